This design comes from an exercise in tuning for small area on the open sky130 flow, not from production work. Where RTL was checked, it was by simulation tests only, not by an equivalence proof against the original. Order is by start time. A run may have started before the one above it ended, and the first run may already hold edits. The series may have gaps, and a smaller design here may also do less where the tests do not look. Function not checked in runs 1 to 3: the RTL went through the layout flow alone. The flow treats the clock pin as an ideal source, which a real chip does not have.

$ cat design/flow/design.v
module ps1_sampler #(
    parameter RAW_WIDTH  = 8,
    parameter N_AVG      = 3,
    parameter SAMPLE_MAX = 254
) (
    input  wire                 clk,
    input  wire                 rst,
    input  wire                 start,       
    output wire                 adc_start,   
    input  wire                 adc_busy,    
    input  wire [RAW_WIDTH-1:0] adc_data,    
    output wire                 done,        
    output wire                 res_valid,
    output wire [RAW_WIDTH-1:0] res_value
);
    localparam SUM_WIDTH = RAW_WIDTH + $clog2(N_AVG + 1);
    localparam S_IDLE  = 2'd0;
    localparam S_START = 2'd1;
    localparam S_WAIT  = 2'd2;
    localparam S_DONE  = 2'd3;
    reg [1:0]           st;
    reg [SUM_WIDTH-1:0] acc;
    reg [7:0]           cnt;
    always @(posedge clk) begin
        if (rst) begin
            st  <= S_IDLE;
            acc <= 0;
            cnt <= 0;
        end else begin
            case (st)
                S_IDLE: if (start) begin
                    st  <= S_START;
                    acc <= 0;
                    cnt <= 0;
                end
                S_START: st <= S_WAIT;
                S_WAIT: if (!adc_busy) begin
                    acc <= acc + adc_data;
                    if (cnt == N_AVG - 1) begin
                        st <= S_DONE;
                    end else begin
                        cnt <= cnt + 1'b1;
                        st  <= S_START;
                    end
                end
                default: st <= S_IDLE;   
            endcase
        end
    end
    wire [SUM_WIDTH-1:0] avg = acc / N_AVG;
    assign adc_start = (st == S_START);
    assign done      = (st == S_DONE);
    assign res_valid = (avg != 0) && (avg <= SAMPLE_MAX);
    assign res_value = res_valid ? avg[RAW_WIDTH-1:0] : {RAW_WIDTH{1'b0}};
endmodule
module ps1_weak #(
    parameter RAW_WIDTH  = 8,
    parameter N_AVG      = 3,
    parameter SAMPLE_MAX = 254,
    parameter ETMR_WIDTH = 11,
    parameter T_TRIG     = 24,
    parameter T_DWELL    = 2,
    parameter T_HOLD     = 1100
) (
    input  wire                 clk,
    input  wire                 rst,
    input  wire                 wake,
    output wire                 adc_start,
    input  wire                 adc_busy,
    input  wire [RAW_WIDTH-1:0] adc_data,
    output wire                 line_drv_low,
    output wire [1:0]           status,
    output wire                 tx_done_o,
    output wire                 sleep
);
    localparam ST_OFF = 2'b00, ST_ACTIVITY = 2'b01, ST_SUCCESS = 2'b10, ST_ERROR = 2'b11;
    localparam E_IDLE = 3'd0, E_TRIG = 3'd1, E_HIGH = 3'd2, E_LOW = 3'd3, E_HOLD = 3'd4;
    localparam W_SLEEP = 2'd0, W_ACTIVE = 2'd1, W_SAMPLE = 2'd2;
    reg [1:0]            w_st;
    reg [ETMR_WIDTH-1:0] w_tmr;
    reg [2:0]            enc_st;
    reg [ETMR_WIDTH-1:0] enc_tmr;
    reg [RAW_WIDTH-1:0]  enc_n;
    reg                  drv_low;
    reg                  tx_done;
    reg [1:0]            stat_w;
    wire                 smp_start = (w_st == W_SLEEP) && wake;
    wire                 smp_done;
    wire                 smp_valid;
    wire [RAW_WIDTH-1:0] smp_value;
    ps1_sampler #(.RAW_WIDTH(RAW_WIDTH), .N_AVG(N_AVG), .SAMPLE_MAX(SAMPLE_MAX)) u_smp (
        .clk(clk), .rst(rst), .start(smp_start),
        .adc_start(adc_start), .adc_busy(adc_busy), .adc_data(adc_data),
        .done(smp_done), .res_valid(smp_valid), .res_value(smp_value)
    );
    reg [1:0]            n_w_st;
    reg [ETMR_WIDTH-1:0] n_w_tmr;
    reg [2:0]            n_enc_st;
    reg [ETMR_WIDTH-1:0] n_enc_tmr;
    reg [RAW_WIDTH-1:0]  n_enc_n;
    reg                  n_drv_low;
    reg                  n_tx_done;
    reg [1:0]            n_stat_w;
    reg                  send_cmd;
    reg                  release_cmd;
    always @(*) begin
        n_w_st      = w_st;
        n_w_tmr     = w_tmr;
        n_enc_st    = enc_st;
        n_enc_tmr   = enc_tmr;
        n_enc_n     = enc_n;
        n_drv_low   = drv_low;
        n_tx_done   = tx_done;
        n_stat_w    = stat_w;
        send_cmd    = 1'b0;
        release_cmd = 1'b0;
        case (w_st)
            W_SLEEP: if (wake) n_w_st = W_SAMPLE;
            W_SAMPLE: if (smp_done) begin
                n_w_st   = W_ACTIVE;
                n_w_tmr  = T_HOLD;
                send_cmd = 1'b1;
            end
            default: begin   
                if (enc_st == E_IDLE) begin
                    n_w_st = W_SLEEP;
                end else if (enc_st == E_HOLD) begin
                    if (w_tmr == 1) begin
                        release_cmd = 1'b1;
                        n_w_st      = W_SLEEP;
                    end else begin
                        n_w_tmr = w_tmr - 1'b1;
                    end
                end
            end
        endcase
        if (enc_st == E_TRIG || enc_st == E_HIGH || enc_st == E_LOW) begin
            if (enc_tmr == 1) begin
                case (enc_st)
                    E_TRIG: begin
                        n_enc_st  = E_HIGH;
                        n_drv_low = 1'b0;
                        n_enc_tmr = T_DWELL;
                    end
                    E_HIGH: begin
                        if (enc_n == 0) begin
                            n_enc_st  = E_IDLE;
                            n_tx_done = 1'b1;
                            n_stat_w  = ST_SUCCESS;
                        end else begin
                            n_enc_st  = E_LOW;
                            n_drv_low = 1'b1;
                            n_enc_tmr = T_DWELL;
                            n_enc_n   = enc_n - 1'b1;
                        end
                    end
                    default: begin   
                        n_enc_st  = E_HIGH;
                        n_drv_low = 1'b0;
                        n_enc_tmr = T_DWELL;
                    end
                endcase
            end else begin
                n_enc_tmr = enc_tmr - 1'b1;
            end
        end
        if (send_cmd && n_enc_st == E_IDLE) begin
            n_tx_done = 1'b0;
            n_drv_low = 1'b1;
            if (!smp_valid) begin
                n_enc_st = E_HOLD;
                n_stat_w = ST_ERROR;
            end else begin
                n_enc_st  = E_TRIG;
                n_enc_tmr = T_TRIG;
                n_enc_n   = smp_value;
                n_stat_w  = ST_ACTIVITY;
            end
        end
        if (release_cmd && n_enc_st == E_HOLD) begin
            n_enc_st  = E_IDLE;
            n_drv_low = 1'b0;
        end
    end
    always @(posedge clk) begin
        if (rst) begin
            w_st    <= W_SLEEP;
            w_tmr   <= 0;
            enc_st  <= E_IDLE;
            enc_tmr <= 0;
            enc_n   <= 0;
            drv_low <= 1'b0;
            tx_done <= 1'b0;
            stat_w  <= ST_OFF;
        end else begin
            w_st    <= n_w_st;
            w_tmr   <= n_w_tmr;
            enc_st  <= n_enc_st;
            enc_tmr <= n_enc_tmr;
            enc_n   <= n_enc_n;
            drv_low <= n_drv_low;
            tx_done <= n_tx_done;
            stat_w  <= n_stat_w;
        end
    end
    assign line_drv_low = drv_low;
    assign status       = stat_w;
    assign tx_done_o    = tx_done;
    assign sleep        = (w_st == W_SLEEP);
endmodule
module ps1_master #(
    parameter RAW_WIDTH   = 8,
    parameter N_AVG       = 3,
    parameter SAMPLE_MAX  = 254,
    parameter COUNT_WIDTH = 16,
    parameter TMR_WIDTH   = 11,
    parameter IDLE_WIDTH  = 2,
    parameter MAX_IDLE    = 3,
    parameter T_OVF       = 2000,
    parameter T_GLITCH    = 8,
    parameter T_READ      = 1048,
    parameter T_HIGH      = 7,
    parameter T_LOW       = 4,
    parameter V_CHG_MAX   = 232,
    parameter T_INIT      = 1'b0
) (
    input  wire                   clk,
    input  wire                   rst,
    input  wire                   wake,
    input  wire                   line_in,
    output wire                   adc_start,
    input  wire                   adc_busy,
    input  wire [RAW_WIDTH-1:0]   adc_data,
    output wire                   charge_en_o,
    output wire                   retry_o,
    output wire [1:0]             status,
    output wire [2:0]             dec_state,
    output wire [COUNT_WIDTH-1:0] edge_count,
    output wire                   sleep
);
    localparam ST_OFF = 2'b00, ST_ACTIVITY = 2'b01, ST_SUCCESS = 2'b10, ST_ERROR = 2'b11;
    localparam D_IDLE = 3'd0, D_VERIFY = 3'd1, D_READING = 3'd2, D_TIMEOUT = 3'd3, D_ERROR = 3'd4;
    localparam M_SLEEP = 2'd0, M_DECODE = 2'd1, M_SAMPLE = 2'd2;
    localparam SENSE_ANY = 1'b0, SENSE_FALLING = 1'b1;
    reg [2:0]             dec_st;
    reg [COUNT_WIDTH-1:0] edge_cnt;
    reg [IDLE_WIDTH-1:0]  idle_cnt;
    reg                   edge_en;
    reg                   edge_sense;
    reg                   win_armed;
    reg [TMR_WIDTH-1:0]   win_cnt;
    reg [TMR_WIDTH-1:0]   ovf_cnt;
    reg                   sync1, sync2;
    reg                   line_p;
    reg                   thr_sel;
    reg                   charge_en;
    reg                   retry;
    reg [1:0]             stat_m;
    reg [1:0]             m_st;
    wire                 smp_start = (m_st == M_DECODE) && (dec_st == D_TIMEOUT);
    wire                 smp_done;
    wire                 smp_valid;
    wire [RAW_WIDTH-1:0] smp_value;
    ps1_sampler #(.RAW_WIDTH(RAW_WIDTH), .N_AVG(N_AVG), .SAMPLE_MAX(SAMPLE_MAX)) u_smp (
        .clk(clk), .rst(rst), .start(smp_start),
        .adc_start(adc_start), .adc_busy(adc_busy), .adc_data(adc_data),
        .done(smp_done), .res_valid(smp_valid), .res_value(smp_value)
    );
    wire [COUNT_WIDTH:0] thr_sum = smp_value + (thr_sel ? T_HIGH : T_LOW);
    wire keep = (edge_cnt < thr_sum) && (edge_cnt < V_CHG_MAX);
    reg [2:0]             n_dec_st;
    reg [COUNT_WIDTH-1:0] n_edge_cnt;
    reg [IDLE_WIDTH-1:0]  n_idle_cnt;
    reg                   n_edge_en;
    reg                   n_edge_sense;
    reg                   n_win_armed;
    reg [TMR_WIDTH-1:0]   n_win_cnt;
    reg [TMR_WIDTH-1:0]   n_ovf_cnt;
    reg                   n_thr_sel;
    reg                   n_charge_en;
    reg                   n_retry;
    reg [1:0]             n_stat_m;
    reg [1:0]             n_m_st;
    reg                   rst_cmd;
    reg                   line_s, fall, win_exp, ovf;
    always @(*) begin
        n_dec_st     = dec_st;
        n_edge_cnt   = edge_cnt;
        n_idle_cnt   = idle_cnt;
        n_edge_en    = edge_en;
        n_edge_sense = edge_sense;
        n_win_armed  = win_armed;
        n_win_cnt    = win_cnt;
        n_thr_sel    = thr_sel;
        n_charge_en  = charge_en;
        n_retry      = retry;
        n_stat_m     = stat_m;
        n_m_st       = m_st;
        rst_cmd      = 1'b0;
        case (m_st)
            M_SLEEP: if (wake) begin
                n_m_st   = M_DECODE;
                n_stat_m = ST_ACTIVITY;
                rst_cmd  = 1'b1;
            end
            M_DECODE: begin
                if (dec_st == D_ERROR) begin
                    n_charge_en = 1'b0;
                    n_retry     = 1'b0;
                    n_stat_m    = ST_ERROR;
                    n_m_st      = M_SLEEP;
                end else if (dec_st == D_TIMEOUT) begin
                    n_m_st = M_SAMPLE;
                end
            end
            default: if (smp_done) begin   
                if (!smp_valid) begin
                    n_charge_en = 1'b0;
                    n_retry     = 1'b0;
                    n_stat_m    = ST_ERROR;
                    n_m_st      = M_SLEEP;
                end else if (keep) begin
                    n_charge_en = 1'b1;
                    n_thr_sel   = 1'b1;
                    n_retry     = 1'b1;
                    n_stat_m    = ST_ACTIVITY;
                    n_m_st      = M_DECODE;
                    rst_cmd     = 1'b1;
                end else begin
                    n_charge_en = 1'b0;
                    n_thr_sel   = 1'b0;
                    n_retry     = 1'b0;
                    n_stat_m    = ST_SUCCESS;
                    n_m_st      = M_SLEEP;
                end
            end
        endcase
        line_s = sync2;
        fall   = line_p && !line_s;
        win_exp = 1'b0;
        if (win_armed) begin
            if (win_cnt == 1) begin
                win_exp     = 1'b1;
                n_win_armed = 1'b0;
                n_win_cnt   = 0;
            end else begin
                n_win_cnt = win_cnt - 1'b1;
            end
        end
        ovf       = (ovf_cnt == 1);
        n_ovf_cnt = ovf ? T_OVF : ovf_cnt - 1'b1;
        if (rst_cmd) begin
            n_dec_st     = D_IDLE;
            n_edge_cnt   = 0;
            n_idle_cnt   = 0;
            n_edge_en    = 1'b1;
            n_edge_sense = SENSE_ANY;
            n_win_armed  = 1'b0;
            n_win_cnt    = 0;
        end
        if (fall && n_edge_en) begin
            if (n_dec_st == D_IDLE) begin
                n_edge_en   = 1'b0;
                n_win_armed = 1'b1;
                n_win_cnt   = T_GLITCH;
                n_dec_st    = D_VERIFY;
            end else if (n_dec_st == D_READING) begin
                if (n_edge_cnt != {COUNT_WIDTH{1'b1}})
                    n_edge_cnt = n_edge_cnt + 1'b1;
            end
        end
        if (win_exp) begin
            if (n_dec_st == D_VERIFY) begin
                n_win_armed = 1'b0;
                n_win_cnt   = 0;
                if (line_s) begin
                    n_edge_en    = 1'b1;
                    n_edge_sense = SENSE_ANY;
                    n_dec_st     = D_IDLE;
                end else begin
                    n_edge_cnt   = 0;
                    n_win_armed  = 1'b1;
                    n_win_cnt    = T_READ;
                    n_edge_en    = 1'b1;
                    n_edge_sense = SENSE_FALLING;
                    n_dec_st     = D_READING;
                end
            end else if (n_dec_st == D_READING) begin
                n_win_armed = 1'b0;
                n_win_cnt   = 0;
                n_edge_en   = 1'b0;
                n_dec_st    = line_s ? D_TIMEOUT : D_ERROR;
            end
        end
        if (ovf && n_dec_st == D_IDLE) begin
            n_idle_cnt = n_idle_cnt + 1'b1;
            if (n_idle_cnt >= MAX_IDLE) begin
                n_edge_en = 1'b0;
                n_dec_st  = D_ERROR;
            end
        end
    end
    always @(posedge clk) begin
        if (rst) begin
            dec_st     <= D_IDLE;
            edge_cnt   <= 0;
            idle_cnt   <= 0;
            edge_en    <= 1'b1;
            edge_sense <= SENSE_ANY;
            win_armed  <= 1'b0;
            win_cnt    <= 0;
            ovf_cnt    <= T_OVF;
            sync1      <= 1'b1;
            sync2      <= 1'b1;
            line_p     <= 1'b1;
            thr_sel    <= T_INIT;
            charge_en  <= 1'b0;
            retry      <= 1'b0;
            stat_m     <= ST_OFF;
            m_st       <= M_SLEEP;
        end else begin
            dec_st     <= n_dec_st;
            edge_cnt   <= n_edge_cnt;
            idle_cnt   <= n_idle_cnt;
            edge_en    <= n_edge_en;
            edge_sense <= n_edge_sense;
            win_armed  <= n_win_armed;
            win_cnt    <= n_win_cnt;
            ovf_cnt    <= n_ovf_cnt;
            sync1      <= line_in;
            sync2      <= sync1;
            line_p     <= line_s;
            thr_sel    <= n_thr_sel;
            charge_en  <= n_charge_en;
            retry      <= n_retry;
            stat_m     <= n_stat_m;
            m_st       <= n_m_st;
        end
    end
    assign charge_en_o = charge_en;
    assign retry_o     = retry;
    assign status      = stat_m;
    assign dec_state   = dec_st;
    assign edge_count  = edge_cnt;
    assign sleep       = (m_st == M_SLEEP);
endmodule
module ps1_core (
    input  wire        clk,
    input  wire        rst,
    input  wire        wake_w,
    output wire        adc_start_w,
    input  wire        adc_busy_w,
    input  wire [7:0]  adc_data_w,
    output wire        line_drv_low,
    output wire [1:0]  status_w,
    output wire        tx_done_w,
    output wire        sleep_w,
    input  wire        wake_m,
    input  wire        line_in,
    output wire        adc_start_m,
    input  wire        adc_busy_m,
    input  wire [7:0]  adc_data_m,
    output wire        charge_en,
    output wire        retry_m,
    output wire [1:0]  status_m,
    output wire [2:0]  dec_state,
    output wire [15:0] edge_count,
    output wire        sleep_m
);
    ps1_weak u_weak (
        .clk(clk), .rst(rst), .wake(wake_w),
        .adc_start(adc_start_w), .adc_busy(adc_busy_w), .adc_data(adc_data_w),
        .line_drv_low(line_drv_low), .status(status_w), .tx_done_o(tx_done_w),
        .sleep(sleep_w)
    );
    ps1_master u_master (
        .clk(clk), .rst(rst), .wake(wake_m), .line_in(line_in),
        .adc_start(adc_start_m), .adc_busy(adc_busy_m), .adc_data(adc_data_m),
        .charge_en_o(charge_en), .retry_o(retry_m), .status(status_m),
        .dec_state(dec_state), .edge_count(edge_count), .sleep(sleep_m)
    );
endmodule
$ cat design/flow/run.sh
#!/bin/bash
# synth_recipe.tcl (not shown) runs the flow's synth.tcl, then flattens the netlist and writes it again
# the make line also repeats each setting of config.mk as NAME=value (left out here)
make -C /OpenROAD-flow-scripts/flow DESIGN_CONFIG=/design/flow/config.mk WORK_HOME=/design/flow/orfs CLKGATE_MAP_FILE= SYNTH_SCRIPT=/design/flow/synth_recipe.tcl finish
$ cat design/flow/config.mk
export PLATFORM = sky130hd
export DESIGN_NAME = ps1_core
export DESIGN_NICKNAME = ps1_core
export VERILOG_FILES = /design/flow/design.v
export SDC_FILE = /design/flow/constraint.sdc
export NUM_CORES = 4
export LEC_CHECK = 0
export CAP_MARGIN = 20
export CORE_MARGIN = 2
export CORE_UTILIZATION = 40
export SLEW_MARGIN = 20
$ cat design/flow/constraint.sdc
create_clock -name core_clock -period 12.0 [get_ports {clk}]
set_input_delay 2.4000 -clock core_clock [delete_from_list [all_inputs] [get_ports {clk}]]
set_output_delay 2.4000 -clock core_clock [all_outputs]
set_load 0.01 [all_outputs]
==> reports/metrics.cfg, run 1 <==
[run_status]
status = finished clean

[synthesis]
ys_types = 103
syn_area_per_cell_um2 = 7.80
synthCells = 1263
synth_area_mm2 = 0.00985
async_flop_share_pct = 0
seq_area_frac_synth_pct = 27.0
yosys_warnings = 3
yosys_most_used_dff = dfxtp_1
synth-edff-count = 0
synth_seq_cells = 133

[final_layout]
area_growth_pct = 13.4
final_common_cell = nor2_1
drive_gt1_share_pct = 7.38
diodes = 0
finalNetCount = 1346
final_cell_mix = nor2_1, dfxtp_1, nand2_1

[sta]
period_minus_slack_ns = 10.92
fmax_ghz = 0.0916
finalSetupViolations = 0
relSlewSlack_pct = 38.0
hold_viol = 0
worstMarginPinSlew_ns = 0.923
drv_slew = 0
rsz0062_at_grt = false
finalSetupTns_ns = 0
finClkSkew_ns = 0.0130
finalCritPeriodShare_pct = 91.0

[floorplan]
fp-row-count = 57
die_y_um = 161
core-area_mm2 = 0.0242
die_w_um = 161
die_area_mm2 = 0.0259
initial_core_util_pct = 40.6
ios = 54

[place]
dpl.hpwl_um = 18000
numPortBuffers = 53
gp_congestion = 0.874

[global_routing]
antenna_found_initial = 0
first_global_vias = 8550
globalRouteOverflowTotal = 0
grt_usage_pct = 19.1
grt_pass1_wl_um = 41400
grt_max_degree = 61

[cts]
ctsHoldBuffers = 0
clock_sinks = 133
cts_max_level = 4
root_buffer = clkbuf_16
path_clk_slew_ns = 0.06
cts_tree = built
clockBufferDepth = 2
clk_latency_ns = 0.42
cts-buffers-inserted = 17

[routing]
final_antenna_net_count = 0
drc_errors = 0
drt-pass1-iter-count = 7
drt-wirelength-per-cell_um = 15.3
vias_per_cell = 5.63
drt_iter0_markers = 482
vias = 9082
routed_wl_um = 24600

[critical_path]
path_class = flip-flop to flip-flop
slowest_delay_ns = 0.82
worst_setup_path_end_kind = flip-flop
path_max_fanout = 24
crit_path_frequent_cell = a21o_1
worst_path_max_delay_cell = dfxtp_1
worstSetupStartpointType = flip-flop
worstPathRequired_ns = 12.30
cp.arrival_ns = 11.21

[flow_run]
maxCapViolCount = 0

[hold_path]
hold_class = flip-flop to flip-flop

-- flip-flops by register name (all words and copies together), names as in the netlist, 2 cells and up --
| name | cells |
|---|---|
| u_weak.w_tmr | 11 |
| u_master.win_cnt | 11 |
| u_weak.u_smp.cnt | 8 |
| u_weak.stat_w | 2 |
| u_weak.u_smp.st | 2 |
| u_master.idle_cnt | 2 |
| u_weak.enc_tmr | 11 |
| u_master.u_smp.cnt | 8 |
| u_weak.u_smp.acc | 10 |
| u_master.u_smp.acc | 10 |
| u_master.stat_m | 2 |
| u_master.m_st | 2 |
| u_master.ovf_cnt | 11 |
| u_master.dec_st | 3 |
| u_weak.enc_st | 3 |
| u_master.u_smp.st | 2 |
| u_weak.w_st | 2 |
| u_master.edge_cnt | 16 |
| u_weak.enc_n | 8 |
-- critical path: cells and delay by family, from the launching register on --
| family | cells | cell delay (ns) |
|---|---|---|
| mux | 1 | 0.25 |
| flops | 1 | 0.82 |
| compound gates | 18 | 4.44 |
| simple gates | 12 | 2.72 |
| fa+ha+maj | 6 | 1.75 |
| xor+xnor | 1 | 0.23 |
| buf+inv | 4 | 0.58 |
-- final timing paths --
path,from,end,slack [ns],cells past startpoint
setup / recovery,u_master.u_smp.acc[9],u_master.edge_cnt[15],1.08,42
hold / removal,u_master.sync1,u_master.sync2,0.41,1
setup reg to reg,u_master.u_smp.acc[9],u_master.edge_cnt[15],1.08,42
hold reg to reg,u_master.sync1,u_master.sync2,0.41,1
-- metrics by stage --
stage	hold slack, ns	instances	utilization (%)	setup slack [ns]	instance area, µm²
floorplan	0.389	1263	-	1.59	9850
global placement	0.399	1580	43.5	1.35	10500
detailed placement	0.402	1580	43.5	1.04	10500
CTS	0.417	1612	46.1	0.996	11200
global route	0.439	1612	46.1	0.0753	11200
finish	0.413	1612	46.1	1.08	11200
-- what timing repair did --
item | 4_1_cts | 5_1_grt
setup buffers | 0 | 0
endpoints found under the setup margin | 0 | 1
resized for setup | 0 | 1
-- layout make-up --
type                       instances  area [µm²]
tap                              324         405
timing repair buffer              63         601
inverter                          44         165
sequential                       133        2660
clock inverter                    15         194
clock buffer                      17         425
fill                            2462       13100
multi-input combinational       1016        6720
-- cells by family (layout without fill, tap and decap cells) --
group / count (synthesis) / after routing / synth area share, %
buffers and inverters: 114 / 139 / 4.81
xor gates and xnor gates: 87 / 87 / 7.74
adders and majority gates: 49 / 49 / 6.43
AOI/OAI and AO/OA: 323 / 323 / 23.2
DFF: 133 / 133 / 27.0
muxes: 26 / 26 / 2.69
and+or+nand+nor: 531 / 531 / 28.1
-- cell usage after synthesis, drive strengths merged, types with 10 or more instances --
library cell | count | area, µm²
xnor2 | 52 | 455
a21o | 24 | 180
a31oi | 15 | 100
dfxtp | 133 | 2660
nand3b | 10 | 75.1
a22oi | 19 | 143
a21oi | 85 | 429
nor2b | 22 | 138
clkbuf | 49 | 184
a2111oi | 10 | 138
nor4 | 15 | 93.8
nand2 | 88 | 338
o31ai | 13 | 111
nor2 | 177 | 749
inv | 42 | 158
a211oi | 20 | 160
nor3 | 53 | 270
ha | 45 | 563
xor2 | 35 | 307
and2 | 14 | 87.6
nand4 | 14 | 87.6
nand3 | 49 | 268
o211ai | 12 | 95.1
buf | 21 | 125
o21ai | 47 | 239
and3 | 16 | 100
mux2i | 22 | 220
nand2b | 19 | 119
-- layer usage --
metal	global-route usage (%)	up-vias	wire length, µm
met1	24.8	4222	11600
met3	3.41	43	1090
met4	6.05	0	438
met5	0	-	0
met2	32.0	192	11400
li1	-	4625	-
Power of run 1 is not shown: the default activity estimate is doubtful for this run.
==> run 2: changes to the inputs <==
==> design/flow/design.v (replaced) <==
module ps1_sampler (
    input  wire [9:0] sum,
    output wire       ge3,
    output wire       valid
);
    assign ge3   = (sum[9:2] != 8'd0) || (sum[1:0] == 2'd3);
    assign valid = ge3 && (sum != 10'd765);
endmodule
module ps1_weak (
    input  wire       clk,
    input  wire       rst,
    input  wire       wake,
    output wire       adc_start,
    input  wire       adc_busy,
    input  wire [7:0] adc_data,
    output wire       line_drv_low,
    output wire [1:0] status,
    output wire       tx_done_o,
    output wire       sleep
);
    localparam ST_OFF = 2'b00, ST_ACTIVITY = 2'b01, ST_SUCCESS = 2'b10, ST_ERROR = 2'b11;
    localparam SLEEP = 3'd0, START = 3'd1, WAIT = 3'd2, DONE = 3'd3, HIGH = 3'd4, LOW = 3'd5;
    reg [2:0] ws;
    reg [4:0] t;
    reg [9:0] acc;
    reg [1:0] stat;
    wire t_exp   = (t == 5'd1);
    wire hold    = (stat == ST_ERROR);
    wire acc_ge3, valid;
    wire acc_lt3 = !acc_ge3;
    ps1_sampler u_val (.sum(acc), .ge3(acc_ge3), .valid(valid));
    wire [9:0] addend = (ws == WAIT) ? {2'b00, adc_data} : {8'hff, hold, 1'b1};
    wire [9:0] acc_sum = acc + addend;
    wire [4:0] t_dec   = t - 1'b1;
    reg [2:0] n_ws;
    reg [4:0] n_t;
    reg [9:0] n_acc;
    reg [1:0] n_stat;
    always @(*) begin
        n_ws   = ws;
        n_t    = t_dec;
        n_acc  = acc;
        n_stat = stat;
        case (ws)
            SLEEP: if (wake) begin
                n_ws  = START;
                n_acc = 10'd0;
                n_t   = 5'd3;
            end
            START: begin
                n_ws = WAIT;
                n_t  = t;
            end
            WAIT: if (!adc_busy) begin
                n_acc = acc_sum;
                n_ws  = t_exp ? DONE : START;
            end else begin
                n_t = t;
            end
            DONE: begin
                n_ws = LOW;
                if (valid) begin
                    n_t    = 5'd24;
                    n_stat = ST_ACTIVITY;
                end else begin
                    n_t    = 5'd2;
                    n_acc  = 10'd551;
                    n_stat = ST_ERROR;
                end
            end
            LOW: if (t_exp) begin
                n_t = 5'd2;
                if (!hold)
                    n_ws = HIGH;
                else if (acc_lt3)
                    n_ws = SLEEP;
                else
                    n_acc = acc_sum;
            end
            default: begin   
                if (stat == ST_SUCCESS)
                    n_ws = SLEEP;
                else if (t_exp) begin
                    n_t = 5'd2;
                    if (acc_lt3)
                        n_stat = ST_SUCCESS;
                    else begin
                        n_ws  = LOW;
                        n_acc = acc_sum;
                    end
                end
            end
        endcase
    end
    always @(posedge clk) begin
        if (rst) begin
            ws   <= SLEEP;
            stat <= ST_OFF;
        end else begin
            ws   <= n_ws;
            stat <= n_stat;
        end
        t   <= n_t;
        acc <= n_acc;
    end
    assign adc_start    = (ws == START);
    assign line_drv_low = (ws == LOW);
    assign status       = stat;
    assign tx_done_o    = (stat == ST_SUCCESS);
    assign sleep        = (ws == SLEEP);
endmodule
module ps1_master (
    input  wire        clk,
    input  wire        rst,
    input  wire        wake,
    input  wire        line_in,
    output wire        adc_start,
    input  wire        adc_busy,
    input  wire [7:0]  adc_data,
    output wire        charge_en_o,
    output wire        retry_o,
    output wire [1:0]  status,
    output wire [2:0]  dec_state,
    output wire [15:0] edge_count,
    output wire        sleep
);
    localparam ST_OFF = 2'b00, ST_ACTIVITY = 2'b01, ST_SUCCESS = 2'b10, ST_ERROR = 2'b11;
    localparam D_IDLE = 3'd0, D_VERIFY = 3'd1, D_READING = 3'd2, D_TIMEOUT = 3'd3, D_ERROR = 3'd4;
    localparam M_SLEEP = 3'd0, M_DECODE = 3'd1, M_START = 3'd2, M_WAIT = 3'd3, M_DONE = 3'd4;
    localparam [10:0] OVF_INIT = 11'h7ff, OVF_LAST = 11'h22c;
    reg [2:0]  dec_st;
    reg [9:0]  edge_cnt;
    reg [1:0]  idle_cnt;
    reg [10:0] win;
    reg [10:0] ovf_q;
    reg        sync1, sync2, line_p;
    reg        thr_sel;
    reg        charge;
    reg [1:0]  stat_m;
    reg [2:0]  m_st;
    wire       smp_ge3, smp_valid;
    ps1_sampler u_val (.sum(win[9:0]), .ge3(smp_ge3), .valid(smp_valid));
    wire [9:0]  v3   = {1'b0, edge_cnt[7:0], 1'b0} + {2'b00, edge_cnt[7:0]};
    wire [10:0] rhs  = {1'b0, win[9:0]} + (thr_sel ? 11'd18 : 11'd9);
    wire        keep = (edge_cnt < 10'd232) && ({1'b0, v3} <= rhs);
    wire smp_run = (m_st == M_START) || (m_st == M_WAIT);
    wire take    = (m_st == M_WAIT) && !adc_busy;
    wire [10:0] addend  = smp_run ? {3'b000, adc_data & {8{take}}} : 11'h7ff;
    wire [10:0] win_sum = win + addend;
    reg [2:0]  n_dec_st;
    reg [9:0]  n_edge_cnt;
    reg [1:0]  n_idle_cnt;
    reg [10:0] n_win;
    reg        n_thr_sel, n_charge;
    reg [1:0]  n_stat_m;
    reg [2:0]  n_m_st;
    reg        rst_cmd, line_s, fall, win_exp, ovf, idle_inc;
    always @(*) begin
        n_dec_st   = dec_st;
        n_edge_cnt = edge_cnt;
        n_idle_cnt = idle_cnt;
        n_win      = win_sum;
        n_thr_sel  = thr_sel;
        n_charge   = charge;
        n_stat_m   = stat_m;
        n_m_st     = m_st;
        rst_cmd    = 1'b0;
        idle_inc   = 1'b0;
        case (m_st)
            M_SLEEP: if (wake) begin
                n_m_st   = M_DECODE;
                n_stat_m = ST_ACTIVITY;
                rst_cmd  = 1'b1;
            end
            M_DECODE: begin
                if (dec_st == D_ERROR) begin
                    n_charge = 1'b0;
                    n_stat_m = ST_ERROR;
                    n_m_st   = M_SLEEP;
                end else if (dec_st == D_TIMEOUT) begin
                    n_m_st     = M_START;
                    n_win      = 11'd0;
                    n_idle_cnt = 2'd0;
                end
            end
            M_START: n_m_st = M_WAIT;
            M_WAIT: if (!adc_busy) begin
                if (idle_cnt == 2'd2)
                    n_m_st = M_DONE;
                else begin
                    n_m_st   = M_START;
                    idle_inc = 1'b1;
                end
            end
            default: begin   
                if (!smp_valid) begin
                    n_charge = 1'b0;
                    n_stat_m = ST_ERROR;
                    n_m_st   = M_SLEEP;
                end else if (keep) begin
                    n_charge  = 1'b1;
                    n_thr_sel = 1'b1;
                    n_stat_m  = ST_ACTIVITY;
                    n_m_st    = M_DECODE;
                    rst_cmd   = 1'b1;
                end else begin
                    n_charge  = 1'b0;
                    n_thr_sel = 1'b0;
                    n_stat_m  = ST_SUCCESS;
                    n_m_st    = M_SLEEP;
                end
            end
        endcase
        line_s  = sync2;
        fall    = line_p && !line_s;
        win_exp = (dec_st == D_VERIFY || dec_st == D_READING) && (win == 11'd1);
        ovf     = (ovf_q == OVF_LAST);
        if (rst_cmd) begin
            n_dec_st   = D_IDLE;
            n_edge_cnt = 10'd0;
            n_idle_cnt = 2'd0;
        end
        if (fall) begin
            if (n_dec_st == D_IDLE) begin
                n_win    = 11'd8;
                n_dec_st = D_VERIFY;
            end else if (n_dec_st == D_READING) begin
                n_edge_cnt = n_edge_cnt + 1'b1;
            end
        end
        if (win_exp) begin
            if (n_dec_st == D_VERIFY) begin
                if (line_s)
                    n_dec_st = D_IDLE;
                else begin
                    n_edge_cnt = 10'd0;
                    n_win      = 11'd1048;
                    n_dec_st   = D_READING;
                end
            end else if (n_dec_st == D_READING) begin
                n_dec_st = line_s ? D_TIMEOUT : D_ERROR;
            end
        end
        if (ovf && n_dec_st == D_IDLE) begin
            idle_inc = 1'b1;
            if (n_idle_cnt == 2'd2)
                n_dec_st = D_ERROR;
        end
        if (idle_inc)
            n_idle_cnt = n_idle_cnt + 1'b1;
    end
    always @(posedge clk) begin
        if (rst) begin
            dec_st   <= D_IDLE;
            edge_cnt <= 10'd0;
            idle_cnt <= 2'd0;
            ovf_q    <= OVF_INIT;
            sync1    <= 1'b1;
            sync2    <= 1'b1;
            line_p   <= 1'b1;
            thr_sel  <= 1'b0;
            charge   <= 1'b0;
            stat_m   <= ST_OFF;
            m_st     <= M_SLEEP;
        end else begin
            dec_st   <= n_dec_st;
            edge_cnt <= n_edge_cnt;
            idle_cnt <= n_idle_cnt;
            ovf_q    <= ovf ? OVF_INIT : {ovf_q[9:0], ovf_q[10] ^ ovf_q[8]};
            sync1    <= line_in;
            sync2    <= sync1;
            line_p   <= line_s;
            thr_sel  <= n_thr_sel;
            charge   <= n_charge;
            stat_m   <= n_stat_m;
            m_st     <= n_m_st;
        end
        win <= n_win;
    end
    assign adc_start   = (m_st == M_START);
    assign charge_en_o = charge;
    assign retry_o     = charge;
    assign status      = stat_m;
    assign dec_state   = dec_st;
    assign edge_count  = {6'd0, edge_cnt};
    assign sleep       = (m_st == M_SLEEP);
endmodule
module ps1_core (
    input  wire        clk,
    input  wire        rst,
    input  wire        wake_w,
    output wire        adc_start_w,
    input  wire        adc_busy_w,
    input  wire [7:0]  adc_data_w,
    output wire        line_drv_low,
    output wire [1:0]  status_w,
    output wire        tx_done_w,
    output wire        sleep_w,
    input  wire        wake_m,
    input  wire        line_in,
    output wire        adc_start_m,
    input  wire        adc_busy_m,
    input  wire [7:0]  adc_data_m,
    output wire        charge_en,
    output wire        retry_m,
    output wire [1:0]  status_m,
    output wire [2:0]  dec_state,
    output wire [15:0] edge_count,
    output wire        sleep_m
);
    ps1_weak u_weak (
        .clk(clk), .rst(rst), .wake(wake_w),
        .adc_start(adc_start_w), .adc_busy(adc_busy_w), .adc_data(adc_data_w),
        .line_drv_low(line_drv_low), .status(status_w), .tx_done_o(tx_done_w),
        .sleep(sleep_w)
    );
    ps1_master u_master (
        .clk(clk), .rst(rst), .wake(wake_m), .line_in(line_in),
        .adc_start(adc_start_m), .adc_busy(adc_busy_m), .adc_data(adc_data_m),
        .charge_en_o(charge_en), .retry_o(retry_m), .status(status_m),
        .dec_state(dec_state), .edge_count(edge_count), .sleep(sleep_m)
    );
endmodule
==> run 2 against run 1 <==
Critical path depth is 26 lower. Critical endpoint is now u_master.win[10]. Non-clock buffer count is 14 lower. Maximum frequency is 100% higher. Synthesized cell count is 55% lower. Sequential share of layout area is 2.6 points higher. Flip-flop and latch count is 66 lower.
==> reports/metrics.cfg, run 2 <==
[cts]
cts_max_level = 3  ; -1
cts_tree = built
clk_latency_ns = 0.33  ; -0.09 ns
cts.repair.resized = 0  ; unchanged
cts-buffers-inserted = 9  ; -8
clock_sinks = 67  ; -50%
root_buffer = clkbuf_16
path_clk_slew_ns = 0.06  ; about the same
ctsHoldBuffers = 0  ; unchanged
clockBufferDepth = 2  ; unchanged
postCtsSetupBuffers = 0  ; unchanged

[final_layout]
diodes = 0  ; unchanged
final-seq-area_mm2 = 0.00149  ; -44%
nFillCells = 1144  ; -54%
area_growth_pct = 18.0
final_cell_mix = nand2_1, nor2_1, dfxtp_1
final_common_cell = nand2_1
multi_input_area_mm2 = 0.00307  ; -54%
reg_top3 = u_master.ovf_q (11), u_master.win (11)
finalNetCount = 691  ; -49%
drive_gt1_share_pct = 5.63  ; -1.7 points

[global_routing]
antenna_found_initial = 0  ; unchanged
grt_max_degree = 36  ; -41%
grt_usage_pct = 17.4  ; -1.7 points
grt_pass1_wl_um = 18400  ; -56%
first_global_vias = 4004  ; -53%
globalRouteOverflowTotal = 0  ; unchanged

[sta]
rsz0062_at_grt = false
finalSetupViolations = 0  ; unchanged
finClkSkew_ns = 0.00776  ; -0.00523 ns
worstMarginPinSlew_ns = 0.782  ; -0.141 ns
hold_viol = 0  ; unchanged
finalSetupTns_ns = 0  ; unchanged
relSlewSlack_pct = 47.2  ; +9.2 points
period_minus_slack_ns = 5.45  ; -5.47 ns
fmax_ghz = 0.184  ; +100%
finalCritPeriodShare_pct = 45.4  ; -46 points
drv_slew = 0  ; unchanged

[critical_path]
worst_setup_path_end_kind = flip-flop
path_max_fanout = 9  ; -63%
worstPathRequired_ns = 12.24  ; -0.06 ns
cp.arrival_ns = 5.68  ; -5.53 ns
worstSetupStartpointType = input pin
path_class = input pin to flip-flop

[routing]
drc_errors = 0  ; unchanged
drt_iter0_markers = 207  ; -57%
final_antenna_net_count = 0  ; unchanged
routed_wl_um = 10800  ; -56%
vias = 4116  ; -55%
vias_per_cell = 5.38  ; -4.5%
drt-pass1-iter-count = 4  ; -3
drt-wirelength-per-cell_um = 14.1  ; -7.6%

[floorplan]
fp-row-count = 39  ; -32%
die_area_mm2 = 0.0128  ; -50%
die_w_um = 113  ; -30%
die_y_um = 113  ; -30%
ios = 54  ; unchanged
core-area_mm2 = 0.0115  ; -53%
initial_core_util_pct = 41.5  ; +0.86 points

[place]
dpl.hpwl_um = 8280  ; -54%
gp_congestion = 0.874  ; about the same
numPortBuffers = 47  ; -11%

[synthesis]
synth-edff-count = 15  ; +15
ys_types = 64  ; -38%
yosys-top-cells-area = dfxtp_1, ha_1, edfxtp_1
async_flop_share_pct = 0  ; unchanged
synth_top_area_share_pct = 21.8  ; -5.2 points
seq_area_frac_synth_pct = 31.2  ; +4.2 points
synth.most_common_cell = nand2_1
yosys_warnings = 2  ; -1
synth_seq_cells = 67  ; -50%
synthTopCellsByCount = nand2_1, nor2_1, dfxtp_1, ha_1
yosys_most_used_dff = dfxtp_1
synth_area_mm2 = 0.00478  ; -51%
syn_area_per_cell_um2 = 8.32  ; +6.7%
synthCells = 574  ; -55%
synth_area_leader_cell = dfxtp_1

[flow_run]
maxCapViolCount = 0  ; unchanged

[run_status]
status = finished clean

[hold_path]
hold_class = flip-flop to flip-flop

-- run 2: cell count changes after synthesis, moves of 19 or more --
cell	before	now
a21oi_1	84	34
clkbuf_1	49	11
dfxtp_1	133	52
mux2i_1	22	3
nand2_1	87	60
nand3_1	46	10
nor2_1	165	53
nor3_1	52	18
o21ai_0	42	20
xnor2_1	52	24
-- run 2: cell families after synthesis --
group	synth area share (%)
compound gates	15.6
xor+xnor	7.52
fa+ha+maj	13.7
buf+inv	4.98
flops	31.2
mux	0.629
other cells	0.0785
simple gates	26.3
-- run 2: routing by layer --
layer | part of all wire, % | track usage [%] | up-vias | wire length, µm
met1 | 50 | 23.6 | 1919 | 5370
li1 | - | - | 2113 | -
met5 | 0 | 0 | - | 0
met2 | 45 | 28.5 | 78 | 4900
met4 | 0.91 | 4.96 | 0 | 98
met3 | 3.9 | 3.11 | 6 | 417
-- run 2: final cells by class --
type	count	share of cell area [%]
clock buffer	10	4.44
sequential	67	26.5
clock inverter	5	0.622
timing repair buffer	49	8.61
multi-input combinational	457	54.4
inverter	34	2.26
tap	143	3.17
-- run 2: per-stage QoR --
step                      hold slack [ns]  instances  utilization, %  setup WS, ns  area, µm²
after floorplan                     0.389        579               -          7.05       4800
after global placement              0.398        750            46.5          6.37       5350
after detailed placement            0.400        750            46.5          6.21       5350
after CTS                           0.414        765            48.9          6.55       5640
after global routing                0.429        765            48.9          6.25       5640
final                               0.410        765            48.9          6.55       5640
-- run 2: worst paths after layout --
path,from,end,slack [ns],cells after the start
worst max-delay path,adc_busy_m,u_master.win[10],6.55,16
worst min-delay path,u_master.sync1,u_master.sync2,0.41,1
worst max register to register,u_master.win[0],u_master.edge_cnt[8],7.64,20
worst min register to register,u_master.sync1,u_master.sync2,0.41,1
-- run 2: worst max-delay path, stage by stage --
cell,delay (ns)
clkdlybuf4s50_1,0.42
nand2b_1,0.18
nor2_1,0.41
nand2_1,0.10
nand2_1,0.08
ha_1,0.16
inv_1,0.05
fa_1,0.37
nor2b_1,0.16
o21ai_0,0.13
a21boi_0,0.24
o21ai_0,0.17
a211oi_1,0.28
o21ai_0,0.14
and3_1,0.20
o31ai_1,0.19
Power of run 2 is not shown: the default activity estimate is doubtful for this run.
==> run 3: changes to the inputs <==
--- a/design/flow/config.mk
+++ b/design/flow/config.mk
@@ -9,3 +9,4 @@
 export CORE_MARGIN = 2
 export CORE_UTILIZATION = 40
+export CTS_BUF_LIST = sky130_fd_sc_hd__clkbuf_4
 export SLEW_MARGIN = 20
==> run 3 against run 2 <==
Largest cell class unchanged. Flip-flop and latch count is the same. Highest routed layer unchanged. Global-route usage shrank 0.053 points. First-iteration DRC count grew 13%. Critical path depth is the same.
==> reports/metrics.cfg, run 3 <==
[critical_path]
path_max_fanout = 9  ; unchanged
worst_path_max_delay_cell = clkdlybuf4s50_1
crit_buf_inv = 2  ; unchanged
crit_path_frequent_cell = o21ai_0
crit_family = compound AO/OA/AOI/OAI gates
r2r_end = u_master.edge_cnt[8]
reg2reg_slack_ns = 7.67  ; +0.03 ns
worstPathRequired_ns = 12.34  ; +0.10 ns
cp.arrival_ns = 5.68  ; about the same
slowest_delay_ns = 0.42  ; about the same
worstSetupStartpointType = input pin
reg2reg_depth = 21  ; +5.0%
crit_chain = clkdlybuf4s50_1 > nand2b_1 > nor2_1 > nand2_1 > nand2_1 > ha_1 > inv_1 > fa_1 > nor2b_1 > o21ai_0 > a21boi_0 > o21ai_0 > a211oi_1 > o21ai_0 > and3_1 > o31ai_1
worst_setup_path_end_kind = flip-flop
path_class = input pin to flip-flop
reg2reg_from = u_master.thr_sel

[synthesis]
synth_area_mm2 = 0.00478  ; unchanged
synth_top_area_share_pct = 21.8  ; unchanged
yosys_warnings = 2  ; unchanged
ys_types = 64  ; unchanged
syn_area_per_cell_um2 = 8.32  ; unchanged
synth.most_common_cell = nand2_1
seq_area_frac_synth_pct = 31.2  ; unchanged
yosys_most_used_dff = dfxtp_1
synthCells = 574  ; unchanged
async_flop_share_pct = 0  ; unchanged
yosys-top-cells-area = dfxtp_1, ha_1, edfxtp_1
synthTopCellsByCount = nand2_1, nor2_1, dfxtp_1, ha_1
synth-edff-count = 15  ; unchanged
synth_seq_cells = 67  ; unchanged
synth_area_leader_cell = dfxtp_1

[cts]
cts-buffers-inserted = 9  ; unchanged
cts_tree = built
root_buffer = clkbuf_4
cts_max_level = 3  ; unchanged
clock_sinks = 67  ; unchanged
cts.repair.resized = 0  ; unchanged
clk_latency_ns = 0.43  ; +0.10 ns
postCtsSetupBuffers = 0  ; unchanged
ctsHoldBuffers = 0  ; unchanged
path_clk_slew_ns = 0.12  ; +0.06 ns
clockBufferDepth = 2  ; unchanged

[sta]
finalCritPeriodShare_pct = 44.5  ; -0.93 points
period_minus_slack_ns = 5.33  ; -0.112 ns
finClkSkew_ns = 0.0169  ; +0.00913 ns
finalSetupTns_ns = 0  ; unchanged
rsz0062_at_grt = false
drv_slew = 0  ; unchanged
relSlewSlack_pct = 47.9  ; +0.70 points
fmax_ghz = 0.187  ; +2.1%
worstMarginPinSlew_ns = 0.771  ; -0.0104 ns
finalSetupViolations = 0  ; unchanged
hold_viol = 0  ; unchanged

[routing]
vias = 4129  ; +0.32%
drt_iter0_markers = 234  ; +13%
drc_errors = 0  ; unchanged
vias_per_cell = 5.40  ; +0.32%
final_antenna_net_count = 0  ; unchanged
drt-pass1-iter-count = 4  ; unchanged
wl_met1_um = 5300  ; -1.3%
routed_wl_um = 10700  ; -0.38%
drt-wirelength-per-cell_um = 14.0  ; -0.38%
dr_wl_met2_um = 4800  ; -1.9%
routed.top_layer = met4
met3_wirelength_um = 504  ; +21%

[hold_path]
hp-start = u_master.sync1
hold_depth = 1  ; unchanged
hold_class = flip-flop to flip-flop
hold_end = u_master.sync2

[floorplan]
die_area_mm2 = 0.0128  ; unchanged
core-area_mm2 = 0.0115  ; unchanged
die_w_um = 113  ; unchanged
die_y_um = 113  ; unchanged
initial_core_util_pct = 41.5  ; unchanged
fp-row-count = 39  ; unchanged
ios = 54  ; unchanged

[global_routing]
grt_pass1_wl_um = 18300  ; -0.34%
first_global_vias = 3999  ; -0.12%
grt_max_degree = 36  ; unchanged
globalRouteOverflowTotal = 0  ; unchanged
grt_usage_pct = 17.3  ; -0.053 points
antenna_found_initial = 0  ; unchanged

[final_layout]
reg_top3 = u_master.ovf_q (11), u_master.win (11)
final_common_cell = nand2_1
multi_input_area_mm2 = 0.00307  ; unchanged
area_growth_pct = 14.8
instances_no_fill = 765  ; unchanged
finalNetCount = 691  ; unchanged
nFillCells = 1167  ; +2.0%
final-seq-area_mm2 = 0.00149  ; unchanged
diodes = 0  ; unchanged
stdcell_area_mm2 = 0.00548  ; -2.7%
final_cell_mix = nand2_1, nor2_1, dfxtp_1
drive_gt1_share_pct = 5.63  ; unchanged

[place]
dpl.hpwl_um = 8280  ; unchanged
numPortBuffers = 47  ; unchanged
gp_congestion = 0.874  ; unchanged
dp.cells = 750  ; unchanged
place_area_mm2 = 0.00535  ; unchanged

[run_status]
status = finished clean

[flow_run]
maxCapViolCount = 0  ; unchanged

==> run 3: cell type report <==
| type | count | share of cell area (%) |
|---|---|---|
| Multi-Input combinational cell | 457 | 55.9 |
| Sequential cell | 67 | 27.2 |
| Timing Repair Buffer | 49 | 8.85 |
| Tap cell | 143 | 3.26 |
| Inverter | 34 | 2.33 |
| Clock buffer | 9 | 1.23 |
| Clock inverter | 6 | 1.19 |
==> run 3: how the worst max path moves through the flow <==
stage | start | end | slack [ns] | depth (start not counted)
2_1_floorplan | adc_busy_m | u_master.win[10] | 7.05 | 15
5_1_grt | adc_busy_m | u_master.win[10] | 6.37 | 16
6_report | adc_busy_m | u_master.win[10] | 6.67 | 16
3_3_place_gp | adc_busy_m | u_master.win[10] | 6.37 | 16
4_1_cts | adc_busy_m | u_master.win[10] | 6.66 | 16
3_5_place_dp | adc_busy_m | u_master.win[10] | 6.21 | 16
==> run 3: stage by stage <==
step / hold WS, ns / util [%] / setup slack [ns]
detailed placement: 0.400 / 46.5 / 6.21
global route: 0.446 / 47.6 / 6.37
floorplan: 0.389 / - / 7.05
global placement: 0.398 / 46.5 / 6.37
finish: 0.424 / 47.6 / 6.67
CTS: 0.430 / 47.6 / 6.66
==> run 3: logic make-up after synthesis <==
logic type / after synthesis / share of synthesized area (%)
xor gates and xnor gates: 41 / 7.52
other: 1 / 0.0785
and+or+nand+nor: 243 / 26.3
AOI/OAI and AO/OA: 114 / 15.6
DFF: 67 / 31.2
buffers and inverters: 55 / 4.98
muxes: 3 / 0.629
adders and majority gates: 50 / 13.7
==> run 3: metal layers <==
layer / up-vias / GRT usage [%]
met1: 1919 / 23.4
li1: 2110 / -
met3: 12 / 2.95
met4: 0 / 5.45
met2: 88 / 28.4
met5: - / 0
Power of run 3 is not shown: the default activity estimate is doubtful for this run.
==> run 4: changes to the inputs <==
--- a/design/flow/design.v
+++ b/design/flow/design.v
@@ -139,13 +139,14 @@
     reg [1:0]  stat_m;
     reg [2:0]  m_st;
-    wire       smp_ge3, smp_valid;
-    ps1_sampler u_val (.sum(win[9:0]), .ge3(smp_ge3), .valid(smp_valid));
-    wire [9:0]  v3   = {1'b0, edge_cnt[7:0], 1'b0} + {2'b00, edge_cnt[7:0]};
-    wire [10:0] rhs  = {1'b0, win[9:0]} + (thr_sel ? 11'd18 : 11'd9);
-    wire        keep = (edge_cnt < 10'd232) && ({1'b0, v3} <= rhs);
-    wire smp_run = (m_st == M_START) || (m_st == M_WAIT);
-    wire take    = (m_st == M_WAIT) && !adc_busy;
-    wire [10:0] addend  = smp_run ? {3'b000, adc_data & {8{take}}} : 11'h7ff;
-    wire [10:0] win_sum = win + addend;
+    reg  [1:0] smp_z;
+    reg        smp_a;
+    wire       smp_valid = (smp_z == 2'd3) && !smp_a;
+    wire       keep      = (edge_cnt < 10'd232) && !win[10];
+    wire st_start = (m_st == M_START);
+    wire st_wait  = (m_st == M_WAIT);
+    wire take     = st_wait && !adc_busy;
+    wire [7:0]  add_lo  = st_start ? ~edge_cnt[7:0] : st_wait ? (adc_data & {8{~adc_busy}}) : 8'hff;
+    wire [10:0] win_sum = win + {{3{~st_wait}}, add_lo} + st_start;
+    wire [2:0]  z_sum   = {1'b0, smp_z} + {1'b0, adc_data[1:0]};
     reg [2:0]  n_dec_st;
     reg [9:0]  n_edge_cnt;
@@ -180,5 +181,5 @@
                 end else if (dec_st == D_TIMEOUT) begin
                     n_m_st     = M_START;
-                    n_win      = 11'd0;
+                    n_win      = thr_sel ? 11'd18 : 11'd9;
                     n_idle_cnt = 2'd0;
                 end
@@ -277,4 +278,11 @@
         end
         win <= n_win;
+        if (m_st == M_DECODE) begin
+            smp_z <= 2'd0;
+            smp_a <= 1'b1;
+        end else if (take) begin
+            smp_z <= (adc_data[7:2] != 6'd0 || z_sum[2]) ? 2'd3 : z_sum[1:0];
+            smp_a <= smp_a && (adc_data == 8'hff);
+        end
     end
     assign adc_start   = (m_st == M_START);
==> design/flow/flow/run.sh (new file) <==
#!/bin/bash
# Layout flow: the standard flow (standard.sh) with two changes:
# - synthesis maps the logic with an area-oriented abc script (area.abc)
#   instead of ORFS's speed script, and leaves adders to abc instead of
#   mapping them to half/full-adder cells first; everything else in the
#   synthesis (flip-flop mapping, flattening, renaming) is the standard flow's own;
# - ports are buffered with sky130_fd_sc_hd__buf_1.
# Each tool's output goes to the ORFS logs under orfs/logs; make's own output
# goes to standard.log here.
set -euo pipefail
HERE=$PWD
sed -e '/^source .*synth_preamble.tcl/a set abc_args [lreplace $abc_args 1 1 '"$HERE"'/flow/area.abc]' \
    "$FLOW_HOME/scripts/synth.tcl" > "$HERE/synth_area.tcl"
sed -e "s#source \$::env(SCRIPTS_DIR)/synth.tcl#source $HERE/synth_area.tcl#" \
    "$HERE/synth_recipe.tcl" > "$HERE/synth_recipe_area.tcl"
bash standard.sh SYNTH_SCRIPT="$HERE/synth_recipe_area.tcl" ADDER_MAP_FILE= \
    "BUFFER_PORTS_ARGS=-buffer_cell sky130_fd_sc_hd__buf_1" finish > standard.log 2>&1
==> design/flow/flow/area.abc (new file) <==
strash
&get -n
&fraig -x
&put
scorr
dc2
dretime
strash
&get -n
&dch -f
&nf -R 1000
&put
strash
dc2
&get -n
&dch -f
&nf -R 1000
&put
==> design/flow/standard.sh (new file) <==
#!/bin/bash
# synth_recipe.tcl (not shown) runs the flow's synth.tcl, then flattens the netlist and writes it again
# the make line also repeats each setting of config.mk as NAME=value (left out here)
make -C /OpenROAD-flow-scripts/flow DESIGN_CONFIG=/design/flow/config.mk WORK_HOME=/design/flow/orfs CLKGATE_MAP_FILE= SYNTH_SCRIPT=/design/flow/synth_recipe.tcl "${@:-finish}"
removed: design/flow/run.sh
==> run 4 against run 3 <==
Critical path depth grew 3. Final area shrank 26%. Critical path type unchanged. Hold slack improved by 0.0035 ns.
==> reports/metrics.cfg, run 4 <==
[cts]
ctsHoldBuffers = 0  ; unchanged
cts_max_level = 3  ; unchanged
cts_tree = built
postCtsSetupBuffers = 0  ; unchanged
path_clk_slew_ns = 0.10  ; -0.02 ns
clock_sinks = 70  ; +4.5%
root_buffer = clkbuf_4
cts-buffers-inserted = 9  ; unchanged
cts.repair.resized = 0  ; unchanged
clk_latency_ns = 0.41  ; -0.02 ns
clockBufferDepth = 2  ; unchanged

[place]
dp.cells = 590  ; -21%
dpl.hpwl_um = 6220  ; -25%
gp_congestion = 0.817  ; -6.5%
numPortBuffers = 47  ; unchanged
place_area_mm2 = 0.00392  ; -27%

[synthesis]
seq_area_frac_synth_pct = 42.9  ; +12 points
synthTopCellsByCount = dfxtp_1, nor2_1, a21oi_1, nand2_1, o21ai_0
yosys-top-cells-area = dfxtp_1, edfxtp_1, xnor2_1
yosys_most_used_dff = dfxtp_1
syn_area_per_cell_um2 = 8.33  ; about the same
synth-edff-count = 15  ; unchanged
yosys_warnings = 2  ; unchanged
synth_seq_cells = 70  ; +4.5%
synth_top_area_share_pct = 30.5  ; +8.7 points
ys_types = 39  ; -39%
synthCells = 434  ; -24%
synth_area_mm2 = 0.00361  ; -24%
async_flop_share_pct = 0  ; unchanged
synth_area_leader_cell = dfxtp_1

[floorplan]
fp-row-count = 34  ; -13%
die_area_mm2 = 0.00981  ; -24%
initial_core_util_pct = 41.4  ; -0.047 points
ios = 54  ; unchanged
core-area_mm2 = 0.00872  ; -24%
die_w_um = 99.0  ; -13%
die_y_um = 99.0  ; -13%

[routing]
final_antenna_net_count = 0  ; unchanged
drt-pass1-iter-count = 4  ; unchanged
vias = 3208  ; -22%
vias_per_cell = 5.29  ; -1.9%
drt-wirelength-per-cell_um = 13.9  ; -0.78%
drt_iter0_markers = 173  ; -26%
routed_wl_um = 8440  ; -21%
drc_errors = 0  ; unchanged

[critical_path]
cp.arrival_ns = 6.56  ; +0.88 ns
worst_setup_path_end_kind = flip-flop
crit_path_frequent_cell = a21oi_1
worstPathRequired_ns = 12.31  ; -0.03 ns
path_max_fanout = 8  ; -1
crit_chain = buf_1 > clkinv_1 > a21oi_1 > a21oi_1 > a21o_1 > o21ai_0 > o21ai_0 > maj3_1 > a21o_1 > o21ai_0 > a21oi_1 > maj3_1 > o21a_1 > a21oi_1 > a21oi_1 > maj3_1 > maj3_1 > xnor2_1 > a21o_1
worst_path_max_delay_cell = maj3_1
path_class = input pin to flip-flop
worstSetupStartpointType = input pin
slowest_delay_ns = 0.41  ; about the same

[flow_run]
maxCapViolCount = 0  ; unchanged

[final_layout]
reg_top3 = u_master.ovf_q (11), u_master.win (11)
multi_input_area_mm2 = 0.00202  ; -34%
fin_util_pct = 46.5  ; -1.1 points
area_growth_pct = 12.2
finalNetCount = 516  ; -25%
drive_gt1_share_pct = 3.61  ; -2.0 points
final-seq-area_mm2 = 0.00155  ; +4.0%
nFillCells = 894  ; -23%
final_cell_mix = nor2_1, dfxtp_1, buf_1
stdcell_area_mm2 = 0.00405  ; -26%
diodes = 0  ; unchanged
instances_no_fill = 606  ; -21%

[global_routing]
antenna_found_initial = 0  ; unchanged
globalRouteOverflowTotal = 0  ; unchanged
grt_usage_pct = 17.7  ; +0.34 points
grt_max_degree = 33  ; -8.3%
grt_pass1_wl_um = 14200  ; -23%
first_global_vias = 2943  ; -26%

[sta]
finalSetupViolations = 0  ; unchanged
hold_viol = 0  ; unchanged
drv_slew = 0  ; unchanged
worstMarginPinSlew_ns = 0.953  ; +0.181 ns
finalSetupTns_ns = 0  ; unchanged
fmax_ghz = 0.160  ; -15%
period_minus_slack_ns = 6.25  ; +0.916 ns
finClkSkew_ns = 0.0169  ; +0.0000369 ns
finalCritPeriodShare_pct = 52.1  ; +7.6 points
rsz0062_at_grt = false
relSlewSlack_pct = 35.8  ; -12 points

[run_status]
status = finished clean

[hold_path]
hold_class = flip-flop to flip-flop

## run 4: logic make-up (layout without fill, tap and decap cells)
group                    count (synthesis)  count (layout)  synth area share (%)
AND/OR/NAND/NOR                        204             204                  28.2
other                                    1               6                 0.104
AO/OA/AOI/OAI                          107             107                  17.0
multiplexers                             1               1                 0.277
buffers and inverters                   12              71                  1.97
adder cells (fa/ha/maj)                  4               4                  1.11
flip-flops                              70              70                  42.9
XOR/XNOR                                35              35                  8.48
## run 4: area by class of cell
type                       instances  share of cell area (%)
multi-input combinational        357                    49.7
sequential                        70                    38.3
tap                              108                    3.33
timing repair buffer              50                    4.91
clock inverter                     5                    1.27
inverter                           5                   0.463
clock buffer                      11                    2.04
## run 4: metal layers
layer | wire length [µm] | GRT usage [%] | up-vias
met4 | 78 | 5.16 | 0
met1 | 4300 | 26.9 | 1456
met3 | 403 | 3.05 | 7
li1 | - | - | 1669
met5 | 0 | 0 | -
met2 | 3670 | 25.6 | 76
## run 4: metrics by stage
step / setup slack [ns] / hold WS, ns
4_1_cts: 5.80 / 0.431
3_3_place_gp: 5.55 / 0.394
2_1_floorplan: 6.01 / 0.391
3_5_place_dp: 5.44 / 0.404
5_1_grt: 5.55 / 0.446
6_report: 5.75 / 0.428
## run 4: worst paths after layout
path	start	to	slack, ns	depth (start not counted)
max	adc_busy_m	u_master.win[10]	5.75	19
min	u_master.sync1	u_master.sync2	0.43	1
max reg2reg	u_master.m_st[1]	u_master.win[10]	7.01	18
min reg2reg	u_master.sync1	u_master.sync2	0.43	1
## run 4: worst max-delay path, delay by kind of cell
kind            cells  cell delay [ns]
compound gates     12             1.93
fa+ha+maj           4             1.60
buf+inv             2             0.48
xor+xnor            1             0.14
Power of run 4 is not shown: the default activity estimate is doubtful for this run.
==> run 5: changes to the inputs <==
--- a/design/flow/design.v
+++ b/design/flow/design.v
@@ -20,6 +20,7 @@
 );
     localparam ST_OFF = 2'b00, ST_ACTIVITY = 2'b01, ST_SUCCESS = 2'b10, ST_ERROR = 2'b11;
-    localparam SLEEP = 3'd0, START = 3'd1, WAIT = 3'd2, DONE = 3'd3, HIGH = 3'd4, LOW = 3'd5;
-    reg [2:0] ws;
+    localparam SLEEP = 4'd0, START = 4'd1, WAIT = 4'd2, START1 = 4'd3, WAIT1 = 4'd4, START2 = 4'd5, WAIT2 = 4'd6,
+               DONE = 4'd7, HIGH = 4'd8, LOW = 4'd9;
+    reg [3:0] ws;
     reg [4:0] t;
     reg [9:0] acc;
@@ -30,8 +31,11 @@
     wire acc_lt3 = !acc_ge3;
     ps1_sampler u_val (.sum(acc), .ge3(acc_ge3), .valid(valid));
-    wire [9:0] addend = (ws == WAIT) ? {2'b00, adc_data} : {8'hff, hold, 1'b1};
+    wire in_wait = (ws == WAIT) || (ws == WAIT1) || (ws == WAIT2);
+    wire take   = in_wait && !adc_busy;
+    wire count  = t_exp && acc_ge3 && ((ws == LOW && hold) || (ws == HIGH && stat != ST_SUCCESS));
+    wire [9:0] addend = take ? {2'b00, adc_data} : count ? {8'hff, hold, 1'b1} : 10'd0;
     wire [9:0] acc_sum = acc + addend;
-    wire [4:0] t_dec   = t - 1'b1;
-    reg [2:0] n_ws;
+    wire [4:0] t_step  = {t[3:0], t[4] ^ t[2]};
+    reg [3:0] n_ws;
     reg [4:0] n_t;
     reg [9:0] n_acc;
@@ -39,6 +43,6 @@
     always @(*) begin
         n_ws   = ws;
-        n_t    = t_dec;
-        n_acc  = acc;
+        n_t    = t_step;
+        n_acc  = acc_sum;
         n_stat = stat;
         case (ws)
@@ -46,23 +50,18 @@
                 n_ws  = START;
                 n_acc = 10'd0;
-                n_t   = 5'd3;
-            end
-            START: begin
-                n_ws = WAIT;
-                n_t  = t;
-            end
-            WAIT: if (!adc_busy) begin
-                n_acc = acc_sum;
-                n_ws  = t_exp ? DONE : START;
-            end else begin
-                n_t = t;
             end
+            START:  n_ws = WAIT;
+            WAIT:   if (!adc_busy) n_ws = START1;
+            START1: n_ws = WAIT1;
+            WAIT1:  if (!adc_busy) n_ws = START2;
+            START2: n_ws = WAIT2;
+            WAIT2:  if (!adc_busy) n_ws = DONE;
             DONE: begin
                 n_ws = LOW;
                 if (valid) begin
-                    n_t    = 5'd24;
+                    n_t    = 5'd12;   
                     n_stat = ST_ACTIVITY;
                 end else begin
-                    n_t    = 5'd2;
+                    n_t    = 5'd16;   
                     n_acc  = 10'd551;
                     n_stat = ST_ERROR;
@@ -70,25 +69,22 @@
             end
             LOW: if (t_exp) begin
-                n_t = 5'd2;
+                n_t = 5'd16;
                 if (!hold)
                     n_ws = HIGH;
                 else if (acc_lt3)
                     n_ws = SLEEP;
-                else
-                    n_acc = acc_sum;
             end
-            default: begin   
+            HIGH: begin
                 if (stat == ST_SUCCESS)
                     n_ws = SLEEP;
                 else if (t_exp) begin
-                    n_t = 5'd2;
+                    n_t = 5'd16;
                     if (acc_lt3)
                         n_stat = ST_SUCCESS;
-                    else begin
+                    else
                         n_ws  = LOW;
-                        n_acc = acc_sum;
-                    end
                 end
             end
+            default: ;
         endcase
     end
@@ -104,5 +100,5 @@
         acc <= n_acc;
     end
-    assign adc_start    = (ws == START);
+    assign adc_start    = (ws == START) || (ws == START1) || (ws == START2);
     assign line_drv_low = (ws == LOW);
     assign status       = stat;
@@ -127,5 +123,5 @@
     localparam ST_OFF = 2'b00, ST_ACTIVITY = 2'b01, ST_SUCCESS = 2'b10, ST_ERROR = 2'b11;
     localparam D_IDLE = 3'd0, D_VERIFY = 3'd1, D_READING = 3'd2, D_TIMEOUT = 3'd3, D_ERROR = 3'd4;
-    localparam M_SLEEP = 3'd0, M_DECODE = 3'd1, M_START = 3'd2, M_WAIT = 3'd3, M_DONE = 3'd4;
+    localparam M_SLEEP = 3'd0, M_DECODE = 3'd4, M_START = 3'd2, M_WAIT = 3'd3, M_DONE = 3'd1;
     localparam [10:0] OVF_INIT = 11'h7ff, OVF_LAST = 11'h22c;
     reg [2:0]  dec_st;
--- a/design/flow/flow/run.sh
+++ b/design/flow/flow/run.sh
@@ -5,5 +5,6 @@
 #   mapping them to half/full-adder cells first; everything else in the
 #   synthesis (flip-flop mapping, flattening, renaming) is the standard flow's own;
-# - ports are buffered with sky130_fd_sc_hd__buf_1.
+# - ports are buffered with sky130_fd_sc_hd__buf_1;
+# - clock tree synthesis inserts no dummy loads.
 # Each tool's output goes to the ORFS logs under orfs/logs; make's own output
 # goes to standard.log here.
@@ -15,3 +16,5 @@
     "$HERE/synth_recipe.tcl" > "$HERE/synth_recipe_area.tcl"
 bash standard.sh SYNTH_SCRIPT="$HERE/synth_recipe_area.tcl" ADDER_MAP_FILE= \
-    "BUFFER_PORTS_ARGS=-buffer_cell sky130_fd_sc_hd__buf_1" finish > standard.log 2>&1
+    "BUFFER_PORTS_ARGS=-buffer_cell sky130_fd_sc_hd__buf_1" \
+    "CTS_ARGS=-sink_clustering_enable -repair_clock_nets -buf_list sky130_fd_sc_hd__clkbuf_4 -dont_use_dummy_load" \
+    finish > standard.log 2>&1
==> run 5 against run 4 <==
Still clean. Die area is 3.7% lower. Final area is 5.4% lower. Flip-flop and latch count is 1 higher. Utilization is 1.6 points lower. Largest cell class unchanged. Highest routed layer unchanged.
==> reports/metrics.cfg, run 5 <==
[routing]
vias = 3196  ; -0.37%
drc_errors = 0  ; unchanged
drt-pass1-iter-count = 4  ; unchanged
drt-wirelength-per-cell_um = 13.8  ; -0.75%
routed_wl_um = 8230  ; -2.5%
final_antenna_net_count = 0  ; unchanged
drt_iter0_markers = 140  ; -19%
vias_per_cell = 5.37  ; +1.5%

[synthesis]
synth_area_leader_cell = dfxtp_1
synth_area_mm2 = 0.00348  ; -3.8%
synthCells = 431  ; -0.69%
synth.most_common_cell = dfxtp_1
syn_area_per_cell_um2 = 8.06  ; -3.1%
synth-edff-count = 0  ; -15
seq_area_frac_synth_pct = 40.9  ; -2.0 points
async_flop_share_pct = 0  ; unchanged
ys_types = 42  ; +7.7%
synth_seq_cells = 71  ; +1.4%
yosys_most_used_dff = dfxtp_1
synthTopCellsByCount = dfxtp_1, a21oi_1, nand2_1, nor2_1, o21ai_0
yosys-top-cells-area = dfxtp_1, a21oi_1, xnor2_1
yosys_warnings = 2  ; unchanged
synth_top_area_share_pct = 40.9  ; +10 points

[critical_path]
worstSetupStartpointType = input pin
crit_chain = buf_1 > or4_1 > nand2_1 > o21ai_0 > nor2_1 > maj3_1 > nand2_1 > o21ai_0 > nand2_1 > o21ai_0 > nand2_1 > a21oi_1 > o21a_1 > clkinv_1 > maj3_1 > maj3_1 > a21oi_1 > a21oi_1 > xnor2_1 > nand2_1 > nand2_1 > o31ai_1
worstPathRequired_ns = 12.26  ; -0.05 ns
crit_buf_inv = 2  ; unchanged
reg2reg_from = u_weak.t[3]
worst_path_max_delay_cell = or4_1
cp.arrival_ns = 6.31  ; -0.25 ns
reg2reg_depth = 24  ; +6
reg2reg_slack_ns = 7.10  ; +0.09 ns
path_max_fanout = 11  ; +3
path_class = input pin to flip-flop
crit_family = simple AND/OR/NAND/NOR gates
r2r_end = u_weak.acc[9]
crit_path_frequent_cell = nand2_1
worst_setup_path_end_kind = flip-flop
slowest_delay_ns = 0.63  ; +0.22 ns

[cts]
clockBufferDepth = 2  ; unchanged
cts-buffers-inserted = 9  ; unchanged
root_buffer = clkbuf_4
cts_max_level = 3  ; unchanged
clock_sinks = 71  ; +1.4%
cts.repair.resized = 0  ; unchanged
ctsHoldBuffers = 0  ; unchanged
clk_latency_ns = 0.40  ; about the same
cts_tree = built
path_clk_slew_ns = 0.12  ; +0.02 ns
postCtsSetupBuffers = 0  ; unchanged

[final_layout]
final_cell_mix = dfxtp_1, a21oi_1, buf_1
finalNetCount = 512  ; -0.78%
drive_gt1_share_pct = 2.26  ; -1.4 points
diodes = 0  ; unchanged
area_growth_pct = 10.4
final_common_cell = dfxtp_1
nFillCells = 875  ; -2.1%
reg_top3 = u_master.ovf_q (11), u_master.win (11)

[place]
numPortBuffers = 47  ; unchanged
dpl.hpwl_um = 6200  ; -0.37%
gp_congestion = 0.903  ; +11%

[sta]
finalCritPeriodShare_pct = 50.4  ; -1.7 points
hold_viol = 0  ; unchanged
drv_slew = 0  ; unchanged
rsz0062_at_grt = false
fmax_ghz = 0.165  ; +3.4%
relSlewSlack_pct = 43.9  ; +8.1 points
worstMarginPinSlew_ns = 0.834  ; -0.118 ns
finClkSkew_ns = 0.0292  ; +0.0123 ns
finalSetupTns_ns = 0  ; unchanged
finalSetupViolations = 0  ; unchanged
period_minus_slack_ns = 6.05  ; -0.204 ns

[flow_run]
maxCapViolCount = 0  ; unchanged

[global_routing]
grt_pass1_wl_um = 13900  ; -1.8%
antenna_found_initial = 0  ; unchanged
first_global_vias = 3025  ; +2.8%
grt_max_degree = 28  ; -15%
grt_usage_pct = 17.8  ; +0.10 points
globalRouteOverflowTotal = 0  ; unchanged

[floorplan]
die_y_um = 97.2  ; -1.8%
initial_core_util_pct = 40.6  ; -0.79 points
fp-row-count = 34  ; unchanged
die_w_um = 97.2  ; -1.8%
ios = 54  ; unchanged
core-area_mm2 = 0.00855  ; -2.0%
die_area_mm2 = 0.00945  ; -3.7%

[run_status]
status = finished clean

[hold_path]
hold_class = flip-flop to flip-flop
hold_end = u_master.ovf_q[5]
hold_depth = 1  ; unchanged
hp-start = u_master.ovf_q[4]

## run 5: changes by cell type in the layout (fill, tap and decap cells not counted), sizes merged, moves of 7 or more
cell    change
dfxtp      +16
nor2       -16
edfxtp     -15
or3        -10
nand3       +7
## run 5: kinds of logic after synthesis
family / share of synthesized area, %
AOI/OAI and AO/OA: 18.9
xor gates and xnor gates: 7.81
adders and majority gates: 1.44
buffers and inverters: 2.59
DFF: 40.9
muxes: 0.288
other: 0.108
and+or+nand+nor: 28.0
## run 5: cell type report
cell class,count,area [µm²],area share [%]
multi-input cells,348,1980,51.7
flip-flops and latches,71,1420,37.1
repair buffers,49,191,4.99
well taps,108,135,3.52
clock buffers,9,67.6,1.76
inverters,10,37.5,0.978
## run 5: how the worst max path moves through the flow
| stage | slack, ns | depth (start not counted) | start | end |
|---|---|---|---|---|
| final | 5.95 | 22 | adc_busy_w | u_weak.acc[9] |
| after global routing | 5.53 | 22 | adc_busy_w | u_weak.acc[9] |
| after detailed placement | 5.58 | 22 | adc_busy_w | u_weak.acc[9] |
| after CTS | 5.99 | 22 | adc_busy_w | u_weak.acc[9] |
| after global placement | 5.73 | 22 | adc_busy_w | u_weak.acc[9] |
| after floorplan | 6.04 | 21 | adc_busy_w | u_weak.acc[9] |
## run 5: worst register-to-register path: stages, from the launching register on
cell      delay, ns
dfxtp_1        0.32
nand2b_1       0.13
nor4_1         0.63
and2_0         0.23
o21ai_0        0.24
nand2_1        0.26
o21ai_0        0.17
nor2_1         0.19
maj3_1         0.24
nand2_1        0.06
o21ai_0        0.11
nand2_1        0.10
o21ai_0        0.11
nand2_1        0.12
a21oi_1        0.21
o21a_1         0.18
clkinv_1       0.08
maj3_1         0.39
maj3_1         0.42
a21oi_1        0.14
a21oi_1        0.07
xnor2_1        0.18
nand2_1        0.07
nand2_1        0.07
o31ai_1        0.06
## run 5: metal layers
layer / vias up / global-route usage [%] / share of wire (%)
met5: - / 0 / 0
li1: 1647 / - / -
met4: 0 / 6.73 / 1.4
met3: 10 / 3.31 / 4.2
met2: 66 / 29.4 / 45
met1: 1473 / 23.2 / 49
## run 5: metrics by stage
step | instance area, µm² | hold WS [ns] | setup WS, ns | util (%) | instances
4_1_cts | 3840 | 0.431 | 5.99 | 44.9 | 595
2_1_floorplan | 3490 | 0.391 | 6.04 | - | 436
3_3_place_gp | 3770 | 0.394 | 5.73 | 44.1 | 586
3_5_place_dp | 3770 | 0.409 | 5.58 | 44.1 | 586
6_report | 3840 | 0.426 | 5.95 | 44.9 | 595
5_1_grt | 3840 | 0.448 | 5.53 | 44.9 | 595
Power of run 5 is not shown: the default activity estimate is doubtful for this run.
==> run 6: changes to the inputs <==
--- a/design/flow/flow/run.sh
+++ b/design/flow/flow/run.sh
@@ -1,5 +1,6 @@
 #!/bin/bash
 # Layout flow: the standard flow (standard.sh) with two changes:
-# - synthesis maps the logic with an area-oriented abc script (area.abc)
+# - synthesis maps the logic with an area-oriented abc script (area.abc,
+#   with a 60-second &deepsyn pass)
 #   instead of ORFS's speed script, and leaves adders to abc instead of
 #   mapping them to half/full-adder cells first; everything else in the
@@ -17,4 +18,4 @@
 bash standard.sh SYNTH_SCRIPT="$HERE/synth_recipe_area.tcl" ADDER_MAP_FILE= \
     "BUFFER_PORTS_ARGS=-buffer_cell sky130_fd_sc_hd__buf_1" \
-    "CTS_ARGS=-sink_clustering_enable -repair_clock_nets -buf_list sky130_fd_sc_hd__clkbuf_4 -dont_use_dummy_load" \
+    "CTS_ARGS=-sink_clustering_enable -repair_clock_nets -buf_list sky130_fd_sc_hd__clkbuf_8 -dont_use_dummy_load" \
     finish > standard.log 2>&1
==> design/flow/flow/area.abc (replaced) <==
strash
&get -n
&fraig -x
&put
scorr
dc2
dretime
strash
&get -n
&deepsyn -T 60
&put
strash
&get -n
&dch -f
&nf -R 1000
&put
==> run 6 against run 5 <==
Still clean. Worst setup slack improved by 0.29 ns. Via count is 6.7% lower. Routed wire length shrank 4.9%. Largest cell class unchanged. Highest routed layer unchanged.
==> reports/metrics.cfg, run 6 <==
[critical_path]
worstSetupStartpointType = input pin
path_class = input pin to flip-flop
path_max_fanout = 10  ; -1
crit_chain = buf_1 > nor2b_1 > and3_1 > nor2_1 > nor2_1 > and2_0 > o21bai_1 > maj3_1 > nand2_1 > and3_1 > o21ai_0 > o21ai_0 > and2_0 > o21ai_0 > o21ai_0 > mux2i_1 > nand2_1 > xor2_1 > o21ai_0
worstPathRequired_ns = 12.24  ; -0.02 ns
crit_buf_inv = 1  ; -1
worst_path_max_delay_cell = nor2b_1
cp.arrival_ns = 6.00  ; -0.31 ns
slowest_delay_ns = 0.52  ; -0.11 ns
crit_family = simple AND/OR/NAND/NOR gates
crit_path_frequent_cell = o21ai_0
worst_setup_path_end_kind = flip-flop

[synthesis]
async_flop_share_pct = 0  ; unchanged
synthCells = 409  ; -5.1%
synth_area_leader_cell = dfxtp_1
synth_compound_area_share_pct = 16.0  ; -2.9 points
synth.most_common_cell = dfxtp_1
seq_area_frac_synth_pct = 42.2  ; +1.3 points
synth_top_area_share_pct = 42.2  ; +1.3 points
synth_fa_ha_area_share_pct = 0.892  ; -0.55 points
synth_seq_cells = 71  ; unchanged
yosys_most_used_dff = dfxtp_1
yosys-top-cells-area = dfxtp_1, a21oi_1, nor2_1
syn_area_per_cell_um2 = 8.23  ; +2.0%
synthTopCellsByCount = dfxtp_1, nor2_1, nand2_1, a21oi_1, o21ai_0
synth_comb_area_leader = simple AND/OR/NAND/NOR gates
synth-edff-count = 0  ; unchanged
muxShareOfSynthArea_pct = 0.595  ; +0.31 points
yosys_warnings = 2  ; unchanged
synthSimpleGateAreaFrac_pct = 30.2  ; +2.2 points
synth_xor_area_share_pct = 7.96  ; +0.14 points
synth_area_mm2 = 0.00337  ; -3.2%
ys_types = 40  ; -4.8%

[floorplan]
fp-row-count = 33  ; -2.9%
core-area_mm2 = 0.00818  ; -4.4%
die_y_um = 95.7  ; -1.5%
initial_core_util_pct = 41.2  ; +0.52 points
ios = 54  ; unchanged
die_area_mm2 = 0.00916  ; -3.0%
die_w_um = 95.7  ; -1.5%

[flow_run]
maxCapViolCount = 0  ; unchanged

[final_layout]
final_common_cell = dfxtp_1
final_cell_mix = dfxtp_1, buf_1, nor2_1
reg_top3 = u_master.ovf_q (11), u_master.win (11)
finalNetCount = 490  ; -4.3%
drive_gt1_share_pct = 2.58  ; +0.32 points
diodes = 0  ; unchanged
fin_util_pct = 46.3  ; +1.4 points
area_growth_pct = 12.5

[sta]
fin_ws_ns = 6.24  ; +0.292 ns
finalSetupTns_ns = 0  ; unchanged
finClkSkew_ns = 0.0244  ; -0.00479 ns
drv_slew = 0  ; unchanged
finalSetupViolations = 0  ; unchanged
period_minus_slack_ns = 5.76  ; -0.292 ns
whs_ns = 0.443  ; +0.0174 ns
finalCritPeriodShare_pct = 48.0  ; -2.4 points
hold_viol = 0  ; unchanged
relSlewSlack_pct = 37.1  ; -6.8 points
fmax_ghz = 0.174  ; +5.1%
worstMarginPinSlew_ns = 0.944  ; +0.110 ns
rsz0062_at_grt = false

[hold_path]
hold_class = flip-flop to flip-flop

[cts]
ctsHoldBuffers = 0  ; unchanged
cts_tree = built
cts-buffers-inserted = 9  ; unchanged
path_clk_slew_ns = 0.08  ; -0.04 ns
cts_max_level = 3  ; unchanged
clock_sinks = 71  ; unchanged
clockBufferDepth = 2  ; unchanged
root_buffer = clkbuf_8
cts.repair.resized = 0  ; unchanged
clk_latency_ns = 0.34  ; -0.06 ns
postCtsSetupBuffers = 0  ; unchanged

[global_routing]
grt_pass1_wl_um = 12900  ; -7.3%
grt_max_degree = 32  ; +14%
first_global_vias = 2723  ; -10%
grt_usage_pct = 17.9  ; +0.13 points
antenna_found_initial = 0  ; unchanged
globalRouteOverflowTotal = 0  ; unchanged

[routing]
vias_per_cell = 5.23  ; -2.6%
final_antenna_net_count = 0  ; unchanged
drc_errors = 0  ; unchanged
drt_iter0_markers = 71  ; -49%
vias = 2981  ; -6.7%
drt-pass1-iter-count = 5  ; +1
drt-wirelength-per-cell_um = 13.7  ; -0.74%
routed_wl_um = 7820  ; -4.9%

[place]
numPortBuffers = 47  ; unchanged
gp_congestion = 0.827  ; -8.4%
post-place-ws_ns = 6.01  ; +0.430 ns
dpl.hpwl_um = 5780  ; -6.8%

[run_status]
status = finished clean

[run 6: cell families (layout without fill, tap and decap cells)]
kind of cell | Yosys count | after routing
DFF | 71 | 71
other | 1 | 6
buffers and inverters | 11 | 62
muxes | 2 | 2
xor gates and xnor gates | 29 | 29
and+or+nand+nor | 201 | 201
AOI/OAI and AO/OA | 91 | 91
adders and majority gates | 3 | 3
[run 6: metrics by stage]
stage	instance area (µm²)	std cells
after floorplan	3380	414
after global placement	3650	561
after detailed placement	3650	561
after CTS	3780	570
after global routing	3780	570
final	3780	570
[run 6: worst paths after layout]
kind	start	endpoint	slack, ns	cells after the start
setup / recovery	adc_busy_m	u_master.win[10]	6.24	19
hold / removal	u_master.ovf_q[4]	u_master.ovf_q[5]	0.44	1
setup reg to reg	u_weak.ws[2]	u_weak.acc[9]	7.37	20
hold reg to reg	u_master.ovf_q[4]	u_master.ovf_q[5]	0.44	1
[run 6: layout make-up]
class / count / area [µm²]
well taps: 105 / 131
clock buffers: 9 / 124
inverters: 4 / 15.0
repair buffers: 49 / 191
fillers: 831 / 4390
flip-flops and latches: 71 / 1420
multi-input cells: 332 / 1900
[run 6: routing by layer]
layer	GRT usage [%]	wire, µm	vias up
met5	0	0	-
met4	6.31	79	0
met3	2.82	279	6
met2	28.0	3540	56
met1	25.1	3920	1371
li1	-	-	1548
Power of run 6 is not shown: the default activity estimate is doubtful for this run.
==> run 7: changes to the inputs <==
--- a/design/flow/design.v
+++ b/design/flow/design.v
@@ -20,10 +20,16 @@
 );
     localparam ST_OFF = 2'b00, ST_ACTIVITY = 2'b01, ST_SUCCESS = 2'b10, ST_ERROR = 2'b11;
-    localparam SLEEP = 4'd0, START = 4'd1, WAIT = 4'd2, START1 = 4'd3, WAIT1 = 4'd4, START2 = 4'd5, WAIT2 = 4'd6,
-               DONE = 4'd7, HIGH = 4'd8, LOW = 4'd9;
+    localparam SLEEP = 4'd0, LOW = 4'd8;
     reg [3:0] ws;
     reg [4:0] t;
     reg [9:0] acc;
     reg [1:0] stat;
+    wire w_line  = ws[3];                   
+    wire w_low   = ws[3] && !ws[0];
+    wire w_high  = ws[3] && ws[0];
+    wire w_sleep = (ws == SLEEP);
+    wire w_start = !ws[3] && ws[0] && !(ws[1] && ws[2]);
+    wire w_wait  = !ws[3] && !ws[0] && (ws[1] || ws[2]);
+    wire w_done  = !ws[3] && ws[0] && ws[1] && ws[2];
     wire t_exp   = (t == 5'd1);
     wire hold    = (stat == ST_ERROR);
@@ -31,7 +37,6 @@
     wire acc_lt3 = !acc_ge3;
     ps1_sampler u_val (.sum(acc), .ge3(acc_ge3), .valid(valid));
-    wire in_wait = (ws == WAIT) || (ws == WAIT1) || (ws == WAIT2);
-    wire take   = in_wait && !adc_busy;
-    wire count  = t_exp && acc_ge3 && ((ws == LOW && hold) || (ws == HIGH && stat != ST_SUCCESS));
+    wire take   = w_wait && !adc_busy;
+    wire count  = t_exp && acc_ge3 && (w_low ? hold : stat != ST_SUCCESS) && w_line;
     wire [9:0] addend = take ? {2'b00, adc_data} : count ? {8'hff, hold, 1'b1} : 10'd0;
     wire [9:0] acc_sum = acc + addend;
@@ -46,17 +51,10 @@
         n_acc  = acc_sum;
         n_stat = stat;
-        case (ws)
-            SLEEP: if (wake) begin
-                n_ws  = START;
+        if (!w_line) begin
+            if (ws[0] || (w_sleep ? wake : !adc_busy))
+                n_ws = ws + 1'b1;
+            if (w_sleep)
                 n_acc = 10'd0;
-            end
-            START:  n_ws = WAIT;
-            WAIT:   if (!adc_busy) n_ws = START1;
-            START1: n_ws = WAIT1;
-            WAIT1:  if (!adc_busy) n_ws = START2;
-            START2: n_ws = WAIT2;
-            WAIT2:  if (!adc_busy) n_ws = DONE;
-            DONE: begin
-                n_ws = LOW;
+            if (w_done) begin
                 if (valid) begin
                     n_t    = 5'd12;   
@@ -68,24 +66,23 @@
                 end
             end
-            LOW: if (t_exp) begin
+        end else if (w_low) begin
+            if (t_exp) begin
                 n_t = 5'd16;
                 if (!hold)
-                    n_ws = HIGH;
+                    n_ws = ws + 1'b1;   
                 else if (acc_lt3)
                     n_ws = SLEEP;
             end
-            HIGH: begin
-                if (stat == ST_SUCCESS)
-                    n_ws = SLEEP;
-                else if (t_exp) begin
-                    n_t = 5'd16;
-                    if (acc_lt3)
-                        n_stat = ST_SUCCESS;
-                    else
-                        n_ws  = LOW;
-                end
+        end else begin   
+            if (stat == ST_SUCCESS)
+                n_ws = SLEEP;
+            else if (t_exp) begin
+                n_t = 5'd16;
+                if (acc_lt3)
+                    n_stat = ST_SUCCESS;
+                else
+                    n_ws = LOW;
             end
-            default: ;
-        endcase
+        end
     end
     always @(posedge clk) begin
@@ -100,9 +97,9 @@
         acc <= n_acc;
     end
-    assign adc_start    = (ws == START) || (ws == START1) || (ws == START2);
-    assign line_drv_low = (ws == LOW);
+    assign adc_start    = w_start;
+    assign line_drv_low = w_low;
     assign status       = stat;
     assign tx_done_o    = (stat == ST_SUCCESS);
-    assign sleep        = (ws == SLEEP);
+    assign sleep        = w_sleep;
 endmodule
 module ps1_master (
@@ -139,6 +136,14 @@
     wire       smp_valid = (smp_z == 2'd3) && !smp_a;
     wire       keep      = (edge_cnt < 10'd232) && !win[10];
-    wire st_start = (m_st == M_START);
-    wire st_wait  = (m_st == M_WAIT);
+    wire d_idle   = (dec_st == D_IDLE);
+    wire d_verify = dec_st[0] && !dec_st[1];
+    wire d_read   = dec_st[1] && !dec_st[0];
+    wire d_tmo    = dec_st[0] && dec_st[1];
+    wire d_err    = dec_st[2];
+    wire m_sleep  = (m_st == M_SLEEP);
+    wire m_decode = m_st[2];
+    wire m_done   = m_st[0] && !m_st[1];
+    wire st_start = m_st[1] && !m_st[0];
+    wire st_wait  = m_st[1] && m_st[0];
     wire take     = st_wait && !adc_busy;
     wire [7:0]  add_lo  = st_start ? ~edge_cnt[7:0] : st_wait ? (adc_data & {8{~adc_busy}}) : 8'hff;
@@ -152,5 +157,5 @@
     reg [1:0]  n_stat_m;
     reg [2:0]  n_m_st;
-    reg        rst_cmd, line_s, fall, win_exp, ovf, idle_inc;
+    reg        rst_cmd, line_s, fall, win_exp, ovf, idle_inc, b_idle, b_read;
     always @(*) begin
         n_dec_st   = dec_st;
@@ -164,24 +169,25 @@
         rst_cmd    = 1'b0;
         idle_inc   = 1'b0;
-        case (m_st)
-            M_SLEEP: if (wake) begin
+        if (m_sleep) begin
+            if (wake) begin
                 n_m_st   = M_DECODE;
                 n_stat_m = ST_ACTIVITY;
                 rst_cmd  = 1'b1;
             end
-            M_DECODE: begin
-                if (dec_st == D_ERROR) begin
+        end else if (m_decode) begin
+                if (d_err) begin
                     n_charge = 1'b0;
                     n_stat_m = ST_ERROR;
                     n_m_st   = M_SLEEP;
-                end else if (dec_st == D_TIMEOUT) begin
+                end else if (d_tmo) begin
                     n_m_st     = M_START;
                     n_win      = thr_sel ? 11'd18 : 11'd9;
                     n_idle_cnt = 2'd0;
                 end
-            end
-            M_START: n_m_st = M_WAIT;
-            M_WAIT: if (!adc_busy) begin
-                if (idle_cnt == 2'd2)
+        end else if (st_start) begin
+            n_m_st = M_WAIT;
+        end else if (st_wait) begin
+            if (!adc_busy) begin
+                if (idle_cnt[1])
                     n_m_st = M_DONE;
                 else begin
@@ -190,5 +196,5 @@
                 end
             end
-            default: begin   
+        end else begin   
                 if (!smp_valid) begin
                     n_charge = 1'b0;
@@ -207,9 +213,8 @@
                     n_m_st    = M_SLEEP;
                 end
-            end
-        endcase
+        end
         line_s  = sync2;
         fall    = line_p && !line_s;
-        win_exp = (dec_st == D_VERIFY || dec_st == D_READING) && (win == 11'd1);
+        win_exp = (dec_st[0] ^ dec_st[1]) && (win == 11'd1);
         ovf     = (ovf_q == OVF_LAST);
         if (rst_cmd) begin
@@ -218,28 +223,32 @@
             n_idle_cnt = 2'd0;
         end
-        if (fall) begin
-            if (n_dec_st == D_IDLE) begin
+        b_idle = rst_cmd || d_idle;
+        b_read = !rst_cmd && d_read;
+        if (fall && b_idle) begin
+            if (win_exp) begin
+                n_edge_cnt = 10'd0;
+                n_win      = 11'd1048;
+                n_dec_st   = D_READING;
+            end else begin
                 n_win    = 11'd8;
                 n_dec_st = D_VERIFY;
-            end else if (n_dec_st == D_READING) begin
-                n_edge_cnt = n_edge_cnt + 1'b1;
             end
-        end
-        if (win_exp) begin
-            if (n_dec_st == D_VERIFY) begin
-                if (line_s)
-                    n_dec_st = D_IDLE;
-                else begin
-                    n_edge_cnt = 10'd0;
-                    n_win      = 11'd1048;
-                    n_dec_st   = D_READING;
-                end
-            end else if (n_dec_st == D_READING) begin
+        end else if (b_read) begin
+            if (fall)
+                n_edge_cnt = edge_cnt + 1'b1;
+            if (win_exp)
                 n_dec_st = line_s ? D_TIMEOUT : D_ERROR;
+        end else if (!rst_cmd && d_verify && win_exp) begin
+            if (line_s)
+                n_dec_st = D_IDLE;
+            else begin
+                n_edge_cnt = 10'd0;
+                n_win      = 11'd1048;
+                n_dec_st   = D_READING;
             end
         end
-        if (ovf && n_dec_st == D_IDLE) begin
+        if (ovf && (b_idle ? !fall : (!rst_cmd && d_verify && win_exp && line_s))) begin
             idle_inc = 1'b1;
-            if (n_idle_cnt == 2'd2)
+            if (idle_cnt[1] && !rst_cmd)
                 n_dec_st = D_ERROR;
         end
@@ -282,5 +291,5 @@
         end
     end
-    assign adc_start   = (m_st == M_START);
+    assign adc_start   = st_start;
     assign charge_en_o = charge;
     assign retry_o     = charge;
@@ -288,5 +297,5 @@
     assign dec_state   = dec_st;
     assign edge_count  = {6'd0, edge_cnt};
-    assign sleep       = (m_st == M_SLEEP);
+    assign sleep       = m_sleep;
 endmodule
 module ps1_core (
--- a/design/flow/flow/run.sh
+++ b/design/flow/flow/run.sh
@@ -1,4 +1,4 @@
 #!/bin/bash
-# Layout flow: the standard flow (standard.sh) with two changes:
+# Layout flow: the standard flow (standard.sh) with these changes:
 # - synthesis maps the logic with an area-oriented abc script (area.abc,
 #   with a 60-second &deepsyn pass)
@@ -7,5 +7,8 @@
 #   synthesis (flip-flop mapping, flattening, renaming) is the standard flow's own;
 # - ports are buffered with sky130_fd_sc_hd__buf_1;
-# - clock tree synthesis inserts no dummy loads.
+# - clock tree synthesis inserts no dummy loads, and a leaf clock buffer
+#   that drives 10 or more flip-flops is then upsized (post_cts.tcl);
+# - the constant outputs share synthesis's one tie cell (no tie fan-out
+#   repair).
 # Each tool's output goes to the ORFS logs under orfs/logs; make's own output
 # goes to standard.log here.
@@ -18,4 +21,5 @@
 bash standard.sh SYNTH_SCRIPT="$HERE/synth_recipe_area.tcl" ADDER_MAP_FILE= \
     "BUFFER_PORTS_ARGS=-buffer_cell sky130_fd_sc_hd__buf_1" \
-    "CTS_ARGS=-sink_clustering_enable -repair_clock_nets -buf_list sky130_fd_sc_hd__clkbuf_8 -dont_use_dummy_load" \
+    "CTS_ARGS=-sink_clustering_enable -repair_clock_nets -buf_list sky130_fd_sc_hd__clkbuf_4 -dont_use_dummy_load" \
+    POST_CTS_TCL="$HERE/flow/post_cts.tcl" SKIP_REPAIR_TIE_FANOUT=1 \
     finish > standard.log 2>&1
==> design/flow/flow/post_cts.tcl (new file) <==
# Runs at the end of the CTS step. A leaf clock buffer (clkbuf_4) that drives
# 10 or more flip-flops gives them too slow a clock edge; it is swapped for a
# clkbuf_8, and the placement is legalised again.
set upsized 0
foreach inst [get_cells clkbuf_*] {
  if {[get_property $inst ref_name] ne "sky130_fd_sc_hd__clkbuf_4"} { continue }
  set out [get_pins -of_objects $inst -filter "direction==output"]
  set n [llength [get_pins -of_objects [get_nets -of_objects $out] -filter "direction==input"]]
  if {$n >= 10} {
    replace_cell $inst sky130_fd_sc_hd__clkbuf_8
    puts "post_cts: [get_name $inst] drives $n sinks, now clkbuf_8"
    incr upsized
  }
}
if {$upsized > 0} {
  detailed_placement
  check_placement -verbose
}
==> run 7 against run 6 <==
Non-clock buffer count up 2. Utilization down 0.98 points. Global-route usage is essentially flat. Critical endpoint unchanged.
==> reports/metrics.cfg, run 7 <==
[final_layout]
stdcell_area_mm2 = 0.00370  ; -2.1%
final_cell_mix = dfxtp_1, buf_1, nor2_1
area_growth_pct = 10.9
instances_no_fill = 565  ; -0.88%
diodes = 0  ; unchanged
final_common_cell = dfxtp_1
drive_gt1_share_pct = 2.83  ; +0.25 points
reg_top3 = u_master.ovf_q (11), u_master.win (11)
finalNetCount = 485  ; -1.0%

[sta]
worstMarginPinSlew_ns = 0.933  ; -0.0108 ns
relSlewSlack_pct = 37.1  ; +0.066 points
finalCritPeriodShare_pct = 48.4  ; +0.43 points
rsz0062_at_grt = false
hold_viol = 0  ; unchanged
period_minus_slack_ns = 5.81  ; +0.0511 ns
finalSetupTns_ns = 0  ; unchanged
finClkSkew_ns = 0.0332  ; +0.00880 ns
fmax_ghz = 0.172  ; -0.88%
finalSetupViolations = 0  ; unchanged
whs_ns = 0.441  ; -0.00158 ns
drv_slew = 0  ; unchanged

[critical_path]
path_class = input pin to flip-flop
reg2reg_depth = 21  ; +5.0%
worst_path_max_delay_cell = nor2b_1
r2r_end = u_master.win[10]
reg2reg_slack_ns = 7.56  ; +0.19 ns
worstSetupStartpointType = input pin
worst_setup_path_end_kind = flip-flop
worstPathRequired_ns = 12.25  ; about the same
path_max_fanout = 11  ; +1
crit_path_frequent_cell = o21ai_0
crit_chain = buf_1 > nor2b_1 > and3_1 > nor2_1 > xnor2_1 > a21bo_1 > nand2_1 > o21ai_0 > nand2_1 > o21ai_0 > nand2_1 > o21ai_0 > and2_0 > a21oi_1 > clkinv_1 > maj3_1 > nand2_1 > o21ai_0 > o21bai_1 > a21boi_0 > xnor2_1 > o21ai_0
reg2reg_from = u_master.m_st[0]
slowest_delay_ns = 0.51  ; about the same
cp.arrival_ns = 6.06  ; +0.06 ns

[synthesis]
seq_area_frac_synth_pct = 42.5  ; +0.32 points
syn_area_per_cell_um2 = 8.19  ; -0.50%
synth_area_mm2 = 0.00334  ; -0.74%
synthTopCellsByCount = dfxtp_1, nor2_1, a21oi_1, o21ai_0, nand2_1
synth-edff-count = 0  ; unchanged
synth.most_common_cell = dfxtp_1
ys_types = 41  ; +2.5%
yosys_most_used_dff = dfxtp_1
synth_top_area_share_pct = 42.5  ; +0.32 points
async_flop_share_pct = 0  ; unchanged
yosys-top-cells-area = dfxtp_1, xnor2_1, a21oi_1
synthCells = 408  ; -0.24%
yosys_warnings = 2  ; unchanged
synth_seq_cells = 71  ; unchanged
synth_area_leader_cell = dfxtp_1

[hold_path]
hold_depth = 1  ; unchanged
hold_class = flip-flop to flip-flop
hp-start = u_master.sync1
hold_end = u_master.sync2

[floorplan]
die_y_um = 95.4  ; -0.36%
initial_core_util_pct = 40.9  ; -0.31 points
core-area_mm2 = 0.00818  ; unchanged
fp-row-count = 33  ; unchanged
die_w_um = 95.4  ; -0.36%
ios = 54  ; unchanged
die_area_mm2 = 0.00910  ; -0.72%

[run_status]
status = finished clean

[routing]
drc_errors = 0  ; unchanged
vias_per_cell = 5.27  ; +0.75%
vias = 2977  ; -0.13%
met3_wirelength_um = 417  ; +49%
wl_met1_um = 3650  ; -7.0%
final_antenna_net_count = 0  ; unchanged
dr_wl_met2_um = 3290  ; -7.2%
drt-wirelength-per-cell_um = 13.2  ; -3.8%
routed.top_layer = met4
drt-pass1-iter-count = 4  ; -1
drt_iter0_markers = 159  ; +120%
routed_wl_um = 7460  ; -4.6%

[flow_run]
maxCapViolCount = 0  ; unchanged

[global_routing]
grt_pass1_wl_um = 12900  ; +0.32%
antenna_found_initial = 0  ; unchanged
first_global_vias = 2771  ; +1.8%
grt_max_degree = 33  ; +3.1%
grt_usage_pct = 18.0  ; +0.038 points
globalRouteOverflowTotal = 0  ; unchanged

[cts]
cts_tree = built
clock_sinks = 71  ; unchanged
path_clk_slew_ns = 0.08  ; about the same
clk_latency_ns = 0.42  ; +0.08 ns

[place]
numPortBuffers = 47  ; unchanged
dpl.hpwl_um = 5560  ; -3.7%
place_area_mm2 = 0.00362  ; -0.99%
gp_congestion = 0.817  ; -1.2%
dp.cells = 556  ; -0.89%

[run 7: cell types whose count changed in the layout (fill, tap and decap cells not counted), moves of 6 or more]
cell      change
o21ai_0      +13
clkinv_1      +8
and2_0        -6
clkbuf_4      +6
clkbuf_8      -6
xnor2_1       +6
[run 7: worst max path at each step]
stage,startpoint,end,slack (ns)
after floorplan,adc_busy_m,u_master.win[10],6.37
after global placement,adc_busy_m,u_master.win[10],5.96
after detailed placement,adc_busy_m,u_master.win[10],5.81
after global routing,adc_busy_m,u_master.win[10],5.76
final,adc_busy_m,u_master.win[10],6.19
[run 7: per-layer routing]
metal	vias up	track usage [%]
li1	1540	-
met5	-	0
met1	1342	24.4
met2	85	28.2
met4	0	7.38
met3	10	3.16
[run 7: area by class of cell]
| class | count | area [µm²] |
|---|---|---|
| clock buffers | 9 | 86.3 |
| flip-flops and latches | 71 | 1420 |
| well taps | 105 | 131 |
| multi-input cells | 317 | 1810 |
| fillers | 861 | 4470 |
| repair buffers | 51 | 206 |
| inverters | 12 | 45.0 |
[run 7: cells by family (layout without fill, tap and decap cells)]
kind of cell / after synthesis / in the layout / synth area share (%)
AOI/OAI and AO/OA: 107 / 107 / 18.7
other: 1 / 1 / 0.112
and+or+nand+nor: 174 / 174 / 26.1
buffers and inverters: 20 / 72 / 3.15
adders and majority gates: 3 / 3 / 0.899
xor gates and xnor gates: 30 / 30 / 7.87
muxes: 2 / 2 / 0.599
DFF: 71 / 71 / 42.5
[run 7: critical path, delay by kind of cell]
kind	cells	cell delay (ns)
adder cells (fa/ha/maj)	1	0.39
AND/OR/NAND/NOR	8	1.35
XOR/XNOR	2	0.30
AO/OA/AOI/OAI	9	1.43
buffers and inverters	2	0.19
[run 7: per-stage QoR]
| step | setup slack, ns | utilization, % |
|---|---|---|
| 2_1_floorplan | 6.37 | - |
| 3_3_place_gp | 5.96 | 44.3 |
| 3_5_place_dp | 5.81 | 44.3 |
| 5_1_grt | 5.76 | 45.3 |
| 6_report | 6.19 | 45.3 |
Power of run 7 is not shown: the default activity estimate is doubtful for this run.
==> run 8: changes to the inputs <==
--- a/design/flow/flow/run.sh
+++ b/design/flow/flow/run.sh
@@ -8,7 +8,5 @@
 # - ports are buffered with sky130_fd_sc_hd__buf_1;
 # - clock tree synthesis inserts no dummy loads, and a leaf clock buffer
-#   that drives 10 or more flip-flops is then upsized (post_cts.tcl);
-# - the constant outputs share synthesis's one tie cell (no tie fan-out
-#   repair).
+#   that drives 10 or more flip-flops is then upsized (post_cts.tcl).
 # Each tool's output goes to the ORFS logs under orfs/logs; make's own output
 # goes to standard.log here.
@@ -22,4 +20,4 @@
     "BUFFER_PORTS_ARGS=-buffer_cell sky130_fd_sc_hd__buf_1" \
     "CTS_ARGS=-sink_clustering_enable -repair_clock_nets -buf_list sky130_fd_sc_hd__clkbuf_4 -dont_use_dummy_load" \
-    POST_CTS_TCL="$HERE/flow/post_cts.tcl" SKIP_REPAIR_TIE_FANOUT=1 \
+    POST_CTS_TCL="$HERE/flow/post_cts.tcl" \
     finish > standard.log 2>&1
==> run 8 against run 7 <==
Critical endpoint unchanged. Global-route usage is 0.23 points lower. Still clean on timing, DRC and antenna. Die area stayed put. Flip-flop and latch count stayed put. Clock-buffer cell count stayed put. First-iteration DRC count is 18% lower. Register-to-register slack hardly changed. Area after synthesis stayed put. Worst setup slack worse by 0.049 ns. Synthesized cell count stayed put. Via count is 0.77% lower.
==> reports/metrics.cfg, run 8 <==
[synthesis]
synth_top_area_share_pct = 42.5  ; unchanged
ys_types = 41  ; unchanged
async_flop_share_pct = 0  ; unchanged
synth_area_leader_cell = dfxtp_1
synth_area_mm2 = 0.00334  ; unchanged
synthCells = 408  ; unchanged
synthTopCellsByCount = dfxtp_1, nor2_1, a21oi_1, o21ai_0, nand2_1
yosys_warnings = 2  ; unchanged
yosys-top-cells-area = dfxtp_1, xnor2_1, a21oi_1
yosys_most_used_dff = dfxtp_1
synth_seq_cells = 71  ; unchanged
synth-edff-count = 0  ; unchanged
seq_area_frac_synth_pct = 42.5  ; unchanged
syn_area_per_cell_um2 = 8.19  ; unchanged
synth.most_common_cell = dfxtp_1

[global_routing]
first_global_vias = 2848  ; +2.8%
grt_max_degree = 33  ; unchanged
use_met1_pct = 22.9  ; -1.5 points
top_usage_layer = met2
grtUsageMet3_pct = 5.53  ; +2.4 points
grt_pass1_wl_um = 12800  ; -0.80%
grt_use_met2_pct = 29.2  ; +1.0 points
antenna_found_initial = 0  ; unchanged
grt_usage_pct = 17.7  ; -0.23 points
globalRouteOverflowTotal = 0  ; unchanged

[sta]
finalSetupViolations = 0  ; unchanged
period_minus_slack_ns = 5.85  ; +0.0485 ns
finalCritPeriodShare_pct = 48.8  ; +0.40 points
hold_viol = 0  ; unchanged
rsz0062_at_grt = false
worstMarginPinSlew_ns = 0.993  ; +0.0605 ns
finClkSkew_ns = 0.0230  ; -0.0102 ns
drv_slew = 0  ; unchanged
relSlewSlack_pct = 33.1  ; -4.1 points
finalSetupTns_ns = 0  ; unchanged
fmax_ghz = 0.171  ; -0.83%

[final_layout]
fin_util_pct = 45.5  ; +0.23 points
final_cell_mix = dfxtp_1, buf_1, nor2_1
diodes = 0  ; unchanged
final_common_cell = dfxtp_1
area_growth_pct = 11.5
finalNetCount = 490  ; +1.0%
drive_gt1_share_pct = 2.80  ; -0.030 points
reg_top3 = u_master.ovf_q (11), u_master.win (11)

[routing]
drt_iter0_markers = 131  ; -18%
vias = 2954  ; -0.77%
drt-pass1-iter-count = 4  ; unchanged
final_antenna_net_count = 0  ; unchanged
drt-wirelength-per-cell_um = 12.8  ; -2.8%
vias_per_cell = 5.18  ; -1.6%
drc_errors = 0  ; unchanged
routed_wl_um = 7320  ; -1.9%

[run_status]
status = finished clean

[floorplan]
initial_core_util_pct = 40.9  ; unchanged
ios = 54  ; unchanged
fp-row-count = 33  ; unchanged
die_y_um = 95.4  ; unchanged
core-area_mm2 = 0.00818  ; unchanged
die_w_um = 95.4  ; unchanged
die_area_mm2 = 0.00910  ; unchanged

[place]
dpl.hpwl_um = 5520  ; -0.88%
numPortBuffers = 47  ; unchanged
gp_congestion = 0.836  ; +2.3%

[cts]
path_clk_slew_ns = 0.09  ; about the same
clock_sinks = 71  ; unchanged
clk_latency_ns = 0.40  ; -0.02 ns
cts_tree = built

[hold_path]
hold_class = flip-flop to flip-flop
hp-start = u_master.sync1

[critical_path]
worstPathRequired_ns = 12.25  ; about the same
worstSetupStartpointType = input pin
path_class = input pin to flip-flop
path_max_fanout = 11  ; unchanged
worst_setup_path_end_kind = flip-flop
worstSetupStartpoint = adc_busy_m
reg2reg_from = u_master.m_st[0]
cp.arrival_ns = 6.10  ; +0.04 ns

[flow_run]
maxCapViolCount = 0  ; unchanged

==> run 8: cell counts after synthesis <==
Identical to the previous run, type by type.
==> run 8: worst max-delay path, cell delays in order <==
cell	delay, ns
buf_1	0.08
nor2b_1	0.53
and3_1	0.30
nor2_1	0.08
xnor2_1	0.15
a21bo_1	0.20
nand2_1	0.06
o21ai_0	0.13
nand2_1	0.10
o21ai_0	0.13
nand2_1	0.10
o21ai_0	0.09
and2_0	0.16
a21oi_1	0.21
clkinv_1	0.10
maj3_1	0.39
nand2_1	0.08
o21ai_0	0.17
o21bai_1	0.17
a21boi_0	0.23
xnor2_1	0.14
o21ai_0	0.08
==> run 8: area by class of cell <==
type / count / area (µm²)
clock buffer: 9 / 86.3
fill: 839 / 4450
inverter: 12 / 45.0
multi-input combinational: 322 / 1830
sequential: 71 / 1420
tap: 105 / 131
timing repair buffer: 51 / 206
==> run 8: path summary, 6_finish.rpt <==
path                      endpoint  slack, ns  cells past startpoint
hold / removal      u_master.sync2       0.41                      1
setup / recovery  u_master.win[10]       6.15                     22
hold reg to reg     u_master.sync2       0.41                      1
setup reg to reg  u_master.win[10]       7.55                     21
==> run 8: per-layer routing <==
metal | share of wire [%] | wire [µm]
met3 | 5.8 | 421
met1 | 48 | 3500
met5 | 0 | 0
met2 | 45 | 3330
met4 | 0.98 | 72
==> run 8: cells by family after synthesis <==
| logic type | Yosys count | share of synthesized area, % |
|---|---|---|
| flops | 71 | 42.5 |
| xor+xnor | 30 | 7.87 |
| other cells | 1 | 0.112 |
| compound gates | 107 | 18.7 |
| simple gates | 174 | 26.1 |
| mux | 2 | 0.599 |
| fa+ha+maj | 3 | 0.899 |
| buf+inv | 20 | 3.15 |
==> run 8: through the flow <==
stage | worst slack (ns) | std cells | area [µm²] | hold WS [ns]
final | 6.15 | 570 | 3720 | 0.415
after global routing | 5.66 | 570 | 3720 | 0.451
after detailed placement | 5.83 | 561 | 3640 | 0.407
after global placement | 5.96 | 561 | 3640 | 0.398
after floorplan | 6.37 | 413 | 3360 | 0.391
Power of run 8 is not shown: the default activity estimate is doubtful for this run.
==> run 9: changes to the inputs <==
--- a/design/flow/flow/run.sh
+++ b/design/flow/flow/run.sh
@@ -8,5 +8,7 @@
 # - ports are buffered with sky130_fd_sc_hd__buf_1;
 # - clock tree synthesis inserts no dummy loads, and a leaf clock buffer
-#   that drives 10 or more flip-flops is then upsized (post_cts.tcl).
+#   that drives 10 or more flip-flops is then upsized (post_cts.tcl);
+# - the constant outputs share synthesis's one tie cell (no tie fan-out
+#   repair).
 # Each tool's output goes to the ORFS logs under orfs/logs; make's own output
 # goes to standard.log here.
@@ -20,4 +22,4 @@
     "BUFFER_PORTS_ARGS=-buffer_cell sky130_fd_sc_hd__buf_1" \
     "CTS_ARGS=-sink_clustering_enable -repair_clock_nets -buf_list sky130_fd_sc_hd__clkbuf_4 -dont_use_dummy_load" \
-    POST_CTS_TCL="$HERE/flow/post_cts.tcl" \
+    POST_CTS_TCL="$HERE/flow/post_cts.tcl" SKIP_REPAIR_TIE_FANOUT=1 \
     finish > standard.log 2>&1
--- a/design/flow/config.mk
+++ b/design/flow/config.mk
@@ -6,7 +6,7 @@
 export NUM_CORES = 4
 export LEC_CHECK = 0
-export CAP_MARGIN = 20
+export CAP_MARGIN = 0
 export CORE_MARGIN = 2
 export CORE_UTILIZATION = 40
 export CTS_BUF_LIST = sky130_fd_sc_hd__clkbuf_4
-export SLEW_MARGIN = 20
+export SLEW_MARGIN = 0
==> run 9 against run 8 <==
First-iteration DRC count increased by 21%. Area after synthesis unchanged. Sequential share of layout area increased by 0.19 points. Synthesized cell count did not move. Clock skew grew 0.010 ns. Flip-flop and latch count unchanged. Hold slack gained 0.026 ns. Maximum frequency is 0.84% higher. Utilization is 0.23 points lower.
==> reports/metrics.cfg, run 9 <==
[sta]
drv_slew = 0  ; unchanged
rsz0062_at_grt = false
finalSetupTns_ns = 0  ; unchanged
whs_ns = 0.441  ; +0.0265 ns
hold_viol = 0  ; unchanged
finalSetupViolations = 0  ; unchanged
worstMarginPinSlew_ns = 0.933  ; -0.0605 ns
fmax_ghz = 0.172  ; +0.84%
period_minus_slack_ns = 5.81  ; -0.0485 ns
relSlewSlack_pct = 37.1  ; +4.1 points
finClkSkew_ns = 0.0332  ; +0.0102 ns
finalCritPeriodShare_pct = 48.4  ; -0.40 points

[synthesis]
syn_area_per_cell_um2 = 8.19  ; unchanged
synth.most_common_cell = dfxtp_1
async_flop_share_pct = 0  ; unchanged
synthTopCellsByCount = dfxtp_1, nor2_1, a21oi_1, o21ai_0, nand2_1
synth-edff-count = 0  ; unchanged
yosys-top-cells-area = dfxtp_1, xnor2_1, a21oi_1
ys_types = 41  ; unchanged
yosys_warnings = 2  ; unchanged
synth_area_leader_cell = dfxtp_1
synth_area_mm2 = 0.00334  ; unchanged
synth_top_area_share_pct = 42.5  ; unchanged
yosys_most_used_dff = dfxtp_1
seq_area_frac_synth_pct = 42.5  ; unchanged
synthCells = 408  ; unchanged
synth_seq_cells = 71  ; unchanged

[run_status]
status = finished clean

[cts]
clock_sinks = 71  ; unchanged
path_clk_slew_ns = 0.08  ; about the same
cts_tree = built
clk_latency_ns = 0.42  ; +0.02 ns

[floorplan]
fp-row-count = 33  ; unchanged
die_w_um = 95.4  ; unchanged
die_area_mm2 = 0.00910  ; unchanged
initial_core_util_pct = 40.9  ; unchanged
ios = 54  ; unchanged
core-area_mm2 = 0.00818  ; unchanged
die_y_um = 95.4  ; unchanged

[critical_path]
r2r_end = u_master.win[10]
worst_path_max_delay_cell = nor2b_1
path_max_fanout = 11  ; unchanged
reg2reg_from = u_master.m_st[0]
crit_buf_inv = 2  ; unchanged
reg2reg_slack_ns = 7.56  ; about the same
worstSetupStartpointType = input pin
crit_chain = buf_1 > nor2b_1 > and3_1 > nor2_1 > xnor2_1 > a21bo_1 > nand2_1 > o21ai_0 > nand2_1 > o21ai_0 > nand2_1 > o21ai_0 > and2_0 > a21oi_1 > clkinv_1 > maj3_1 > nand2_1 > o21ai_0 > o21bai_1 > a21boi_0 > xnor2_1 > o21ai_0
worstPathRequired_ns = 12.25  ; about the same
slowest_delay_ns = 0.51  ; -0.02 ns
cp.arrival_ns = 6.06  ; -0.04 ns
worst_setup_path_end_kind = flip-flop
crit_family = compound AO/OA/AOI/OAI gates
reg2reg_depth = 21  ; unchanged
path_class = input pin to flip-flop
crit_path_frequent_cell = o21ai_0

[hold_path]
hold_class = flip-flop to flip-flop
hp-start = u_master.sync1
hold_depth = 1  ; unchanged
hold_end = u_master.sync2

[global_routing]
grt_max_degree = 33  ; unchanged
globalRouteOverflowTotal = 0  ; unchanged
grt_pass1_wl_um = 12900  ; +0.80%
grt_usage_pct = 18.0  ; +0.23 points
antenna_found_initial = 0  ; unchanged
first_global_vias = 2771  ; -2.7%

[routing]
routed_wl_um = 7460  ; +1.9%
drc_errors = 0  ; unchanged
vias_per_cell = 5.27  ; +1.7%
drt_iter0_markers = 159  ; +21%
drt-pass1-iter-count = 4  ; unchanged
vias = 2977  ; +0.78%
final_antenna_net_count = 0  ; unchanged
drt-wirelength-per-cell_um = 13.2  ; +2.8%

[place]
dpl.hpwl_um = 5560  ; +0.89%
numPortBuffers = 47  ; unchanged
gp_congestion = 0.817  ; -2.2%

[final_layout]
finalNetCount = 485  ; -1.0%
drive_gt1_share_pct = 2.83  ; +0.030 points
final_common_cell = dfxtp_1
final_cell_mix = dfxtp_1, buf_1, nor2_1
diodes = 0  ; unchanged
reg_top3 = u_master.ovf_q (11), u_master.win (11)
area_growth_pct = 10.9

[flow_run]
maxCapViolCount = 0  ; unchanged

==> run 9: cell type report <==
class                           count  area (µm²)
Fill cell                         861        4470
Multi-Input combinational cell    317        1810
Sequential cell                    71        1420
Timing Repair Buffer               51         206
Tap cell                          105         131
Clock buffer                        9        86.3
Inverter                           12        45.0
==> run 9: per-stage QoR <==
step                std cells  utilization, %  cell area, µm²  setup WS [ns]
floorplan                 408               -            3340           6.37
global placement          556            44.3            3620           5.96
detailed placement        556            44.3            3620           5.81
global route              565            45.3            3700           5.76
finish                    565            45.3            3700           6.19
==> run 9: per-layer routing <==
layer  wire length, µm  track usage, %  vias up
met5                 0               0        -
met4               106            7.38        0
met3               417            3.16       10
met2              3290            28.2       85
met1              3650            24.4     1342
li1                  -               -     1540
==> run 9: cells by family (layout without fill, tap and decap cells) <==
group,count (synthesis),count (layout),synth area share [%]
AND/OR/NAND/NOR,174,174,26.1
AO/OA/AOI/OAI,107,107,18.7
flip-flops,71,71,42.5
XOR/XNOR,30,30,7.87
buffers and inverters,20,72,3.15
adder cells (fa/ha/maj),3,3,0.899
multiplexers,2,2,0.599
other,1,1,0.112
==> run 9: how the worst max path moves through the flow <==
stage / from / end / slack [ns] / cells after the start
detailed placement: adc_busy_m / u_master.win[10] / 5.81 / 22
global route: adc_busy_m / u_master.win[10] / 5.76 / 22
floorplan: adc_busy_m / u_master.win[10] / 6.37 / 21
global placement: adc_busy_m / u_master.win[10] / 5.96 / 22
finish: adc_busy_m / u_master.win[10] / 6.19 / 22
Power of run 9 is not shown: the default activity estimate is doubtful for this run.
==> run 10: changes to the inputs <==
--- a/design/flow/flow/run.sh
+++ b/design/flow/flow/run.sh
@@ -22,4 +22,4 @@
     "BUFFER_PORTS_ARGS=-buffer_cell sky130_fd_sc_hd__buf_1" \
     "CTS_ARGS=-sink_clustering_enable -repair_clock_nets -buf_list sky130_fd_sc_hd__clkbuf_4 -dont_use_dummy_load" \
-    POST_CTS_TCL="$HERE/flow/post_cts.tcl" SKIP_REPAIR_TIE_FANOUT=1 \
+    POST_CTS_TCL="$HERE/flow/post_cts.tcl" SKIP_REPAIR_TIE_FANOUT=1 PRE_GLOBAL_PLACE_TCL="$HERE/flow/pre_gpl.tcl" \
     finish > standard.log 2>&1
==> design/flow/flow/pre_gpl.tcl (new file) <==
remove_buffers
--- a/design/flow/config.mk
+++ b/design/flow/config.mk
@@ -6,7 +6,8 @@
 export NUM_CORES = 4
 export LEC_CHECK = 0
-export CAP_MARGIN = 0
+export CAP_MARGIN = 20
 export CORE_MARGIN = 2
 export CORE_UTILIZATION = 40
 export CTS_BUF_LIST = sky130_fd_sc_hd__clkbuf_4
-export SLEW_MARGIN = 0
+export GPL_TIMING_DRIVEN = 0
+export SLEW_MARGIN = 20
==> run 10 against run 9 <==
Critical path type unchanged. Register-to-register slack worse by 0.10 ns. Critical path depth is the same. Clock-buffer cell count unchanged. Flip-flop and latch count stayed put. Critical endpoint unchanged.
==> reports/metrics.cfg, run 10 <==
[place]
gp_congestion = 0.813  ; -0.60%
numPortBuffers = 47  ; unchanged
dpl.hpwl_um = 5520  ; -0.75%

[final_layout]
diodes = 0  ; unchanged
reg_top3 = u_master.ovf_q (11), u_master.win (11)
final_cell_mix = dfxtp_1, buf_1, nor2_1
area_growth_pct = 10.4
fin_util_pct = 45.1  ; -0.20 points
final_common_cell = dfxtp_1
nFillCells = 890  ; +3.4%
finalNetCount = 481  ; -0.82%
drive_gt1_share_pct = 2.63  ; -0.19 points

[hold_path]
hold_class = flip-flop to flip-flop

[routing]
final_antenna_net_count = 0  ; unchanged
vias_per_cell = 5.25  ; -0.44%
drt-wirelength-per-cell_um = 13.4  ; +1.1%
routed_wl_um = 7490  ; +0.42%
vias = 2943  ; -1.1%
drt_iter0_markers = 70  ; -56%
drc_errors = 0  ; unchanged
drt-pass1-iter-count = 4  ; unchanged

[critical_path]
reg2reg_slack_ns = 7.46  ; -0.10 ns
r2r_end = u_master.win[10]
path_max_fanout = 11  ; unchanged
reg2reg_depth = 21  ; unchanged
worstPathRequired_ns = 12.29  ; +0.04 ns
cp.arrival_ns = 6.23  ; +0.17 ns
path_class = input pin to flip-flop
reg2reg_from = u_master.m_st[0]
worstSetupStartpoint = adc_busy_m
worstSetupStartpointType = input pin
worst_setup_path_end_kind = flip-flop
setup.worst_path.end = u_master.win[10]

[synthesis]
syn_area_per_cell_um2 = 8.19  ; unchanged
yosys-top-cells-area = dfxtp_1, xnor2_1, a21oi_1
muxShareOfSynthArea_pct = 0.599  ; unchanged
synth_xor_area_share_pct = 7.87  ; unchanged
synth_top_area_share_pct = 42.5  ; unchanged
synthSimpleGateAreaFrac_pct = 26.1  ; unchanged
synth_compound_area_share_pct = 18.7  ; unchanged
ys_types = 41  ; unchanged
seq_area_frac_synth_pct = 42.5  ; unchanged
synth_comb_area_leader = simple AND/OR/NAND/NOR gates
synthTopCellsByCount = dfxtp_1, nor2_1, a21oi_1, o21ai_0, nand2_1
async_flop_share_pct = 0  ; unchanged
synth_area_leader_cell = dfxtp_1
synth.most_common_cell = dfxtp_1
synth_area_mm2 = 0.00334  ; unchanged
synth-edff-count = 0  ; unchanged
synthCells = 408  ; unchanged
synth_seq_cells = 71  ; unchanged
yosys_most_used_dff = dfxtp_1
synth_fa_ha_area_share_pct = 0.899  ; unchanged
yosys_warnings = 2  ; unchanged

[cts]
path_clk_slew_ns = 0.10  ; +0.02 ns
cts_tree = built
clk_latency_ns = 0.42  ; about the same
clock_sinks = 71  ; unchanged

[sta]
hold_viol = 0  ; unchanged
fmax_ghz = 0.168  ; -2.2%
finalSetupTns_ns = 0  ; unchanged
whs_ns = 0.416  ; -0.0257 ns
period_minus_slack_ns = 5.94  ; +0.132 ns
relSlewSlack_pct = 35.7  ; -1.4 points
finalSetupViolations = 0  ; unchanged
finClkSkew_ns = 0.0328  ; -0.000429 ns
worstMarginPinSlew_ns = 0.957  ; +0.0238 ns
rsz0062_at_grt = false
finalCritPeriodShare_pct = 49.5  ; +1.1 points
drv_slew = 0  ; unchanged

[floorplan]
die_area_mm2 = 0.00910  ; unchanged
die_w_um = 95.4  ; unchanged
core-area_mm2 = 0.00818  ; unchanged
ios = 54  ; unchanged
initial_core_util_pct = 40.9  ; unchanged
die_y_um = 95.4  ; unchanged
fp-row-count = 33  ; unchanged

[global_routing]
grt_usage_pct = 17.5  ; -0.45 points
grt_max_degree = 33  ; unchanged
antenna_found_initial = 0  ; unchanged
grt_pass1_wl_um = 12400  ; -3.8%
globalRouteOverflowTotal = 0  ; unchanged
first_global_vias = 2717  ; -1.9%

[run_status]
status = finished clean

[flow_run]
maxCapViolCount = 0  ; unchanged

## run 10: how the worst min path moves through the flow
stage / startpoint / end / slack (ns) / cells after the start
2_1_floorplan: u_master.sync1 / u_master.sync2 / 0.39 / 1
3_3_place_gp: u_master.sync1 / u_master.sync2 / 0.39 / 1
3_5_place_dp: u_master.sync1 / u_master.sync2 / 0.40 / 1
5_1_grt: u_weak.t[4] / u_weak.t[0] / 0.45 / 1
6_report: u_master.sync1 / u_master.sync2 / 0.42 / 1
## run 10: cell type report
cell class	count	area (µm²)	share of cell area, %
multi-input cells	317	1830	49.5
flip-flops and latches	71	1420	38.5
repair buffers	47	178	4.82
clock buffers	9	86.3	2.34
well taps	105	131	3.56
inverters	12	45.0	1.22
## run 10: cells by family (layout without fill, tap and decap cells)
kind of cell,count (synthesis),in the layout
simple gates,174,174
compound gates,107,107
flops,71,71
xor+xnor,30,30
buf+inv,20,68
fa+ha+maj,3,3
mux,2,2
other cells,1,1
## run 10: critical path: stages
cell and delay [ns]:
buf_1 0.09, nor2b_1 0.55, and3_1 0.31, nor2_1 0.07
xnor2_1 0.16, a21bo_1 0.21, nand2_1 0.07, o21ai_0 0.12
nand2_1 0.09, o21ai_0 0.12, nand2_1 0.09, o21ai_0 0.10
and2_0 0.17, a21oi_1 0.21, clkinv_1 0.10, maj3_1 0.40
nand2_1 0.08, o21ai_0 0.20, o21bai_1 0.19, a21boi_0 0.28
xnor2_1 0.15, o21ai_0 0.09
## run 10: routing by layer
layer | part of all wire [%] | global-route usage [%] | up-vias
met1 | 49 | 23.1 | 1338
met5 | 0 | 0 | -
met3 | 5.2 | 4.27 | 11
met2 | 44 | 27.9 | 60
met4 | 1.2 | 6.19 | 0
li1 | - | - | 1534
## run 10: per-stage QoR
step | area [µm²] | worst slack [ns] | cells
2_1_floorplan | 3340 | 6.37 | 408
3_3_place_gp | 3590 | 5.69 | 552
3_5_place_dp | 3600 | 5.63 | 552
5_1_grt | 3690 | 5.69 | 561
6_report | 3690 | 6.06 | 561
Power of run 10 is not shown: the default activity estimate is doubtful for this run.
==> run 11: changes to the inputs <==
--- a/design/flow/flow/run.sh
+++ b/design/flow/flow/run.sh
@@ -10,7 +10,5 @@
 #   that drives 10 or more flip-flops is then upsized (post_cts.tcl);
 # - the constant outputs share synthesis's one tie cell (no tie fan-out
-#   repair).
-# Each tool's output goes to the ORFS logs under orfs/logs; make's own output
-# goes to standard.log here.
+#   repair);
 set -euo pipefail
 HERE=$PWD
==> run 11 against run 10 <==
Final cell count stayed put. Synthesized cell count stayed put. Register-to-register slack about the same. Via count stayed put. Hold slack unchanged. Utilization stayed put. Flip-flop and latch count is the same. Critical endpoint unchanged.
==> reports/metrics.cfg, run 11 <==
[synthesis]
synth_seq_cells = 71  ; unchanged
synthTopCellsByCount = dfxtp_1, nor2_1, a21oi_1, o21ai_0, nand2_1
synth_top_area_share_pct = 42.5  ; unchanged
synthCells = 408  ; unchanged
async_flop_share_pct = 0  ; unchanged
syn_area_per_cell_um2 = 8.19  ; unchanged
synth.most_common_cell = dfxtp_1
synth_area_leader_cell = dfxtp_1
seq_area_frac_synth_pct = 42.5  ; unchanged
yosys_warnings = 2  ; unchanged
yosys-top-cells-area = dfxtp_1, xnor2_1, a21oi_1
synth-edff-count = 0  ; unchanged
yosys_most_used_dff = dfxtp_1
synth_area_mm2 = 0.00334  ; unchanged
ys_types = 41  ; unchanged

[routing]
vias_per_cell = 5.25  ; unchanged
vias = 2943  ; unchanged
final_antenna_net_count = 0  ; unchanged
drt-pass1-iter-count = 4  ; unchanged
routed_wl_um = 7490  ; unchanged
drt-wirelength-per-cell_um = 13.4  ; unchanged
drc_errors = 0  ; unchanged
drt_iter0_markers = 70  ; unchanged

[final_layout]
area_growth_pct = 10.4  ; unchanged
drive_gt1_share_pct = 2.63  ; unchanged
finalNetCount = 481  ; unchanged
nFillCells = 890  ; unchanged
final_common_cell = dfxtp_1
diodes = 0  ; unchanged
reg_top3 = u_master.ovf_q (11), u_master.win (11)
final_cell_mix = dfxtp_1, buf_1, nor2_1

[sta]
worstMarginPinSlew_ns = 0.957  ; unchanged
fmax_ghz = 0.168  ; unchanged
finalSetupTns_ns = 0  ; unchanged
period_minus_slack_ns = 5.94  ; unchanged
finalCritPeriodShare_pct = 49.5  ; unchanged
finalSetupViolations = 0  ; unchanged
drv_slew = 0  ; unchanged
relSlewSlack_pct = 35.7  ; unchanged
hold_viol = 0  ; unchanged
finClkSkew_ns = 0.0328  ; unchanged
rsz0062_at_grt = false

[critical_path]
reg2reg_depth = 21  ; unchanged
r2r_end = u_master.win[10]
worstPathRequired_ns = 12.29  ; about the same
worst_path_max_delay_cell = nor2b_1
path_class = input pin to flip-flop
crit_path_frequent_cell = o21ai_0
setup.worst_path.end = u_master.win[10]
reg2reg_from = u_master.m_st[0]
worstSetupStartpoint = adc_busy_m
crit_chain = buf_1 > nor2b_1 > and3_1 > nor2_1 > xnor2_1 > a21bo_1 > nand2_1 > o21ai_0 > nand2_1 > o21ai_0 > nand2_1 > o21ai_0 > and2_0 > a21oi_1 > clkinv_1 > maj3_1 > nand2_1 > o21ai_0 > o21bai_1 > a21boi_0 > xnor2_1 > o21ai_0
worst_setup_path_end_kind = flip-flop
path_max_fanout = 11  ; unchanged
worstSetupStartpointType = input pin
slowest_delay_ns = 0.55  ; about the same
cp.arrival_ns = 6.23  ; about the same
reg2reg_slack_ns = 7.46  ; about the same

[floorplan]
die_w_um = 95.4  ; unchanged
core-area_mm2 = 0.00818  ; unchanged
ios = 54  ; unchanged
initial_core_util_pct = 40.9  ; unchanged
fp-row-count = 33  ; unchanged
die_area_mm2 = 0.00910  ; unchanged
die_y_um = 95.4  ; unchanged

[cts]
clock_sinks = 71  ; unchanged
cts_tree = built
clk_latency_ns = 0.42  ; about the same
path_clk_slew_ns = 0.10  ; about the same

[place]
numPortBuffers = 47  ; unchanged
gp_congestion = 0.813  ; unchanged
dpl.hpwl_um = 5520  ; unchanged

[global_routing]
grt_pass1_wl_um = 12400  ; unchanged
first_global_vias = 2717  ; unchanged
grt_usage_pct = 17.5  ; unchanged
globalRouteOverflowTotal = 0  ; unchanged
grt_max_degree = 33  ; unchanged
antenna_found_initial = 0  ; unchanged

[run_status]
status = finished clean

[hold_path]
hold_class = flip-flop to flip-flop

[flow_run]
maxCapViolCount = 0  ; unchanged

[run 11: cell counts in the layout (fill, tap and decap cells not counted)]
No cell type changed its count.
[run 11: worst min path at each step]
stage | startpoint | to | slack [ns] | cells after the start
final | u_master.sync1 | u_master.sync2 | 0.42 | 1
after floorplan | u_master.sync1 | u_master.sync2 | 0.39 | 1
after global routing | u_weak.t[4] | u_weak.t[0] | 0.45 | 1
after detailed placement | u_master.sync1 | u_master.sync2 | 0.40 | 1
after global placement | u_master.sync1 | u_master.sync2 | 0.39 | 1
[run 11: per-layer routing]
metal | global-route usage (%) | vias to the layer above | routed length (µm)
li1 | - | 1534 | -
met1 | 23.1 | 1338 | 3690
met2 | 27.9 | 60 | 3320
met3 | 4.27 | 11 | 391
met4 | 6.19 | 0 | 89
met5 | 0 | - | 0
[run 11: through the flow]
stage	cell area, µm²	std cells	setup slack, ns	hold slack [ns]	util [%]
5_1_grt	3690	561	5.69	0.446	45.1
2_1_floorplan	3340	408	6.37	0.391	-
3_5_place_dp	3600	552	5.63	0.400	44.0
3_3_place_gp	3590	552	5.69	0.392	43.9
6_report	3690	561	6.06	0.416	45.1
[run 11: layout make-up]
cell class / instances / area, µm² / share of cell area [%]
Tap cell: 105 / 131 / 3.56
Clock buffer: 9 / 86.3 / 2.34
Multi-Input combinational cell: 317 / 1830 / 49.5
Timing Repair Buffer: 47 / 178 / 4.82
Inverter: 12 / 45.0 / 1.22
Sequential cell: 71 / 1420 / 38.5
[run 11: worst max-delay path, delay by kind of cell]
kind,cells,cell delay [ns]
AO/OA/AOI/OAI,9,1.52
XOR/XNOR,2,0.31
adder cells (fa/ha/maj),1,0.40
buffers and inverters,2,0.19
AND/OR/NAND/NOR,8,1.43
[run 11: cells by family after synthesis]
| family | after synthesis | synth area share (%) |
|---|---|---|
| simple gates | 174 | 26.1 |
| compound gates | 107 | 18.7 |
| flops | 71 | 42.5 |
| xor+xnor | 30 | 7.87 |
| buf+inv | 20 | 3.15 |
| fa+ha+maj | 3 | 0.899 |
| mux | 2 | 0.599 |
| other cells | 1 | 0.112 |
Power of run 11 is not shown: the default activity estimate is doubtful for this run.
==> run 12: changes to the inputs <==
==> design/flow/run.sh (new file) <==
#!/bin/bash
# synth_recipe.tcl (not shown) runs the flow's synth.tcl, then flattens the netlist and writes it again
# the make line also repeats each setting of config.mk as NAME=value (left out here)
make -C /OpenROAD-flow-scripts/flow DESIGN_CONFIG=/design/flow/config.mk WORK_HOME=/design/flow/orfs CLKGATE_MAP_FILE= SYNTH_SCRIPT=/design/flow/synth_recipe.tcl finish
--- a/design/flow/config.mk
+++ b/design/flow/config.mk
@@ -9,5 +9,3 @@
 export CORE_MARGIN = 2
 export CORE_UTILIZATION = 40
-export CTS_BUF_LIST = sky130_fd_sc_hd__clkbuf_4
-export GPL_TIMING_DRIVEN = 0
 export SLEW_MARGIN = 20
removed: design/flow/flow/run.sh
removed: design/flow/flow/area.abc
removed: design/flow/flow/post_cts.tcl
removed: design/flow/flow/pre_gpl.tcl
removed: design/flow/standard.sh
==> run 12 against run 11 <==
Routed wire length grew 45%. Final cell count grew 28%. Global-route usage grew 1.9 points. Clock-buffer cell count grew 3. Critical path depth shrank 12. Area after synthesis grew 31%. Critical path type unchanged.
==> reports/metrics.cfg, run 12 <==
[cts]
cts_max_level = 3
path_clk_slew_ns = 0.08  ; -0.02 ns
clock_sinks = 71  ; unchanged
cts-buffers-inserted = 9
clk_latency_ns = 0.36  ; -0.06 ns
ctsHoldBuffers = 0
cts.repair.resized = 0
postCtsSetupBuffers = 0
clockBufferDepth = 2
cts_tree = built
root_buffer = clkbuf_8

[synthesis]
synth_xor_area_share_pct = 4.56  ; -3.3 points
seq_area_frac_synth_pct = 32.4  ; -10 points
yosys-top-cells-area = dfxtp_1, ha_1, nand2_1
synth_comb_area_leader = simple AND/OR/NAND/NOR gates
synthTopCellsByCount = dfxtp_1, nand2_1, a21oi_1, nor2_1, ha_1
synthCells = 537  ; +32%
synth_compound_area_share_pct = 22.0  ; +3.3 points
synth_seq_cells = 71  ; unchanged
synth_fa_ha_area_share_pct = 9.23  ; +8.3 points
ys_types = 72  ; +76%
muxShareOfSynthArea_pct = 0.256  ; -0.34 points
yosys_warnings = 2  ; unchanged
synth_area_leader_cell = dfxtp_1
synth.most_common_cell = dfxtp_1
yosys_most_used_dff = dfxtp_1
synth-edff-count = 0  ; unchanged
async_flop_share_pct = 0  ; unchanged
syn_area_per_cell_um2 = 8.18  ; -0.15%
synthSimpleGateAreaFrac_pct = 26.4  ; +0.30 points
synth_top_area_share_pct = 32.4  ; -10 points
synth_area_mm2 = 0.00439  ; +31%

[critical_path]
crit_family = compound AO/OA/AOI/OAI gates
worst_setup_path_end_kind = flip-flop
worstSetupStartpointType = input pin
reg2reg_slack_ns = 8.49  ; +1.03 ns
crit_buf_inv = 1  ; -1
slowest_delay_ns = 0.70  ; +0.15 ns
worst_path_max_delay_cell = nor4_2
path_max_fanout = 8  ; -3
worstPathRequired_ns = 12.24  ; -0.05 ns
crit_chain = clkdlybuf4s50_1 > nor4_2 > a32o_2 > ha_1 > a211oi_1 > o21ai_0 > a2111oi_0 > nor2_1 > xnor2_1 > o21ai_1
path_class = input pin to flip-flop
cp.arrival_ns = 5.31  ; -0.92 ns

[place]
dpl.hpwl_um = 8070  ; +46%
gp_congestion = 0.879  ; +8.1%
numPortBuffers = 47  ; unchanged

[routing]
drc_errors = 0  ; unchanged
vias = 4011  ; +36%
drt-pass1-iter-count = 7  ; +3
final_antenna_net_count = 0  ; unchanged
routed_wl_um = 10900  ; +45%
drt-wirelength-per-cell_um = 15.2  ; +14%
vias_per_cell = 5.60  ; +6.8%
drt_iter0_markers = 185  ; +160%

[sta]
relSlewSlack_pct = 45.8  ; +10 points
finalCritPeriodShare_pct = 42.2  ; -7.3 points
hold_viol = 0  ; unchanged
finalSetupTns_ns = 0  ; unchanged
finalSetupViolations = 0  ; unchanged
fmax_ghz = 0.197  ; +17%
drv_slew = 0  ; unchanged
rsz0062_at_grt = false
period_minus_slack_ns = 5.07  ; -0.872 ns
worstMarginPinSlew_ns = 0.806  ; -0.151 ns
finClkSkew_ns = 0.0142  ; -0.0185 ns

[final_layout]
drive_gt1_share_pct = 8.51  ; +5.9 points
reg_top3 = u_master.ovf_q (11), u_master.win (11)
area_growth_pct = 16.4
final_cell_mix = dfxtp_1, nand2_1, clkdlybuf4s50_1
finalNetCount = 625  ; +30%
final_common_cell = dfxtp_1
multi_input_area_mm2 = 0.00277  ; +52%
final-seq-area_mm2 = 0.00142  ; unchanged
diodes = 0  ; unchanged
nFillCells = 1074  ; +21%
fin_util_pct = 47.4  ; +2.2 points

[floorplan]
die_w_um = 109  ; +14%
die_area_mm2 = 0.0118  ; +30%
fp-row-count = 38  ; +15%
initial_core_util_pct = 40.7  ; -0.18 points
core-area_mm2 = 0.0108  ; +32%
die_y_um = 109  ; +14%
ios = 54  ; unchanged

[global_routing]
antenna_found_initial = 0  ; unchanged
grt_usage_pct = 19.4  ; +1.9 points
grt_use_met2_pct = 31.7  ; +3.8 points
grtUsageMet3_pct = 4.60  ; +0.33 points
use_met1_pct = 25.1  ; +2.0 points
grt_pass1_wl_um = 18000  ; +45%
top_usage_layer = met2
first_global_vias = 3731  ; +37%
globalRouteOverflowTotal = 0  ; unchanged
grt_max_degree = 32  ; -3.0%

[hold_path]
hold_class = flip-flop to flip-flop

[run_status]
status = finished clean

[flow_run]
maxCapViolCount = 0  ; unchanged

[run 12: changes by cell type in the layout (fill, tap and decap cells not counted), moves of 8 or more]
cell and delta:
clkdlybuf4s50_1 +47, buf_1 -46, nand2_1 +27, ha_1 +26
inv_1 +17, clkinv_1 -12, o211ai_1 +12, o21ai_0 -12
a21o_2 +8, clkbuf_8 +8, or2_0 -8, or2_2 +8
xnor2_1 -8
[run 12: final cells by class]
class	count	area share [%]
clock inverter	3	0.832
clock buffer	12	3.04
tap	140	3.43
inverter	18	1.32
multi-input combinational	424	54.2
timing repair buffer	48	9.35
sequential	71	27.8
[run 12: kinds of logic after synthesis]
group / Yosys count
AO/OA/AOI/OAI: 146
multiplexers: 1
buffers and inverters: 47
flip-flops: 71
adder cells (fa/ha/maj): 30
XOR/XNOR: 22
other: 1
AND/OR/NAND/NOR: 219
[run 12: routing by layer]
layer,up-vias,wire length [µm],share of wire [%]
met3,8,421,3.9
met1,1903,5140,47
li1,1999,-,-
met5,-,0,0
met2,101,5200,48
met4,0,92,0.85
[run 12: per-stage QoR]
stage	hold slack (ns)	instance area, µm²	setup slack, ns	std cells
3_5_place_dp	0.396	4910	6.19	701
5_1_grt	0.436	5110	6.58	716
3_3_place_gp	0.405	4910	6.37	701
6_report	0.434	5110	6.93	716
2_1_floorplan	0.389	4410	7.24	542
4_1_cts	0.432	5100	6.58	716
[run 12: final timing paths]
path	from	to	cells after the start
setup / recovery	adc_busy_w	u_weak.acc[9]	10
hold / removal	u_master.sync1	u_master.sync2	1
setup reg to reg	u_weak.ws[3]	u_weak.acc[9]	10
hold reg to reg	u_master.sync1	u_master.sync2	1
Power of run 12 is not shown: the default activity estimate is doubtful for this run.
==> run 13: changes to the inputs <==
--- a/design/flow/design.v
+++ b/design/flow/design.v
@@ -120,5 +120,5 @@
     localparam ST_OFF = 2'b00, ST_ACTIVITY = 2'b01, ST_SUCCESS = 2'b10, ST_ERROR = 2'b11;
     localparam D_IDLE = 3'd0, D_VERIFY = 3'd1, D_READING = 3'd2, D_TIMEOUT = 3'd3, D_ERROR = 3'd4;
-    localparam M_SLEEP = 3'd0, M_DECODE = 3'd4, M_START = 3'd2, M_WAIT = 3'd3, M_DONE = 3'd1;
+    localparam M_SLEEP = 4'd0, M_DECODE = 4'd8, M_START = 4'd1;
     localparam [10:0] OVF_INIT = 11'h7ff, OVF_LAST = 11'h22c;
     reg [2:0]  dec_st;
@@ -131,6 +131,6 @@
     reg        charge;
     reg [1:0]  stat_m;
-    reg [2:0]  m_st;
-    reg  [1:0] smp_z;
+    reg [3:0]  m_st;
+    wire [1:0] smp_z = idle_cnt;
     reg        smp_a;
     wire       smp_valid = (smp_z == 2'd3) && !smp_a;
@@ -142,8 +142,8 @@
     wire d_err    = dec_st[2];
     wire m_sleep  = (m_st == M_SLEEP);
-    wire m_decode = m_st[2];
-    wire m_done   = m_st[0] && !m_st[1];
-    wire st_start = m_st[1] && !m_st[0];
-    wire st_wait  = m_st[1] && m_st[0];
+    wire m_decode = m_st[3];
+    wire m_done   = !m_st[3] && m_st[0] && m_st[1] && m_st[2];
+    wire st_start = !m_st[3] && m_st[0] && !(m_st[1] && m_st[2]);
+    wire st_wait  = !m_st[3] && !m_st[0] && (m_st[1] || m_st[2]);
     wire take     = st_wait && !adc_busy;
     wire [7:0]  add_lo  = st_start ? ~edge_cnt[7:0] : st_wait ? (adc_data & {8{~adc_busy}}) : 8'hff;
@@ -156,5 +156,5 @@
     reg        n_thr_sel, n_charge;
     reg [1:0]  n_stat_m;
-    reg [2:0]  n_m_st;
+    reg [3:0]  n_m_st;
     reg        rst_cmd, line_s, fall, win_exp, ovf, idle_inc, b_idle, b_read;
     always @(*) begin
@@ -185,15 +185,7 @@
                     n_idle_cnt = 2'd0;
                 end
-        end else if (st_start) begin
-            n_m_st = M_WAIT;
-        end else if (st_wait) begin
-            if (!adc_busy) begin
-                if (idle_cnt[1])
-                    n_m_st = M_DONE;
-                else begin
-                    n_m_st   = M_START;
-                    idle_inc = 1'b1;
-                end
-            end
+        end else if (!m_done) begin   
+            if (st_start || !adc_busy)
+                n_m_st = m_st + 1'b1;
         end else begin   
                 if (!smp_valid) begin
@@ -255,4 +247,6 @@
         if (idle_inc)
             n_idle_cnt = n_idle_cnt + 1'b1;
+        if (take)
+            n_idle_cnt = (adc_data[7:2] != 6'd0 || z_sum[2]) ? 2'd3 : z_sum[1:0];
     end
     always @(posedge clk) begin
@@ -283,9 +277,7 @@
         end
         win <= n_win;
-        if (m_st == M_DECODE) begin
-            smp_z <= 2'd0;
+        if (m_decode) begin
             smp_a <= 1'b1;
         end else if (take) begin
-            smp_z <= (adc_data[7:2] != 6'd0 || z_sum[2]) ? 2'd3 : z_sum[1:0];
             smp_a <= smp_a && (adc_data == 8'hff);
         end
==> design/flow/flow/run.sh (new file) <==
#!/bin/bash
# Layout flow: the standard flow (standard.sh) with these changes:
# - synthesis maps the logic with an area-oriented abc script (area.abc,
#   with a 60-second &deepsyn pass)
#   instead of ORFS's speed script, and leaves adders to abc instead of
#   mapping them to half/full-adder cells first; everything else in the
#   synthesis (flip-flop mapping, flattening, renaming) is the standard flow's own;
# - ports are buffered with sky130_fd_sc_hd__buf_1;
# - clock tree synthesis inserts no dummy loads, and a leaf clock buffer
#   that drives 10 or more flip-flops is then upsized (post_cts.tcl);
# - the constant outputs share synthesis's one tie cell (no tie fan-out
#   repair);
set -euo pipefail
HERE=$PWD
sed -e '/^source .*synth_preamble.tcl/a set abc_args [lreplace $abc_args 1 1 '"$HERE"'/flow/area.abc]' \
    "$FLOW_HOME/scripts/synth.tcl" > "$HERE/synth_area.tcl"
sed -e "s#source \$::env(SCRIPTS_DIR)/synth.tcl#source $HERE/synth_area.tcl#" \
    "$HERE/synth_recipe.tcl" > "$HERE/synth_recipe_area.tcl"
bash standard.sh SYNTH_SCRIPT="$HERE/synth_recipe_area.tcl" ADDER_MAP_FILE= \
    "BUFFER_PORTS_ARGS=-buffer_cell sky130_fd_sc_hd__buf_1" \
    "CTS_ARGS=-sink_clustering_enable -repair_clock_nets -buf_list sky130_fd_sc_hd__clkbuf_4 -dont_use_dummy_load" \
    POST_CTS_TCL="$HERE/flow/post_cts.tcl" SKIP_REPAIR_TIE_FANOUT=1 PRE_GLOBAL_PLACE_TCL="$HERE/flow/pre_gpl.tcl" \
    finish > standard.log 2>&1
==> design/flow/flow/area.abc (new file) <==
strash
&get -n
&fraig -x
&put
scorr
dc2
dretime
strash
&get -n
&deepsyn -T 60
&put
strash
&get -n
&dch -f
&nf -R 1000
&put
==> design/flow/flow/post_cts.tcl (new file) <==
# Runs at the end of the CTS step. A leaf clock buffer (clkbuf_4) that drives
# 10 or more flip-flops gives them too slow a clock edge; it is swapped for a
# clkbuf_8, and the placement is legalised again.
set upsized 0
foreach inst [get_cells clkbuf_*] {
  if {[get_property $inst ref_name] ne "sky130_fd_sc_hd__clkbuf_4"} { continue }
  set out [get_pins -of_objects $inst -filter "direction==output"]
  set n [llength [get_pins -of_objects [get_nets -of_objects $out] -filter "direction==input"]]
  if {$n >= 10} {
    replace_cell $inst sky130_fd_sc_hd__clkbuf_8
    puts "post_cts: [get_name $inst] drives $n sinks, now clkbuf_8"
    incr upsized
  }
}
if {$upsized > 0} {
  detailed_placement
  check_placement -verbose
}
==> design/flow/flow/pre_gpl.tcl (new file) <==
remove_buffers
==> design/flow/standard.sh (new file) <==
#!/bin/bash
# synth_recipe.tcl (not shown) runs the flow's synth.tcl, then flattens the netlist and writes it again
# the make line also repeats each setting of config.mk as NAME=value (left out here)
make -C /OpenROAD-flow-scripts/flow DESIGN_CONFIG=/design/flow/config.mk WORK_HOME=/design/flow/orfs CLKGATE_MAP_FILE= SYNTH_SCRIPT=/design/flow/synth_recipe.tcl "${@:-finish}"
--- a/design/flow/config.mk
+++ b/design/flow/config.mk
@@ -9,3 +9,5 @@
 export CORE_MARGIN = 2
 export CORE_UTILIZATION = 40
+export CTS_BUF_LIST = sky130_fd_sc_hd__clkbuf_4
+export GPL_TIMING_DRIVEN = 0
 export SLEW_MARGIN = 20
removed: design/flow/run.sh
==> run 13 against run 12 <==
Still clean. Flip-flop and latch count fell by 1. Critical path depth rose by 7. Final area fell by 28%. Non-clock buffer count fell by 1. Sequential share of layout area rose by 10 points. Via count fell by 27%. Global-route usage fell by 1.3 points. First-iteration DRC count fell by 44%. Final cell count fell by 24%. Synthesized cell count fell by 27%.
==> reports/metrics.cfg, run 13 <==
[global_routing]
antenna_found_initial = 0  ; unchanged
first_global_vias = 2653  ; -29%
grt_pass1_wl_um = 12600  ; -30%
grt_usage_pct = 18.1  ; -1.3 points
grt_max_degree = 27  ; -16%
globalRouteOverflowTotal = 0  ; unchanged

[final_layout]
final_common_cell = dfxtp_1
stdcell_area_mm2 = 0.00366  ; -28%
reg_top3 = u_master.ovf_q (11), u_master.win (11)
area_growth_pct = 10.5
drive_gt1_share_pct = 2.72  ; -5.8 points
finalNetCount = 466  ; -25%
final_cell_mix = dfxtp_1, buf_1, nor2_1
diodes = 0  ; unchanged

[sta]
rsz0062_at_grt = false
fmax_ghz = 0.157  ; -21%
relSlewSlack_pct = 27.2  ; -19 points
finalSetupTns_ns = 0  ; unchanged
finalCritPeriodShare_pct = 53.2  ; +11 points
fin_ws_ns = 5.62  ; -1.32 ns
worstMarginPinSlew_ns = 1.08  ; +0.278 ns
drv_slew = 0  ; unchanged
period_minus_slack_ns = 6.38  ; +1.32 ns
hold_viol = 0  ; unchanged
finClkSkew_ns = 0.0320  ; +0.0178 ns
whs_ns = 0.411  ; -0.0224 ns
finalSetupViolations = 0  ; unchanged

[synthesis]
syn_area_per_cell_um2 = 8.43  ; +3.2%
ys_types = 45  ; -38%
synth_area_leader_cell = dfxtp_1
muxShareOfSynthArea_pct = 0.302  ; +0.046 points
async_flop_share_pct = 0  ; unchanged
synthSimpleGateAreaFrac_pct = 27.2  ; +0.73 points
yosys_most_used_dff = dfxtp_1
synth_area_mm2 = 0.00331  ; -25%
synth_seq_cells = 70  ; -1.4%
synth_top_area_share_pct = 42.3  ; +9.9 points
synthCells = 393  ; -27%
seq_area_frac_synth_pct = 42.3  ; +9.9 points
synthTopCellsByCount = dfxtp_1, nor2_1, nand2_1, a21oi_1
yosys-top-cells-area = dfxtp_1, xnor2_1, nor2_1
synth.most_common_cell = dfxtp_1
synth_xor_area_share_pct = 7.66  ; +3.1 points
synth_comb_area_leader = simple AND/OR/NAND/NOR gates
synth_fa_ha_area_share_pct = 1.81  ; -7.4 points
synth_compound_area_share_pct = 18.0  ; -3.9 points
synth-edff-count = 0  ; unchanged
yosys_warnings = 2  ; unchanged

[routing]
drt-wirelength-per-cell_um = 14.0  ; -7.7%
drt-pass1-iter-count = 4  ; -3
drc_errors = 0  ; unchanged
routed_wl_um = 7640  ; -30%
vias = 2927  ; -27%
vias_per_cell = 5.36  ; -4.3%
final_antenna_net_count = 0  ; unchanged
drt_iter0_markers = 104  ; -44%

[hold_path]
hold_class = flip-flop to flip-flop
hp-start = u_master.sync1

[critical_path]
worstSetupStartpoint = adc_busy_m
cp.arrival_ns = 6.64  ; +1.33 ns
worst_setup_path_end_kind = flip-flop
reg2reg_from = u_master.m_st[3]
path_class = input pin to flip-flop
worstPathRequired_ns = 12.26  ; +0.02 ns
worstSetupStartpointType = input pin
path_max_fanout = 10  ; +2

[floorplan]
initial_core_util_pct = 40.7  ; +0.068 points
die_w_um = 95.0  ; -13%
ios = 54  ; unchanged
die_area_mm2 = 0.00903  ; -24%
core-area_mm2 = 0.00813  ; -25%
die_y_um = 95.0  ; -13%
fp-row-count = 33  ; -13%

[place]
post-place-ws_ns = 5.22  ; -0.971 ns
dpl.hpwl_um = 5610  ; -30%
gp_congestion = 0.808  ; -8.0%
place_area_mm2 = 0.00357  ; -27%
numPortBuffers = 47  ; unchanged

[cts]
cts_tree = built
clock_sinks = 70  ; -1.4%
path_clk_slew_ns = 0.07  ; about the same
clk_latency_ns = 0.43  ; +0.07 ns

[run_status]
status = finished clean

[flow_run]
maxCapViolCount = 0  ; unchanged

## run 13: cell types whose count changed after synthesis, moves of 9 or more
cell      previous run  this run
clkbuf_1            13         0
o211ai_1            13         3
inv_1               17         0
nand2_1             62        32
ha_1                26         0
or3_1               12         3
a21oi_1             42        29
## run 13: area by class of cell
class | instances | area (µm²)
Fill cell | 829 | 4470
Clock buffer | 9 | 86.3
Sequential cell | 70 | 1400
Inverter | 7 | 26.3
Multi-Input combinational cell | 308 | 1840
Tap cell | 105 | 131
Timing Repair Buffer | 47 | 178
## run 13: path summary, 6_finish.rpt
path	endpoint	slack, ns	cells past startpoint
worst max-delay path	u_master.win[10]	5.62	17
worst min-delay path	u_master.sync2	0.41	1
worst max register to register	u_master.win[10]	6.42	18
worst min register to register	u_master.sync2	0.41	1
## run 13: cells by family after synthesis
logic type,Yosys count
buffers and inverters,15
DFF,70
and+or+nand+nor,175
AOI/OAI and AO/OA,96
xor gates and xnor gates,29
muxes,1
adders and majority gates,6
other,1
## run 13: worst max-delay path, cell delays in order
cell and delay, ns:
buf_1 0.30, nand2b_1 0.16, a22oi_1 0.09, xnor2_1 0.24, nor2_1 0.10, or3_1 0.33
o21a_1 0.15, maj3_1 0.40, maj3_1 0.41, maj3_1 0.41, maj3_1 0.41, maj3_1 0.42
or3_1 0.33, nor2b_1 0.15, a21oi_1 0.15, xnor2_1 0.13, o21ai_0 0.08
## run 13: routing by layer
metal	part of all wire (%)	track usage (%)	up-vias
li1	-	-	1505
met3	3.8	4.11	12
met2	47	29.8	49
met5	0	0	-
met1	48	23.3	1361
met4	1.6	6.52	0
## run 13: through the flow
stage / utilization [%] / std cells
floorplan: - / 393
global route: 45.0 / 546
global placement: 43.8 / 537
finish: 45.0 / 546
detailed placement: 43.9 / 537
Power of run 13 is not shown: the default activity estimate is doubtful for this run.
==> run 14: changes to the inputs <==
--- a/design/flow/design.v
+++ b/design/flow/design.v
@@ -120,5 +120,5 @@
     localparam ST_OFF = 2'b00, ST_ACTIVITY = 2'b01, ST_SUCCESS = 2'b10, ST_ERROR = 2'b11;
     localparam D_IDLE = 3'd0, D_VERIFY = 3'd1, D_READING = 3'd2, D_TIMEOUT = 3'd3, D_ERROR = 3'd4;
-    localparam M_SLEEP = 4'd0, M_DECODE = 4'd8, M_START = 4'd1;
+    localparam M_SLEEP = 4'd0, M_SLEEP_SUCC = 4'd14, M_SLEEP_ERR = 4'd15, M_DECODE = 4'd8, M_START = 4'd1;
     localparam [10:0] OVF_INIT = 11'h7ff, OVF_LAST = 11'h22c;
     reg [2:0]  dec_st;
@@ -130,5 +130,4 @@
     reg        thr_sel;
     reg        charge;
-    reg [1:0]  stat_m;
     reg [3:0]  m_st;
     wire [1:0] smp_z = idle_cnt;
@@ -141,6 +140,6 @@
     wire d_tmo    = dec_st[0] && dec_st[1];
     wire d_err    = dec_st[2];
-    wire m_sleep  = (m_st == M_SLEEP);
-    wire m_decode = m_st[3];
+    wire m_sleep  = (m_st == M_SLEEP) || (m_st[3] && m_st[1]);
+    wire m_decode = m_st[3] && !m_st[1];
     wire m_done   = !m_st[3] && m_st[0] && m_st[1] && m_st[2];
     wire st_start = !m_st[3] && m_st[0] && !(m_st[1] && m_st[2]);
@@ -155,5 +154,4 @@
     reg [10:0] n_win;
     reg        n_thr_sel, n_charge;
-    reg [1:0]  n_stat_m;
     reg [3:0]  n_m_st;
     reg        rst_cmd, line_s, fall, win_exp, ovf, idle_inc, b_idle, b_read;
@@ -165,5 +163,4 @@
         n_thr_sel  = thr_sel;
         n_charge   = charge;
-        n_stat_m   = stat_m;
         n_m_st     = m_st;
         rst_cmd    = 1'b0;
@@ -172,5 +169,4 @@
             if (wake) begin
                 n_m_st   = M_DECODE;
-                n_stat_m = ST_ACTIVITY;
                 rst_cmd  = 1'b1;
             end
@@ -178,6 +174,5 @@
                 if (d_err) begin
                     n_charge = 1'b0;
-                    n_stat_m = ST_ERROR;
-                    n_m_st   = M_SLEEP;
+                    n_m_st   = M_SLEEP_ERR;
                 end else if (d_tmo) begin
                     n_m_st     = M_START;
@@ -191,10 +186,8 @@
                 if (!smp_valid) begin
                     n_charge = 1'b0;
-                    n_stat_m = ST_ERROR;
-                    n_m_st   = M_SLEEP;
+                    n_m_st   = M_SLEEP_ERR;
                 end else if (keep) begin
                     n_charge  = 1'b1;
                     n_thr_sel = 1'b1;
-                    n_stat_m  = ST_ACTIVITY;
                     n_m_st    = M_DECODE;
                     rst_cmd   = 1'b1;
@@ -202,6 +195,5 @@
                     n_charge  = 1'b0;
                     n_thr_sel = 1'b0;
-                    n_stat_m  = ST_SUCCESS;
-                    n_m_st    = M_SLEEP;
+                    n_m_st    = M_SLEEP_SUCC;
                 end
         end
@@ -261,5 +253,4 @@
             thr_sel  <= 1'b0;
             charge   <= 1'b0;
-            stat_m   <= ST_OFF;
             m_st     <= M_SLEEP;
         end else begin
@@ -273,5 +264,4 @@
             thr_sel  <= n_thr_sel;
             charge   <= n_charge;
-            stat_m   <= n_stat_m;
             m_st     <= n_m_st;
         end
@@ -286,5 +276,5 @@
     assign charge_en_o = charge;
     assign retry_o     = charge;
-    assign status      = stat_m;
+    assign status      = m_sleep ? {m_st[3], m_st[3] && m_st[0]} : ST_ACTIVITY;
     assign dec_state   = dec_st;
     assign edge_count  = {6'd0, edge_cnt};
==> run 14 against run 13 <==
Still clean on timing, DRC and antenna. First-iteration DRC count is 73% higher. Clock-buffer cell count stayed put. Critical path depth is 4 higher. Critical path type unchanged. Critical endpoint unchanged.
==> reports/metrics.cfg, run 14 <==
[sta]
hold_viol = 0  ; unchanged
relSlewSlack_pct = 31.8  ; +4.6 points
finalSetupTns_ns = 0  ; unchanged
finalSetupViolations = 0  ; unchanged
rsz0062_at_grt = false
period_minus_slack_ns = 6.33  ; -0.0549 ns
finalCritPeriodShare_pct = 52.7  ; -0.46 points
finClkSkew_ns = 0.0363  ; +0.00426 ns
drv_slew = 0  ; unchanged
worstMarginPinSlew_ns = 1.02  ; -0.0608 ns
fmax_ghz = 0.158  ; +0.87%
whs_ns = 0.428  ; +0.0173 ns

[synthesis]
seq_area_frac_synth_pct = 41.3  ; -0.99 points
synth_area_leader_cell = dfxtp_1
yosys-top-cells-area = dfxtp_1, nor2_1, xnor2_1
yosys_warnings = 2  ; unchanged
yosys_most_used_dff = dfxtp_1
synth_area_mm2 = 0.00330  ; -0.53%
async_flop_share_pct = 0  ; unchanged
synthTopCellsByCount = dfxtp_1, nor2_1, a21oi_1, nand2_1
syn_area_per_cell_um2 = 8.45  ; +0.24%
synthCells = 390  ; -0.76%
ys_types = 48  ; +6.7%
synth_top_area_share_pct = 41.3  ; -0.99 points
synth.most_common_cell = dfxtp_1
synth-edff-count = 0  ; unchanged
synth_seq_cells = 68  ; -2.9%

[cts]
path_clk_slew_ns = 0.09  ; +0.02 ns
clock_sinks = 68  ; -2.9%
clk_latency_ns = 0.41  ; -0.02 ns
cts_tree = built

[critical_path]
crit_buf_inv = 1  ; unchanged
cp.arrival_ns = 6.61  ; -0.03 ns
crit_chain = buf_1 > o21ai_0 > o31ai_1 > o21ai_0 > a211oi_1 > a21oi_1 > and2_0 > or3_1 > o21a_1 > or2_0 > o21a_1 > maj3_1 > nand2b_1 > o21ai_0 > maj3_1 > maj3_1 > nor3_1 > a21oi_1 > nor2_1 > xnor2_1 > a21oi_1
path_max_fanout = 9  ; -1
slowest_delay_ns = 0.42  ; about the same
path_class = input pin to flip-flop
crit_family = compound AO/OA/AOI/OAI gates
worst_setup_path_end_kind = flip-flop
worstPathRequired_ns = 12.28  ; +0.02 ns
worstSetupStartpointType = input pin
worst_path_max_delay_cell = maj3_1

[global_routing]
top_usage_layer = met2
grt_pass1_wl_um = 12800  ; +1.4%
grtUsageMet3_pct = 3.59  ; -0.52 points
antenna_found_initial = 0  ; unchanged
first_global_vias = 2737  ; +3.2%
grt_usage_pct = 18.3  ; +0.18 points
grt_max_degree = 24  ; -11%
globalRouteOverflowTotal = 0  ; unchanged
use_met1_pct = 24.9  ; +1.6 points
grt_use_met2_pct = 28.0  ; -1.8 points

[place]
gp_congestion = 0.826  ; +2.2%
dpl.hpwl_um = 5650  ; +0.75%
numPortBuffers = 47  ; unchanged

[final_layout]
drive_gt1_share_pct = 2.51  ; -0.21 points
area_growth_pct = 10.1
final_cell_mix = dfxtp_1, buf_1, nor2_1
nFillCells = 825  ; -0.48%
final_common_cell = dfxtp_1
reg_top3 = u_master.ovf_q (11), u_master.win (11)
diodes = 0  ; unchanged
finalNetCount = 463  ; -0.64%

[flow_run]
maxCapViolCount = 0  ; unchanged

[routing]
final_antenna_net_count = 0  ; unchanged
routed_wl_um = 7640  ; about the same
vias_per_cell = 5.38  ; +0.45%
drt-wirelength-per-cell_um = 14.1  ; +0.59%
vias = 2924  ; -0.10%
drt-pass1-iter-count = 4  ; unchanged
drt_iter0_markers = 180  ; +73%
drc_errors = 0  ; unchanged

[floorplan]
initial_core_util_pct = 40.7  ; about the same
core-area_mm2 = 0.00809  ; -0.51%
fp-row-count = 33  ; unchanged
die_area_mm2 = 0.00898  ; -0.50%
die_w_um = 94.8  ; -0.25%
die_y_um = 94.8  ; -0.25%
ios = 54  ; unchanged

[run_status]
status = finished clean

[hold_path]
hold_class = flip-flop to flip-flop

==> run 14: cell count changes in the layout (fill, tap and decap cells not counted), moves of 4 or more <==
cell / change
nor3_1: -7
or2_0: +4
nor2_1: +4
nand2_1: -5
nand2b_1: +7
xnor2_1: -5
nor2b_1: -7
==> run 14: kinds of logic after synthesis <==
group	Yosys count	share of synthesized area (%)
multiplexers	1	0.304
other	1	0.114
flip-flops	68	41.3
adder cells (fa/ha/maj)	6	1.82
XOR/XNOR	28	7.86
AO/OA/AOI/OAI	98	19.0
AND/OR/NAND/NOR	171	26.8
buffers and inverters	17	2.85
==> run 14: final timing paths <==
path / from / to / slack, ns / cells after the start
worst max-delay path: adc_busy_m / u_master.win[10] / 5.67 / 21
worst min register to register: u_master.ovf_q[0] / u_master.ovf_q[1] / 0.43 / 1
worst min-delay path: u_master.ovf_q[0] / u_master.ovf_q[1] / 0.43 / 1
worst max register to register: u_weak.acc[4] / u_weak.acc[9] / 6.66 / 21
==> run 14: area by class of cell <==
cell class / instances / area [µm²] / share of cell area (%)
clock buffers: 9 / 73.8 / 2.03
inverters: 9 / 33.8 / 0.931
multi-input cells: 305 / 1850 / 51.0
flip-flops and latches: 68 / 1360 / 37.5
well taps: 105 / 131 / 3.62
repair buffers: 47 / 176 / 4.86
==> run 14: per-layer routing <==
layer / vias up / wire length, µm
li1: 1502 / -
met1: 1343 / 3960
met2: 65 / 3180
met3: 14 / 364
met4: 0 / 139
met5: - / 0
==> run 14: through the flow <==
step	instances	util (%)	area (µm²)	setup WS, ns
3_3_place_gp	534	43.8	3540	5.24
6_report	543	44.8	3630	5.67
3_5_place_dp	534	43.8	3540	5.23
2_1_floorplan	390	-	3300	5.89
5_1_grt	543	44.8	3630	5.17
Power of run 14 is not shown: the default activity estimate is doubtful for this run.
==> run 15: changes to the inputs <==
--- a/design/flow/design.v
+++ b/design/flow/design.v
@@ -20,7 +20,7 @@
 );
     localparam ST_OFF = 2'b00, ST_ACTIVITY = 2'b01, ST_SUCCESS = 2'b10, ST_ERROR = 2'b11;
-    localparam SLEEP = 4'd0, LOW = 4'd8;
+    localparam SLEEP = 4'd0;
     reg [3:0] ws;
-    reg [4:0] t;
+    reg [2:0] t;
     reg [9:0] acc;
     reg [1:0] stat;
@@ -32,5 +32,7 @@
     wire w_wait  = !ws[3] && !ws[0] && (ws[1] || ws[2]);
     wire w_done  = !ws[3] && ws[0] && ws[1] && ws[2];
-    wire t_exp   = (t == 5'd1);
+    wire [4:0] tm      = {ws[2:1], t};
+    wire [4:0] tm_step = {tm[3:0], tm[4] ^ tm[2]};
+    wire       t_exp   = (tm == 5'd1);
     wire hold    = (stat == ST_ERROR);
     wire acc_ge3, valid;
@@ -41,12 +43,11 @@
     wire [9:0] addend = take ? {2'b00, adc_data} : count ? {8'hff, hold, 1'b1} : 10'd0;
     wire [9:0] acc_sum = acc + addend;
-    wire [4:0] t_step  = {t[3:0], t[4] ^ t[2]};
     reg [3:0] n_ws;
-    reg [4:0] n_t;
+    reg [2:0] n_t;
     reg [9:0] n_acc;
     reg [1:0] n_stat;
     always @(*) begin
-        n_ws   = ws;
-        n_t    = t_step;
+        n_ws   = w_line ? {1'b1, tm_step[4:3], ws[0]} : ws;
+        n_t    = tm_step[2:0];
         n_acc  = acc_sum;
         n_stat = stat;
@@ -58,8 +59,8 @@
             if (w_done) begin
                 if (valid) begin
-                    n_t    = 5'd12;   
+                    {n_ws, n_t} = {1'b1, 2'b01, 1'b0, 3'b100};   
                     n_stat = ST_ACTIVITY;
                 end else begin
-                    n_t    = 5'd16;   
+                    {n_ws, n_t} = {1'b1, 2'b10, 1'b0, 3'b000};
                     n_acc  = 10'd551;
                     n_stat = ST_ERROR;
@@ -68,9 +69,10 @@
         end else if (w_low) begin
             if (t_exp) begin
-                n_t = 5'd16;
                 if (!hold)
-                    n_ws = ws + 1'b1;   
+                    {n_ws, n_t} = {1'b1, 2'b10, 1'b1, 3'b000};   
                 else if (acc_lt3)
                     n_ws = SLEEP;
+                else
+                    {n_ws, n_t} = {1'b1, 2'b10, 1'b0, 3'b000};
             end
         end else begin   
@@ -78,9 +80,9 @@
                 n_ws = SLEEP;
             else if (t_exp) begin
-                n_t = 5'd16;
-                if (acc_lt3)
+                if (acc_lt3) begin
+                    {n_ws, n_t} = {1'b1, 2'b10, 1'b1, 3'b000};
                     n_stat = ST_SUCCESS;
-                else
-                    n_ws = LOW;
+                end else
+                    {n_ws, n_t} = {1'b1, 2'b10, 1'b0, 3'b000};   
             end
         end
==> run 15 against run 14 <==
Synthesized cell count grew 3.1%. Die area about the same. Clock-buffer cell count unchanged. Maximum frequency increased by 6.3%. Critical path depth decreased by 3. Critical endpoint unchanged.
==> reports/metrics.cfg, run 15 <==
[place]
dp.cells = 547  ; +2.4%
gp_congestion = 0.843  ; +2.1%
numPortBuffers = 47  ; unchanged
dpl.hpwl_um = 5720  ; +1.1%

[synthesis]
synth_seq_cells = 66  ; -2.9%
synth-edff-count = 0  ; unchanged
synth_area_mm2 = 0.00330  ; about the same
synth_top_area_share_pct = 40.1  ; -1.2 points
syn_area_per_cell_um2 = 8.20  ; -2.9%
yosys_most_used_dff = dfxtp_1
synth.most_common_cell = dfxtp_1
synthTopCellsByCount = dfxtp_1, nand2_1, nor2_1, a21oi_1, xnor2_1
yosys_warnings = 2  ; unchanged
yosys-top-cells-area = dfxtp_1, xnor2_1, a21oi_1
ys_types = 46  ; -4.2%
seq_area_frac_synth_pct = 40.1  ; -1.2 points
async_flop_share_pct = 0  ; unchanged
synth_area_leader_cell = dfxtp_1
synthCells = 402  ; +3.1%

[critical_path]
reg2reg_depth = 17  ; -19%
path_max_fanout = 9  ; unchanged
reg2reg_slack_ns = 7.19  ; +0.53 ns
path_class = input pin to flip-flop
crit_family = simple AND/OR/NAND/NOR gates
crit_buf_inv = 1  ; unchanged
crit_chain = buf_1 > nor2b_1 > o211ai_1 > a221oi_1 > a31oi_1 > a21oi_1 > nor2_1 > a21o_1 > or2_0 > nand2_1 > a21oi_1 > maj3_1 > maj3_1 > maj3_1 > or3_1 > nand2_1 > nor3_1 > nor3_1
crit_path_frequent_cell = maj3_1
worst_path_max_delay_cell = maj3_1
r2r_end = u_master.win[10]
cp.arrival_ns = 6.26  ; -0.35 ns
slowest_delay_ns = 0.42  ; about the same
worstPathRequired_ns = 12.31  ; +0.03 ns
reg2reg_from = u_master.m_st[1]
worstSetupStartpointType = input pin
worst_setup_path_end_kind = flip-flop

[final_layout]
diodes = 0  ; unchanged
nFillCells = 852  ; +3.3%
final_cell_mix = dfxtp_1, buf_1, nand2_1
final_common_cell = dfxtp_1
drive_gt1_share_pct = 2.88  ; +0.37 points
multi_input_area_mm2 = 0.00189  ; +2.3%
area_growth_pct = 10.3
final-seq-area_mm2 = 0.00132  ; -2.9%
reg_top3 = u_master.ovf_q (11), u_master.win (11)
instances_no_fill = 556  ; +2.4%
finalNetCount = 476  ; +2.8%

[cts]
clock_sinks = 66  ; -2.9%
clk_latency_ns = 0.39  ; -0.02 ns
path_clk_slew_ns = 0.08  ; about the same
cts_tree = built

[sta]
finalSetupTns_ns = 0  ; unchanged
relSlewSlack_pct = 39.4  ; +7.6 points
finClkSkew_ns = 0.0163  ; -0.0200 ns
fmax_ghz = 0.168  ; +6.3%
period_minus_slack_ns = 5.95  ; -0.377 ns
rsz0062_at_grt = false
worstMarginPinSlew_ns = 0.900  ; -0.123 ns
hold_viol = 0  ; unchanged
finalSetupViolations = 0  ; unchanged
drv_slew = 0  ; unchanged
finalCritPeriodShare_pct = 49.6  ; -3.1 points

[floorplan]
initial_core_util_pct = 40.8  ; about the same
die_y_um = 94.8  ; about the same
ios = 54  ; unchanged
core-area_mm2 = 0.00809  ; unchanged
die_w_um = 94.8  ; about the same
die_area_mm2 = 0.00899  ; about the same
fp-row-count = 33  ; unchanged

[routing]
vias = 2992  ; +2.3%
drt_iter0_markers = 143  ; -21%
drc_errors = 0  ; unchanged
drt-wirelength-per-cell_um = 13.8  ; -1.9%
routed_wl_um = 7670  ; +0.45%
drt-pass1-iter-count = 4  ; unchanged
vias_per_cell = 5.38  ; about the same
final_antenna_net_count = 0  ; unchanged

[hold_path]
hold_end = u_master.sync2
hold_depth = 1  ; unchanged
hold_class = flip-flop to flip-flop
hp-start = u_master.sync1

[global_routing]
globalRouteOverflowTotal = 0  ; unchanged
grt_max_degree = 30  ; +25%
first_global_vias = 2664  ; -2.7%
antenna_found_initial = 0  ; unchanged
grt_pass1_wl_um = 12600  ; -1.4%
grt_usage_pct = 18.0  ; -0.28 points

[flow_run]
maxCapViolCount = 0  ; unchanged

[run_status]
status = finished clean

run 15: cell count changes in the layout (fill, tap and decap cells not counted), sizes merged, moves of 4 or more:
cell / delta
xnor2: +6
o21a: -5
a211oi: -6
nand2b: -10
a21oi: +6
a21o: +4
a22oi: -5
nor2: -6
nand2: +12
nor2b: +8
nand3: +4
or3: +10
run 15: area by class of cell:
class                           count  share of cell area [%]
Multi-Input combinational cell    319                    52.1
Tap cell                          105                    3.61
Inverter                            9                   0.929
Sequential cell                    66                    36.3
Clock buffer                        9                    2.03
Timing Repair Buffer               48                    5.02
run 15: kinds of logic (layout without fill, tap and decap cells):
| group | after synthesis | count (layout) | share of synthesized area [%] |
|---|---|---|---|
| AO/OA/AOI/OAI | 88 | 88 | 16.3 |
| XOR/XNOR | 31 | 31 | 8.23 |
| adder cells (fa/ha/maj) | 3 | 3 | 0.911 |
| buffers and inverters | 17 | 66 | 2.85 |
| flip-flops | 66 | 66 | 40.1 |
| multiplexers | 3 | 3 | 0.911 |
| other | 1 | 1 | 0.114 |
| AND/OR/NAND/NOR | 193 | 193 | 30.6 |
run 15: through the flow:
stage / hold WS [ns] / util (%) / area [µm²] / setup slack [ns]
floorplan: 0.391 / - / 3300 / 6.21
global placement: 0.401 / 43.8 / 3550 / 5.69
detailed placement: 0.399 / 44.0 / 3560 / 5.68
global route: 0.442 / 44.9 / 3640 / 5.71
finish: 0.417 / 44.9 / 3640 / 6.05
run 15: worst register-to-register path, delay by kind of cell (launching register included):
family                   cells  cell delay, ns
AO/OA/AOI/OAI                7            1.97
adder cells (fa/ha/maj)      3            1.24
AND/OR/NAND/NOR              7            1.13
flip-flops                   1            0.38
run 15: worst max-delay path by stage:
stage	startpoint	endpoint	slack, ns	depth (start not counted)
floorplan	adc_data_m[0]	u_master.win[9]	6.21	17
finish	adc_busy_m	u_master.win[10]	6.05	18
global placement	adc_data_m[0]	u_master.win[9]	5.69	18
global route	adc_busy_m	u_master.win[10]	5.71	18
detailed placement	adc_data_m[0]	u_master.win[10]	5.68	18
run 15: layer usage:
layer	wire, µm	global-route usage (%)	up-vias
met2	3520	28.0	49
met5	0	0	-
met1	3830	24.9	1395
met3	207	2.79	10
li1	-	-	1538
met4	121	7.37	0
Power of run 15 is not shown: the default activity estimate is doubtful for this run.
==> run 16: changes to the inputs <==
--- a/design/flow/design.v
+++ b/design/flow/design.v
@@ -40,6 +40,6 @@
     ps1_sampler u_val (.sum(acc), .ge3(acc_ge3), .valid(valid));
     wire take   = w_wait && !adc_busy;
-    wire count  = t_exp && acc_ge3 && (w_low ? hold : stat != ST_SUCCESS) && w_line;
-    wire [9:0] addend = take ? {2'b00, adc_data} : count ? {8'hff, hold, 1'b1} : 10'd0;
+    wire count  = t_exp && acc_ge3 && w_high && stat != ST_SUCCESS;
+    wire [9:0] addend = take ? {2'b00, adc_data} : count ? 10'h3fd : 10'd0;
     wire [9:0] acc_sum = acc + addend;
     reg [3:0] n_ws;
@@ -63,22 +63,18 @@
                 end else begin
                     {n_ws, n_t} = {1'b1, 2'b10, 1'b0, 3'b000};
-                    n_acc  = 10'd551;
+                    n_acc  = 10'd822;
                     n_stat = ST_ERROR;
                 end
             end
         end else if (w_low) begin
-            if (t_exp) begin
-                if (!hold)
-                    {n_ws, n_t} = {1'b1, 2'b10, 1'b1, 3'b000};   
-                else if (acc_lt3)
-                    n_ws = SLEEP;
-                else
-                    {n_ws, n_t} = {1'b1, 2'b10, 1'b0, 3'b000};
-            end
+            if (t_exp)
+                {n_ws, n_t} = {1'b1, 2'b10, 1'b1, 3'b000};   
         end else begin   
             if (stat == ST_SUCCESS)
                 n_ws = SLEEP;
             else if (t_exp) begin
-                if (acc_lt3) begin
+                if (acc_lt3 && hold)
+                    n_ws = SLEEP;
+                else if (acc_lt3) begin
                     {n_ws, n_t} = {1'b1, 2'b10, 1'b1, 3'b000};
                     n_stat = ST_SUCCESS;
@@ -100,5 +96,5 @@
     end
     assign adc_start    = w_start;
-    assign line_drv_low = w_low;
+    assign line_drv_low = w_low || (w_line && hold);
     assign status       = stat;
     assign tx_done_o    = (stat == ST_SUCCESS);
==> run 16 against run 15 <==
Still clean on timing, DRC and antenna. Clock skew up 0.016 ns. Register-to-register slack better by 0.44 ns. Via count about the same. Area after synthesis down 1.3%. First-iteration DRC count down 17%. Critical endpoint is now u_weak.acc[9].
==> reports/metrics.cfg, run 16 <==
[sta]
rsz0062_at_grt = false
finalSetupTns_ns = 0  ; unchanged
finalCritPeriodShare_pct = 44.8  ; -4.9 points
worstMarginPinSlew_ns = 0.993  ; +0.0930 ns
hold_viol = 0  ; unchanged
finClkSkew_ns = 0.0323  ; +0.0160 ns
drv_slew = 0  ; unchanged
relSlewSlack_pct = 33.8  ; -5.6 points
fin_ws_ns = 6.63  ; +0.582 ns
fmax_ghz = 0.186  ; +11%
finalSetupViolations = 0  ; unchanged
period_minus_slack_ns = 5.37  ; -0.582 ns

[place]
gp_congestion = 0.910  ; +7.9%
numPortBuffers = 47  ; unchanged
dpl.hpwl_um = 5800  ; +1.4%
post-place-ws_ns = 5.77  ; +0.0906 ns

[global_routing]
grt_usage_pct = 18.8  ; +0.83 points
antenna_found_initial = 0  ; unchanged
grt_max_degree = 24  ; -20%
grt_pass1_wl_um = 13100  ; +3.6%
globalRouteOverflowTotal = 0  ; unchanged
first_global_vias = 2775  ; +4.2%

[flow_run]
maxCapViolCount = 0  ; unchanged

[floorplan]
initial_core_util_pct = 41.7  ; +0.96 points
core-area_mm2 = 0.00781  ; -3.5%
die_y_um = 94.2  ; -0.60%
ios = 54  ; unchanged
die_w_um = 94.2  ; -0.60%
die_area_mm2 = 0.00888  ; -1.2%
fp-row-count = 32  ; -3.0%

[critical_path]
worstSetupStartpointType = input pin
reg2reg_depth = 17  ; unchanged
worstPathRequired_ns = 12.26  ; -0.05 ns
reg2reg_slack_ns = 7.63  ; +0.44 ns
reg2reg_from = u_weak.ws[1]
cp.arrival_ns = 5.63  ; -0.63 ns
worst_setup_path_end_kind = flip-flop
r2r_end = u_weak.acc[9]
path_class = input pin to flip-flop
path_max_fanout = 11  ; +2

[hold_path]
hold_class = flip-flop to flip-flop
hp-start = u_master.ovf_q[3]
hold_depth = 1  ; unchanged
hold_end = u_master.ovf_q[4]

[routing]
drt_iter0_markers = 119  ; -17%
routed_wl_um = 7800  ; +1.6%
drt-wirelength-per-cell_um = 14.0  ; +1.8%
final_antenna_net_count = 0  ; unchanged
vias = 2990  ; -0.067%
vias_per_cell = 5.39  ; +0.11%
drc_errors = 0  ; unchanged
drt-pass1-iter-count = 4  ; unchanged

[final_layout]
nFillCells = 818  ; -4.0%
drive_gt1_share_pct = 2.21  ; -0.67 points
final_cell_mix = dfxtp_1, nand2_1, buf_1
finalNetCount = 478  ; +0.42%
area_growth_pct = 10.1
final_common_cell = dfxtp_1
reg_top3 = u_master.ovf_q (11), u_master.win (11)
diodes = 0  ; unchanged

[synthesis]
synth_top_area_share_pct = 40.6  ; +0.51 points
synth.most_common_cell = dfxtp_1
seq_area_frac_synth_pct = 40.6  ; +0.51 points
synth_area_leader_cell = dfxtp_1
syn_area_per_cell_um2 = 8.04  ; -2.0%
synth_seq_cells = 66  ; unchanged
yosys_most_used_dff = dfxtp_1
ys_types = 44  ; -4.3%
yosys_warnings = 2  ; unchanged
yosys-top-cells-area = dfxtp_1, a21oi_1, nand2_1
synthTopCellsByCount = dfxtp_1, nand2_1, a21oi_1, o21ai_0, nor2_1
async_flop_share_pct = 0  ; unchanged
synthCells = 405  ; +0.75%
synth-edff-count = 0  ; unchanged
synth_area_mm2 = 0.00326  ; -1.3%

[cts]
path_clk_slew_ns = 0.09  ; about the same
clock_sinks = 66  ; unchanged
cts_tree = built
clk_latency_ns = 0.40  ; about the same

[run_status]
status = finished clean

-- run 16: cell types whose count changed after synthesis, moves of 3 or more --
cell	previous run	this run
a211oi_1	1	6
a21o_1	9	6
a21oi_1	34	43
nand2_1	39	52
nor2_1	37	28
nor2b_1	15	7
nor3b_1	4	1
o21ai_0	20	30
o22ai_1	0	3
or3_1	11	3
xor2_1	8	5
-- run 16: worst max-delay path, stage by stage --
cell and delay [ns]:
buf_1 0.08, nor3_2 0.49, a21oi_1 0.21, xnor2_1 0.17, and2_0 0.17, o21ai_0 0.22, o21ai_0 0.19, maj3_1 0.42
maj3_1 0.38, nand2_1 0.09, o21ai_0 0.17, o21ai_0 0.19, nand2_1 0.11, nor2_1 0.14, xnor2_1 0.12, o21ai_0 0.08
-- run 16: kinds of logic after synthesis --
group | share of synthesized area (%)
buffers and inverters | 3.11
AO/OA/AOI/OAI | 20.7
AND/OR/NAND/NOR | 27.0
multiplexers | 0.307
flip-flops | 40.6
XOR/XNOR | 7.26
other | 0.115
adder cells (fa/ha/maj) | 0.922
-- run 16: layout make-up --
type	count	area, µm²	share of cell area [%]
Sequential cell	66	1320	36.8
Inverter	11	41.3	1.15
Multi-Input combinational cell	320	1840	51.3
Tap cell	102	128	3.56
Timing Repair Buffer	47	176	4.92
Clock buffer	9	80.1	2.23
-- run 16: how the worst max path moves through the flow --
stage                     cells past startpoint        from            end
after floorplan                              15  adc_busy_w  u_weak.acc[9]
after global placement                       16  adc_busy_w  u_weak.acc[9]
after detailed placement                     16  adc_busy_w  u_weak.acc[9]
after global routing                         16  adc_busy_w  u_weak.acc[9]
final                                        16  adc_busy_w  u_weak.acc[9]
-- run 16: per-layer routing --
layer  share of wire, %  GRT usage [%]  vias to the layer above
li1                   -              -                     1542
met5                  0              0                        -
met3                6.2           5.94                       10
met4               0.99           5.68                        0
met1                 48           24.3                     1358
met2                 45           30.0                       80
-- run 16: through the flow --
| stage | util (%) | hold WS (ns) | instance area [µm²] | instances |
|---|---|---|---|---|
| floorplan | - | 0.391 | 3260 | 405 |
| global placement | 44.8 | 0.416 | 3500 | 546 |
| detailed placement | 44.8 | 0.422 | 3500 | 546 |
| global route | 45.9 | 0.452 | 3590 | 555 |
| finish | 45.9 | 0.427 | 3590 | 555 |
Power of run 16 is not shown: the default activity estimate is doubtful for this run.

-- static timing again, ports no longer ideal --
Ports are ideal in the flow. The routed layouts listed here were re-timed in OpenROAD. Step 1 sets driving cells, clkbuf_16 on the clock port and buf_2 on the other inputs (assumed; they add their load-dependent delay and slew). Step 2, shift: input delay + t, output delay - t, t = (earliest + latest rising clock arrival at the registers) / 2. This alone moves slack from input paths to output paths. Three values: ideal ports, drivers, drivers and shift; two values: the first two.
run | t (ns) | setup WS [ns] | pins driven straight from the clock port
run 1 | 0.459 | 1.085 / 1.085 / 1.085 | 1
run 2 | 0.362 | 6.553 / 6.569 / 6.207 | 1
run 3 | 0.450 | 6.665 / 6.674 / 6.225 | 1
run 4 | 0.435 | 5.749 / 5.757 / 5.322 | 1
run 5 | 0.419 | 5.953 / 5.963 / 5.544 | 1
run 6 | 0.357 | 6.245 / 6.256 / 5.899 | 1
run 7 | 0.431 | 6.194 / 6.202 / 5.771 | 1
run 8 | 0.412 | 6.145 / 6.152 / 5.740 | 1
run 9 | 0.431 | 6.194 / 6.202 / 5.771 | 1
run 10 | 0.426 | 6.061 / 6.067 / 5.641 | 1
run 11 | 0.426 | 6.061 / 6.067 / 5.641 | 1
run 12 | 0.390 | 6.933 / 6.943 / 6.553 | 1
run 13 | 0.437 | 5.615 / 5.618 / 5.181 | 1
run 14 | 0.425 | 5.670 / 5.674 / 5.249 | 1
run 15 | 0.419 | 6.047 / 6.058 / 5.638 | 1
run 16 | 0.415 | 6.630 / 6.638 / 6.223 | 1
After both steps every run listed still meets setup and hold. The setup slack of run 3, which loses most, moves by +0.009 ns with the drivers and by -0.440 ns with both steps.
